This design comes from an exercise in tuning for small area on the open sky130 flow, not from production work.
Only simulation tests tie the RTL to the original design; equivalence was not proved.
Order is by start time. A run may have started before the one above it ended, and the first run may already hold edits.
Some runs may be left out. An edit can pass the tests and still lose a function that they never use.
No activity file was given, so power comes from the tool's default toggle rates.

**flow/design.v**
```verilog
module mfc (
    input  wire        clk,
    input  wire        rst,         
    input  wire        psel,
    input  wire        pwrite,
    input  wire [8:2]  paddr,       
    input  wire [31:0] pwdata,
    output reg  [31:0] prdata,
    input  wire        rx_valid,
    input  wire [7:0]  rx_data,
    input  wire        rx_timeout,
    input  wire        tx_ready,
    output wire        tx_valid,
    output wire [7:0]  tx_data,
    output wire        irq
);
    localparam [7:0] SYNC = 8'h55;
    localparam [2:0] RX_IDLE  = 3'd0;
    localparam [2:0] RX_HUNT  = 3'd1;
    localparam [2:0] RX_ACCUM = 3'd2;
    localparam [2:0] RX_DONE  = 3'd3;
    localparam [2:0] RX_ERROR = 3'd4;
    localparam [2:0] RXE_CHECKSUM   = 3'd1;
    localparam [2:0] RXE_INCOMPLETE = 3'd2;
    localparam [2:0] RXE_SYNC       = 3'd3;
    localparam [1:0] MODE_NONE   = 2'b00;
    localparam [1:0] MODE_STRICT = 2'b01;
    localparam [1:0] MODE_HUNT   = 2'b10;
    localparam [3:0] CE_OK         = 4'd0;
    localparam [3:0] CE_BAD_CMD    = 4'd1;
    localparam [3:0] CE_BAD_ARG    = 4'd2;
    localparam [3:0] CE_LEN_RANGE  = 4'd3;
    localparam [3:0] CE_TX_SEQ     = 4'd4;
    localparam [3:0] CE_TX_OVERRUN = 4'd5;
    localparam [3:0] CE_UNVERIFIED = 4'd6;
    localparam [3:0] CE_REC_RANGE  = 4'd7;
    localparam [3:0] OP_NOP        = 4'h0;
    localparam [3:0] OP_RX_ARM     = 4'h1;
    localparam [3:0] OP_RX_ARM_OP  = 4'h2;
    localparam [3:0] OP_RX_CLEAR   = 4'h3;
    localparam [3:0] OP_RX_TIMEOUT = 4'h4;
    localparam [3:0] OP_TX_START   = 4'h5;
    localparam [3:0] OP_TX_END     = 4'h6;
    localparam [3:0] OP_TX_ABORT   = 4'h7;
    localparam [3:0] OP_CK_CLEAR   = 4'h8;
    localparam [3:0] OP_DECODE     = 4'h9;
    localparam [3:0] OP_SOFT_RESET = 4'hF;
    localparam [6:0] A_CTRL      = 7'h00;
    localparam [6:0] A_CMD       = 7'h01;
    localparam [6:0] A_STATUS    = 7'h02;
    localparam [6:0] A_RX_LEN    = 7'h03;
    localparam [6:0] A_RX_INFO   = 7'h04;
    localparam [6:0] A_TX_DATA   = 7'h05;
    localparam [6:0] A_TX_INFO   = 7'h06;
    localparam [6:0] A_CK_DATA   = 7'h07;
    localparam [6:0] A_CK_INFO   = 7'h08;
    localparam [6:0] A_INT_PEND  = 7'h09;
    localparam [6:0] A_INT_EN    = 7'h0A;
    localparam [6:0] A_REC_A     = 7'h0B;
    localparam [6:0] A_REC_B     = 7'h0C;
    localparam [6:0] A_REC_VALUE = 7'h0D;
    localparam [6:0] A_ID        = 7'h0E;
    localparam [31:0] ID_VALUE = 32'h4D46_4301;
    reg [1:0]  sync_mode;
    reg [7:0]  rx_len;
    reg [2:0]  rx_state;
    reg [2:0]  rx_err;
    reg [7:0]  act_len;
    reg [1:0]  act_mode;
    reg [7:0]  rx_count;
    reg [7:0]  rx_sum;
    reg [7:0]  rx_skip;
    reg        rx_drop;
    reg        tx_open;
    reg        tx_busy;
    reg [7:0]  tx_hold;
    reg [7:0]  tx_sum;
    reg [7:0]  tx_cnt;
    reg [7:0]  ck_sum;
    reg [7:0]  ck_cnt;
    reg [3:0]  int_pend;
    reg [3:0]  int_en;
    reg [3:0]  cmd_err;
    reg        rec_valid;
    reg [3:0]  rec_idx;
    reg [7:0]  rec_sec;
    reg [5:0]  rec_min;
    reg [4:0]  rec_hour;
    reg [4:0]  rec_day;
    reg [4:0]  rec_mon;
    reg [2:0]  rec_dow;
    reg [15:0] rec_year;
    reg [31:0] rec_val;
    reg [2047:0] fb;
    assign tx_valid = tx_busy;
    assign tx_data  = tx_hold;
    assign irq      = |(int_pend & int_en);
    reg [7:0] len_rom;
    always @(*) begin
        case (pwdata[7:4])
            4'd0:    len_rom = 8'd11;    
            4'd1:    len_rom = 8'd15;    
            4'd2:    len_rom = 8'd7;     
            4'd3:    len_rom = 8'd7;     
            4'd4:    len_rom = 8'd7;     
            4'd5:    len_rom = 8'd10;    
            4'd6:    len_rom = 8'd7;     
            4'd7:    len_rom = 8'd11;    
            4'd8:    len_rom = 8'd147;   
            default: len_rom = 8'd0;
        endcase
    end
    wire [3:0] cmd_arg  = pwdata[7:4];
    wire [7:0] rec_base = 8'd6 + 8'd10 * {4'd0, cmd_arg};
    wire [7:0] rec_r0 = fb[8 * (rec_base + 8'd0) +: 8];
    wire [7:0] rec_r1 = fb[8 * (rec_base + 8'd1) +: 8];
    wire [7:0] rec_r2 = fb[8 * (rec_base + 8'd2) +: 8];
    wire [7:0] rec_r3 = fb[8 * (rec_base + 8'd3) +: 8];
    wire [7:0] rec_r4 = fb[8 * (rec_base + 8'd4) +: 8];
    wire [7:0] rec_r5 = fb[8 * (rec_base + 8'd5) +: 8];
    wire [7:0] rec_r6 = fb[8 * (rec_base + 8'd6) +: 8];
    wire [7:0] rec_r7 = fb[8 * (rec_base + 8'd7) +: 8];
    wire [7:0] rec_r8 = fb[8 * (rec_base + 8'd8) +: 8];
    wire [7:0] rec_r9 = fb[8 * (rec_base + 8'd9) +: 8];
    reg [1:0]  sync_mode_n;
    reg [7:0]  rx_len_n;
    reg [2:0]  rx_state_n;
    reg [2:0]  rx_err_n;
    reg [7:0]  act_len_n;
    reg [1:0]  act_mode_n;
    reg [7:0]  rx_count_n;
    reg [7:0]  rx_sum_n;
    reg [7:0]  rx_skip_n;
    reg        rx_drop_n;
    reg        tx_open_n;
    reg        tx_busy_n;
    reg [7:0]  tx_hold_n;
    reg [7:0]  tx_sum_n;
    reg [7:0]  tx_cnt_n;
    reg [7:0]  ck_sum_n;
    reg [7:0]  ck_cnt_n;
    reg [3:0]  int_pend_n;
    reg [3:0]  int_en_n;
    reg [3:0]  cmd_err_n;
    reg        rec_valid_n;
    reg [3:0]  rec_idx_n;
    reg [7:0]  rec_sec_n;
    reg [5:0]  rec_min_n;
    reg [4:0]  rec_hour_n;
    reg [4:0]  rec_day_n;
    reg [4:0]  rec_mon_n;
    reg [2:0]  rec_dow_n;
    reg [15:0] rec_year_n;
    reg [31:0] rec_val_n;
    reg        fb_we;
    reg [7:0]  fb_waddr;
    wire        host_wr = psel & pwrite;
    wire [3:0]  cmd_op  = pwdata[3:0];
    reg         cmd_malformed;
    reg         do_arm;
    reg  [7:0]  arm_len;
    reg         soft_reset;
    reg  [7:0]  rx_next_count;
    reg  [7:0]  rx_next_sum;
    always @(*) begin
        cmd_malformed = 1'b0;
        if (pwdata[31:8] != 24'd0)
            cmd_malformed = 1'b1;
        else case (cmd_op)
            OP_NOP, OP_RX_ARM, OP_RX_CLEAR, OP_RX_TIMEOUT, OP_TX_START,
            OP_TX_END, OP_TX_ABORT, OP_CK_CLEAR:
                cmd_malformed = (cmd_arg != 4'd0);
            OP_RX_ARM_OP, OP_DECODE:
                cmd_malformed = 1'b0;
            OP_SOFT_RESET:
                cmd_malformed = (cmd_arg != 4'hF);
            default:
                cmd_malformed = 1'b1;    
        endcase
    end
    always @(*) begin
        sync_mode_n = sync_mode;
        rx_len_n    = rx_len;
        rx_state_n  = rx_state;
        rx_err_n    = rx_err;
        act_len_n   = act_len;
        act_mode_n  = act_mode;
        rx_count_n  = rx_count;
        rx_sum_n    = rx_sum;
        rx_skip_n   = rx_skip;
        rx_drop_n   = rx_drop;
        tx_open_n   = tx_open;
        tx_busy_n   = tx_busy;
        tx_hold_n   = tx_hold;
        tx_sum_n    = tx_sum;
        tx_cnt_n    = tx_cnt;
        ck_sum_n    = ck_sum;
        ck_cnt_n    = ck_cnt;
        int_pend_n  = int_pend;
        int_en_n    = int_en;
        cmd_err_n   = cmd_err;
        rec_valid_n = rec_valid;
        rec_idx_n   = rec_idx;
        rec_sec_n   = rec_sec;
        rec_min_n   = rec_min;
        rec_hour_n  = rec_hour;
        rec_day_n   = rec_day;
        rec_mon_n   = rec_mon;
        rec_dow_n   = rec_dow;
        rec_year_n  = rec_year;
        rec_val_n   = rec_val;
        fb_we         = 1'b0;
        fb_waddr      = 8'd0;
        do_arm        = 1'b0;
        arm_len       = 8'd0;
        soft_reset    = 1'b0;
        rx_next_count = 8'd0;
        rx_next_sum   = 8'd0;
        if (host_wr) begin
            case (paddr)
                A_CTRL:
                    if (pwdata[1:0] != 2'b11)
                        sync_mode_n = pwdata[1:0];
                A_RX_LEN:
                    rx_len_n = pwdata[7:0];
                A_INT_PEND:
                    int_pend_n = int_pend & ~pwdata[3:0];
                A_INT_EN:
                    int_en_n = pwdata[3:0];
                A_TX_DATA: begin
                    if (!tx_open) begin
                        cmd_err_n     = CE_TX_SEQ;
                        int_pend_n[3] = 1'b1;
                    end else if (tx_busy) begin
                        cmd_err_n     = CE_TX_OVERRUN;
                        int_pend_n[3] = 1'b1;
                    end else begin
                        tx_hold_n = pwdata[7:0];
                        tx_busy_n = 1'b1;
                        tx_sum_n  = tx_sum + pwdata[7:0];
                        tx_cnt_n  = (tx_cnt == 8'hFF) ? 8'hFF : tx_cnt + 8'd1;
                        cmd_err_n = CE_OK;
                    end
                end
                A_CK_DATA: begin
                    ck_sum_n  = ck_sum + pwdata[7:0];
                    ck_cnt_n  = (ck_cnt == 8'hFF) ? 8'hFF : ck_cnt + 8'd1;
                    cmd_err_n = CE_OK;
                end
                A_CMD: begin
                    if (cmd_malformed) begin
                        cmd_err_n     = CE_BAD_CMD;
                        int_pend_n[3] = 1'b1;
                    end else if (cmd_op == OP_RX_ARM_OP && cmd_arg > 4'd8) begin
                        cmd_err_n     = CE_BAD_ARG;
                        int_pend_n[3] = 1'b1;
                    end else begin
                        cmd_err_n = CE_OK;
                        case (cmd_op)
                            OP_RX_ARM:
                                if (rx_len < 8'd7) begin
                                    cmd_err_n     = CE_LEN_RANGE;
                                    int_pend_n[3] = 1'b1;
                                end else begin
                                    do_arm  = 1'b1;
                                    arm_len = rx_len;
                                end
                            OP_RX_ARM_OP: begin
                                do_arm  = 1'b1;
                                arm_len = len_rom;
                            end
                            OP_RX_CLEAR: begin
                                rx_state_n  = RX_IDLE;
                                rx_err_n    = 3'd0;
                                rx_count_n  = 8'd0;
                                rx_sum_n    = 8'd0;
                                rx_skip_n   = 8'd0;
                                rx_drop_n   = 1'b0;
                                rec_valid_n = 1'b0;
                                rec_idx_n   = 4'd0;
                                rec_sec_n   = 8'd0;
                                rec_min_n   = 6'd0;
                                rec_hour_n  = 5'd0;
                                rec_day_n   = 5'd0;
                                rec_mon_n   = 5'd0;
                                rec_dow_n   = 3'd0;
                                rec_year_n  = 16'd0;
                                rec_val_n   = 32'd0;
                            end
                            OP_RX_TIMEOUT:
                                if (rx_state == RX_HUNT || rx_state == RX_ACCUM) begin
                                    rx_state_n    = RX_ERROR;
                                    rx_err_n      = RXE_INCOMPLETE;
                                    int_pend_n[1] = 1'b1;
                                end
                            OP_TX_START:
                                if (tx_open) begin
                                    cmd_err_n     = CE_TX_SEQ;
                                    int_pend_n[3] = 1'b1;
                                end else if (tx_busy) begin
                                    cmd_err_n     = CE_TX_OVERRUN;
                                    int_pend_n[3] = 1'b1;
                                end else begin
                                    tx_open_n = 1'b1;
                                    tx_hold_n = SYNC;
                                    tx_busy_n = 1'b1;
                                    tx_sum_n  = SYNC;
                                    tx_cnt_n  = 8'd1;
                                end
                            OP_TX_END:
                                if (!tx_open) begin
                                    cmd_err_n     = CE_TX_SEQ;
                                    int_pend_n[3] = 1'b1;
                                end else if (tx_busy) begin
                                    cmd_err_n     = CE_TX_OVERRUN;
                                    int_pend_n[3] = 1'b1;
                                end else begin
                                    tx_hold_n = 8'd0 - tx_sum;      
                                    tx_busy_n = 1'b1;
                                    tx_open_n = 1'b0;
                                    tx_sum_n  = 8'd0;               
                                    tx_cnt_n  = (tx_cnt == 8'hFF) ? 8'hFF : tx_cnt + 8'd1;
                                end
                            OP_TX_ABORT: begin
                                tx_open_n = 1'b0;
                                tx_busy_n = 1'b0;
                                tx_hold_n = 8'd0;
                            end
                            OP_CK_CLEAR: begin
                                ck_sum_n = 8'd0;
                                ck_cnt_n = 8'd0;
                            end
                            OP_DECODE:
                                if (rx_state != RX_DONE) begin
                                    cmd_err_n     = CE_UNVERIFIED;
                                    int_pend_n[3] = 1'b1;
                                end else if ({4'd0, cmd_arg} * 8'd10 + 8'd17 > act_len) begin
                                    cmd_err_n     = CE_REC_RANGE;
                                    int_pend_n[3] = 1'b1;
                                end else begin
                                    rec_sec_n   = rec_r0;
                                    rec_hour_n  = rec_r1[7:3];
                                    rec_min_n   = {rec_r1[2:0], rec_r2[7:5]};
                                    rec_day_n   = rec_r2[4:0];
                                    rec_mon_n   = rec_r3[7:3];
                                    rec_dow_n   = rec_r3[2:0];
                                    rec_year_n  = {rec_r4, rec_r5};
                                    rec_val_n   = {rec_r9, rec_r8, rec_r7, rec_r6};
                                    rec_valid_n = 1'b1;
                                    rec_idx_n   = cmd_arg;
                                end
                            OP_SOFT_RESET:
                                soft_reset = 1'b1;
                            default: ;    
                        endcase
                    end
                end
                default: ;    
            endcase
        end
        if (do_arm) begin
            act_len_n   = arm_len;
            act_mode_n  = sync_mode;
            rx_state_n  = RX_HUNT;
            rx_err_n    = 3'd0;
            rx_count_n  = 8'd0;
            rx_sum_n    = 8'd0;
            rx_skip_n   = 8'd0;
            rx_drop_n   = 1'b0;
            rec_valid_n = 1'b0;
            rec_idx_n   = 4'd0;
            rec_sec_n   = 8'd0;
            rec_min_n   = 6'd0;
            rec_hour_n  = 5'd0;
            rec_day_n   = 5'd0;
            rec_mon_n   = 5'd0;
            rec_dow_n   = 3'd0;
            rec_year_n  = 16'd0;
            rec_val_n   = 32'd0;
        end
        if (soft_reset) begin
            sync_mode_n = MODE_STRICT;
            rx_len_n    = 8'd0;
            rx_state_n  = RX_IDLE;
            rx_err_n    = 3'd0;
            act_len_n   = 8'd0;
            act_mode_n  = MODE_STRICT;
            rx_count_n  = 8'd0;
            rx_sum_n    = 8'd0;
            rx_skip_n   = 8'd0;
            rx_drop_n   = 1'b0;
            tx_open_n   = 1'b0;
            tx_busy_n   = 1'b0;
            tx_hold_n   = 8'd0;
            tx_sum_n    = 8'd0;
            tx_cnt_n    = 8'd0;
            ck_sum_n    = 8'd0;
            ck_cnt_n    = 8'd0;
            int_pend_n  = 4'd0;
            int_en_n    = 4'd0;
            cmd_err_n   = CE_OK;
            rec_valid_n = 1'b0;
            rec_idx_n   = 4'd0;
            rec_sec_n   = 8'd0;
            rec_min_n   = 6'd0;
            rec_hour_n  = 5'd0;
            rec_day_n   = 5'd0;
            rec_mon_n   = 5'd0;
            rec_dow_n   = 3'd0;
            rec_year_n  = 16'd0;
            rec_val_n   = 32'd0;
        end
        if (tx_busy && tx_busy_n && tx_ready) begin
            tx_busy_n     = 1'b0;
            tx_hold_n     = 8'd0;
            int_pend_n[2] = 1'b1;
        end
        if (rx_valid) begin
            case (rx_state_n)
                RX_HUNT:
                    if (act_mode_n == MODE_NONE || rx_data == SYNC) begin
                        fb_we      = 1'b1;
                        fb_waddr   = 8'd0;
                        rx_count_n = 8'd1;
                        rx_sum_n   = rx_data;
                        rx_state_n = RX_ACCUM;
                    end else if (act_mode_n == MODE_STRICT) begin
                        rx_state_n    = RX_ERROR;
                        rx_err_n      = RXE_SYNC;
                        int_pend_n[1] = 1'b1;
                    end else begin
                        rx_skip_n = (rx_skip_n == 8'hFF) ? 8'hFF : rx_skip_n + 8'd1;
                    end
                RX_ACCUM: begin
                    fb_we         = 1'b1;
                    fb_waddr      = rx_count_n;
                    rx_next_count = rx_count_n + 8'd1;
                    rx_next_sum   = rx_sum_n + rx_data;
                    rx_count_n    = rx_next_count;
                    rx_sum_n      = rx_next_sum;
                    if (rx_next_count == act_len_n) begin
                        if (rx_next_sum == 8'd0) begin
                            rx_state_n    = RX_DONE;
                            int_pend_n[0] = 1'b1;
                        end else begin
                            rx_state_n    = RX_ERROR;
                            rx_err_n      = RXE_CHECKSUM;
                            int_pend_n[1] = 1'b1;
                        end
                    end
                end
                default:    
                    rx_drop_n = 1'b1;
            endcase
        end
        if (rx_timeout && (rx_state_n == RX_HUNT || rx_state_n == RX_ACCUM)) begin
            rx_state_n    = RX_ERROR;
            rx_err_n      = RXE_INCOMPLETE;
            int_pend_n[1] = 1'b1;
        end
    end
    always @(posedge clk) begin
        if (rst) begin
            sync_mode <= MODE_STRICT;
            rx_len    <= 8'd0;
            rx_state  <= RX_IDLE;
            rx_err    <= 3'd0;
            act_len   <= 8'd0;
            act_mode  <= MODE_STRICT;
            rx_count  <= 8'd0;
            rx_sum    <= 8'd0;
            rx_skip   <= 8'd0;
            rx_drop   <= 1'b0;
            tx_open   <= 1'b0;
            tx_busy   <= 1'b0;
            tx_hold   <= 8'd0;
            tx_sum    <= 8'd0;
            tx_cnt    <= 8'd0;
            ck_sum    <= 8'd0;
            ck_cnt    <= 8'd0;
            int_pend  <= 4'd0;
            int_en    <= 4'd0;
            cmd_err   <= CE_OK;
            rec_valid <= 1'b0;
            rec_idx   <= 4'd0;
            rec_sec   <= 8'd0;
            rec_min   <= 6'd0;
            rec_hour  <= 5'd0;
            rec_day   <= 5'd0;
            rec_mon   <= 5'd0;
            rec_dow   <= 3'd0;
            rec_year  <= 16'd0;
            rec_val   <= 32'd0;
        end else begin
            sync_mode <= sync_mode_n;
            rx_len    <= rx_len_n;
            rx_state  <= rx_state_n;
            rx_err    <= rx_err_n;
            act_len   <= act_len_n;
            act_mode  <= act_mode_n;
            rx_count  <= rx_count_n;
            rx_sum    <= rx_sum_n;
            rx_skip   <= rx_skip_n;
            rx_drop   <= rx_drop_n;
            tx_open   <= tx_open_n;
            tx_busy   <= tx_busy_n;
            tx_hold   <= tx_hold_n;
            tx_sum    <= tx_sum_n;
            tx_cnt    <= tx_cnt_n;
            ck_sum    <= ck_sum_n;
            ck_cnt    <= ck_cnt_n;
            int_pend  <= int_pend_n;
            int_en    <= int_en_n;
            cmd_err   <= cmd_err_n;
            rec_valid <= rec_valid_n;
            rec_idx   <= rec_idx_n;
            rec_sec   <= rec_sec_n;
            rec_min   <= rec_min_n;
            rec_hour  <= rec_hour_n;
            rec_day   <= rec_day_n;
            rec_mon   <= rec_mon_n;
            rec_dow   <= rec_dow_n;
            rec_year  <= rec_year_n;
            rec_val   <= rec_val_n;
        end
    end
    genvar gi;
    generate
        for (gi = 0; gi < 256; gi = gi + 1) begin : g_fb
            always @(posedge clk) begin
                if (!rst && fb_we && fb_waddr == gi)
                    fb[8*gi +: 8] <= rx_data;
            end
        end
    endgenerate
    wire [7:0] fb_word_base = {paddr[7:2], 2'b00};
    integer b;
    always @(*) begin
        prdata = 32'd0;
        if (paddr[8]) begin
            for (b = 0; b < 4; b = b + 1)
                if (fb_word_base + b[7:0] < rx_count)
                    prdata[8*b +: 8] = fb[8 * (fb_word_base + b[7:0]) +: 8];
        end else begin
            case (paddr)
                A_CTRL:      prdata = {30'd0, sync_mode};
                A_STATUS:    prdata = {4'd0, rec_idx, 4'd0, cmd_err, 2'd0, act_mode,
                                       rx_drop, rec_valid, tx_busy, tx_open,
                                       1'b0, rx_err, 1'b0, rx_state};
                A_RX_LEN:    prdata = {24'd0, rx_len};
                A_RX_INFO:   prdata = {rx_skip, rx_sum, act_len, rx_count};
                A_TX_INFO:   prdata = {8'd0, tx_hold, tx_cnt, tx_sum};
                A_CK_INFO:   prdata = {ck_cnt, 7'd0, (ck_sum == 8'd0), 8'd0 - ck_sum, ck_sum};
                A_INT_PEND:  prdata = {28'd0, int_pend};
                A_INT_EN:    prdata = {28'd0, int_en};
                A_REC_A:     prdata = {3'd0, rec_day, 3'd0, rec_hour, 2'd0, rec_min, rec_sec};
                A_REC_B:     prdata = {rec_year, 5'd0, rec_dow, 3'd0, rec_mon};
                A_REC_VALUE: prdata = rec_val;
                A_ID:        prdata = ID_VALUE;
                default:     prdata = 32'd0;    
            endcase
        end
    end
endmodule
```
**flow/run.sh**
```bash
#!/bin/bash
# synth_recipe.tcl (not shown) runs the flow's synth.tcl, then flattens the netlist and writes it again
# the make line also repeats each setting of config.mk as NAME=value (left out here)
make -C /OpenROAD-flow-scripts/flow DESIGN_CONFIG=/design/flow/config.mk WORK_HOME=/design/flow/orfs CLKGATE_MAP_FILE= SYNTH_SCRIPT=/design/flow/synth_recipe.tcl finish
```
**flow/config.mk**
```make
export PLATFORM = sky130hd
export DESIGN_NAME = mfc
export DESIGN_NICKNAME = mfc
export VERILOG_FILES = /design/flow/design.v
export SDC_FILE = /design/flow/constraint.sdc
export NUM_CORES = 4
export LEC_CHECK = 0
export CAP_MARGIN = 20
export CORE_MARGIN = 2
export CORE_UTILIZATION = 40
export SLEW_MARGIN = 20
```
**flow/constraint.sdc**
```tcl
create_clock -name core_clock -period 10.0 [get_ports {clk}]
set_input_delay 2.0000 -clock core_clock [delete_from_list [all_inputs] [get_ports {clk}]]
set_output_delay 2.0000 -clock core_clock [all_outputs]
set_load 0.01 [all_outputs]
```
==> results of run 1 <==
## area by class of cell
cell class / instances / share of cell area [%]
timing repair buffer: 575 / 3.200
multi-input combinational: 6876 / 50.35
antenna: 38 / 0.05461
inverter: 47 / 0.1056
clock inverter: 156 / 1.043
tap: 5220 / 3.751
sequential: 2237 / 37.49
clock buffer: 319 / 4.002
## path summary, 6_finish.rpt
| path | start | to | slack [ns] | cells past startpoint |
|---|---|---|---|---|
| setup reg to reg | rx_len[3]$_SDFFE_PP0P_ | fb[566]$_DFFE_PP_ | 3.93 | 10 |
| hold / removal | rx_sum[3]$_SDFF_PP0_ | rx_sum[3]$_SDFF_PP0_ | 0.49 | 2 |
| setup / recovery | paddr[2] | prdata[26] | 1.60 | 8 |
| hold reg to reg | rx_sum[3]$_SDFF_PP0_ | rx_sum[3]$_SDFF_PP0_ | 0.49 | 2 |
## layer usage
metal	vias to the layer above	track usage (%)	wire (um)
li1	43450	-	-
met5	-	1.002	762
met3	1232	16.11	114000
met2	10090	44.82	274700
met1	61250	44.64	244400
met4	58	10.72	26620
## per-stage QoR
stage               hold slack (ns)  area (um2)
floorplan                    0.4400      157000
global placement             0.4661      165100
detailed placement           0.4688      165100
CTS                          0.4789      173900
global route                 0.5208      174100
finish                       0.4858      174100
## worst reg2reg max path: stages (launching register included)
cell      delay [ns]
dfxtp_1         0.37
or4_1           0.63
nor4_1          0.58
o21ai_0         0.28
a31oi_1         0.37
nand2_1         0.14
a211o_1         0.54
a211oi_1        0.65
nand2_1         0.89
buf_4           0.52
nor2_1          0.71
## synth_stat cells (all sizes together) (20+ instances only)
cell	count
mux2i	517
and3	20
a22oi	145
nor2b	186
buf	383
and2	71
a31oi	75
dfxtp	189
o21ai	184
nand2b	38
a222oi	25
o21a	24
a211oi	292
nand3	105
mux2	174
xnor2	37
inv	46
ha	49
nand2	517
mux4	2700
nand4	38
a21oi	534
o211ai	80
clkbuf	704
edfxtp	2048
nor2	721
o31a	21
nor3	84
## cell usage in the layout, fill, tap and decap left out, types with 20 or more instances in the layout
master           instances
clkdlybuf4s50_1         79
a22oi_1                143
mux2i_1                517
clkinv_2                40
buf_12                  72
nor3_1                  77
a222oi_1                25
o21a_1                  24
bufinv_16               33
clkbuf_16              269
nor2_1                 703
nand2_1                515
a211oi_1               289
mux4_2                2700
nor2b_1                185
clkinv_1                33
a21oi_1                532
inv_1                   45
o21ai_0                172
and2_1                  68
nand2b_1                38
nand3_1                103
and3_1                  20
ha_1                    48
nand4_1                 38
clkbuf_1                45
mux2_2                 174
edfxtp_1              2048
a31oi_1                 72
dfxtp_1                189
diode_2                 38
o211ai_1                79
o31a_1                  21
xnor2_1                 33
buf_4                  404
## power breakdown
group / switching [mW] / leakage (nW) / internal (mW)
logic: 4.93 / 30.2 / 3.06
registers: 0.00112 / 19.9 / 10.2
clock network: 4.28 / 4.26 / 5.87
## cell families (layout without fill, tap and decap cells)
family | count (synthesis) | count (layout) | synth area share [%]
muxes | 3391 | 3391 | 43.28
DFF | 2237 | 2237 | 41.59
and+or+nand+nor | 1842 | 1842 | 5.292
AOI/OAI and AO/OA | 1537 | 1537 | 6.347
buffers and inverters | 1134 | 1097 | 2.758
adders and majority gates | 53 | 53 | 0.4416
xor gates and xnor gates | 53 | 53 | 0.2957
other | 0 | 38 | 0
==> flow_metrics.py, run 1 <==
metrics = {
    "global_route": {
        "antenna_found_initial": 90,
        "grtUsageTotal_pct": 32.59,
        "overflow": 0,
        "grt_max_degree": 138,
        "grt_pass1_vias": 107000,
        "grt_pass1_wl_mm": 910.1,
    },
    "critical_path": {
        "max_stage_delay_ns": 0.73,
        "worstPathCellList": "buf_8 -> buf_12 -> mux4_2 -> mux4_2 -> mux4_2 -> nand2b_1 -> nand4_1 -> clkdlybuf4s50_1",
        "crit_slowest_cell": "buf_8",
        "cpMostUsedCell": "mux4_2",
        "cp-end-kind": "output port",
        "start_kind": "input pin",
        "worstSetupPathType": "input pin to output port",
        "worst_ep_required_time_ns": 8.00,
        "crit_arrival_ns": 6.40,
        "worstPathMaxFanout": 52,
        "cp_top_family": "multiplexers",
        "crit_buf_inv": 3,
    },
    "route": {
        "drt-total-wl_mm": 660.4,
        "drc_errors": 0,
        "routedWlPerCell_um": 42.70,
        "drtIter0Drc": 21640,
        "num_vias": 116100,
        "ant_nets": 0,
        "drtPass1Iterations": 8,
        "via_per_inst": 7.504,
    },
    "timing": {
        "fin_tns_setup_ns": 0,
        "period_needed_ns": 8.396,
        "fin_ws_ns": 1.604,
        "hold_viol": 0,
        "finalMaxSlewViolations": 0,
        "max_slew_margin_pct": 9.977,
        "setup_viol": 0,
        "tightest_slew_ns": 1.336,
        "skew_ns": 0.03804,
        "fin_crit_sh_pct": 83.96,
        "rsz0062_at_grt": "false",
        "max_freq_ghz": 0.1191,
    },
    "logic_synthesis": {
        "yosys.area.top_type": "edfxtp_1",
        "yosysSeqAreaShare_pct": 41.59,
        "synth_seq_cells": 2237,
        "ys_types": 84,
        "synth_edf_count": 2048,
        "ys.flop_type": "edfxtp_1",
        "synthCells": 10250,
        "synthTopCellsByArea": "edfxtp_1 39%, mux4_2 39%, mux2i_1 3.3%",
        "synth_top_area_share_pct": 39.18,
        "postSynthAreaPerCell_um2": 15.32,
        "yosysWarnings": 1,
        "syn-num-nets": 10350,
        "async_flop_share_pct": 0,
        "netlist_area_um2": 157000,
    },
    "place": {
        "gp_congestion": 1.050,
        "port_buffers": 95,
        "dpl.cell_count": 14950,
        "post-place-ws_ns": 1.337,
        "dp_hpwl_mm": 482.9,
    },
    "cells_and_area": {
        "fin_nets": 10110,
        "multiInputGateArea_um2": 87690,
        "syn_to_final_growth_pct": 10.93,
        "final_layout_size_suffix_gt1_share_pct": 37.71,
        "seq_area_um2": 65280,
        "largest_registers": "fb: 2048 flops, rec_val: 32 flops, rec_year: 16 flops",
        "nFillCells": 33930,
        "final_cells": 15470,
        "largest_reg_flops": 2048,
        "final_util_pct": 44.46,
        "top_register": "fb",
    },
    "cts": {
        "h-tree-depth": 5,
        "cts_inserted_buffers": 263,
        "cts_tree": "built",
        "clk-insertion-delay-late_ns": 0.94,
        "cts_resized": 0,
        "path_clk_slew_ns": 0.06,
        "hold_buffers": 0,
        "clockBufferDepth": 4,
        "cts_setup_buffers": 0,
        "cts_root_buffer": "clkbuf_16",
        "cts_sinks": 2237,
    },
    "power_and_ir_drop": {
        "p_leak_nw": 54.40,
        "p_total_mw": 28.34,
        "ir_drop_mv": 0.1269,
        "p_per_area_nw_per_um2": 162.7,
    },
    "floorplanning": {
        "rows": 230,
        "pin_count": 96,
        "start_util_pct": 40.08,
        "core_area_um2": 391700,
        "dieArea_um2": 397500,
        "die_h_um": 630.5,
        "dieWidth_um": 630.5,
    },
    "run_status": {
        "outcome": "no timing/DRC/antenna violations",
    },
    "run": {
        "maxCapViolations": 0,
    },
    "hold_path": {
        "min_path_type": "flop to flop",
    },
}
==> inputs of run 2 (changes only) <==
==> flow/design.v (replaced) <==
module mfc (
    input  wire        clk,
    input  wire        rst,         
    input  wire        psel,
    input  wire        pwrite,
    input  wire [8:2]  paddr,
    input  wire [31:0] pwdata,
    output reg  [31:0] prdata,
    input  wire        rx_valid,
    input  wire [7:0]  rx_data,
    input  wire        rx_timeout,
    input  wire        tx_ready,
    output wire        tx_valid,
    output wire [7:0]  tx_data,
    output wire        irq
);
    localparam [7:0] SYNC = 8'h55;
    localparam [2:0] RS_IDLE  = 3'd0;
    localparam [2:0] RS_HUNT  = 3'd1;
    localparam [2:0] RS_ACCUM = 3'd2;
    localparam [2:0] RS_DONE  = 3'd3;
    localparam [2:0] RS_ECHK  = 3'd5;    
    localparam [2:0] RS_EINC  = 3'd6;    
    localparam [2:0] RS_ESYNC = 3'd7;    
    localparam [1:0] MODE_NONE   = 2'b00;
    localparam [1:0] MODE_STRICT = 2'b01;
    localparam [2:0] CE_OK         = 3'd0;
    localparam [2:0] CE_BAD_CMD    = 3'd1;
    localparam [2:0] CE_BAD_ARG    = 3'd2;
    localparam [2:0] CE_LEN_RANGE  = 3'd3;
    localparam [2:0] CE_TX_SEQ     = 3'd4;
    localparam [2:0] CE_TX_OVERRUN = 3'd5;
    localparam [2:0] CE_UNVERIFIED = 3'd6;
    localparam [2:0] CE_REC_RANGE  = 3'd7;
    localparam [3:0] OP_RX_ARM     = 4'h1;
    localparam [3:0] OP_RX_ARM_OP  = 4'h2;
    localparam [3:0] OP_RX_CLEAR   = 4'h3;
    localparam [3:0] OP_RX_TIMEOUT = 4'h4;
    localparam [3:0] OP_TX_START   = 4'h5;
    localparam [3:0] OP_TX_END     = 4'h6;
    localparam [3:0] OP_TX_ABORT   = 4'h7;
    localparam [3:0] OP_CK_CLEAR   = 4'h8;
    localparam [3:0] OP_DECODE     = 4'h9;
    localparam [3:0] OP_SOFT_RESET = 4'hF;
    localparam [6:0] A_CTRL      = 7'h00;
    localparam [6:0] A_CMD       = 7'h01;
    localparam [6:0] A_STATUS    = 7'h02;
    localparam [6:0] A_RX_LEN    = 7'h03;
    localparam [6:0] A_RX_INFO   = 7'h04;
    localparam [6:0] A_TX_DATA   = 7'h05;
    localparam [6:0] A_TX_INFO   = 7'h06;
    localparam [6:0] A_CK_DATA   = 7'h07;
    localparam [6:0] A_CK_INFO   = 7'h08;
    localparam [6:0] A_INT_PEND  = 7'h09;
    localparam [6:0] A_INT_EN    = 7'h0A;
    localparam [6:0] A_REC_A     = 7'h0B;
    localparam [6:0] A_REC_B     = 7'h0C;
    localparam [6:0] A_REC_VALUE = 7'h0D;
    localparam [6:0] A_ID        = 7'h0E;
    localparam [31:0] ID_VALUE = 32'h4D46_4301;
    reg [1:0]  sync_mode;
    reg [7:0]  rx_len;
    reg [2:0]  rs;
    reg [7:0]  act_len;
    reg [1:0]  act_mode;
    reg [7:0]  rx_count;
    reg [7:0]  rx_sum;
    reg [7:0]  rx_skip;
    reg        rx_drop;
    reg        tx_open;
    reg        tx_busy;
    reg [7:0]  tx_hold;
    reg [7:0]  tx_sum;
    reg [7:0]  tx_cnt;
    reg [7:0]  ck_sum;
    reg [7:0]  ck_cnt;
    reg [3:0]  int_pend;
    reg [3:0]  int_en;
    reg [2:0]  cmd_err;
    reg        rec_valid;
    reg [3:0]  rec_idx;
    reg [2039:0] fb;
    wire [2:0] rx_state = rs[2] ? 3'd4 : rs;
    wire [2:0] rx_err   = rs[2] ? {1'b0, rs[1:0]} : 3'd0;
    assign tx_valid = tx_busy;
    assign tx_data  = tx_hold;
    assign irq      = |(int_pend & int_en);
    wire       host_wr = psel & pwrite;
    wire [3:0] cmd_op  = pwdata[3:0];
    wire [3:0] cmd_arg = pwdata[7:4];
    reg [7:0] len_rom;
    always @(*) begin
        case (cmd_arg)
            4'd0:    len_rom = 8'd11;
            4'd1:    len_rom = 8'd15;
            4'd2:    len_rom = 8'd7;
            4'd3:    len_rom = 8'd7;
            4'd4:    len_rom = 8'd7;
            4'd5:    len_rom = 8'd10;
            4'd6:    len_rom = 8'd7;
            4'd7:    len_rom = 8'd11;
            default: len_rom = 8'd147;
        endcase
    end
    reg cmd_malformed;
    always @(*) begin
        if (pwdata[31:8] != 24'd0)
            cmd_malformed = 1'b1;
        else case (cmd_op)
            4'h0, OP_RX_ARM, OP_RX_CLEAR, OP_RX_TIMEOUT, OP_TX_START,
            OP_TX_END, OP_TX_ABORT, OP_CK_CLEAR:
                cmd_malformed = (cmd_arg != 4'd0);
            OP_RX_ARM_OP, OP_DECODE:
                cmd_malformed = 1'b0;
            OP_SOFT_RESET:
                cmd_malformed = (cmd_arg != 4'hF);
            default:
                cmd_malformed = 1'b1;
        endcase
    end
    reg [1:0]  sync_mode_n;
    reg [7:0]  rx_len_n;
    reg [2:0]  rs_n;
    reg [7:0]  act_len_n;
    reg [1:0]  act_mode_n;
    reg [7:0]  rx_count_n;
    reg [7:0]  rx_sum_n;
    reg [7:0]  rx_skip_n;
    reg        rx_drop_n;
    reg        tx_open_n;
    reg        tx_busy_n;
    reg [7:0]  tx_hold_n;
    reg [7:0]  tx_sum_n;
    reg [7:0]  tx_cnt_n;
    reg [7:0]  ck_sum_n;
    reg [7:0]  ck_cnt_n;
    reg [3:0]  int_pend_n;
    reg [3:0]  int_en_n;
    reg [2:0]  cmd_err_n;
    reg        rec_valid_n;
    reg [3:0]  rec_idx_n;
    reg        do_arm;
    reg [7:0]  arm_len;
    reg        rx_clr;
    reg        soft_reset;
    reg        tx_drop;        
    reg [7:0]  nxt_count;
    reg [7:0]  nxt_sum;
    always @(*) begin
        sync_mode_n = sync_mode;
        rx_len_n    = rx_len;
        rs_n        = rs;
        act_len_n   = act_len;
        act_mode_n  = act_mode;
        rx_count_n  = rx_count;
        rx_sum_n    = rx_sum;
        rx_skip_n   = rx_skip;
        rx_drop_n   = rx_drop;
        tx_open_n   = tx_open;
        tx_busy_n   = tx_busy;
        tx_hold_n   = tx_hold;
        tx_sum_n    = tx_sum;
        tx_cnt_n    = tx_cnt;
        ck_sum_n    = ck_sum;
        ck_cnt_n    = ck_cnt;
        int_pend_n  = int_pend;
        int_en_n    = int_en;
        cmd_err_n   = cmd_err;
        rec_valid_n = rec_valid;
        rec_idx_n   = rec_idx;
        do_arm     = 1'b0;
        arm_len    = rx_len;
        rx_clr     = 1'b0;
        soft_reset = 1'b0;
        tx_drop    = 1'b0;
        nxt_count  = rx_count + 8'd1;
        nxt_sum    = 8'd0;
        if (host_wr) begin
            case (paddr)
                A_CTRL:
                    if (pwdata[1:0] != 2'b11)
                        sync_mode_n = pwdata[1:0];
                A_RX_LEN:
                    rx_len_n = pwdata[7:0];
                A_INT_PEND:
                    int_pend_n = int_pend & ~pwdata[3:0];
                A_INT_EN:
                    int_en_n = pwdata[3:0];
                A_TX_DATA: begin
                    if (!tx_open) begin
                        cmd_err_n     = CE_TX_SEQ;
                        int_pend_n[3] = 1'b1;
                    end else if (tx_busy) begin
                        cmd_err_n     = CE_TX_OVERRUN;
                        int_pend_n[3] = 1'b1;
                    end else begin
                        tx_hold_n = pwdata[7:0];
                        tx_busy_n = 1'b1;
                        tx_sum_n  = tx_sum + pwdata[7:0];
                        tx_cnt_n  = (tx_cnt == 8'hFF) ? 8'hFF : tx_cnt + 8'd1;
                        cmd_err_n = CE_OK;
                    end
                end
                A_CK_DATA: begin
                    ck_sum_n  = ck_sum + pwdata[7:0];
                    ck_cnt_n  = (ck_cnt == 8'hFF) ? 8'hFF : ck_cnt + 8'd1;
                    cmd_err_n = CE_OK;
                end
                A_CMD: begin
                    if (cmd_malformed) begin
                        cmd_err_n     = CE_BAD_CMD;
                        int_pend_n[3] = 1'b1;
                    end else if (cmd_op == OP_RX_ARM_OP && cmd_arg > 4'd8) begin
                        cmd_err_n     = CE_BAD_ARG;
                        int_pend_n[3] = 1'b1;
                    end else begin
                        cmd_err_n = CE_OK;
                        case (cmd_op)
                            OP_RX_ARM:
                                if (rx_len < 8'd7) begin
                                    cmd_err_n     = CE_LEN_RANGE;
                                    int_pend_n[3] = 1'b1;
                                end else begin
                                    do_arm  = 1'b1;
                                    arm_len = rx_len;
                                end
                            OP_RX_ARM_OP: begin
                                do_arm  = 1'b1;
                                arm_len = len_rom;
                            end
                            OP_RX_CLEAR:
                                rx_clr = 1'b1;
                            OP_RX_TIMEOUT:
                                if (rs == RS_HUNT || rs == RS_ACCUM) begin
                                    rs_n          = RS_EINC;
                                    int_pend_n[1] = 1'b1;
                                end
                            OP_TX_START:
                                if (tx_open) begin
                                    cmd_err_n     = CE_TX_SEQ;
                                    int_pend_n[3] = 1'b1;
                                end else if (tx_busy) begin
                                    cmd_err_n     = CE_TX_OVERRUN;
                                    int_pend_n[3] = 1'b1;
                                end else begin
                                    tx_open_n = 1'b1;
                                    tx_hold_n = SYNC;
                                    tx_busy_n = 1'b1;
                                    tx_sum_n  = SYNC;
                                    tx_cnt_n  = 8'd1;
                                end
                            OP_TX_END:
                                if (!tx_open) begin
                                    cmd_err_n     = CE_TX_SEQ;
                                    int_pend_n[3] = 1'b1;
                                end else if (tx_busy) begin
                                    cmd_err_n     = CE_TX_OVERRUN;
                                    int_pend_n[3] = 1'b1;
                                end else begin
                                    tx_hold_n = 8'd0 - tx_sum;
                                    tx_busy_n = 1'b1;
                                    tx_open_n = 1'b0;
                                    tx_sum_n  = 8'd0;
                                    tx_cnt_n  = (tx_cnt == 8'hFF) ? 8'hFF : tx_cnt + 8'd1;
                                end
                            OP_TX_ABORT: begin
                                tx_open_n = 1'b0;
                                tx_busy_n = 1'b0;
                                tx_hold_n = 8'd0;
                                tx_drop   = 1'b1;
                            end
                            OP_CK_CLEAR: begin
                                ck_sum_n = 8'd0;
                                ck_cnt_n = 8'd0;
                            end
                            OP_DECODE:
                                if (rs != RS_DONE) begin
                                    cmd_err_n     = CE_UNVERIFIED;
                                    int_pend_n[3] = 1'b1;
                                end else if ({4'd0, cmd_arg} * 8'd10 + 8'd17 > act_len) begin
                                    cmd_err_n     = CE_REC_RANGE;
                                    int_pend_n[3] = 1'b1;
                                end else begin
                                    rec_valid_n = 1'b1;
                                    rec_idx_n   = cmd_arg;
                                end
                            OP_SOFT_RESET:
                                soft_reset = 1'b1;
                            default: ;
                        endcase
                    end
                end
                default: ;
            endcase
        end
        if (do_arm) begin
            act_len_n  = arm_len;
            act_mode_n = sync_mode;
            rs_n       = RS_HUNT;
        end
        if (do_arm || rx_clr) begin
            if (rx_clr) rs_n = RS_IDLE;
            rx_count_n  = 8'd0;
            rx_sum_n    = 8'd0;
            rx_skip_n   = 8'd0;
            rx_drop_n   = 1'b0;
            rec_valid_n = 1'b0;
            rec_idx_n   = 4'd0;
        end
        if (soft_reset) begin
            sync_mode_n = MODE_STRICT;
            rx_len_n    = 8'd0;
            rs_n        = RS_IDLE;
            act_len_n   = 8'd0;
            act_mode_n  = MODE_STRICT;
            rx_count_n  = 8'd0;
            rx_sum_n    = 8'd0;
            rx_skip_n   = 8'd0;
            rx_drop_n   = 1'b0;
            tx_open_n   = 1'b0;
            tx_busy_n   = 1'b0;
            tx_hold_n   = 8'd0;
            tx_sum_n    = 8'd0;
            tx_cnt_n    = 8'd0;
            ck_sum_n    = 8'd0;
            ck_cnt_n    = 8'd0;
            int_pend_n  = 4'd0;
            int_en_n    = 4'd0;
            cmd_err_n   = CE_OK;
            rec_valid_n = 1'b0;
            rec_idx_n   = 4'd0;
            tx_drop     = 1'b1;
        end
        if (tx_busy && !tx_drop && tx_ready) begin
            tx_busy_n     = 1'b0;
            tx_hold_n     = 8'd0;
            int_pend_n[2] = 1'b1;
        end
        if (rx_valid) begin
            case (rs_n)
                RS_HUNT:
                    if (act_mode_n == MODE_NONE || rx_data == SYNC) begin
                        rx_count_n = 8'd1;
                        rx_sum_n   = rx_data;
                        rs_n       = RS_ACCUM;
                    end else if (act_mode_n == MODE_STRICT) begin
                        rs_n          = RS_ESYNC;
                        int_pend_n[1] = 1'b1;
                    end else begin
                        rx_skip_n = (rx_skip_n == 8'hFF) ? 8'hFF : rx_skip_n + 8'd1;
                    end
                RS_ACCUM: begin
                    nxt_sum    = rx_sum + rx_data;
                    rx_count_n = nxt_count;
                    rx_sum_n   = nxt_sum;
                    if (nxt_count == act_len) begin
                        if (nxt_sum == 8'd0) begin
                            rs_n          = RS_DONE;
                            int_pend_n[0] = 1'b1;
                        end else begin
                            rs_n          = RS_ECHK;
                            int_pend_n[1] = 1'b1;
                        end
                    end
                end
                default:
                    rx_drop_n = 1'b1;
            endcase
        end
        if (rx_timeout && (rs_n == RS_HUNT || rs_n == RS_ACCUM)) begin
            rs_n          = RS_EINC;
            int_pend_n[1] = 1'b1;
        end
    end
    always @(posedge clk) begin
        if (rst) begin
            sync_mode <= MODE_STRICT;
            rx_len    <= 8'd0;
            rs        <= RS_IDLE;
            act_len   <= 8'd0;
            act_mode  <= MODE_STRICT;
            rx_count  <= 8'd0;
            rx_sum    <= 8'd0;
            rx_skip   <= 8'd0;
            rx_drop   <= 1'b0;
            tx_open   <= 1'b0;
            tx_busy   <= 1'b0;
            tx_hold   <= 8'd0;
            tx_sum    <= 8'd0;
            tx_cnt    <= 8'd0;
            ck_sum    <= 8'd0;
            ck_cnt    <= 8'd0;
            int_pend  <= 4'd0;
            int_en    <= 4'd0;
            cmd_err   <= CE_OK;
            rec_valid <= 1'b0;
            rec_idx   <= 4'd0;
        end else begin
            sync_mode <= sync_mode_n;
            rx_len    <= rx_len_n;
            rs        <= rs_n;
            act_len   <= act_len_n;
            act_mode  <= act_mode_n;
            rx_count  <= rx_count_n;
            rx_sum    <= rx_sum_n;
            rx_skip   <= rx_skip_n;
            rx_drop   <= rx_drop_n;
            tx_open   <= tx_open_n;
            tx_busy   <= tx_busy_n;
            tx_hold   <= tx_hold_n;
            tx_sum    <= tx_sum_n;
            tx_cnt    <= tx_cnt_n;
            ck_sum    <= ck_sum_n;
            ck_cnt    <= ck_cnt_n;
            int_pend  <= int_pend_n;
            int_en    <= int_en_n;
            cmd_err   <= cmd_err_n;
            rec_valid <= rec_valid_n;
            rec_idx   <= rec_idx_n;
        end
    end
    wire [7:0]  fb_wa = (do_arm | rx_clr | soft_reset) ? 8'd0 : rx_count;
    wire [15:0] wa_hi = 16'd1 << fb_wa[7:4];
    wire [15:0] wa_lo = {16{rx_valid}} & (16'd1 << fb_wa[3:0]);
    genvar gi;
    generate
        for (gi = 0; gi < 255; gi = gi + 1) begin : g_fb
            always @(posedge clk) begin
                if (wa_hi[gi / 16] & wa_lo[gi % 16])
                    fb[8*gi +: 8] <= rx_data;
            end
        end
    endgenerate
    wire rd_fbw  = paddr[8];
    wire rd_reca = (paddr == A_REC_A);
    wire rd_recb = (paddr == A_REC_B);
    wire [3:0] k = rec_idx;
    wire [7:0] base_a  = 8'd6  + 8'd10 * {4'd0, k};    
    wire [7:0] base_b3 = 8'd9  + 8'd10 * {4'd0, k};    
    wire [7:0] base_b4 = 8'd10 + 8'd10 * {4'd0, k};    
    wire [7:0] base_v  = 8'd12 + 8'd10 * {4'd0, k};    
    reg [5:0] jlo, jhi;
    always @(*) begin
        if (rd_fbw) begin
            jlo = paddr[7:2];
            jhi = paddr[7:2];
        end else if (rd_reca) begin
            jlo = base_a[7:2] + {5'd0, base_a[1]};
            jhi = base_a[7:2];
        end else if (rd_recb) begin
            jlo = base_b4[7:2];
            jhi = base_b3[7:2];
        end else begin
            jlo = base_v[7:2] + {5'd0, base_v[1]};
            jhi = base_v[7:2];
        end
    end
    wire [63:0] sel_lo = 64'd1 << jlo;
    wire [63:0] sel_hi = 64'd1 << jhi;
    wire [31:0] m;
    genvar gb, gj;
    generate
        for (gb = 0; gb < 32; gb = gb + 1) begin : g_mb
            wire [63:0] col;
            for (gj = 0; gj < 64; gj = gj + 1) begin : g_mj
                if (4 * gj + gb / 8 < 255)
                    assign col[gj] = fb[8 * (4 * gj + gb / 8) + gb % 8];
                else
                    assign col[gj] = 1'b0;
            end
            if (gb < 16)
                assign m[gb] = |(col & sel_lo);
            else
                assign m[gb] = |(col & sel_hi);
        end
    endgenerate
    wire [3:0] vis;
    assign vis[0] = {paddr[7:2], 2'd0} < rx_count;
    assign vis[1] = {paddr[7:2], 2'd1} < rx_count;
    assign vis[2] = {paddr[7:2], 2'd2} < rx_count;
    assign vis[3] = {paddr[7:2], 2'd3} < rx_count;
    wire kodd = k[0];
    wire [7:0] r0 = kodd ? m[7:0]   : m[23:16];
    wire [7:0] r1 = kodd ? m[15:8]  : m[31:24];
    wire [7:0] r2 = kodd ? m[23:16] : m[7:0];
    wire [7:0] r3 = kodd ? m[31:24] : m[15:8];
    wire [7:0] r4 = kodd ? m[7:0]   : m[23:16];
    wire [7:0] r5 = kodd ? m[15:8]  : m[31:24];
    wire [31:0] rv = kodd ? {m[15:0], m[31:16]} : m;
    always @(*) begin
        prdata = 32'd0;
        if (rd_fbw) begin
            prdata = m & {{8{vis[3]}}, {8{vis[2]}}, {8{vis[1]}}, {8{vis[0]}}};
        end else begin
            case (paddr)
                A_CTRL:      prdata = {30'd0, sync_mode};
                A_STATUS:    prdata = {4'd0, rec_idx, 5'd0, cmd_err, 2'd0, act_mode,
                                       rx_drop, rec_valid, tx_busy, tx_open,
                                       1'b0, rx_err, 1'b0, rx_state};
                A_RX_LEN:    prdata = {24'd0, rx_len};
                A_RX_INFO:   prdata = {rx_skip, rx_sum, act_len, rx_count};
                A_TX_INFO:   prdata = {8'd0, tx_hold, tx_cnt, tx_sum};
                A_CK_INFO:   prdata = {ck_cnt, 7'd0, (ck_sum == 8'd0), 8'd0 - ck_sum, ck_sum};
                A_INT_PEND:  prdata = {28'd0, int_pend};
                A_INT_EN:    prdata = {28'd0, int_en};
                A_REC_A:     prdata = {32{rec_valid}} &
                                      {3'd0, r2[4:0], 3'd0, r1[7:3], 2'd0, r1[2:0], r2[7:5], r0};
                A_REC_B:     prdata = {32{rec_valid}} &
                                      {r4, r5, 5'd0, r3[2:0], 3'd0, r3[7:3]};
                A_REC_VALUE: prdata = {32{rec_valid}} & rv;
                A_ID:        prdata = ID_VALUE;
                default:     prdata = 32'd0;
            endcase
        end
    end
endmodule
--- a/flow/config.mk
+++ b/flow/config.mk
@@ -8,4 +8,4 @@
 export CAP_MARGIN = 20
 export CORE_MARGIN = 2
-export CORE_UTILIZATION = 40
+export CORE_UTILIZATION = 60
 export SLEW_MARGIN = 20
==> run 2 against run 1 <==
Synthesized cell count fell by 39%. Final cell count fell by 42%. Critical endpoint is now prdata[31]. Now fails the layout checks on setup timing. Non-clock buffer count rose by 221. Die area fell by 62%. First-iteration DRC count fell by 38%. Final area fell by 40%. Register-to-register slack improved by 0.68 ns.
==> flow_metrics.py, run 2 <==
metrics = {
    "timing": {
        "hold_viol": 0,
        "fin_ws_ns": -0.1703,
        "fin_crit_sh_pct": 101.7,
        "tightest_slew_ns": 1.311,
        "rsz0062_at_grt": "false",
        "fin_tns_setup_ns": -0.4218,
        "max_slew_margin_pct": 12.27,
        "period_needed_ns": 10.17,
        "skew_ns": 0.06700,
        "finalMaxSlewViolations": 0,
        "setup_viol": 8,
        "max_freq_ghz": 0.09833,
    },
    "global_route": {
        "grt_pass1_wl_mm": 515.2,
        "grt_max_degree": 97,
        "grtUsageTotal_pct": 49.87,
        "overflow": 0,
        "antenna_found_initial": 14,
        "grt_pass1_vias": 64890,
    },
    "power_and_ir_drop": {
        "p_sw_share_pct": 23.77,
        "pwr-share-comb_pct": 7.7,
        "p_per_area_nw_per_um2": 185.7,
        "switchingPower_mw": 4.602,
        "p_seq_share_pct": 50.8,
        "internal_power_mw": 14.76,
        "ir_drop_mv": 0.1754,
        "p_leak_nw": 34.27,
        "p_clk_share_pct": 41.5,
    },
    "cells_and_area": {
        "final_common_cell": "edfxtp_1",
        "final_cells": 9000,
        "fin_area_um2": 104300,
        "nFillCells": 9585,
        "final_layout_size_suffix_gt1_share_pct": 17.30,
        "syn_to_final_growth_pct": 18.39,
        "largest_reg_flops": 2040,
        "top_register": "fb",
        "fin_nets": 7017,
        "final_cell_mix": "2040 x edfxtp_1, 614 x buf_4, 495 x nand2_1",
    },
    "critical_path": {
        "worstPathMaxFanout": 15,
        "worstSetupPathType": "input pin to output port",
        "worst_ep_required_time_ns": 8.00,
        "crit_arrival_ns": 8.17,
        "max_stage_delay_ns": 0.72,
        "start_kind": "input pin",
        "rrSetupSlack_ns": 4.61,
        "crit_slowest_cell": "or4_1",
        "rr_worst_depth": 10,
        "cpMostUsedCell": "buf_4",
        "r2r-end": "fb[1969]$_DFFE_PP_",
        "worstPathCellList": "clkdlybuf4s50_1 -> buf_6 -> and4bb_2 -> a21boi_1 -> o311ai_1 -> and4_4 -> buf_4 -> nor4_2 -> buf_4 -> a32o_1 -> a221oi_2 -> nand4_1 -> or4_1 -> nor4_4 -> buf_4 -> mux2_2 -> nor2_1 -> or3_1 -> clkdlybuf4s50_1",
        "r2r-start": "rx_len[7]$_SDFFE_PP0P_",
        "cp-end-kind": "output port",
    },
    "route": {
        "drtIter0Drc": 13440,
        "drc_errors": 0,
        "drt-total-wl_mm": 379.4,
        "num_vias": 69130,
        "ant_nets": 0,
        "routedWlPerCell_um": 42.16,
        "via_per_inst": 7.681,
        "drtPass1Iterations": 10,
    },
    "hold_path": {
        "min_to": "int_pend[2]$_SDFFE_PP0P_",
        "min-delay-start": "int_pend[2]$_SDFFE_PP0P_",
        "holdPathStages": 2,
        "min_path_type": "flop to flop",
    },
    "logic_synthesis": {
        "syn-num-nets": 6371,
        "yosys.area.top_type": "edfxtp_1",
        "synthCells": 6249,
        "yosysWarnings": 1,
        "synthTopCellsByArea": "edfxtp_1 70%, a22oi_1 3.2%, dfxtp_1 2.4%",
        "yosysMostFrequentCell": "edfxtp_1",
        "synthTopCellsByCount": "2040 x edfxtp_1, 530 x nor2_1, 503 x nand2_1, 375 x a22oi_1, 285 x a21oi_1",
        "async_flop_share_pct": 0,
        "synth_top_area_share_pct": 69.54,
        "ys.flop_type": "edfxtp_1",
        "postSynthAreaPerCell_um2": 14.10,
        "ys_types": 96,
        "yosysSeqAreaShare_pct": 71.95,
        "synth_edf_count": 2040,
        "netlist_area_um2": 88090,
        "synth_seq_cells": 2146,
    },
    "floorplanning": {
        "die_h_um": 387.2,
        "rows": 140,
        "start_util_pct": 60.44,
        "pin_count": 96,
        "dieArea_um2": 149900,
        "core_area_um2": 145700,
        "dieWidth_um": 387.2,
    },
    "place": {
        "port_buffers": 95,
        "dpl.cell_count": 8590,
        "gp_congestion": 1.088,
        "dp_hpwl_mm": 261.2,
        "placed_area_um2": 96810,
    },
    "cts": {
        "cts_inserted_buffers": 205,
        "h-tree-depth": 4,
        "clk-insertion-delay-late_ns": 0.89,
        "path_clk_slew_ns": 0.06,
        "clockBufferDepth": 3,
        "cts_sinks": 2146,
        "cts_root_buffer": "clkbuf_16",
        "cts_tree": "built",
    },
    "run_status": {
        "outcome": "failed layout checks",
        "violations": "setup timing",
    },
    "run": {
        "maxCapViolations": 0,
    },
}
run 2: worst max-delay path by stage:
| stage | startpoint | depth (start not counted) | to |
|---|---|---|---|
| 2_1_floorplan | paddr[4] | 17 | prdata[31] |
| 3_3_place_gp | paddr[4] | 19 | prdata[31] |
| 3_5_place_dp | paddr[4] | 19 | prdata[31] |
| 4_1_cts | paddr[6] | 19 | prdata[31] |
| 5_1_grt | paddr[4] | 20 | prdata[27] |
| 6_report | paddr[4] | 19 | prdata[31] |
run 2: cells by family (layout without fill, tap and decap cells):
| kind of cell | count (synthesis) | in the layout | share of synthesized area, % |
|---|---|---|---|
| multiplexers | 118 | 118 | 1.375 |
| XOR/XNOR | 68 | 68 | 0.6917 |
| AO/OA/AOI/OAI | 1650 | 1650 | 13.62 |
| adder cells (fa/ha/maj) | 68 | 68 | 1.008 |
| other | 0 | 13 | 0 |
| buffers and inverters | 419 | 1240 | 1.848 |
| AND/OR/NAND/NOR | 1780 | 1780 | 9.510 |
| flip-flops | 2146 | 2146 | 71.95 |
run 2: repair_timing:
action / 4_1_cts / 5_1_grt
hold buffers: 0 / 0
setup endpoints to repair: 27 / 31
hold endpoints to repair: 0 / 0
setup buffers: 6 / 6
pin swaps: 5 / 9
resized for setup: 30 / 50
run 2: layout make-up:
class,count,area [um2],share of cell area (%)
multi-input cells,3684,24110,23.12
well taps,1917,2399,2.300
clock inverters,133,1544,1.480
flip-flops and latches,2146,63380,60.78
clock buffers,249,5316,5.098
inverters,62,232.7,0.2232
diodes,13,32.53,0.03119
repair buffers,796,7272,6.973
run 2: power by group through the flow:
stage,Clock [mW],Sequential (mW),Combinational [mW]
floorplan,0,10.0,0.450
global placement,0,10.0,1.35
detailed placement,0,10.0,1.36
CTS,7.96,9.83,1.38
global route,8.28,9.83,1.48
finish,8.03,9.83,1.50
run 2: layer usage:
layer	vias to the layer above	global-route usage, %	wire length [um]
li1	26410	-	-
met3	1570	21.95	69000
met1	33650	64.30	123600
met5	-	0.09569	108
met4	8	30.82	30540
met2	7489	69.43	156200
run 2: through the flow:
| step | util, % | setup slack, ns | hold WS, ns | total power, mW |
|---|---|---|---|---|
| 5_1_grt | 71.54 | 0.003344 | 0.5219 | 19.58 |
| 3_3_place_gp | 66.37 | -0.5652 | 0.4688 | 11.37 |
| 4_1_cts | 71.28 | -0.02504 | 0.4871 | 19.17 |
| 2_1_floorplan | - | 1.911 | 0.4438 | 10.47 |
| 6_report | 71.56 | -0.1703 | 0.4873 | 19.36 |
| 3_5_place_dp | 66.43 | -0.5571 | 0.4776 | 11.38 |
run 2: worst max-delay path, delay by kind of cell:
family	cells	cell delay, ns
muxes	1	0.18
AOI/OAI and AO/OA	4	1.15
buffers and inverters	6	1.97
and+or+nand+nor	8	2.83
==> inputs of run 3 (changes only) <==
--- a/flow/design.v
+++ b/flow/design.v
@@ -423,16 +423,24 @@
     wire [15:0] wa_hi = 16'd1 << fb_wa[7:4];
     wire [15:0] wa_lo = {16{rx_valid}} & (16'd1 << fb_wa[3:0]);
-    genvar gi;
+    wire [2039:0] fb_d;
+    genvar gi, gk;
     generate
         for (gi = 0; gi < 255; gi = gi + 1) begin : g_fb
-            always @(posedge clk) begin
-                if (wa_hi[gi / 16] & wa_lo[gi % 16])
-                    fb[8*gi +: 8] <= rx_data;
+            wire we  = wa_hi[gi / 16] & wa_lo[gi % 16];
+            wire web = ~(wa_hi[gi / 16] & wa_lo[gi % 16]);
+            for (gk = 0; gk < 8; gk = gk + 1) begin : g_bit
+                mfc_hold u_hold (.we(we), .wd(rx_data[gk]), .web(web), .q(fb[8*gi + gk]),
+                                 .d(fb_d[8*gi + gk]));
             end
         end
     endgenerate
-    wire rd_fbw  = paddr[8];
-    wire rd_reca = (paddr == A_REC_A);
-    wire rd_recb = (paddr == A_REC_B);
+    always @(posedge clk)
+        fb <= fb_d;
+    wire       rd_fbw  = paddr[8];
+    wire       rd_reg  = ~paddr[8] & (paddr[7:6] == 2'd0);
+    wire [15:0] rd_r   = {16{rd_reg}} & (16'd1 << paddr[5:2]);
+    wire       rd_reca = rd_r[A_REC_A[3:0]];
+    wire       rd_recb = rd_r[A_REC_B[3:0]];
+    wire       rd_recv = rd_r[A_REC_VALUE[3:0]];
     wire [3:0] k = rec_idx;
     wire [7:0] base_a  = 8'd6  + 8'd10 * {4'd0, k};    
@@ -440,24 +448,24 @@
     wire [7:0] base_b4 = 8'd10 + 8'd10 * {4'd0, k};    
     wire [7:0] base_v  = 8'd12 + 8'd10 * {4'd0, k};    
-    reg [5:0] jlo, jhi;
+    wire [5:0] ja_lo = base_a[7:2] + {5'd0, base_a[1]};
+    wire [5:0] ja_hi = base_a[7:2];
+    wire [5:0] jb_lo = base_b4[7:2];
+    wire [5:0] jb_hi = base_b3[7:2];
+    wire [5:0] jv_lo = base_v[7:2] + {5'd0, base_v[1]};
+    wire [5:0] jv_hi = base_v[7:2];
+    reg [5:0] jr_lo, jr_hi;
     always @(*) begin
-        if (rd_fbw) begin
-            jlo = paddr[7:2];
-            jhi = paddr[7:2];
-        end else if (rd_reca) begin
-            jlo = base_a[7:2] + {5'd0, base_a[1]};
-            jhi = base_a[7:2];
-        end else if (rd_recb) begin
-            jlo = base_b4[7:2];
-            jhi = base_b3[7:2];
-        end else begin
-            jlo = base_v[7:2] + {5'd0, base_v[1]};
-            jhi = base_v[7:2];
-        end
+        case (paddr[3:2])
+            2'b11:   begin jr_lo = ja_lo; jr_hi = ja_hi; end
+            2'b00:   begin jr_lo = jb_lo; jr_hi = jb_hi; end
+            default: begin jr_lo = jv_lo; jr_hi = jv_hi; end
+        endcase
     end
+    wire [5:0] jlo = paddr[8] ? paddr[7:2] : jr_lo;
+    wire [5:0] jhi = paddr[8] ? paddr[7:2] : jr_hi;
     wire [63:0] sel_lo = 64'd1 << jlo;
     wire [63:0] sel_hi = 64'd1 << jhi;
     wire [31:0] m;
-    genvar gb, gj;
+    genvar gb, gj, gt;
     generate
         for (gb = 0; gb < 32; gb = gb + 1) begin : g_mb
@@ -469,15 +477,21 @@
                     assign col[gj] = 1'b0;
             end
-            if (gb < 16)
-                assign m[gb] = |(col & sel_lo);
-            else
-                assign m[gb] = |(col & sel_hi);
+            wire [63:0] sl = (gb < 16) ? sel_lo : sel_hi;
+            wire [21:0] t;
+            for (gt = 0; gt < 21; gt = gt + 1) begin : g_t
+                mfc_aoi222 u_aoi (.a(sl[3*gt]), .b(col[3*gt]), .c(sl[3*gt+1]), .d(col[3*gt+1]),
+                                  .e(sl[3*gt+2]), .f(col[3*gt+2]), .y(t[gt]));
+            end
+            assign t[21] = ~(sl[63] & col[63]);
+            assign m[gb] = ~&t;
         end
     endgenerate
+    wire       w_lt = paddr[7:2] < rx_count[7:2];
+    wire       w_eq = paddr[7:2] == rx_count[7:2];
     wire [3:0] vis;
-    assign vis[0] = {paddr[7:2], 2'd0} < rx_count;
-    assign vis[1] = {paddr[7:2], 2'd1} < rx_count;
-    assign vis[2] = {paddr[7:2], 2'd2} < rx_count;
-    assign vis[3] = {paddr[7:2], 2'd3} < rx_count;
+    assign vis[0] = w_lt | (w_eq & (rx_count[1:0] != 2'd0));
+    assign vis[1] = w_lt | (w_eq & rx_count[1]);
+    assign vis[2] = w_lt | (w_eq & (rx_count[1:0] == 2'd3));
+    assign vis[3] = w_lt;
     wire kodd = k[0];
     wire [7:0] r0 = kodd ? m[7:0]   : m[23:16];
@@ -488,29 +502,39 @@
     wire [7:0] r5 = kodd ? m[15:8]  : m[31:24];
     wire [31:0] rv = kodd ? {m[15:0], m[31:16]} : m;
+    wire [31:0] rec_a = {3'd0, r2[4:0], 3'd0, r1[7:3], 2'd0, r1[2:0], r2[7:5], r0};
+    wire [31:0] rec_b = {r4, r5, 5'd0, r3[2:0], 3'd0, r3[7:3]};
+    wire [31:0] status = {4'd0, rec_idx, 5'd0, cmd_err, 2'd0, act_mode,
+                          rx_drop, rec_valid, tx_busy, tx_open,
+                          1'b0, rx_err, 1'b0, rx_state};
+    wire [31:0] ck_info = {ck_cnt, 7'd0, (ck_sum == 8'd0), 8'd0 - ck_sum, ck_sum};
     always @(*) begin
-        prdata = 32'd0;
-        if (rd_fbw) begin
-            prdata = m & {{8{vis[3]}}, {8{vis[2]}}, {8{vis[1]}}, {8{vis[0]}}};
-        end else begin
-            case (paddr)
-                A_CTRL:      prdata = {30'd0, sync_mode};
-                A_STATUS:    prdata = {4'd0, rec_idx, 5'd0, cmd_err, 2'd0, act_mode,
-                                       rx_drop, rec_valid, tx_busy, tx_open,
-                                       1'b0, rx_err, 1'b0, rx_state};
-                A_RX_LEN:    prdata = {24'd0, rx_len};
-                A_RX_INFO:   prdata = {rx_skip, rx_sum, act_len, rx_count};
-                A_TX_INFO:   prdata = {8'd0, tx_hold, tx_cnt, tx_sum};
-                A_CK_INFO:   prdata = {ck_cnt, 7'd0, (ck_sum == 8'd0), 8'd0 - ck_sum, ck_sum};
-                A_INT_PEND:  prdata = {28'd0, int_pend};
-                A_INT_EN:    prdata = {28'd0, int_en};
-                A_REC_A:     prdata = {32{rec_valid}} &
-                                      {3'd0, r2[4:0], 3'd0, r1[7:3], 2'd0, r1[2:0], r2[7:5], r0};
-                A_REC_B:     prdata = {32{rec_valid}} &
-                                      {r4, r5, 5'd0, r3[2:0], 3'd0, r3[7:3]};
-                A_REC_VALUE: prdata = {32{rec_valid}} & rv;
-                A_ID:        prdata = ID_VALUE;
-                default:     prdata = 32'd0;
-            endcase
-        end
+        prdata = ({32{rd_fbw}} & m & {{8{vis[3]}}, {8{vis[2]}}, {8{vis[1]}}, {8{vis[0]}}})
+               | ({32{rd_r[A_CTRL[3:0]]}}      & {30'd0, sync_mode})
+               | ({32{rd_r[A_STATUS[3:0]]}}    & status)
+               | ({32{rd_r[A_RX_LEN[3:0]]}}    & {24'd0, rx_len})
+               | ({32{rd_r[A_RX_INFO[3:0]]}}   & {rx_skip, rx_sum, act_len, rx_count})
+               | ({32{rd_r[A_TX_INFO[3:0]]}}   & {8'd0, tx_hold, tx_cnt, tx_sum})
+               | ({32{rd_r[A_CK_INFO[3:0]]}}   & ck_info)
+               | ({32{rd_r[A_INT_PEND[3:0]]}}  & {28'd0, int_pend})
+               | ({32{rd_r[A_INT_EN[3:0]]}}    & {28'd0, int_en})
+               | ({32{rd_reca & rec_valid}}    & rec_a)
+               | ({32{rd_recb & rec_valid}}    & rec_b)
+               | ({32{rd_recv & rec_valid}}    & rv)
+               | ({32{rd_r[A_ID[3:0]]}}        & ID_VALUE);
     end
 endmodule
+module mfc_hold (
+    input  wire we,
+    input  wire wd,
+    input  wire web,
+    input  wire q,
+    output wire d
+);
+    assign d = (we & wd) | (web & q);
+endmodule
+module mfc_aoi222 (
+    input  wire a, b, c, d, e, f,
+    output wire y
+);
+    assign y = ~((a & b) | (c & d) | (e & f));
+endmodule
==> flow/flow/run.sh (new file) <==
#!/bin/bash
# Standard ORFS layout with three changes: port buffers are buf_2 cells
# (not clock delay cells), and the clock tree uses clkbuf_4 cells in sink
# clusters of up to 8 flip-flops, without dummy balancing loads.
set -euo pipefail
bash standard.sh \
  'BUFFER_PORTS_ARGS=-buffer_cell sky130_fd_sc_hd__buf_2' \
  'CTS_ARGS=-sink_clustering_enable -repair_clock_nets -dont_use_dummy_load -buf_list sky130_fd_sc_hd__clkbuf_4 -sink_clustering_size 8 -sink_clustering_max_diameter 50' \
  finish > standard_flow.log 2>&1
==> flow/standard.sh (new file) <==
#!/bin/bash
# synth_recipe.tcl (not shown) runs the flow's synth.tcl, then flattens the netlist and writes it again
# the make line also repeats each setting of config.mk as NAME=value (left out here)
make -C /OpenROAD-flow-scripts/flow DESIGN_CONFIG=/design/flow/config.mk WORK_HOME=/design/flow/orfs CLKGATE_MAP_FILE= SYNTH_SCRIPT=/design/flow/synth_recipe.tcl "${@:-finish}"
--- a/flow/config.mk
+++ b/flow/config.mk
@@ -8,4 +8,7 @@
 export CAP_MARGIN = 20
 export CORE_MARGIN = 2
-export CORE_UTILIZATION = 60
+export CORE_UTILIZATION = 50
+export GPL_TIMING_DRIVEN = 0
 export SLEW_MARGIN = 20
+export SYNTH_HIERARCHICAL = 1
+export SYNTH_MINIMUM_KEEP_SIZE = 0
removed: flow/run.sh
==> run 3 against run 2 <==
The layout still fails its checks (setup timing). Via count increased by 4.0%. Sequential cell count unchanged. Critical path depth increased by 2. Utilization decreased by 16 points. Total power decreased by 30%. Area after synthesis decreased by 7.9%. Worst hold slack got worse by 0.012 ns. Wire length decreased by 17%. Critical path type is now flop to output port. Critical endpoint is now prdata[10]. Largest cell class unchanged.
==> flow_metrics.py, run 3 <==
metrics = {
    "timing": {
        "finalMaxSlewViolations": 0,
        "fin_ws_ns": -0.05918,
        "setup_viol": 1,
        "period_needed_ns": 10.06,
        "fin_crit_sh_pct": 100.6,
        "tightest_slew_ns": 1.277,
        "fin_tns_setup_ns": -0.05918,
        "skew_ns": 0.09412,
        "max_slew_margin_pct": 14.86,
        "max_freq_ghz": 0.09941,
        "rsz0062_at_grt": "true",
        "hold_viol": 0,
        "holdWs_ns": 0.4752,
    },
    "cts": {
        "clk-insertion-delay-late_ns": 1.41,
        "path_clk_slew_ns": 0.07,
        "cts_inserted_buffers": 322,
        "cts_sinks": 2146,
        "clockBufferDepth": 4,
        "cts_tree": "built",
        "h-tree-depth": 5,
        "hold_buffers": 0,
        "cts_root_buffer": "clkbuf_4",
    },
    "logic_synthesis": {
        "synthTopCellsByArea": "dfxtp_1 53%, a22o_1 22%, a222oi_1 8.5%",
        "synthCells": 7379,
        "ys_types": 94,
        "synthTopCellsByCount": "2146 x dfxtp_1, 2042 x a22o_1, 690 x a222oi_1, 487 x nand2_1, 373 x nor2_1",
        "ys.flop_type": "dfxtp_1",
        "synth_seq_cells": 2146,
        "netlist_area_um2": 81120,
        "synth_edf_count": 0,
        "postSynthAreaPerCell_um2": 10.99,
        "yosysSeqAreaShare_pct": 52.96,
        "yosysWarnings": 7,
        "synth_top_area_share_pct": 52.96,
        "yosysMostFrequentCell": "dfxtp_1",
        "syn-num-nets": 7504,
        "async_flop_share_pct": 0,
        "yosys.area.top_type": "dfxtp_1",
    },
    "floorplanning": {
        "pin_count": 96,
        "dieArea_um2": 165500,
        "rows": 147,
        "dieWidth_um": 406.8,
        "start_util_pct": 50.46,
        "core_area_um2": 160800,
        "die_h_um": 406.8,
    },
    "critical_path": {
        "rrSetupSlack_ns": 4.38,
        "endpoint": "prdata[10]",
        "r2r-start": "rx_len[7]$_SDFFE_PP0P_",
        "max_stage_delay_ns": 0.73,
        "worstSetupPathType": "flop to output port",
        "crit_arrival_ns": 8.06,
        "crit_slowest_cell": "nor2_2",
        "r2r-end": "fb[1445]$_DFF_P_",
        "cp-end-kind": "output port",
        "worst_ep_required_time_ns": 8.00,
        "rr_worst_depth": 12,
        "cp-startpoint": "rec_idx[1]$_SDFFE_PP0P_",
        "worstPathMaxFanout": 16,
        "start_kind": "flop",
        "worstPathCellList": "ha_1 -> ha_1 -> fa_2 -> clkbuf_4 -> nand3b_1 -> xnor2_1 -> nor3_1 -> o31ai_2 -> a41oi_2 -> buf_4 -> nor2_1 -> nand2_1 -> nor2_2 -> a222oi_1 -> nand4_1 -> nor4_4 -> nand2_1 -> a31oi_2 -> mux2_2 -> o211ai_1 -> buf_2",
    },
    "cells_and_area": {
        "largest_reg_flops": 2040,
        "top_register": "fb",
        "syn_to_final_growth_pct": 10.52,
        "final_cells": 10070,
        "final_cell_mix": "2143 x dfxtp_1, 2042 x a22o_1, 690 x a222oi_1",
        "final_common_cell": "dfxtp_1",
        "nFillCells": 14240,
        "fin_nets": 8029,
        "final_layout_size_suffix_gt1_share_pct": 10.76,
    },
    "route": {
        "drtIter0Drc": 11330,
        "drtPass1Iterations": 10,
        "drt-total-wl_mm": 316.2,
        "ant_nets": 0,
        "routedWlPerCell_um": 31.39,
        "num_vias": 71880,
        "via_per_inst": 7.135,
        "drc_errors": 0,
    },
    "power_and_ir_drop": {
        "ir_drop_mv": 0.1302,
        "p_leak_nw": 34.99,
        "p_per_area_nw_per_um2": 151.6,
    },
    "run_status": {
        "violations": "setup timing",
        "outcome": "failed layout checks",
    },
    "global_route": {
        "overflow": 0,
        "grt_max_degree": 96,
        "grt_pass1_wl_mm": 458.3,
        "grtUsageTotal_pct": 36.79,
        "grt_pass1_vias": 67240,
        "antenna_found_initial": 15,
    },
    "place": {
        "gp_congestion": 0.9908,
        "dpl.cell_count": 9701,
        "dp_hpwl_mm": 215.6,
        "port_buffers": 92,
        "post-place-ws_ns": -1.896,
    },
    "run": {
        "maxCapViolations": 0,
    },
    "hold_path": {
        "min_path_type": "flop to flop",
    },
}
==> run 3: changes by cell type after synthesis, sizes merged, moves of 105 or more <==
| cell | delta |
|---|---|
| nor2 | -158 |
| a22o | +1910 |
| edfxtp | -2040 |
| a222oi | +630 |
| clkbuf | -144 |
| a21oi | -130 |
| a221oi | -121 |
| o21ai | -105 |
| dfxtp | +2040 |
| inv | +240 |
| a22oi | -341 |
==> run 3: critical path: cells and delay by family (launching register included) <==
kind                       cells  cell delay, ns
muxes                          1            0.34
adders and majority gates      3            1.04
DFF                            1            0.45
xor gates and xnor gates       1            0.29
buffers and inverters          3            0.70
AOI/OAI and AO/OA              5            1.49
and+or+nand+nor                8            2.42
==> run 3: layout make-up <==
class	count	area, um2	share of cell area [%]
Sequential cell	2146	42970	47.93
Multi-Input combinational cell	4783	37770	42.13
Tap cell	2160	2703	3.014
Clock buffer	322	2417	2.696
Timing Repair Buffer	203	1896	2.114
Inverter	302	1137	1.269
Buffer	146	728.2	0.8122
Antenna cell	12	30.03	0.03349
==> run 3: how the worst min path moves through the flow <==
stage,from,endpoint,slack (ns),cells past startpoint
final,fb[1784]$_DFF_P_,fb[1784]$_DFF_P_,0.48,1
after global routing,fb[252]$_DFF_P_,fb[252]$_DFF_P_,0.48,1
after CTS,fb[1823]$_DFF_P_,fb[1823]$_DFF_P_,0.48,1
after detailed placement,fb[1929]$_DFF_P_,fb[1929]$_DFF_P_,0.45,1
after global placement,fb[2039]$_DFF_P_,fb[2039]$_DFF_P_,0.45,1
after floorplan,cmd_err[1]$_SDFFE_PP0P_,cmd_err[1]$_SDFFE_PP0P_,0.43,2
==> run 3: layer usage <==
layer	vias to the layer above	share of wire, %	track usage (%)
li1	31590	-	-
met1	35420	42	50.88
met2	4112	43	53.99
met3	748	10	7.842
met4	10	5.5	18.82
met5	-	0.019	0
==> run 3: through the flow <==
stage / util, % / power [mW] / area, um2
finish: 55.77 / 13.59 / 89650
global placement: 52.43 / 9.253 / 84280
CTS: 55.45 / 13.64 / 89140
floorplan: - / 8.933 / 81120
detailed placement: 53.39 / 9.296 / 85820
global route: 55.76 / 14.04 / 89640
==> run 3: kinds of logic (layout without fill, tap and decap cells) <==
logic type	after synthesis	in the layout	synth area share, %
AOI/OAI and AO/OA	3246	3246	34.89
DFF	2146	2146	52.96
and+or+nand+nor	1389	1389	7.990
buffers and inverters	450	973	2.145
adders and majority gates	71	71	1.141
xor gates and xnor gates	59	59	0.6463
muxes	18	18	0.2252
other	0	12	0
==> run 3: timing repair <==
action                     4_1_cts  5_1_grt
setup endpoints to repair       32       31
resized for setup              159       68
pin swaps                       50       36
setup buffers                   18       21
==> run 3: power by group <==
part	internal [mW]	leakage (nW)	switching, mW
Combinational	0.136	16.2	0.476
Sequential	8.55	17.3	0.00710
Clock	1.48	1.48	2.94
==> run 3: modules after synthesis, one instance, submodules excluded <==
module	flip-flops and latches	area, um2	times used
mfc_hold	0	8.758	2040
mfc	2146	56530	1
mfc_aoi222	0	10.01	672
==> inputs of run 4 (changes only) <==
--- a/flow/design.v
+++ b/flow/design.v
@@ -140,4 +140,5 @@
     reg        rec_valid_n;
     reg [3:0]  rec_idx_n;
+    wire [7:0] sh_sum = (paddr[3] ? ck_sum : tx_sum) + pwdata[7:0];
     reg        do_arm;
     reg [7:0]  arm_len;
@@ -197,5 +198,5 @@
                         tx_hold_n = pwdata[7:0];
                         tx_busy_n = 1'b1;
-                        tx_sum_n  = tx_sum + pwdata[7:0];
+                        tx_sum_n  = sh_sum;
                         tx_cnt_n  = (tx_cnt == 8'hFF) ? 8'hFF : tx_cnt + 8'd1;
                         cmd_err_n = CE_OK;
@@ -203,5 +204,5 @@
                 end
                 A_CK_DATA: begin
-                    ck_sum_n  = ck_sum + pwdata[7:0];
+                    ck_sum_n  = sh_sum;
                     ck_cnt_n  = (ck_cnt == 8'hFF) ? 8'hFF : ck_cnt + 8'd1;
                     cmd_err_n = CE_OK;
@@ -444,20 +445,139 @@
     wire       rd_recv = rd_r[A_REC_VALUE[3:0]];
     wire [3:0] k = rec_idx;
-    wire [7:0] base_a  = 8'd6  + 8'd10 * {4'd0, k};    
-    wire [7:0] base_b3 = 8'd9  + 8'd10 * {4'd0, k};    
-    wire [7:0] base_b4 = 8'd10 + 8'd10 * {4'd0, k};    
-    wire [7:0] base_v  = 8'd12 + 8'd10 * {4'd0, k};    
-    wire [5:0] ja_lo = base_a[7:2] + {5'd0, base_a[1]};
-    wire [5:0] ja_hi = base_a[7:2];
-    wire [5:0] jb_lo = base_b4[7:2];
-    wire [5:0] jb_hi = base_b3[7:2];
-    wire [5:0] jv_lo = base_v[7:2] + {5'd0, base_v[1]};
-    wire [5:0] jv_hi = base_v[7:2];
-    reg [5:0] jr_lo, jr_hi;
+    reg  [5:0] jr_lo, jr_hi;
     always @(*) begin
-        case (paddr[3:2])
-            2'b11:   begin jr_lo = ja_lo; jr_hi = ja_hi; end
-            2'b00:   begin jr_lo = jb_lo; jr_hi = jb_hi; end
-            default: begin jr_lo = jv_lo; jr_hi = jv_hi; end
+        case ({paddr[3:2], rec_idx})
+            6'd0: jr_lo = 6'd2;
+            6'd1: jr_lo = 6'd5;
+            6'd2: jr_lo = 6'd7;
+            6'd3: jr_lo = 6'd10;
+            6'd4: jr_lo = 6'd12;
+            6'd5: jr_lo = 6'd15;
+            6'd6: jr_lo = 6'd17;
+            6'd7: jr_lo = 6'd20;
+            6'd8: jr_lo = 6'd22;
+            6'd9: jr_lo = 6'd25;
+            6'd10: jr_lo = 6'd27;
+            6'd11: jr_lo = 6'd30;
+            6'd12: jr_lo = 6'd32;
+            6'd13: jr_lo = 6'd35;
+            6'd14: jr_lo = 6'd37;
+            6'd15: jr_lo = 6'd40;
+            6'd16: jr_lo = 6'd3;
+            6'd17: jr_lo = 6'd6;
+            6'd18: jr_lo = 6'd8;
+            6'd19: jr_lo = 6'd11;
+            6'd20: jr_lo = 6'd13;
+            6'd21: jr_lo = 6'd16;
+            6'd22: jr_lo = 6'd18;
+            6'd23: jr_lo = 6'd21;
+            6'd24: jr_lo = 6'd23;
+            6'd25: jr_lo = 6'd26;
+            6'd26: jr_lo = 6'd28;
+            6'd27: jr_lo = 6'd31;
+            6'd28: jr_lo = 6'd33;
+            6'd29: jr_lo = 6'd36;
+            6'd30: jr_lo = 6'd38;
+            6'd31: jr_lo = 6'd41;
+            6'd32: jr_lo = 6'd3;
+            6'd33: jr_lo = 6'd6;
+            6'd34: jr_lo = 6'd8;
+            6'd35: jr_lo = 6'd11;
+            6'd36: jr_lo = 6'd13;
+            6'd37: jr_lo = 6'd16;
+            6'd38: jr_lo = 6'd18;
+            6'd39: jr_lo = 6'd21;
+            6'd40: jr_lo = 6'd23;
+            6'd41: jr_lo = 6'd26;
+            6'd42: jr_lo = 6'd28;
+            6'd43: jr_lo = 6'd31;
+            6'd44: jr_lo = 6'd33;
+            6'd45: jr_lo = 6'd36;
+            6'd46: jr_lo = 6'd38;
+            6'd47: jr_lo = 6'd41;
+            6'd48: jr_lo = 6'd2;
+            6'd49: jr_lo = 6'd4;
+            6'd50: jr_lo = 6'd7;
+            6'd51: jr_lo = 6'd9;
+            6'd52: jr_lo = 6'd12;
+            6'd53: jr_lo = 6'd14;
+            6'd54: jr_lo = 6'd17;
+            6'd55: jr_lo = 6'd19;
+            6'd56: jr_lo = 6'd22;
+            6'd57: jr_lo = 6'd24;
+            6'd58: jr_lo = 6'd27;
+            6'd59: jr_lo = 6'd29;
+            6'd60: jr_lo = 6'd32;
+            6'd61: jr_lo = 6'd34;
+            6'd62: jr_lo = 6'd37;
+            6'd63: jr_lo = 6'd39;
+        endcase
+    end
+    always @(*) begin
+        case ({paddr[3:2], rec_idx})
+            6'd0: jr_hi = 6'd2;
+            6'd1: jr_hi = 6'd4;
+            6'd2: jr_hi = 6'd7;
+            6'd3: jr_hi = 6'd9;
+            6'd4: jr_hi = 6'd12;
+            6'd5: jr_hi = 6'd14;
+            6'd6: jr_hi = 6'd17;
+            6'd7: jr_hi = 6'd19;
+            6'd8: jr_hi = 6'd22;
+            6'd9: jr_hi = 6'd24;
+            6'd10: jr_hi = 6'd27;
+            6'd11: jr_hi = 6'd29;
+            6'd12: jr_hi = 6'd32;
+            6'd13: jr_hi = 6'd34;
+            6'd14: jr_hi = 6'd37;
+            6'd15: jr_hi = 6'd39;
+            6'd16: jr_hi = 6'd3;
+            6'd17: jr_hi = 6'd5;
+            6'd18: jr_hi = 6'd8;
+            6'd19: jr_hi = 6'd10;
+            6'd20: jr_hi = 6'd13;
+            6'd21: jr_hi = 6'd15;
+            6'd22: jr_hi = 6'd18;
+            6'd23: jr_hi = 6'd20;
+            6'd24: jr_hi = 6'd23;
+            6'd25: jr_hi = 6'd25;
+            6'd26: jr_hi = 6'd28;
+            6'd27: jr_hi = 6'd30;
+            6'd28: jr_hi = 6'd33;
+            6'd29: jr_hi = 6'd35;
+            6'd30: jr_hi = 6'd38;
+            6'd31: jr_hi = 6'd40;
+            6'd32: jr_hi = 6'd3;
+            6'd33: jr_hi = 6'd5;
+            6'd34: jr_hi = 6'd8;
+            6'd35: jr_hi = 6'd10;
+            6'd36: jr_hi = 6'd13;
+            6'd37: jr_hi = 6'd15;
+            6'd38: jr_hi = 6'd18;
+            6'd39: jr_hi = 6'd20;
+            6'd40: jr_hi = 6'd23;
+            6'd41: jr_hi = 6'd25;
+            6'd42: jr_hi = 6'd28;
+            6'd43: jr_hi = 6'd30;
+            6'd44: jr_hi = 6'd33;
+            6'd45: jr_hi = 6'd35;
+            6'd46: jr_hi = 6'd38;
+            6'd47: jr_hi = 6'd40;
+            6'd48: jr_hi = 6'd1;
+            6'd49: jr_hi = 6'd4;
+            6'd50: jr_hi = 6'd6;
+            6'd51: jr_hi = 6'd9;
+            6'd52: jr_hi = 6'd11;
+            6'd53: jr_hi = 6'd14;
+            6'd54: jr_hi = 6'd16;
+            6'd55: jr_hi = 6'd19;
+            6'd56: jr_hi = 6'd21;
+            6'd57: jr_hi = 6'd24;
+            6'd58: jr_hi = 6'd26;
+            6'd59: jr_hi = 6'd29;
+            6'd60: jr_hi = 6'd31;
+            6'd61: jr_hi = 6'd34;
+            6'd62: jr_hi = 6'd36;
+            6'd63: jr_hi = 6'd39;
         endcase
     end
==> flow/flow/run.sh (replaced) <==
#!/bin/bash
# Standard ORFS layout with three changes: port buffers are buf_2 cells
# (not clock delay cells), and the clock tree uses clkbuf_8 cells in sink
# clusters of up to 14 flip-flops, without dummy balancing loads.
set -euo pipefail
bash standard.sh \
  'BUFFER_PORTS_ARGS=-buffer_cell sky130_fd_sc_hd__buf_2' \
  'CTS_ARGS=-sink_clustering_enable -repair_clock_nets -dont_use_dummy_load -buf_list sky130_fd_sc_hd__clkbuf_8 -sink_clustering_size 14 -sink_clustering_max_diameter 50' \
  finish > standard_flow.log 2>&1
==> run 4 against run 3 <==
Still fails the layout checks on setup timing. Clock skew increased by 0.0066 ns. Synthesized cell count decreased by 0.68%. Sequential power about the same. Total power increased by 0.95%.
==> flow_metrics.py, run 4 <==
metrics = {
    "run_status": {
        "outcome": "failed layout checks",
        "violations": "setup timing",
    },
    "global_route": {
        "antenna_found_initial": 10,
        "grtUsageTotal_pct": 37.52,
        "grt_pass1_vias": 66560,
        "busiest_layer": "met2",
        "grt_use_met2_pct": 55.58,
        "use_met1_pct": 52.05,
        "grt_pass1_wl_mm": 464.5,
        "globalRouteMet3Util_pct": 8.249,
        "overflow": 0,
        "grt_max_degree": 99,
    },
    "power_and_ir_drop": {
        "switchingPower_mw": 3.298,
        "p_per_area_nw_per_um2": 154.8,
        "p_sw_share_pct": 24.04,
        "ir_drop_mv": 0.1583,
        "p_seq_share_pct": 62.4,
        "pwr-share-comb_pct": 3.8,
        "p_leak_nw": 32.85,
        "p_clk_share_pct": 33.8,
        "p_total_mw": 13.72,
        "internal_power_mw": 10.42,
    },
    "floorplanning": {
        "rows": 147,
        "dieArea_um2": 164900,
        "die_h_um": 406.1,
        "start_util_pct": 50.35,
        "pin_count": 96,
        "dieWidth_um": 406.1,
        "core_area_um2": 160600,
    },
    "logic_synthesis": {
        "syn-num-nets": 7434,
        "synth_edf_count": 0,
        "yosysWarnings": 7,
        "synthTopCellsByCount": "2146 x dfxtp_1, 2047 x a22o_1, 683 x a222oi_1, 498 x nor2_1, 426 x nand2_1",
        "synthTopCellsByArea": "dfxtp_1 53%, a22o_1 22%, a222oi_1 8.5%",
        "synthCells": 7329,
        "async_flop_share_pct": 0,
        "yosysMostFrequentCell": "dfxtp_1",
        "synth_top_area_share_pct": 53.14,
        "yosys.area.top_type": "dfxtp_1",
        "synth_seq_cells": 2146,
        "netlist_area_um2": 80850,
        "ys_types": 99,
        "yosysSeqAreaShare_pct": 53.14,
        "ys.flop_type": "dfxtp_1",
        "postSynthAreaPerCell_um2": 11.03,
    },
    "cts": {
        "clk-insertion-delay-late_ns": 1.00,
        "clockBufferDepth": 3,
        "cts_sinks": 2146,
        "cts_root_buffer": "clkbuf_8",
        "h-tree-depth": 4,
        "cts_inserted_buffers": 199,
        "path_clk_slew_ns": 0.07,
        "cts_tree": "built",
        "hold_buffers": 0,
    },
    "critical_path": {
        "worstPathMaxFanout": 16,
        "rrSetupSlack_ns": 4.51,
        "worstSetupPathType": "input pin to output port",
        "worst_ep_required_time_ns": 8.00,
        "start_kind": "input pin",
        "cp-end-kind": "output port",
        "crit_arrival_ns": 8.17,
    },
    "cells_and_area": {
        "final_cell_mix": "2146 x dfxtp_1, 2047 x a22o_1, 683 x a222oi_1",
        "final_layout_size_suffix_gt1_share_pct": 8.931,
        "largest_reg_flops": 2040,
        "fin_nets": 7788,
        "top_register": "fb",
        "fin_area_um2": 88640,
        "final_cells": 9848,
        "syn_to_final_growth_pct": 9.638,
        "final_common_cell": "dfxtp_1",
    },
    "route": {
        "drt-total-wl_mm": 322.7,
        "via_per_inst": 7.278,
        "drtIter0Drc": 11390,
        "routedWlPerCell_um": 32.77,
        "drc_errors": 0,
        "ant_nets": 0,
        "num_vias": 71680,
        "drtPass1Iterations": 10,
    },
    "timing": {
        "fin_ws_ns": -0.1701,
        "period_needed_ns": 10.17,
        "max_freq_ghz": 0.09833,
        "rsz0062_at_grt": "true",
        "finalMaxSlewViolations": 0,
        "fin_crit_sh_pct": 101.7,
        "max_slew_margin_pct": 16.31,
        "skew_ns": 0.1007,
        "holdWs_ns": 0.4689,
        "hold_viol": 0,
        "setup_viol": 11,
        "tightest_slew_ns": 1.251,
        "fin_tns_setup_ns": -0.8476,
    },
    "run": {
        "maxCapViolations": 0,
    },
    "place": {
        "port_buffers": 93,
        "dp_hpwl_mm": 221.7,
        "gp_congestion": 0.9746,
        "placed_area_um2": 85600,
        "dpl.cell_count": 9644,
    },
    "hold_path": {
        "min_path_type": "flop to flop",
    },
}
-- run 4: cells by family (layout without fill, tap and decap cells) --
group	after synthesis	after routing	share of synthesized area, %
adders and majority gates	51	51	0.8171
muxes	28	28	0.3621
AOI/OAI and AO/OA	3226	3226	34.85
and+or+nand+nor	1473	1473	8.595
other	0	7	0
xor gates and xnor gates	41	41	0.4442
buffers and inverters	364	716	1.794
DFF	2146	2146	53.14
-- run 4: worst paths after layout --
check | startpoint | endpoint | cells after the start
worst min-delay path | fb[406]$_DFF_P_ | fb[406]$_DFF_P_ | 1
worst min register to register | fb[406]$_DFF_P_ | fb[406]$_DFF_P_ | 1
worst max-delay path | paddr[2] | prdata[10] | 20
worst max register to register | rx_len[7]$_SDFFE_PP0P_ | fb[604]$_DFF_P_ | 11
-- run 4: layout make-up --
cell class	count	area, um2
Antenna cell	7	17.52
Buffer	152	699.4
Clock buffer	199	2739
Fill cell	14210	71930
Inverter	209	784.5
Multi-Input combinational cell	4819	37190
Sequential cell	2146	42960
Tap cell	2160	2703
Timing Repair Buffer	156	1550
-- run 4: routing by layer --
metal | vias up | share of wire, %
met3 | 705 | 10
met2 | 4224 | 43
met1 | 35760 | 41
met5 | - | 0.021
met4 | 4 | 5.1
li1 | 30980 | -
-- run 4: repair_timing --
item | in CTS | in global routing
setup buffers | 1 | 0
hold endpoints to repair | 0 | 0
gates resized for setup | 49 | 22
gates cloned | 0 | 0
pin swaps | 10 | 7
setup endpoints to repair | 32 | 18
-- run 4: Yosys stat by module (local to each module, per instance) --
module      cell area, um2  times used  flip-flops and latches  cells
mfc                  56260           1                    2146   4617
mfc_aoi222           10.01         672                       0      1
mfc_hold             8.758        2040                       0      1
-- run 4: critical path, stage by stage --
cell,delay [ns]
buf_2,0.23
buf_2,0.28
nand2_1,0.40
o221ai_1,0.32
a22oi_1,0.15
o22ai_4,0.37
inv_1,0.16
nand2_1,0.33
inv_1,0.11
nand2_1,0.29
nor2_2,0.26
a222oi_1,0.64
nand4_1,0.45
nor4_2,0.63
nand2_1,0.41
a31oi_2,0.47
nor2_1,0.10
a31oi_1,0.16
o211ai_1,0.19
buf_2,0.20
-- run 4: stage by stage --
| stage | util, % | worst slack (ns) |
|---|---|---|
| 6_report | 55.20 | -0.1701 |
| 5_1_grt | 55.20 | -0.07218 |
| 4_1_cts | 55.13 | 0.01228 |
| 3_5_place_dp | 53.31 | -1.203 |
| 3_3_place_gp | 52.32 | -2.185 |
| 2_1_floorplan | - | 2.079 |
-- run 4: power by group through the flow --
stage	logic, mW	clock network (mW)	registers (mW)
floorplan	0.156	0	8.76
CTS	0.500	4.69	8.56
detailed placement	0.495	0	8.76
finish	0.521	4.64	8.56
global route	0.534	5.01	8.57
global placement	0.453	0	8.76
==> inputs of run 5 (changes only) <==
--- a/flow/design.v
+++ b/flow/design.v
@@ -607,5 +607,10 @@
         end
     endgenerate
-    wire       w_lt = paddr[7:2] < rx_count[7:2];
+    wire [5:0] cw = rx_count[7:2];
+    wire [5:0] pw = paddr[7:2];
+    wire [5:0] ltb = ~pw & cw;
+    wire [5:0] eqb = ~(pw ^ cw);
+    wire       w_lt = ltb[5] | (eqb[5] & (ltb[4] | (eqb[4] & (ltb[3] | (eqb[3] & (ltb[2] |
+                      (eqb[2] & (ltb[1] | (eqb[1] & ltb[0])))))))));
     wire       w_eq = paddr[7:2] == rx_count[7:2];
     wire [3:0] vis;
==> flow/flow/run.sh (replaced) <==
#!/bin/bash
# Standard ORFS layout with two changes: port buffers are buf_2 cells (not
# clock delay cells), and the clock tree is a clkbuf_16 root over clkbuf_8
# buffers driving sink clusters of up to 14 flip-flops, without dummy
# balancing loads.
set -euo pipefail
bash standard.sh \
  'BUFFER_PORTS_ARGS=-buffer_cell sky130_fd_sc_hd__buf_2' \
  'CTS_ARGS=-sink_clustering_enable -repair_clock_nets -dont_use_dummy_load -root_buf sky130_fd_sc_hd__clkbuf_16 -buf_list sky130_fd_sc_hd__clkbuf_8 -sink_clustering_size 14 -sink_clustering_max_diameter 50' \
  finish > standard_flow.log 2>&1
--- a/flow/config.mk
+++ b/flow/config.mk
@@ -10,4 +10,5 @@
 export CORE_UTILIZATION = 50
 export GPL_TIMING_DRIVEN = 0
+export SETUP_SLACK_MARGIN = 0.3
 export SLEW_MARGIN = 20
 export SYNTH_HIERARCHICAL = 1
==> run 5 against run 4 <==
Largest power group unchanged. First-iteration DRC count is 7.2% lower. Via count shrank 2.3%. Now clean on timing, DRC and antenna. Fmax is 3.2% higher. Setup slack improved by 0.31 ns. Sequential cell count unchanged. Die area is 0.53% lower. Global-route usage shrank 1.7 points. Total power is 0.55% lower. Sequential share of layout area increased by 0.091 points. Critical path depth down 2. Combinational power fell by 3%. Critical endpoint is now prdata[24].
==> flow_metrics.py, run 5 <==
metrics = {
    "run_status": {
        "outcome": "no timing/DRC/antenna violations",
    },
    "cells_and_area": {
        "final_common_cell": "dfxtp_1",
        "final_cell_mix": "2145 x dfxtp_1, 2043 x a22o_1, 694 x a222oi_1",
        "final_layout_size_suffix_gt1_share_pct": 8.932,
        "largest_reg_flops": 2040,
        "nFillCells": 14090,
        "syn_to_final_growth_pct": 10.03,
        "final_cells": 9757,
        "top_register": "fb",
        "fin_nets": 7698,
    },
    "critical_path": {
        "start_kind": "input pin",
        "cp-end-kind": "output port",
        "rr_worst_depth": 10,
        "worstPathMaxFanout": 10,
        "cpMostUsedCell": "buf_2",
        "worstPathCellList": "buf_2 -> buf_2 -> clkbuf_4 -> o2111ai_1 -> a311oi_2 -> a21oi_1 -> nand2_1 -> clkbuf_4 -> nor2_1 -> buf_4 -> a222oi_1 -> nand4_1 -> nor4_2 -> nand2_1 -> a221o_1 -> a21oi_1 -> nand3_1 -> buf_2",
        "max_stage_delay_ns": 0.89,
        "worst_ep_required_time_ns": 8.00,
        "crit_arrival_ns": 7.86,
        "crit_slowest_cell": "nor4_2",
        "worstSetupPathType": "input pin to output port",
    },
    "route": {
        "drtPass1Iterations": 13,
        "drt-total-wl_mm": 305.7,
        "ant_nets": 0,
        "drc_errors": 0,
        "num_vias": 70040,
        "routedWlPerCell_um": 31.33,
        "via_per_inst": 7.178,
        "drtIter0Drc": 10570,
    },
    "place": {
        "dpl.cell_count": 9541,
        "dp_hpwl_mm": 210.8,
        "gp_congestion": 1.010,
        "port_buffers": 90,
    },
    "timing": {
        "max_freq_ghz": 0.1015,
        "finalMaxSlewViolations": 0,
        "fin_tns_setup_ns": 0,
        "hold_viol": 0,
        "rsz0062_at_grt": "true",
        "tightest_slew_ns": 1.142,
        "fin_crit_sh_pct": 98.55,
        "skew_ns": 0.06135,
        "period_needed_ns": 9.855,
        "max_slew_margin_pct": 23.60,
        "setup_viol": 0,
    },
    "cts": {
        "cts_sinks": 2146,
        "cts_root_buffer": "clkbuf_16",
        "path_clk_slew_ns": 0.07,
        "cts_tree": "built",
        "h-tree-depth": 4,
        "cts_inserted_buffers": 198,
        "clockBufferDepth": 3,
        "clk-insertion-delay-late_ns": 0.85,
        "hold_buffers": 0,
    },
    "power_and_ir_drop": {
        "p_leak_nw": 34.62,
        "p_per_area_nw_per_um2": 154.2,
        "p_seq_share_pct": 62.6,
        "pwr-share-comb_pct": 3.7,
        "internal_power_mw": 10.41,
        "switchingPower_mw": 3.237,
        "p_clk_share_pct": 33.7,
        "p_sw_share_pct": 23.72,
        "ir_drop_mv": 0.1752,
    },
    "logic_synthesis": {
        "yosysWarnings": 7,
        "synthTopCellsByCount": "2146 x dfxtp_1, 2043 x a22o_1, 694 x a222oi_1, 477 x nand2_1, 310 x nor2_1",
        "synthTopCellsByArea": "dfxtp_1 53%, a22o_1 22%, a222oi_1 8.6%",
        "yosysSeqAreaShare_pct": 53.42,
        "synthCells": 7233,
        "synth_top_area_share_pct": 53.42,
        "synth_edf_count": 0,
        "syn-num-nets": 7338,
        "postSynthAreaPerCell_um2": 11.12,
        "async_flop_share_pct": 0,
        "yosysMostFrequentCell": "dfxtp_1",
        "netlist_area_um2": 80420,
        "ys_types": 101,
        "ys.flop_type": "dfxtp_1",
        "yosys.area.top_type": "dfxtp_1",
        "synth_seq_cells": 2146,
    },
    "global_route": {
        "grt_pass1_wl_mm": 444.5,
        "grt_use_met2_pct": 51.08,
        "grt_max_degree": 95,
        "antenna_found_initial": 10,
        "globalRouteMet3Util_pct": 7.595,
        "grtUsageTotal_pct": 35.77,
        "busiest_layer": "met1",
        "grt_pass1_vias": 65020,
        "use_met1_pct": 51.99,
        "overflow": 0,
    },
    "hold_path": {
        "min_path_type": "flop to flop",
        "holdPathStages": 1,
    },
    "floorplanning": {
        "core_area_um2": 160200,
        "dieArea_um2": 164100,
        "dieWidth_um": 405.0,
        "pin_count": 96,
        "die_h_um": 405.0,
        "rows": 147,
        "start_util_pct": 50.20,
    },
    "run": {
        "maxCapViolations": 0,
    },
}
## run 5: cell types whose count changed in the layout (fill, tap and decap cells not counted), sizes merged, moves of 11 or more
cell / delta
nor4: -12
nor2: -198
inv: +101
nand3: -15
a222oi: +11
nand2: +50
a21oi: -26
## run 5: modules after synthesis (local to each module, per instance)
module	copies in the design	cells
mfc_aoi222	672	1
mfc	1	4521
mfc_hold	2040	1
## run 5: through the flow
stage	setup WS [ns]	hold slack, ns	power (mW)	utilization (%)	cell area, um2
6_report	0.1446	0.4704	13.65	55.23	88480
4_1_cts	0.3026	0.4738	13.69	55.06	88200
3_5_place_dp	-1.609	0.4519	9.212	53.06	85000
3_3_place_gp	-2.111	0.4505	9.173	52.17	83570
5_1_grt	0.2382	0.4817	14.05	55.22	88470
2_1_floorplan	2.020	0.4309	8.885	-	80420
## run 5: worst paths after layout
kind	slack, ns	startpoint	end
max	0.14	paddr[3]	prdata[24]
min	0.47	fb[733]$_DFF_P_	fb[733]$_DFF_P_
max reg2reg	4.93	rx_len[3]$_SDFFE_PP0P_	fb[1705]$_DFF_P_
min reg2reg	0.47	fb[733]$_DFF_P_	fb[733]$_DFF_P_
## run 5: repair_timing
item,in CTS,in global routing
endpoints found under the setup margin,32,31
gates resized for setup,110,42
pin swaps,31,29
setup buffers,5,3
## run 5: power groups by stage
stage	clock network, mW	logic [mW]	registers, mW
floorplan	0	0.142	8.74
global placement	0	0.429	8.74
detailed placement	0	0.468	8.74
CTS	4.66	0.478	8.54
global route	4.99	0.518	8.55
finish	4.60	0.505	8.54
## run 5: cell type report
class | instances | area [um2] | share of cell area (%)
diodes | 6 | 15.01 | 0.01697
plain buffers | 142 | 688.2 | 0.7778
clock buffers | 198 | 2736 | 3.093
inverters | 308 | 1159 | 1.309
multi-input cells | 4637 | 36610 | 41.38
flip-flops and latches | 2146 | 42960 | 48.56
well taps | 2160 | 2703 | 3.055
repair buffers | 160 | 1603 | 1.812
## run 5: layer usage
metal	vias to the layer above	wire (um)
met1	34770	133300
met4	10	13530
li1	30600	-
met2	4049	126500
met5	-	59
met3	614	32320
## run 5: critical path: cells and delay by family
| family | cells | cell delay (ns) |
|---|---|---|
| and+or+nand+nor | 6 | 2.27 |
| AOI/OAI and AO/OA | 6 | 1.77 |
| buffers and inverters | 6 | 1.76 |
## run 5: cell families after synthesis
kind of cell | count (synthesis) | synth area share (%)
muxes | 31 | 0.4170
AOI/OAI and AO/OA | 3209 | 35.01
DFF | 2146 | 53.42
adders and majority gates | 51 | 0.8215
xor gates and xnor gates | 38 | 0.4139
and+or+nand+nor | 1308 | 7.728
buffers and inverters | 450 | 2.186
==> inputs of run 6 (changes only) <==
--- a/flow/config.mk
+++ b/flow/config.mk
@@ -8,7 +8,7 @@
 export CAP_MARGIN = 20
 export CORE_MARGIN = 2
-export CORE_UTILIZATION = 50
+export CORE_UTILIZATION = 55
 export GPL_TIMING_DRIVEN = 0
-export SETUP_SLACK_MARGIN = 0.3
+export SETUP_SLACK_MARGIN = 0.6
 export SLEW_MARGIN = 20
 export SYNTH_HIERARCHICAL = 1
==> run 6 against run 5 <==
Highest routed layer unchanged. Critical endpoint is now prdata[22]. Clock-buffer cell count down 9. Sequential share of layout area up 0.10 points. Wire length down 1.7%.
==> flow_metrics.py, run 6 <==
metrics = {
    "logic_synthesis": {
        "ys_types": 101,
        "yosysWarnings": 7,
        "synthTopCellsByCount": "2146 x dfxtp_1, 2043 x a22o_1, 694 x a222oi_1, 477 x nand2_1, 310 x nor2_1",
        "synthCells": 7233,
        "yosysMostFrequentCell": "dfxtp_1",
        "synth_edf_count": 0,
        "postSynthAreaPerCell_um2": 11.12,
        "synth_top_area_share_pct": 53.42,
        "netlist_area_um2": 80420,
        "async_flop_share_pct": 0,
        "yosys.area.top_type": "dfxtp_1",
        "synthTopCellsByArea": "dfxtp_1 53%, a22o_1 22%, a222oi_1 8.6%",
        "syn-num-nets": 7338,
        "yosysSeqAreaShare_pct": 53.42,
        "synth_seq_cells": 2146,
        "ys.flop_type": "dfxtp_1",
    },
    "route": {
        "via_per_inst": 7.461,
        "drtPass1Iterations": 12,
        "drt-total-wl_mm": 300.5,
        "drc_errors": 0,
        "ant_nets": 0,
        "drtIter0Drc": 11480,
        "routedWlPerCell_um": 31.62,
        "num_vias": 70890,
    },
    "cells_and_area": {
        "nFillCells": 12220,
        "seq_area_um2": 42960,
        "syn_to_final_growth_pct": 9.793,
        "multiInputGateArea_um2": 36790,
        "final_cell_mix": "2145 x dfxtp_1, 2043 x a22o_1, 694 x a222oi_1",
        "fin_nets": 7684,
        "final_cells": 9502,
        "final_common_cell": "dfxtp_1",
        "final_layout_size_suffix_gt1_share_pct": 9.080,
        "largest_reg_flops": 2040,
        "top_register": "fb",
    },
    "timing": {
        "period_needed_ns": 9.487,
        "hold_viol": 0,
        "skew_ns": 0.1198,
        "finalMaxSlewViolations": 0,
        "fin_ws_ns": 0.5127,
        "rsz0062_at_grt": "false",
        "max_slew_margin_pct": 12.60,
        "max_freq_ghz": 0.1054,
        "fin_tns_setup_ns": 0,
        "tightest_slew_ns": 1.301,
        "fin_crit_sh_pct": 94.87,
        "setup_viol": 0,
    },
    "critical_path": {
        "start_kind": "input pin",
        "worstPathCellList": "buf_2 -> clkbuf_4 -> clkbuf_4 -> clkbuf_4 -> clkbuf_4 -> o31ai_2 -> nor2_2 -> nand2_4 -> nor2_2 -> a222oi_1 -> nand4_1 -> or4_4 -> nor3_4 -> o21ai_0 -> a31oi_2 -> nand2b_1 -> o211ai_1 -> buf_2",
        "max_stage_delay_ns": 0.72,
        "rr_worst_depth": 10,
        "rrSetupSlack_ns": 4.54,
        "worstPathMaxFanout": 16,
        "worst_ep_required_time_ns": 8.00,
        "cpMostUsedCell": "clkbuf_4",
        "cp-end-kind": "output port",
        "crit_arrival_ns": 7.49,
        "r2r-start": "rx_len[3]$_SDFFE_PP0P_",
        "crit_slowest_cell": "or4_4",
        "worstSetupPathType": "input pin to output port",
        "r2r-end": "fb[1173]$_DFF_P_",
    },
    "global_route": {
        "antenna_found_initial": 10,
        "grt_pass1_vias": 65240,
        "grtUsageTotal_pct": 38.59,
        "overflow": 0,
        "grt_pass1_wl_mm": 437.8,
        "grt_max_degree": 92,
    },
    "floorplanning": {
        "core_area_um2": 145400,
        "pin_count": 96,
        "die_h_um": 386.4,
        "rows": 140,
        "dieArea_um2": 149300,
        "start_util_pct": 55.31,
        "dieWidth_um": 386.4,
    },
    "hold_path": {
        "min_to": "fb[1688]$_DFF_P_",
        "holdPathStages": 1,
        "min_path_type": "flop to flop",
        "min-delay-start": "fb[1688]$_DFF_P_",
    },
    "run": {
        "maxCapViolations": 0,
    },
    "power_and_ir_drop": {
        "ir_drop_mv": 0.1441,
        "p_total_mw": 13.51,
        "p_leak_nw": 34.64,
        "p_per_area_nw_per_um2": 153.0,
    },
    "cts": {
        "h-tree-depth": 4,
        "cts_sinks": 2146,
        "cts_root_buffer": "clkbuf_16",
        "clockBufferDepth": 3,
        "clk-insertion-delay-late_ns": 0.80,
        "path_clk_slew_ns": 0.06,
        "cts_tree": "built",
        "hold_buffers": 0,
        "cts_inserted_buffers": 189,
    },
    "place": {
        "dpl.cell_count": 9285,
        "port_buffers": 90,
        "post-place-ws_ns": -1.568,
        "dp_hpwl_mm": 205.6,
        "gp_congestion": 1.034,
    },
    "run_status": {
        "outcome": "no timing/DRC/antenna violations",
    },
}
==> run 6: what timing repair did <==
action	in CTS	in global routing
pin swaps	27	30
resized for setup	150	70
setup endpoints to repair	32	30
setup buffers	4	12
==> run 6: critical path: cells and delay by family <==
kind / cells / cell delay [ns]
simple gates: 7 / 2.34
compound gates: 5 / 1.71
buf+inv: 6 / 1.38
==> run 6: final cells by class <==
cell class | instances | share of cell area (%)
flip-flops and latches | 2146 | 48.66
multi-input cells | 4637 | 41.67
clock buffers | 189 | 2.959
well taps | 1917 | 2.717
repair buffers | 155 | 1.822
inverters | 308 | 1.315
plain buffers | 142 | 0.8304
diodes | 8 | 0.02267
==> run 6: logic make-up after synthesis <==
| kind of cell | count (synthesis) | share of synthesized area (%) |
|---|---|---|
| flip-flops | 2146 | 53.42 |
| AND/OR/NAND/NOR | 1308 | 7.728 |
| adder cells (fa/ha/maj) | 51 | 0.8215 |
| AO/OA/AOI/OAI | 3209 | 35.01 |
| multiplexers | 31 | 0.4170 |
| buffers and inverters | 450 | 2.186 |
| XOR/XNOR | 38 | 0.4139 |
==> run 6: layer usage <==
metal | track usage (%) | up-vias | share of wire [%]
met1 | 55.77 | 35210 | 42
met4 | 16.97 | 4 | 4.8
met2 | 54.89 | 4399 | 42
met3 | 8.555 | 679 | 11
li1 | - | 30590 | -
met5 | 0 | - | 0.0083
==> run 6: report_power, final <==
part	internal [mW]	switching, mW	total (mW)
sequential	8.54	0.00274	8.54
combinational	0.111	0.408	0.519
clock	1.69	2.76	4.45
==> run 6: Yosys stat by module, one instance, submodules excluded <==
module      copies in the design  cell area (um2)  cells inside
mfc_hold                    2040            8.758             1
mfc                            1            55820          4521
mfc_aoi222                   672            10.01             1
==> run 6: worst max-delay path by stage <==
stage / startpoint / to / slack (ns)
2_1_floorplan: paddr[2] / prdata[18] / 2.02
3_3_place_gp: paddr[3] / prdata[7] / -1.70
4_1_cts: paddr[8] / prdata[6] / 0.57
3_5_place_dp: paddr[3] / prdata[30] / -1.57
5_1_grt: paddr[2] / prdata[22] / 0.58
6_report: paddr[8] / prdata[22] / 0.51
==> run 6: per-stage QoR <==
stage / utilization (%) / hold WS (ns) / cell area (um2)
3_3_place_gp: 57.27 / 0.4504 / 83260
3_5_place_dp: 58.18 / 0.4522 / 84590
6_report: 60.73 / 0.4691 / 88290
2_1_floorplan: - / 0.4309 / 80420
5_1_grt: 60.72 / 0.4831 / 88270
4_1_cts: 60.41 / 0.4692 / 87830
==> inputs of run 7 (changes only) <==
--- a/flow/design.v
+++ b/flow/design.v
@@ -141,4 +141,6 @@
     reg [3:0]  rec_idx_n;
     wire [7:0] sh_sum = (paddr[3] ? ck_sum : tx_sum) + pwdata[7:0];
+    wire [7:0] sh_cin = paddr[3] ? ck_cnt : tx_cnt;
+    wire [7:0] sh_cnt = (sh_cin == 8'hFF) ? 8'hFF : sh_cin + 8'd1;
     reg        do_arm;
     reg [7:0]  arm_len;
@@ -175,5 +177,5 @@
         soft_reset = 1'b0;
         tx_drop    = 1'b0;
-        nxt_count  = rx_count + 8'd1;
+        nxt_count  = 8'd0;
         nxt_sum    = 8'd0;
         if (host_wr) begin
@@ -199,5 +201,5 @@
                         tx_busy_n = 1'b1;
                         tx_sum_n  = sh_sum;
-                        tx_cnt_n  = (tx_cnt == 8'hFF) ? 8'hFF : tx_cnt + 8'd1;
+                        tx_cnt_n  = sh_cnt;
                         cmd_err_n = CE_OK;
                     end
@@ -205,5 +207,5 @@
                 A_CK_DATA: begin
                     ck_sum_n  = sh_sum;
-                    ck_cnt_n  = (ck_cnt == 8'hFF) ? 8'hFF : ck_cnt + 8'd1;
+                    ck_cnt_n  = sh_cnt;
                     cmd_err_n = CE_OK;
                 end
@@ -263,5 +265,5 @@
                                     tx_open_n = 1'b0;
                                     tx_sum_n  = 8'd0;
-                                    tx_cnt_n  = (tx_cnt == 8'hFF) ? 8'hFF : tx_cnt + 8'd1;
+                                    tx_cnt_n  = sh_cnt;
                                 end
                             OP_TX_ABORT: begin
@@ -338,4 +340,5 @@
             int_pend_n[2] = 1'b1;
         end
+        nxt_count = (rs_n[1] ? rx_count : rx_skip_n) + 8'd1;
         if (rx_valid) begin
             case (rs_n)
@@ -349,5 +352,5 @@
                         int_pend_n[1] = 1'b1;
                     end else begin
-                        rx_skip_n = (rx_skip_n == 8'hFF) ? 8'hFF : rx_skip_n + 8'd1;
+                        rx_skip_n = (rx_skip_n == 8'hFF) ? 8'hFF : nxt_count;
                     end
                 RS_ACCUM: begin
==> run 7 against run 6 <==
Still clean on timing, DRC and antenna. Setup slack better by 0.075 ns. Clock skew is 0.0018 ns lower. Final area hardly changed. Largest cell class unchanged. Largest power group unchanged. Highest routed layer unchanged.
==> flow_metrics.py, run 7 <==
metrics = {
    "logic_synthesis": {
        "ys.flop_type": "dfxtp_1",
        "yosysSeqAreaShare_pct": 53.68,
        "ys_types": 94,
        "synth_top_area_share_pct": 53.68,
        "netlist_area_um2": 80030,
        "postSynthAreaPerCell_um2": 11.10,
        "synth_seq_cells": 2146,
        "synthTopCellsByArea": "dfxtp_1 54%, a22o_1 22%, a222oi_1 8.5%",
        "synthCells": 7209,
        "syn-num-nets": 7308,
        "yosys.area.top_type": "dfxtp_1",
        "yosysMostFrequentCell": "dfxtp_1",
        "synth_edf_count": 0,
        "async_flop_share_pct": 0,
        "synthTopCellsByCount": "2146 x dfxtp_1, 2046 x a22o_1, 682 x a222oi_1, 497 x nand2_1, 313 x nor2_1",
        "yosysWarnings": 7,
    },
    "route": {
        "drtPass1Iterations": 13,
        "drt-total-wl_mm": 303.0,
        "routedWlPerCell_um": 31.81,
        "ant_nets": 0,
        "via_per_inst": 7.372,
        "drtIter0Drc": 11240,
        "drc_errors": 0,
        "num_vias": 70220,
    },
    "floorplanning": {
        "dieWidth_um": 385.5,
        "core_area_um2": 144000,
        "pin_count": 96,
        "start_util_pct": 55.58,
        "dieArea_um2": 148600,
        "die_h_um": 385.5,
        "rows": 139,
    },
    "power_and_ir_drop": {
        "p_leak_nw": 35.05,
        "ir_drop_mv": 0.1734,
        "p_per_area_nw_per_um2": 155.6,
    },
    "cts": {
        "cts_inserted_buffers": 192,
        "cts_sinks": 2146,
        "cts_root_buffer": "clkbuf_16",
        "clockBufferDepth": 3,
        "hold_buffers": 0,
        "clk-insertion-delay-late_ns": 0.82,
        "h-tree-depth": 4,
        "path_clk_slew_ns": 0.06,
        "cts_tree": "built",
    },
    "global_route": {
        "antenna_found_initial": 19,
        "grt_max_degree": 103,
        "grtUsageTotal_pct": 39.01,
        "grt_pass1_wl_mm": 439.6,
        "grt_pass1_vias": 64720,
        "overflow": 0,
    },
    "cells_and_area": {
        "final_layout_size_suffix_gt1_share_pct": 9.526,
        "final_common_cell": "dfxtp_1",
        "syn_to_final_growth_pct": 10.22,
        "nFillCells": 12100,
        "top_register": "fb",
        "final_util_pct": 61.26,
        "final_cell_mix": "2146 x dfxtp_1, 2046 x a22o_1, 682 x a222oi_1",
        "final_cells": 9525,
        "largest_reg_flops": 2040,
        "fin_area_um2": 88210,
        "fin_nets": 7712,
    },
    "timing": {
        "max_freq_ghz": 0.1062,
        "setup_viol": 0,
        "skew_ns": 0.1181,
        "fin_crit_sh_pct": 94.12,
        "fin_ws_ns": 0.5881,
        "finalMaxSlewViolations": 0,
        "hold_viol": 0,
        "max_slew_margin_pct": 13.40,
        "tightest_slew_ns": 1.299,
        "rsz0062_at_grt": "true",
        "period_needed_ns": 9.412,
    },
    "place": {
        "dp_hpwl_mm": 208.7,
        "dpl.cell_count": 9291,
        "placed_area_um2": 84620,
        "gp_congestion": 1.035,
        "post-place-ws_ns": -2.011,
        "port_buffers": 92,
    },
    "critical_path": {
        "rr_worst_depth": 12,
        "crit_arrival_ns": 7.41,
        "cp-end-kind": "output port",
        "worst_ep_required_time_ns": 8.00,
        "start_kind": "input pin",
        "cp-startpoint": "paddr[3]",
        "rrSetupSlack_ns": 4.32,
        "worstSetupPathType": "input pin to output port",
        "r2r-start": "rx_len[3]$_SDFFE_PP0P_",
        "worstPathMaxFanout": 10,
    },
    "hold_path": {
        "min_path_type": "flop to flop",
        "holdPathStages": 2,
        "min-delay-start": "tx_cnt[1]$_SDFFE_PP0P_",
    },
    "run_status": {
        "outcome": "no timing/DRC/antenna violations",
    },
    "run": {
        "maxCapViolations": 0,
    },
}
run 7: critical path: stages:
cell and delay, ns:
buf_2 0.14, buf_2 0.25, nand2b_1 0.27, and3_1 0.31, o311a_1 0.37, or2_2 0.32, inv_1 0.08, nor2_1 0.09
nand2_2 0.23, nor2_1 0.20, buf_4 0.23, a222oi_1 0.46, nand4_1 0.32, or4_4 0.67, a2111oi_4 0.32, buf_4 0.27
nor2_1 0.06, nor2_1 0.19, o21ai_0 0.12, a221o_1 0.31, buf_2 0.15
run 7: cell families after synthesis:
family | count (synthesis) | synth area share [%]
flip-flops | 2146 | 53.68
XOR/XNOR | 55 | 0.6113
multiplexers | 43 | 0.5722
AND/OR/NAND/NOR | 1286 | 7.450
AO/OA/AOI/OAI | 3183 | 34.80
buffers and inverters | 450 | 2.139
adder cells (fa/ha/maj) | 46 | 0.7457
run 7: power breakdown:
| part | total (mW) | internal (mW) | switching [mW] |
|---|---|---|---|
| clock | 4.51 | 1.71 | 2.79 |
| combinational | 0.601 | 0.157 | 0.444 |
| sequential | 8.62 | 8.59 | 0.0300 |
| total | 13.7 | 10.5 | 3.27 |
run 7: timing repair:
action,CTS,global route
setup buffers,9,19
setup endpoints to repair,32,32
pin swaps,20,23
gates resized for setup,90,48
run 7: per-module statistics from Yosys, one instance, submodules excluded:
| module | cells inside | area, um2 | times used | flops+latches |
|---|---|---|---|---|
| mfc_aoi222 | 1 | 10.01 | 672 | 0 |
| mfc | 4497 | 55440 | 1 | 2146 |
| mfc_hold | 1 | 8.758 | 2040 | 0 |
run 7: area by class of cell:
type                            instances  area [um2]  area share [%]
Tap cell                             1903        2381           2.699
Clock buffer                          192        2654           3.008
Antenna cell                           11       27.53         0.03120
Timing Repair Buffer                  210        2018           2.288
Multi-Input combinational cell       4613       36380           41.24
Buffer                                145       644.4          0.7305
Sequential cell                      2146       42960           48.70
Inverter                              305        1149           1.302
run 7: path summary, 6_finish.rpt:
path / endpoint
worst max-delay path: prdata[2]
worst min register to register: tx_cnt[1]$_SDFFE_PP0P_
worst min-delay path: tx_cnt[1]$_SDFFE_PP0P_
worst max register to register: fb[386]$_DFF_P_
run 7: stage by stage:
stage | hold WS, ns | total power [mW] | TNS (ns)
6_report | 0.4686 | 13.72 | 0
5_1_grt | 0.4828 | 14.10 | 0
4_1_cts | 0.4675 | 13.73 | 0
3_5_place_dp | 0.4514 | 9.354 | -43.19
3_3_place_gp | 0.4478 | 9.308 | -86.05
2_1_floorplan | 0.4345 | 8.992 | 0
run 7: per-layer routing:
metal,share of wire (%),up-vias,global-route usage (%)
li1,-,30540,-
met1,41,34550,54.31
met2,42,4388,55.73
met3,12,726,9.191
met4,5.9,14,21.09
met5,0.029,-,0
==> inputs of run 8 (changes only) <==
==> flow/flow/run.sh (replaced) <==
#!/bin/bash
# Standard ORFS layout with two changes: port buffers are buf_2 cells (not
# clock delay cells), and the clock tree is a clkbuf_16 root over clkbuf_8
# buffers driving sink clusters of up to 16 flip-flops, without dummy
# balancing loads.
set -euo pipefail
bash standard.sh \
  'BUFFER_PORTS_ARGS=-buffer_cell sky130_fd_sc_hd__buf_2' \
  'CTS_ARGS=-sink_clustering_enable -repair_clock_nets -dont_use_dummy_load -root_buf sky130_fd_sc_hd__clkbuf_16 -buf_list sky130_fd_sc_hd__clkbuf_8 -sink_clustering_size 16 -sink_clustering_max_diameter 50' \
  finish > standard_flow.log 2>&1
--- a/flow/config.mk
+++ b/flow/config.mk
@@ -6,10 +6,10 @@
 export NUM_CORES = 4
 export LEC_CHECK = 0
-export CAP_MARGIN = 20
+export CAP_MARGIN = 10
 export CORE_MARGIN = 2
-export CORE_UTILIZATION = 55
+export CORE_UTILIZATION = 62
 export GPL_TIMING_DRIVEN = 0
 export SETUP_SLACK_MARGIN = 0.6
-export SLEW_MARGIN = 20
+export SLEW_MARGIN = 10
 export SYNTH_HIERARCHICAL = 1
 export SYNTH_MINIMUM_KEEP_SIZE = 0
==> run 8 against run 7 <==
Still clean on timing, DRC and antenna. Fmax down 1.9%. Register-to-register slack worse by 0.08 ns. Clock skew down 0.017 ns. Largest cell class unchanged. Total power down 1.6%.
==> flow_metrics.py, run 8 <==
metrics = {
    "floorplanning": {
        "dieWidth_um": 363.3,
        "start_util_pct": 62.60,
        "die_h_um": 363.3,
        "core_area_um2": 127800,
        "dieArea_um2": 132000,
        "rows": 131,
        "pin_count": 96,
    },
    "logic_synthesis": {
        "synth_top_area_share_pct": 53.68,
        "synth_edf_count": 0,
        "synthTopCellsByCount": "2146 x dfxtp_1, 2046 x a22o_1, 682 x a222oi_1, 497 x nand2_1, 313 x nor2_1",
        "synthTopCellsByArea": "dfxtp_1 54%, a22o_1 22%, a222oi_1 8.5%",
        "ys.flop_type": "dfxtp_1",
        "postSynthAreaPerCell_um2": 11.10,
        "yosysMostFrequentCell": "dfxtp_1",
        "synth_seq_cells": 2146,
        "yosys.area.top_type": "dfxtp_1",
        "synthCells": 7209,
        "yosysSeqAreaShare_pct": 53.68,
        "netlist_area_um2": 80030,
        "yosysWarnings": 7,
        "async_flop_share_pct": 0,
        "syn-num-nets": 7308,
        "ys_types": 94,
    },
    "place": {
        "port_buffers": 92,
        "dp_hpwl_mm": 206.2,
        "gp_congestion": 1.054,
        "placed_area_um2": 83830,
    },
    "critical_path": {
        "cp-end-kind": "output port",
        "cpMostUsedCell": "buf_4",
        "worstPathMaxFanout": 16,
        "worst_ep_required_time_ns": 8.00,
        "worstSetupPathType": "input pin to output port",
        "worstPathCellList": "buf_2 -> buf_4 -> nand2b_2 -> and3_1 -> o311a_1 -> or2_2 -> inv_1 -> nor2_1 -> nand2_2 -> buf_4 -> nor2_2 -> a222oi_1 -> nand4_1 -> or4_4 -> a2111oi_4 -> buf_4 -> o21ai_0 -> o21ai_0 -> o211ai_1 -> buf_2",
        "start_kind": "input pin",
        "crit_slowest_cell": "or4_4",
        "crit_arrival_ns": 7.60,
        "max_stage_delay_ns": 0.62,
    },
    "run": {
        "maxCapViolations": 0,
    },
    "route": {
        "drtIter0Drc": 13070,
        "routedWlPerCell_um": 31.92,
        "via_per_inst": 7.705,
        "drc_errors": 0,
        "ant_nets": 0,
        "drtPass1Iterations": 15,
        "drt-total-wl_mm": 295.5,
        "num_vias": 71340,
    },
    "cts": {
        "cts_root_buffer": "clkbuf_16",
        "hold_buffers": 0,
        "path_clk_slew_ns": 0.04,
        "clockBufferDepth": 3,
        "cts_inserted_buffers": 177,
        "cts_tree": "built",
        "cts_sinks": 2146,
        "h-tree-depth": 4,
        "clk-insertion-delay-late_ns": 0.82,
    },
    "cells_and_area": {
        "largest_reg_flops": 2040,
        "syn_to_final_growth_pct": 9.376,
        "top_register": "fb",
        "seq_area_um2": 42960,
        "multiInputGateArea_um2": 36480,
        "final_common_cell": "dfxtp_1",
        "final_layout_size_suffix_gt1_share_pct": 8.931,
        "fin_area_um2": 87540,
        "final_cell_mix": "2146 x dfxtp_1, 2046 x a22o_1, 682 x a222oi_1",
        "nFillCells": 9875,
        "fin_nets": 7681,
    },
    "timing": {
        "period_needed_ns": 9.597,
        "finalMaxSlewViolations": 0,
        "setup_viol": 0,
        "fin_tns_setup_ns": 0,
        "skew_ns": 0.1007,
        "hold_viol": 0,
        "max_slew_margin_pct": 3.382,
        "rsz0062_at_grt": "true",
        "tightest_slew_ns": 1.449,
        "max_freq_ghz": 0.1042,
        "fin_crit_sh_pct": 95.97,
    },
    "global_route": {
        "busiest_layer": "met2",
        "grt_pass1_vias": 65840,
        "grt_use_met2_pct": 60.68,
        "grtUsageTotal_pct": 43.08,
        "antenna_found_initial": 26,
        "overflow": 0,
        "globalRouteMet3Util_pct": 12.41,
        "grt_pass1_wl_mm": 433.7,
        "use_met1_pct": 58.68,
        "grt_max_degree": 114,
    },
    "power_and_ir_drop": {
        "p_per_area_nw_per_um2": 154.3,
        "ir_drop_mv": 0.1710,
        "p_leak_nw": 34.76,
    },
    "run_status": {
        "outcome": "no timing/DRC/antenna violations",
    },
    "hold_path": {
        "min_path_type": "flop to flop",
    },
}
==> run 8: cell types whose count changed in the layout (fill, tap and decap cells not counted), sizes merged <==
cell,delta
clkinvlp,-1
clkdlybuf4s18,+1
clkinv,+1
clkbuf,-17
diode,+6
buf,-15
==> run 8: what timing repair did <==
| item | CTS | global route |
|---|---|---|
| gates resized for setup | 165 | 94 |
| pin swaps | 36 | 50 |
| cloned | 0 | 0 |
| setup buffers | 17 | 12 |
| endpoints found under the setup margin | 32 | 31 |
==> run 8: cells by family (layout without fill, tap and decap cells) <==
family | Yosys count | in the layout | share of synthesized area [%]
other cells | 0 | 17 | 0
flops | 2146 | 2146 | 53.68
compound gates | 3183 | 3183 | 34.80
buf+inv | 450 | 821 | 2.139
xor+xnor | 55 | 55 | 0.6113
mux | 43 | 43 | 0.5722
simple gates | 1286 | 1286 | 7.450
fa+ha+maj | 46 | 46 | 0.7457
==> run 8: power breakdown <==
part | leakage, nW | switching, mW | total [mW] | internal [mW]
clock | 1.28 | 2.72 | 4.30 | 1.59
combinational | 16.1 | 0.439 | 0.583 | 0.143
sequential | 17.3 | 0.0314 | 8.62 | 8.59
==> run 8: stage by stage <==
stage / power (mW) / utilization [%] / hold WS, ns / setup WS (ns) / std cells
floorplan: 8.992 / - / 0.4345 / 1.895 / 7209
global placement: 9.296 / 64.59 / 0.4479 / -2.865 / 8963
detailed placement: 9.331 / 65.57 / 0.4515 / -1.869 / 9029
CTS: 13.47 / 68.07 / 0.4713 / 0.5605 / 9223
global route: 13.84 / 68.44 / 0.4823 / 0.5739 / 9243
finish: 13.51 / 68.47 / 0.4670 / 0.4032 / 9259
==> run 8: layout make-up <==
type                       count  area share, %
antenna                       17        0.04860
tap                         1662          2.376
sequential                  2146          49.08
inverter                     305          1.309
multi-input combinational   4613          41.68
timing repair buffer         194          1.987
buffer                       145         0.7261
clock buffer                 177          2.796
==> run 8: worst paths after layout <==
path	from	end	slack [ns]	cells past startpoint
worst max-delay path	paddr[2]	prdata[4]	0.40	20
worst min-delay path	fb[804]$_DFF_P_	fb[804]$_DFF_P_	0.47	1
worst max register to register	rx_len[3]$_SDFFE_PP0P_	fb[1334]$_DFF_P_	4.24	10
worst min register to register	fb[804]$_DFF_P_	fb[804]$_DFF_P_	0.47	1
==> run 8: worst max-delay path: cells and delay by family <==
kind                   cells  cell delay, ns
buffers and inverters      6            1.19
and+or+nand+nor            8            2.37
AOI/OAI and AO/OA          6            1.99
==> run 8: modules after synthesis, one instance, submodules excluded <==
module / flip-flops and latches / cells / copies in the design / cell area [um2]
mfc_aoi222: 0 / 1 / 672 / 10.01
mfc_hold: 0 / 1 / 2040 / 8.758
mfc: 2146 / 4497 / 1 / 55440
==> run 8: per-layer routing <==
layer / routed length [um] / vias up
li1: - / 30450
met1: 114200 / 34810
met2: 120300 / 5102
met3: 40530 / 953
met4: 20330 / 20
met5: 154 / -
==> inputs of run 9 (changes only) <==
==> flow/flow/run.sh (replaced) <==
#!/bin/bash
# Standard ORFS layout with two changes: port buffers are buf_2 cells (not
# clock delay cells), and the clock tree is built of clkbuf_4
# buffers driving sink clusters of up to 9 flip-flops, without dummy
# balancing loads.
set -euo pipefail
bash standard.sh \
  'BUFFER_PORTS_ARGS=-buffer_cell sky130_fd_sc_hd__buf_2' \
  'CTS_ARGS=-sink_clustering_enable -repair_clock_nets -dont_use_dummy_load -buf_list sky130_fd_sc_hd__clkbuf_4 -sink_clustering_size 9 -sink_clustering_max_diameter 50' \
  finish > standard_flow.log 2>&1
--- a/flow/config.mk
+++ b/flow/config.mk
@@ -6,10 +6,10 @@
 export NUM_CORES = 4
 export LEC_CHECK = 0
-export CAP_MARGIN = 10
+export CAP_MARGIN = 20
 export CORE_MARGIN = 2
-export CORE_UTILIZATION = 62
+export CORE_UTILIZATION = 55
 export GPL_TIMING_DRIVEN = 0
 export SETUP_SLACK_MARGIN = 0.6
-export SLEW_MARGIN = 10
+export SLEW_MARGIN = 20
 export SYNTH_HIERARCHICAL = 1
 export SYNTH_MINIMUM_KEEP_SIZE = 0
==> run 9 against run 8 <==
Register-to-register slack better by 0.06 ns. Critical path depth shrank 1. Largest cell class unchanged. Global-route usage shrank 3.8 points.
==> flow_metrics.py, run 9 <==
metrics = {
    "run_status": {
        "outcome": "no timing/DRC/antenna violations",
    },
    "critical_path": {
        "rr_worst_depth": 12,
        "rrSetupSlack_ns": 4.30,
        "cp_top_family": "simple AND/OR/NAND/NOR gates",
        "crit_arrival_ns": 7.46,
        "worstPathCellList": "buf_2 -> buf_2 -> clkbuf_4 -> clkbuf_4 -> buf_4 -> a221oi_2 -> nor2_1 -> nand2_1 -> buf_4 -> nor2_2 -> a222oi_1 -> nand4_1 -> nor4_4 -> nand4_1 -> a21oi_4 -> mux2i_1 -> a22oi_1 -> nand2_1 -> buf_2",
        "r2r-end": "fb[390]$_DFF_P_",
        "cp-end-kind": "output port",
        "max_stage_delay_ns": 0.50,
        "worstPathMaxFanout": 16,
        "start_kind": "input pin",
        "cpMostUsedCell": "buf_2",
        "crit_buf_inv": 7,
        "worstSetupPathType": "input pin to output port",
        "r2r-start": "rx_len[3]$_SDFFE_PP0P_",
        "crit_slowest_cell": "a222oi_1",
        "worst_ep_required_time_ns": 8.00,
    },
    "floorplanning": {
        "rows": 139,
        "core_area_um2": 144000,
        "pin_count": 96,
        "start_util_pct": 55.58,
        "die_h_um": 385.5,
        "dieWidth_um": 385.5,
        "dieArea_um2": 148600,
    },
    "run": {
        "maxCapViolations": 0,
    },
    "logic_synthesis": {
        "synthTopCellsByArea": "dfxtp_1 54%, a22o_1 22%, a222oi_1 8.5%",
        "synthCells": 7209,
        "yosysWarnings": 7,
        "postSynthAreaPerCell_um2": 11.10,
        "synth_top_area_share_pct": 53.68,
        "syn-num-nets": 7308,
        "async_flop_share_pct": 0,
        "synth_edf_count": 0,
        "yosysSeqAreaShare_pct": 53.68,
        "synth_seq_cells": 2146,
        "netlist_area_um2": 80030,
        "yosysMostFrequentCell": "dfxtp_1",
        "ys_types": 94,
        "ys.flop_type": "dfxtp_1",
        "yosys.area.top_type": "dfxtp_1",
        "synthTopCellsByCount": "2146 x dfxtp_1, 2046 x a22o_1, 682 x a222oi_1, 497 x nand2_1, 313 x nor2_1",
    },
    "route": {
        "routedWlPerCell_um": 31.62,
        "num_vias": 70980,
        "via_per_inst": 7.365,
        "drtPass1Iterations": 14,
        "ant_nets": 0,
        "drc_errors": 0,
        "drt-total-wl_mm": 304.8,
        "drtIter0Drc": 11420,
    },
    "timing": {
        "tightest_slew_ns": 1.273,
        "rsz0062_at_grt": "false",
        "fin_tns_setup_ns": 0,
        "setup_viol": 0,
        "fin_crit_sh_pct": 94.60,
        "skew_ns": 0.1348,
        "finalMaxSlewViolations": 0,
        "holdWs_ns": 0.4740,
        "max_slew_margin_pct": 15.12,
        "period_needed_ns": 9.460,
        "max_freq_ghz": 0.1057,
        "hold_viol": 0,
    },
    "cts": {
        "h-tree-depth": 5,
        "cts_tree": "built",
        "clk-insertion-delay-late_ns": 1.35,
        "path_clk_slew_ns": 0.07,
        "cts_sinks": 2146,
        "clockBufferDepth": 4,
        "cts_inserted_buffers": 295,
        "cts_root_buffer": "clkbuf_4",
    },
    "hold_path": {
        "min-delay-start": "fb[1146]$_DFF_P_",
        "holdPathStages": 1,
        "min_to": "fb[1146]$_DFF_P_",
        "min_path_type": "flop to flop",
    },
    "global_route": {
        "grtUsageTotal_pct": 39.32,
        "antenna_found_initial": 20,
        "overflow": 0,
        "grt_pass1_wl_mm": 443.6,
        "grt_max_degree": 103,
        "grt_pass1_vias": 65590,
    },
    "cells_and_area": {
        "largest_reg_flops": 2040,
        "fin_nets": 7815,
        "syn_to_final_growth_pct": 9.848,
        "final_layout_size_suffix_gt1_share_pct": 10.88,
        "final_common_cell": "dfxtp_1",
        "top_register": "fb",
        "final_cell_mix": "2145 x dfxtp_1, 2046 x a22o_1, 682 x a222oi_1",
    },
    "power_and_ir_drop": {
        "p_per_area_nw_per_um2": 153.0,
        "p_leak_nw": 35.03,
        "p_total_mw": 13.45,
        "ir_drop_mv": 0.1464,
    },
    "place": {
        "gp_congestion": 1.035,
        "dp_hpwl_mm": 208.7,
        "port_buffers": 92,
    },
}
## run 9: cell counts after synthesis
No cell type changed its count.
## run 9: per-stage QoR
| stage | setup WS [ns] | utilization, % | instance area [um2] | cells |
|---|---|---|---|---|
| 2_1_floorplan | 1.895 | - | 80030 | 7209 |
| 3_3_place_gp | -3.305 | 57.55 | 82870 | 9204 |
| 3_5_place_dp | -2.011 | 58.76 | 84620 | 9291 |
| 4_1_cts | 0.6172 | 60.70 | 87410 | 9602 |
| 5_1_grt | 0.5944 | 61.03 | 87880 | 9626 |
| 6_report | 0.5401 | 61.05 | 87910 | 9638 |
## run 9: final cells by class
class,count,area [um2]
Sequential cell,2146,42960
Tap cell,1903,2381
Antenna cell,21,52.55
Fill cell,12180,56090
Buffer,145,664.4
Inverter,305,1147
Timing Repair Buffer,210,1983
Multi-Input combinational cell,4613,36510
Clock buffer,295,2215
## run 9: power breakdown
group,switching (mW),internal [mW],total [mW]
combinational,0.448,0.157,0.604
sequential,0.0300,8.59,8.62
clock,2.86,1.36,4.23
total,3.34,10.1,13.5
## run 9: what timing repair did
item / in CTS / in global routing
endpoints found under the setup margin: 32 / 32
pin swaps: 27 / 33
gates cloned: 0 / 0
hold buffers: 0 / 0
setup buffers: 16 / 13
gates resized for setup: 107 / 73
## run 9: cells by family (layout without fill, tap and decap cells)
group                    count (synthesis)  count (layout)  synth area share [%]
multiplexers                            43              43                0.5722
AO/OA/AOI/OAI                         3183            3183                 34.80
flip-flops                            2146            2146                 53.68
other                                    0              21                     0
buffers and inverters                  450             955                 2.139
XOR/XNOR                                55              55                0.6113
adder cells (fa/ha/maj)                 46              46                0.7457
AND/OR/NAND/NOR                       1286            1286                 7.450
## run 9: worst max-delay path by stage
stage	slack [ns]	end	from	depth (start not counted)
2_1_floorplan	1.89	prdata[0]	paddr[3]	16
3_3_place_gp	-3.31	prdata[0]	paddr[3]	16
3_5_place_dp	-2.01	prdata[31]	paddr[3]	18
4_1_cts	0.62	prdata[31]	paddr[3]	19
5_1_grt	0.59	prdata[30]	rec_idx[0]$_SDFFE_PP0P_	22
6_report	0.54	prdata[31]	paddr[3]	19
## run 9: Yosys stat by module (local to each module, per instance)
| module | cell area (um2) | copies in the design |
|---|---|---|
| mfc_hold | 8.758 | 2040 |
| mfc | 55440 | 1 |
| mfc_aoi222 | 10.01 | 672 |
## run 9: layer usage
metal | wire (um) | global-route usage [%] | up-vias | part of all wire [%]
met5 | 91 | 0 | - | 0.030
met4 | 18920 | 22.14 | 12 | 6.2
met3 | 35110 | 9.388 | 756 | 12
met2 | 126100 | 55.74 | 4583 | 41
met1 | 124500 | 54.70 | 34800 | 41
li1 | - | - | 30830 | -
==> inputs of run 10 (changes only) <==
==> flow/flow/run.sh (replaced) <==
#!/bin/bash
# Standard ORFS layout with two changes: port buffers are buf_2 cells (not
# clock delay cells), and the clock tree is built of clkbuf_4
# buffers driving sink clusters of up to 8 flip-flops, without dummy
# balancing loads.
set -euo pipefail
bash standard.sh \
  'BUFFER_PORTS_ARGS=-buffer_cell sky130_fd_sc_hd__buf_2' \
  'CTS_ARGS=-sink_clustering_enable -repair_clock_nets -dont_use_dummy_load -buf_list sky130_fd_sc_hd__clkbuf_4 -sink_clustering_size 8 -sink_clustering_max_diameter 50' \
  finish > standard_flow.log 2>&1
==> flow/config.mk (replaced) <==
export PLATFORM = sky130hd
export DESIGN_NAME = mfc
export DESIGN_NICKNAME = mfc
export VERILOG_FILES = /design/flow/design.v
export SDC_FILE = /design/flow/constraint.sdc
export NUM_CORES = 4
export LEC_CHECK = 0
export CAP_MARGIN = 10
export CORE_MARGIN = 2
export CORE_UTILIZATION = 62
export GPL_TIMING_DRIVEN = 0
export SETUP_SLACK_MARGIN = 0.5
export SLEW_MARGIN = 10
export SYNTH_HIERARCHICAL = 1
export SYNTH_MINIMUM_KEEP_SIZE = 0
==> run 10 against run 9 <==
Combinational power shrank 2%. Still clean. Setup slack got worse by 0.25 ns. Clock-buffer cell count is 27 higher. Clock power up 2%. Sequential power barely moved. Synthesized cell count stayed put. Area after synthesis unchanged. Final cell count fell by 2.4%. Non-clock buffer count down 23. Utilization grew 7.4 points. First-iteration DRC count is 8.4% higher. Wire length is 2.3% lower.
==> flow_metrics.py, run 10 <==
metrics = {
    "cts": {
        "cts_root_buffer": "clkbuf_4",
        "cts_tree": "built",
        "clockBufferDepth": 4,
        "cts_inserted_buffers": 322,
        "h-tree-depth": 5,
        "path_clk_slew_ns": 0.10,
        "hold_buffers": 0,
        "cts_sinks": 2146,
        "clk-insertion-delay-late_ns": 1.34,
    },
    "route": {
        "drtPass1Iterations": 11,
        "num_vias": 72120,
        "routedWlPerCell_um": 31.64,
        "drc_errors": 0,
        "ant_nets": 0,
        "via_per_inst": 7.666,
        "drtIter0Drc": 12390,
        "drt-total-wl_mm": 297.7,
    },
    "logic_synthesis": {
        "synth_seq_cells": 2146,
        "async_flop_share_pct": 0,
        "yosysSeqAreaShare_pct": 53.68,
        "postSynthAreaPerCell_um2": 11.10,
        "ys.flop_type": "dfxtp_1",
        "yosysWarnings": 7,
        "syn-num-nets": 7308,
        "netlist_area_um2": 80030,
        "yosys.area.top_type": "dfxtp_1",
        "ys_types": 94,
        "synthTopCellsByCount": "2146 x dfxtp_1, 2046 x a22o_1, 682 x a222oi_1, 497 x nand2_1, 313 x nor2_1",
        "synth_edf_count": 0,
        "yosysMostFrequentCell": "dfxtp_1",
        "synthCells": 7209,
        "synth_top_area_share_pct": 53.68,
        "synthTopCellsByArea": "dfxtp_1 54%, a22o_1 22%, a222oi_1 8.5%",
    },
    "critical_path": {
        "crit_slowest_cell": "nor2_1",
        "worstPathCellList": "clkbuf_4 -> inv_4 -> clkbuf_4 -> ha_2 -> or2_2 -> a21oi_1 -> nor3_1 -> nor2_1 -> nand2_2 -> buf_4 -> nor2_1 -> a222oi_1 -> nand4_1 -> or4_1 -> a2111oi_2 -> buf_4 -> mux2_2 -> o221ai_1 -> buf_2",
        "worst_ep_required_time_ns": 8.00,
        "start_kind": "flop",
        "cp-end-kind": "output port",
        "worstSetupPathType": "flop to output port",
        "max_stage_delay_ns": 0.93,
        "crit_arrival_ns": 7.71,
        "worstPathMaxFanout": 16,
    },
    "timing": {
        "fin_tns_setup_ns": 0,
        "fin_crit_sh_pct": 97.08,
        "finalMaxSlewViolations": 0,
        "holdWs_ns": 0.4745,
        "tightest_slew_ns": 1.436,
        "skew_ns": 0.1017,
        "max_freq_ghz": 0.1030,
        "max_slew_margin_pct": 4.262,
        "hold_viol": 0,
        "fin_ws_ns": 0.2924,
        "rsz0062_at_grt": "false",
        "period_needed_ns": 9.708,
        "setup_viol": 0,
    },
    "place": {
        "dpl.cell_count": 9029,
        "gp_congestion": 1.054,
        "port_buffers": 92,
        "placed_area_um2": 83830,
        "post-place-ws_ns": -1.869,
        "dp_hpwl_mm": 206.2,
    },
    "global_route": {
        "grtUsageTotal_pct": 43.46,
        "grt_pass1_vias": 67030,
        "overflow": 0,
        "grt_pass1_wl_mm": 438.0,
        "antenna_found_initial": 28,
        "grt_max_degree": 114,
    },
    "cells_and_area": {
        "final_layout_size_suffix_gt1_share_pct": 10.51,
        "top_register": "fb",
        "final_cell_mix": "2145 x dfxtp_1, 2046 x a22o_1, 682 x a222oi_1",
        "final_common_cell": "dfxtp_1",
        "seq_area_um2": 42960,
        "final_cells": 9408,
        "largest_reg_flops": 2040,
        "syn_to_final_growth_pct": 9.391,
        "nFillCells": 9990,
        "fin_nets": 7819,
        "final_util_pct": 68.48,
        "multiInputGateArea_um2": 36520,
        "fin_area_um2": 87550,
    },
    "run_status": {
        "outcome": "no timing/DRC/antenna violations",
    },
    "floorplanning": {
        "dieArea_um2": 132000,
        "start_util_pct": 62.60,
        "dieWidth_um": 363.3,
        "pin_count": 96,
        "die_h_um": 363.3,
        "rows": 131,
        "core_area_um2": 127800,
    },
    "power_and_ir_drop": {
        "p_leak_nw": 34.96,
        "p_total_mw": 13.53,
        "p_per_area_nw_per_um2": 154.6,
        "ir_drop_mv": 0.1800,
    },
    "hold_path": {
        "min_path_type": "flop to flop",
    },
    "run": {
        "maxCapViolations": 0,
    },
}
==> run 10: cell families (layout without fill, tap and decap cells) <==
kind of cell             after synthesis  count (layout)  share of synthesized area (%)
adder cells (fa/ha/maj)               46              46                         0.7457
multiplexers                          43              43                         0.5722
flip-flops                          2146            2146                          53.68
buffers and inverters                450             959                          2.139
AND/OR/NAND/NOR                     1286            1286                          7.450
AO/OA/AOI/OAI                       3183            3183                          34.80
other                                  0              28                              0
XOR/XNOR                              55              55                         0.6113
==> run 10: final cells by class <==
cell class	count	area share [%]
flip-flops and latches	2146	49.07
multi-input cells	4613	41.71
clock buffers	322	2.761
well taps	1662	2.375
repair buffers	187	1.957
inverters	305	1.311
plain buffers	145	0.7303
diodes	28	0.08003
==> run 10: timing repair <==
| action | 4_1_cts | 5_1_grt |
|---|---|---|
| gates resized for setup | 205 | 61 |
| setup buffers | 11 | 11 |
| endpoints found under the setup margin | 32 | 31 |
| pin swaps | 38 | 36 |
==> run 10: per-module statistics from Yosys, one instance, submodules excluded <==
module	area, um2	cells
mfc	55440	4497
mfc_aoi222	10.01	1
mfc_hold	8.758	1
==> run 10: worst paths after layout <==
kind	slack, ns	start	to	depth (start not counted)
max	0.29	rec_idx[0]$_SDFFE_PP0P_	prdata[22]	19
min	0.47	fb[1776]$_DFF_P_	fb[1776]$_DFF_P_	1
min reg2reg	0.47	fb[1776]$_DFF_P_	fb[1776]$_DFF_P_	1
max reg2reg	4.19	rx_len[3]$_SDFFE_PP0P_	fb[259]$_DFF_P_	12
==> run 10: power by group <==
group,leakage (nW),internal (mW),switching (mW),total [mW]
clock,1.48,1.48,2.84,4.32
sequential,17.3,8.59,0.0314,8.62
combinational,16.1,0.146,0.443,0.590
==> run 10: worst max-delay path, delay by kind of cell, from the launching register on <==
kind                     cells  cell delay, ns
adder cells (fa/ha/maj)      1            0.36
AND/OR/NAND/NOR              7            2.90
multiplexers                 1            0.29
buffers and inverters        6            1.28
AO/OA/AOI/OAI                4            1.19
flip-flops                   1            0.36
==> run 10: routing by layer <==
metal	vias to the layer above	track usage (%)	wire length, um
met4	10	26.49	20110
li1	30860	-	-
met5	-	0.5084	77
met3	1003	13.29	41400
met2	5260	60.75	121500
met1	34990	58.64	114600
==> inputs of run 11 (changes only) <==
==> flow/flow/run.sh (replaced) <==
#!/bin/bash
# Standard ORFS layout with two changes: port buffers are buf_2 cells (not
# clock delay cells), and the clock tree is a clkbuf_16 root over clkbuf_8
# buffers driving sink clusters of up to 16 flip-flops, without dummy
# balancing loads.
set -euo pipefail
bash standard.sh \
  'BUFFER_PORTS_ARGS=-buffer_cell sky130_fd_sc_hd__buf_2' \
  'CTS_ARGS=-sink_clustering_enable -repair_clock_nets -dont_use_dummy_load -root_buf sky130_fd_sc_hd__clkbuf_16 -buf_list sky130_fd_sc_hd__clkbuf_8 -sink_clustering_size 16 -sink_clustering_max_diameter 50' \
  finish > standard_flow.log 2>&1
--- a/flow/config.mk
+++ b/flow/config.mk
@@ -6,10 +6,10 @@
 export NUM_CORES = 4
 export LEC_CHECK = 0
-export CAP_MARGIN = 10
+export CAP_MARGIN = 15
 export CORE_MARGIN = 2
-export CORE_UTILIZATION = 62
+export CORE_UTILIZATION = 66
 export GPL_TIMING_DRIVEN = 0
 export SETUP_SLACK_MARGIN = 0.5
-export SLEW_MARGIN = 10
+export SLEW_MARGIN = 15
 export SYNTH_HIERARCHICAL = 1
 export SYNTH_MINIMUM_KEEP_SIZE = 0
==> run 11 against run 10 <==
Still clean on timing, DRC and antenna. Largest power group unchanged. Synthesized cell count is the same. First-iteration DRC count increased by 11%. Fmax is 0.80% higher. Final area is 0.42% lower. Non-clock buffer count down 3. Clock skew is 0.0014 ns higher. Sequential cell count unchanged. Clock-buffer cell count down 151. Area after synthesis did not move. Final cell count is 2.3% lower. Via count down 0.83%. Utilization grew 4.1 points.
==> flow_metrics.py, run 11 <==
metrics = {
    "global_route": {
        "busiest_layer": "met2",
        "grtUsageTotal_pct": 44.94,
        "overflow": 0,
        "antenna_found_initial": 24,
        "use_met1_pct": 59.56,
        "globalRouteMet3Util_pct": 14.70,
        "grt_pass1_vias": 65560,
        "grt_pass1_wl_mm": 429.1,
        "grt_max_degree": 108,
        "grt_use_met2_pct": 63.00,
    },
    "cells_and_area": {
        "final_layout_size_suffix_gt1_share_pct": 8.554,
        "final_cells": 9194,
        "largest_reg_flops": 2040,
        "final_util_pct": 72.57,
        "syn_to_final_growth_pct": 8.933,
        "top_register": "fb",
        "fin_nets": 7665,
        "final_common_cell": "dfxtp_1",
        "fin_area_um2": 87180,
        "final_cell_mix": "2146 x dfxtp_1, 2046 x a22o_1, 682 x a222oi_1",
        "nFillCells": 8669,
    },
    "route": {
        "routedWlPerCell_um": 31.89,
        "ant_nets": 0,
        "drc_errors": 0,
        "drtIter0Drc": 13740,
        "via_per_inst": 7.779,
        "num_vias": 71520,
        "drtPass1Iterations": 13,
        "drt-total-wl_mm": 293.2,
    },
    "place": {
        "placed_area_um2": 83680,
        "dp_hpwl_mm": 204.2,
        "gp_congestion": 1.076,
        "post-place-ws_ns": -1.930,
        "dpl.cell_count": 8971,
        "port_buffers": 92,
    },
    "logic_synthesis": {
        "synthTopCellsByCount": "2146 x dfxtp_1, 2046 x a22o_1, 682 x a222oi_1, 497 x nand2_1, 313 x nor2_1",
        "yosys.area.top_type": "dfxtp_1",
        "synthTopCellsByArea": "dfxtp_1 54%, a22o_1 22%, a222oi_1 8.5%",
        "yosysWarnings": 7,
        "async_flop_share_pct": 0,
        "yosysMostFrequentCell": "dfxtp_1",
        "ys_types": 94,
        "netlist_area_um2": 80030,
        "synthCells": 7209,
        "postSynthAreaPerCell_um2": 11.10,
        "synth_edf_count": 0,
        "yosysSeqAreaShare_pct": 53.68,
        "synth_seq_cells": 2146,
        "syn-num-nets": 7308,
        "synth_top_area_share_pct": 53.68,
        "ys.flop_type": "dfxtp_1",
    },
    "timing": {
        "fin_tns_setup_ns": 0,
        "skew_ns": 0.1031,
        "setup_viol": 0,
        "max_slew_margin_pct": 5.215,
        "period_needed_ns": 9.631,
        "rsz0062_at_grt": "false",
        "holdWs_ns": 0.4722,
        "finalMaxSlewViolations": 0,
        "max_freq_ghz": 0.1038,
        "tightest_slew_ns": 1.422,
        "fin_crit_sh_pct": 96.31,
        "fin_ws_ns": 0.3693,
        "hold_viol": 0,
    },
    "floorplanning": {
        "start_util_pct": 66.62,
        "core_area_um2": 120100,
        "rows": 127,
        "pin_count": 96,
        "dieArea_um2": 124100,
        "die_h_um": 352.2,
        "dieWidth_um": 352.2,
    },
    "critical_path": {
        "crit_buf_inv": 7,
        "worst_ep_required_time_ns": 8.00,
        "crit_slowest_cell": "a222oi_1",
        "cp-end-kind": "output port",
        "worstSetupPathType": "input pin to output port",
        "cpMostUsedCell": "clkbuf_4",
        "cp_top_family": "compound AO/OA/AOI/OAI gates",
        "max_stage_delay_ns": 0.59,
        "worstPathMaxFanout": 16,
        "crit_arrival_ns": 7.63,
        "worstPathCellList": "buf_2 -> buf_4 -> clkbuf_4 -> clkbuf_4 -> buf_4 -> a221o_1 -> nor2_1 -> nand2_4 -> clkbuf_4 -> nor2_2 -> a222oi_1 -> nand4_1 -> nor4_4 -> nand2_1 -> o21ai_1 -> nor2_1 -> a211oi_1 -> o21ai_1 -> buf_2",
        "start_kind": "input pin",
    },
    "cts": {
        "path_clk_slew_ns": 0.06,
        "cts_tree": "built",
        "hold_buffers": 0,
        "clockBufferDepth": 3,
        "h-tree-depth": 4,
        "cts_sinks": 2146,
        "cts_root_buffer": "clkbuf_16",
        "cts_inserted_buffers": 171,
        "clk-insertion-delay-late_ns": 0.82,
    },
    "power_and_ir_drop": {
        "p_total_mw": 13.41,
        "ir_drop_mv": 0.1704,
        "p_leak_nw": 34.72,
        "p_per_area_nw_per_um2": 153.8,
    },
    "hold_path": {
        "min_path_type": "flop to flop",
    },
    "run": {
        "maxCapViolations": 0,
    },
    "run_status": {
        "outcome": "no timing/DRC/antenna violations",
    },
}
[run 11: cell counts after synthesis]
No cell type changed its count.
[run 11: cell type report]
cell class | count | area (um2) | share of cell area (%)
Inverter | 305 | 1146 | 1.315
Tap cell | 1612 | 2017 | 2.313
Clock buffer | 171 | 2365 | 2.712
Multi-Input combinational cell | 4613 | 36310 | 41.64
Buffer | 145 | 654.4 | 0.7506
Timing Repair Buffer | 184 | 1687 | 1.935
Sequential cell | 2146 | 42960 | 49.28
Antenna cell | 18 | 45.04 | 0.05167
[run 11: path summary, 6_finish.rpt]
kind                                             start          endpoint  slack, ns  cells after the start
worst max register to register  rx_len[3]$_SDFFE_PP0P_   fb[261]$_DFF_P_       4.41                     12
worst max-delay path                          paddr[3]        prdata[30]       0.37                     19
worst min register to register        fb[1090]$_DFF_P_  fb[1090]$_DFF_P_       0.47                      1
worst min-delay path                  fb[1090]$_DFF_P_  fb[1090]$_DFF_P_       0.47                      1
[run 11: power breakdown]
group / total, mW / switching [mW] / internal (mW)
sequential: 8.62 / 0.0308 / 8.59
combinational: 0.578 / 0.431 / 0.147
clock: 4.21 / 2.67 / 1.54
total: 13.4 / 3.14 / 10.3
[run 11: cell families (layout without fill, tap and decap cells)]
family                     count (synthesis)  after routing  share of synthesized area (%)
and+or+nand+nor                         1286           1286                          7.450
muxes                                     43             43                         0.5722
DFF                                     2146           2146                          53.68
adders and majority gates                 46             46                         0.7457
AOI/OAI and AO/OA                       3183           3183                          34.80
xor gates and xnor gates                  55             55                         0.6113
buffers and inverters                    450            805                          2.139
other                                      0             18                              0
[run 11: metal layers]
layer | part of all wire (%) | vias up
li1 | - | 30430
met1 | 37 | 34730
met2 | 41 | 5356
met3 | 15 | 991
met4 | 7.5 | 18
met5 | 0.071 | -
[run 11: Yosys stat by module (local to each module, per instance)]
module      flip-flops and latches  cells inside  cell area, um2  times used
mfc                           2146          4497           55440           1
mfc_aoi222                       0             1           10.01         672
mfc_hold                         0             1           8.758        2040
[run 11: timing repair]
item                                    in CTS  in global routing
resized for setup                          126                 68
hold endpoints to repair                     0                  0
gates cloned                                 0                  0
endpoints found under the setup margin      32                 31
setup buffers                                5                 24
pin swaps                                   29                 23

## re-timing with driven ports
How much do the figures lean on ideal ports? The routed layouts below were timed once more, with nothing changed but the port constraints.
Step 1, drivers: a clkbuf_16 drives clk and a buf_2 each remaining input, both assumed.
Step 2, shift: input delay + t, output delay - t, t = (earliest + latest rising clock arrival at the registers) / 2. This alone moves slack from input paths to output paths.
a / b / c = ideal ports / drivers / drivers and shift; a / b = the first two.
| run | t, ns | setup slack, ns | latest minus earliest clock arrival (ns) | cell pins on the clock port's net |
|---|---|---|---|---|
| run 1 | 1.037 | 1.604 / 1.540 / 1.146 | 0.053 / 0.054 | 1 |
| run 2 | 0.938 | -0.170 / -0.199 / -0.199 | 0.069 / 0.069 | 1 |
| run 3 | 1.434 | -0.059 / -0.217 / -0.217 | 0.112 / 0.112 | 1 |
| run 4 | 1.034 | -0.170 / -0.240 / -0.240 | 0.101 / 0.101 | 1 |
| run 5 | 0.893 | 0.145 / 0.123 / 0.123 | 0.092 / 0.091 | 1 |
| run 6 | 0.840 | 0.513 / 0.393 / 0.393 | 0.136 / 0.136 | 1 |
| run 7 | 0.837 | 0.588 / 0.430 / 0.430 | 0.119 / 0.118 | 1 |
| run 8 | 0.859 | 0.403 / 0.174 / 0.174 | 0.101 / 0.101 | 1 |
| run 9 | 1.366 | 0.540 / 0.393 / 0.393 | 0.135 / 0.135 | 1 |
| run 10 | 1.384 | 0.292 / 0.096 / 0.096 | 0.122 / 0.122 | 1 |
| run 11 | 0.838 | 0.369 / 0.190 / 0.190 | 0.120 / 0.120 | 1 |
The setup slack of run 1, which loses most, moves by -0.064 ns with the drivers and by -0.458 ns with both steps.
